Background: an optimization exercise with open tools, aiming at small area and a short achievable clock period. Do not read the settings as production practice.
At most, simulation tests tie the RTL to the original design; equivalence was not proved.
Order is by start time. A run may have started before the one above it ended, and the first run may already hold edits.
Some runs may be left out. An edit can pass the tests and still lose a function that they never use.
For run 4, only the layout was checked, not whether the RTL still works.
No activity file was given, so power comes from the tool's default toggle rates.

[flow/run.sh]
#!/bin/bash
# synth_recipe.tcl (not shown) runs the flow's synth.tcl, then flattens the netlist and writes it again
# the make line also repeats each setting of config.mk as NAME=value (left out here)
make -C /OpenROAD-flow-scripts/flow DESIGN_CONFIG=/design/flow/config.mk WORK_HOME=/design/flow/orfs CLKGATE_MAP_FILE= SYNTH_SCRIPT=/design/flow/synth_recipe.tcl finish
[flow/config.mk]
export PLATFORM = sky130hd
export DESIGN_NAME = hgen
export DESIGN_NICKNAME = hgen
export VERILOG_FILES = /design/flow/design.v
export SDC_FILE = /design/flow/constraint.sdc
export NUM_CORES = 4
export LEC_CHECK = 0
export CAP_MARGIN = 20
export CORE_MARGIN = 2
export CORE_UTILIZATION = 40
export SLEW_MARGIN = 20
[flow/constraint.sdc]
create_clock -name core_clock -period 45.0 [get_ports {clk}]
set_input_delay 9.0000 -clock core_clock [delete_from_list [all_inputs] [get_ports {clk}]]
set_output_delay 9.0000 -clock core_clock [all_outputs]
set_load 0.01 [all_outputs]
[flow/design.v]
module hgen (
    input  wire         clk,
    input  wire         rst,
    input  wire         cmd_valid,
    input  wire [15:0]  cmd,
    output wire [15:0]  status,
    output wire [31:0]  crc_inv,
    output wire [31:0]  crc_std,
    output wire [31:0]  plen_out,
    output wire [6:0]   cur_out,
    output wire         fault,
    output wire [2:0]   cause,
    output wire         hdr_valid,
    output wire [511:0] hdr_out
);
    localparam [31:0] CRC_POLY     = 32'hEDB88320;
    localparam [31:0] CRC_PRESET   = 32'hFFFFFFFF;
    localparam [31:0] MAGIC_A      = 32'hA0A1A2A3;
    localparam [31:0] MAGIC_B      = 32'hB0B1B2B3;
    localparam [31:0] RESERVED_TAG = 32'hC0C1C2C3;
    localparam [63:0] VENDOR_FIELD = 64'h56454E444F520000;   
    localparam [31:0] VERSION_QUAD = 32'h01020304;
    localparam [95:0] MODULE_TAG   = 96'h4D4F442D312E322E332E3400;   
    localparam [3:0]  TAG_LEN      = 4'd12;
    localparam [87:0] FAMILY_A     = "BKS-RTL83xx";
    localparam [3:0]  FAMILY_LEN   = 4'd11;
    localparam [6:0]  NAME_BASE    = 7'd32;
    localparam [6:0]  HDR_LEN      = 7'd64;
    localparam [7:0] OP_NOP  = 8'h00, OP_RST  = 8'h01;
    localparam [7:0] OP_CRCI = 8'h10, OP_CRCB = 8'h11;
    localparam [7:0] OP_PAYI = 8'h20, OP_PAYB = 8'h21;
    localparam [7:0] OP_ECHR = 8'h30, OP_EFLS = 8'h31;
    localparam [7:0] OP_HCLR = 8'h40, OP_HFIX = 8'h41, OP_HLEN = 8'h42, OP_HPCK = 8'h43;
    localparam [7:0] OP_HTAG = 8'h44, OP_HAPP = 8'h45, OP_HMAG = 8'h46, OP_HSUM = 8'h47;
    function [31:0] crc_step;
        input [31:0] r;
        input [7:0]  b;
        integer k;
        reg [31:0] t;
        begin
            t = r ^ {24'd0, b};
            for (k = 0; k < 8; k = k + 1)
                t = t[0] ? ((t >> 1) ^ CRC_POLY) : (t >> 1);
            crc_step = t;
        end
    endfunction
    function [6:0] char_index;
        input [7:0] c;
        reg [7:0] v;
        begin
            v = 8'd0;
            char_index = 7'd0;
            if (c == 8'h20) begin
                char_index = {1'b1, 6'd0};
            end else if (c >= 8'h30 && c <= 8'h39) begin
                v = c - 8'h30 + 8'd1;
                char_index = {1'b1, v[5:0]};
            end else if (c >= 8'h41 && c <= 8'h5A) begin
                v = c - 8'h41 + 8'd11;
                char_index = {1'b1, v[5:0]};
            end else if (c >= 8'h61 && c <= 8'h7A) begin
                v = c - 8'h61 + 8'd37;
                char_index = {1'b1, v[5:0]};
            end else if (c == 8'h2D) begin
                char_index = {1'b1, 6'd63};
            end
        end
    endfunction
    reg [31:0]  crc;
    reg [31:0]  plen;
    reg [511:0] hdr;        
    reg [6:0]   cur;
    reg         first;
    reg [1:0]   cnt;
    reg [17:0]  acc;
    reg [3:0]   sel_n;
    reg         sel_mis;
    reg [4:0]   err;
    reg         done;
    wire match = !sel_mis && (sel_n == FAMILY_LEN);
    wire [7:0] op = cmd[15:8];
    wire [7:0] d  = cmd[7:0];
    wire       d_zero = (d == 8'h00);
    wire is_nop  = (op == OP_NOP)  && d_zero;
    wire is_rst  = (op == OP_RST)  && d_zero;
    wire is_crci = (op == OP_CRCI) && d_zero;
    wire is_crcb = (op == OP_CRCB);
    wire is_payi = (op == OP_PAYI) && d_zero;
    wire is_payb = (op == OP_PAYB);
    wire is_echr = (op == OP_ECHR);
    wire is_efls = (op == OP_EFLS) && d_zero;
    wire is_hclr = (op == OP_HCLR) && d_zero;
    wire is_hfix = (op == OP_HFIX) && d_zero;
    wire is_hlen = (op == OP_HLEN) && d_zero;
    wire is_hpck = (op == OP_HPCK) && d_zero;
    wire is_htag = (op == OP_HTAG) && d_zero;
    wire is_happ = (op == OP_HAPP);
    wire is_hmag = (op == OP_HMAG) && d_zero;
    wire is_hsum = (op == OP_HSUM) && d_zero;
    wire legal = is_nop | is_rst | is_crci | is_crcb | is_payi | is_payb |
                 is_echr | is_efls | is_hclr | is_hfix | is_hlen | is_hpck |
                 is_htag | is_happ | is_hmag | is_hsum;
    wire [31:0] crc_next_byte = crc_step(crc, d);
    reg [31:0] hsum_crc;
    integer j;
    always @* begin
        hsum_crc = CRC_PRESET;
        for (j = 0; j < 64; j = j + 1)
            hsum_crc = crc_step(hsum_crc, (j >= 4 && j < 8) ? 8'h00 : hdr[8*j +: 8]);
    end
    wire [6:0] ech_lookup = char_index(d);
    wire       ech_valid  = ech_lookup[6];
    wire [5:0] ech_idx    = ech_lookup[5:0];
    wire [23:0] ech_group = {acc, ech_idx};
    reg  [23:0] efls_group;
    always @* begin
        case (cnt)
            2'd1:    efls_group = {acc[5:0], 18'd0};
            2'd2:    efls_group = {acc[11:0], 12'd0};
            default: efls_group = {acc[17:0], 6'd0};
        endcase
    end
    wire [7:0] fam_char = (sel_n < FAMILY_LEN) ? FAMILY_A[8*(FAMILY_LEN - 1 - sel_n) +: 8] : 8'h00;
    wire       sel_hit  = (sel_n < FAMILY_LEN) && (d == fam_char);
    reg [3:0]  app_cnt;
    reg [95:0] app_data;
    always @* begin
        app_cnt  = 4'd0;
        app_data = 96'd0;
        if (cmd_valid) begin
            if (is_echr && ech_valid) begin
                if (first) begin
                    app_cnt  = 4'd1;
                    app_data = {2'b00, ech_idx, 88'd0};
                end else if (cnt == 2'd3) begin
                    app_cnt  = 4'd3;
                    app_data = {ech_group, 72'd0};
                end
            end else if (is_efls && !first && cnt != 2'd0) begin
                app_cnt  = 4'd3;
                app_data = {efls_group, 72'd0};
            end else if (is_htag) begin
                app_cnt  = TAG_LEN;
                app_data = MODULE_TAG;
            end else if (is_happ) begin
                app_cnt  = 4'd1;
                app_data = {d, 88'd0};
            end
        end
    end
    wire [7:0] app_end      = {1'b0, cur} + {4'd0, app_cnt};
    wire       app_overflow = (app_end > {1'b0, HDR_LEN});
    wire [6:0] cur_after    = app_overflow ? HDR_LEN : app_end[6:0];
    integer i;
    reg [6:0] off;
    always @(posedge clk) begin
        if (rst || (cmd_valid && is_rst)) begin
            crc     <= CRC_PRESET;
            plen    <= 32'd0;
            hdr     <= 512'd0;
            cur     <= NAME_BASE;
            first   <= 1'b1;
            cnt     <= 2'd0;
            acc     <= 18'd0;
            sel_n   <= 4'd0;
            sel_mis <= 1'b0;
            err     <= 5'd0;
            done    <= 1'b0;
        end else if (cmd_valid) begin
            if (app_cnt != 4'd0) begin
                for (i = 32; i < 64; i = i + 1) begin
                    off = i - cur;
                    if (i >= cur && off < {3'd0, app_cnt})
                        hdr[8*i +: 8] <= app_data[8*(11 - off) +: 8];
                end
                cur <= cur_after;
                if (app_overflow)
                    err[1] <= 1'b1;
            end
            if (!legal)
                err[4] <= 1'b1;
            if (is_crci)
                crc <= CRC_PRESET;
            if (is_crcb)
                crc <= crc_next_byte;
            if (is_payi) begin
                crc  <= CRC_PRESET;
                plen <= 32'd0;
            end
            if (is_payb) begin
                crc  <= crc_next_byte;
                plen <= plen + 32'd1;
                if (plen == 32'hFFFFFFFF)
                    err[3] <= 1'b1;
            end
            if (is_echr) begin
                done <= 1'b0;
                if (sel_hit)
                    sel_n <= sel_n + 4'd1;
                else
                    sel_mis <= 1'b1;
                if (!ech_valid) begin
                    err[0] <= 1'b1;
                end else if (first) begin
                    first <= 1'b0;
                end else if (cnt != 2'd3) begin
                    acc <= {acc[11:0], ech_idx};
                    cnt <= cnt + 2'd1;
                end else begin
                    acc <= 18'd0;
                    cnt <= 2'd0;
                end
            end
            if (is_efls) begin
                done <= 1'b0;
                if (first) begin
                    err[2] <= 1'b1;
                end else begin
                    acc <= 18'd0;
                    cnt <= 2'd0;
                end
            end
            if (is_hclr) begin
                hdr     <= 512'd0;
                cur     <= NAME_BASE;
                first   <= 1'b1;
                cnt     <= 2'd0;
                acc     <= 18'd0;
                sel_n   <= 4'd0;
                sel_mis <= 1'b0;
                done    <= 1'b0;
            end
            if (is_hfix) begin
                done <= 1'b0;
                hdr[8*8  +: 8] <= RESERVED_TAG[31:24];
                hdr[8*9  +: 8] <= RESERVED_TAG[23:16];
                hdr[8*10 +: 8] <= RESERVED_TAG[15:8];
                hdr[8*11 +: 8] <= RESERVED_TAG[7:0];
                for (i = 0; i < 8; i = i + 1)
                    hdr[8*(16 + i) +: 8] <= VENDOR_FIELD[8*(7 - i) +: 8];
                for (i = 0; i < 4; i = i + 1)
                    hdr[8*(28 + i) +: 8] <= VERSION_QUAD[8*(3 - i) +: 8];
            end
            if (is_hlen) begin
                done <= 1'b0;
                for (i = 0; i < 4; i = i + 1)
                    hdr[8*(12 + i) +: 8] <= plen[8*(3 - i) +: 8];
            end
            if (is_hpck) begin
                done <= 1'b0;
                for (i = 0; i < 4; i = i + 1)
                    hdr[8*(24 + i) +: 8] <= crc[8*(3 - i) +: 8];
            end
            if (is_htag || is_happ)
                done <= 1'b0;
            if (is_hmag) begin
                done <= 1'b0;
                for (i = 0; i < 4; i = i + 1)
                    hdr[8*i +: 8] <= match ? MAGIC_A[8*(3 - i) +: 8] : MAGIC_B[8*(3 - i) +: 8];
            end
            if (is_hsum) begin
                if (err != 5'd0) begin
                    done <= 1'b0;
                end else begin
                    crc  <= hsum_crc;
                    done <= 1'b1;
                    for (i = 0; i < 4; i = i + 1)
                        hdr[8*(4 + i) +: 8] <= hsum_crc[8*(3 - i) +: 8];
                end
            end
        end
    end
    assign status    = {3'b000, cnt, match, first, done, 3'b000, err};
    assign crc_inv   = crc;
    assign crc_std   = ~crc;
    assign plen_out  = plen;
    assign cur_out   = cur;
    assign fault     = (err != 5'd0);
    assign cause     = err[4] ? 3'd5 :
                       err[0] ? 3'd1 :
                       err[2] ? 3'd3 :
                       err[3] ? 3'd4 :
                       err[1] ? 3'd2 : 3'd0;
    assign hdr_valid = done && (err == 5'd0);
    assign hdr_out   = hdr_valid ? hdr : 512'd0;
endmodule
==> flow_results.org, run 1 <==
** Run status
- The flow ran to the end and the layout has no timing, DRC or antenna violations.

** Timing
- The worst path uses 87.1% of the clock period.
- TNS Setup :: 0 ns
- Final clock skew :: 0.0523 ns
- RSZ-0062 raised after global routing :: no
- Hold violation count in the final report :: 0
- Static timing analysis puts the maximum clock frequency at 25.5 MHz.
- Setup violations remaining at the end of the flow were counted as 0.
- At the pin with the least slew margin, the transition time is 1.37 ns.
- Count of pins over their slew limit :: 0
- Crit path time final :: 39.20 ns
- In this run the tightest slew margin relative to its limit is slightly below 8%.

** Clocking
- Clk pin slew, worst setup/hold paths :: approximately 0.060 ns
- Clock root buffer :: clkbuf_16
- Counting the buffers created by CTS gives 54.
- CTS tree :: done
- Hold-fix buffers, CTS :: 0
- Clock latency on the worst-skew pair, taken at its later pin, is 0.71 ns.
- CTS built an H-tree with a depth of 2.
- Number of post-CTS setup repair buffers :: 0
- No sink is reached through more buffers than the 3 on the longest clock path.
- The number of gates resized after CTS was 0.
- Counting every sink on the clock net gives 458.

** Setup path
- Together, buffers and inverters on the worst path number 1.
- For this run, the slowest stage of the critical path takes 0.98 ns.
- CP startpoint kind :: flip-flop
- CP arrival :: 39.79 ns
- Required time reported for the critical path endpoint :: 45.60 ns
- By startpoint and endpoint, the worst setup path is classified as reg -> reg.
- On the critical path the largest part of the delay comes from XOR/XNOR gates.
- Of all nets on the critical path, the largest fanout is 11.
- The most numerous cell type found on the critical path is xnor3_1.
- Slowest cell on crit path :: xnor2_1
- Critical path endpoint category :: flip-flop

** Cells and area
- Counting the fill cells in the layout gives 21,000.
- Area of combinational cells with multiple inputs :: between 70,000 and 80,000 um2
- Flip-flop and latch area :: ~9200 um2
- Compared with the post-synthesis result, the final layout area differs by 10.5%.
- The net count of the finished layout is 8,443.
- Layout cell share with drive strength beyond 1 :: 15.4%

** Logic synthesis
- After technology mapping, the gate count stands at 8,028.
- Fraction of synthesized cell area in xor and xnor cells :: 67.2%
- Synth area leaders :: xnor3_1, xnor2_1, xnor3_2
- For this run, asynchronously set or reset flops after synthesis account for 0%.
- Of the total synthesized cell area, the portion taken by full adders, half adders and majority gates is 1.44%.
- The share of the Yosys chip area taken by registers is 10.1%.
- In this run the cell area of the synthesized design comes to 90,800 um2.
- Multiplexer share of the synthesized area :: 0.460%
- Count of different cell masters after synthesis :: 105
- Largest area contributor in the synthesized netlist :: xnor3_1
- Syn_area_per_cell :: 11.3 um2
- Compound-Gate Fraction of Synth Area :: under 10%
- Counting instances in the post-synthesis netlist gives the leading cell types as xnor2_1, xnor3_1, nor2_1, xor2_1, dfxtp_1.
- Among all flip-flop cells after synthesis, the most frequent one is dfxtp_1.
- Most numerous cell in the Yosys netlist :: xnor2_1
- Fraction of post-synthesis cell area in the top cell type by area :: a little over a fifth
- For this run, the number of Yosys warnings is 1.
- Largest family of logic cells by synthesized area :: XOR/XNOR gates
- Number of flops mapped to enable cells by yosys :: 0
- Simple-gate share of the synthesized area :: 9.15%
- Count of state elements after synthesis :: 458

** Flow run
- # Max-Cap Violations :: 0

** Global route
- The first global-routing pass estimated 502,000 um of wire.
- In the global route stage, overall resource usage came out at 30.4%.
- Maximum number of pins on one net before global-route repair :: 171
- Overflow after GRT :: 0
- The number of global-route vias before repair was 63,100.
- Antenna violations before repair :: 43

** Placed design
- The congestion estimate from routability-driven global placement came to 1.03.
- After legalization and detailed placement, the total HPWL measured 296,000 um.
- In this run the tool buffered the top-level ports with 542 buffer cells.

** Detailed routing
- Detailed-route wire length per cell :: around 32 um
- DRC violation count after routing :: 0
- The routed layout has between 60,000 and 70,000 vias.
- In the routed layout, each cell is associated on average with a via count of 5.75.
- Post-route antenna net violation count :: 0
- The pre-antenna-repair detailed-routing pass consisted of 6 iterations.
- The final layout contains routed wiring with a total length of 362,000 um.
- In this run, the number of DRC markers left after iteration 0 of detailed routing was 7,739.

** Die
- The floorplan has around 170 rows.
- For this configuration, the core starts out at a cell density of 40.3%.
- After floorplanning, the core was sized to cover 225,000 um2.
- From left edge to right edge, the die measures 480 um.
- Area of the die :: 231,000 um2
- Chip Height :: ~480 um
- around 660 I/O pins were placed.

** Hold path
- The min-delay analysis places its worst path in the category reg -> reg.
==> area by class of cell <==
| cell class | count | share of cell area, % |
|---|---|---|
| repair buffers | 659 | 6.31 |
| clock buffers | 80 | 1.60 |
| well taps | 2992 | 3.73 |
| flip-flops and latches | 458 | 9.15 |
| multi-input cells | 7039 | 78.5 |
| clock inverters | 19 | 0.253 |
| diodes | 12 | 0.0299 |
| inverters | 108 | 0.404 |
==> per-stage QoR <==
step | setup WS (ns) | std cells | util, % | hold WS, ns | cell area (um2)
6_report | 5.80 | 11400 | 44.5 | 0.451 | 100000
2_1_floorplan | 13.08 | 8139 | - | 0.425 | 91200
4_1_cts | 5.87 | 11400 | 44.5 | 0.449 | 100000
3_5_place_dp | 6.02 | 11300 | 43.7 | 0.441 | 98300
5_1_grt | 4.60 | 11400 | 44.5 | 0.483 | 100000
3_3_place_gp | 6.00 | 11300 | 43.7 | 0.440 | 98300
==> worst min-delay path: stages (launching register included) <==
cell and delay (ns):
dfxtp_1 0.30, nand2_1 0.05, a21oi_1 0.05
==> sequential cells by signal, summed over array words and instances (netlist names) <==
signal / cells
hdr: 355
crc: 32
plen: 32
acc: 18
cur: 7
err: 5
sel_n: 4
cnt: 2
done: 1
first: 1
sel_mis: 1
==> path summary, 6_finish.rpt <==
path / slack, ns / from / depth (start not counted) / to
max: 5.80 / hdr[29] / 76 / crc[4]
min: 0.45 / hdr[37] / 2 / hdr[37]
max reg2reg: 5.80 / hdr[29] / 76 / crc[4]
min reg2reg: 0.45 / hdr[37] / 2 / hdr[37]
==> cell families after synthesis <==
kind of cell | count (synthesis)
AOI/OAI and AO/OA | 1123
adders and majority gates | 104
buffers and inverters | 642
other | 1
DFF | 458
and+or+nand+nor | 1729
xor gates and xnor gates | 3931
muxes | 40
==> layer usage <==
layer	wire length (um)	vias up	global-route usage [%]
li1	-	28300	-
met1	150000	32800	41.7
met2	160000	3557	46.8
met3	35200	574	6.12
met4	17000	14	12.1
met5	96	-	0
==> layout by cell type, fill, tap and decap left out, types with 173 or more instances in the layout <==
cell,Yosys,layout
xnor2_2,209,211
xor2_1,565,564
nand2_1,317,316
xnor2_1,1426,1424
a21oi_1,339,338
nor2_1,650,646
o21ai_0,178,173
xnor3_1,849,849
and3_1,373,373
dfxtp_1,458,451
xnor3_2,430,430
a22oi_1,267,267
clkdlybuf4s50_1,0,541
Power of run 1 is left out: the tool's default activity adds up to more than one toggle a clock period on the data nets, which glitch-free logic cannot reach.
==> run 2: changes to the inputs <==
==> flow/design.v (replaced) <==
module hgen (
    input  wire         clk,
    input  wire         rst,
    input  wire         cmd_valid,
    input  wire [15:0]  cmd,
    output wire [15:0]  status,
    output wire [31:0]  crc_inv,
    output wire [31:0]  crc_std,
    output wire [31:0]  plen_out,
    output wire [6:0]   cur_out,
    output wire         fault,
    output wire [2:0]   cause,
    output wire         hdr_valid,
    output wire [511:0] hdr_out
);
    localparam [31:0] CRC_POLY     = 32'hEDB88320;
    localparam [31:0] CRC_PRESET   = 32'hFFFFFFFF;
    localparam [31:0] MAGIC_A      = 32'hA0A1A2A3;
    localparam [31:0] MAGIC_B      = 32'hB0B1B2B3;
    localparam [31:0] RESERVED_TAG = 32'hC0C1C2C3;
    localparam [63:0] VENDOR_FIELD = 64'h56454E444F520000;
    localparam [31:0] VERSION_QUAD = 32'h01020304;
    localparam [95:0] MODULE_TAG   = 96'h4D4F442D312E322E332E3400;
    localparam [87:0] FAMILY_A     = "BKS-RTL83xx";
    localparam [7:0] OP_NOP  = 8'h00, OP_RST  = 8'h01;
    localparam [7:0] OP_CRCI = 8'h10, OP_CRCB = 8'h11;
    localparam [7:0] OP_PAYI = 8'h20, OP_PAYB = 8'h21;
    localparam [7:0] OP_ECHR = 8'h30, OP_EFLS = 8'h31;
    localparam [7:0] OP_HCLR = 8'h40, OP_HFIX = 8'h41, OP_HLEN = 8'h42, OP_HPCK = 8'h43;
    localparam [7:0] OP_HTAG = 8'h44, OP_HAPP = 8'h45, OP_HMAG = 8'h46, OP_HSUM = 8'h47;
    localparam [31:0] K0 = 32'h8a729cc9;   
    localparam [31:0] KA = 32'haef715b1;   
    localparam [31:0] KB = 32'h3088b390;   
    localparam [31:0] KF = 32'ha8cb69e6;   
    function [31:0] m_len;
        input [31:0] x;
        begin
            m_len[0] = x[0] ^ x[1] ^ x[2] ^ x[4] ^ x[5] ^ x[6] ^ x[8] ^ x[9] ^ x[10] ^ x[12] ^ x[15] ^ x[16] ^ x[17] ^ x[19] ^ x[20] ^ x[24] ^ x[26] ^ x[28] ^ x[31];
            m_len[1] = x[0] ^ x[1] ^ x[2] ^ x[3] ^ x[5] ^ x[6] ^ x[7] ^ x[9] ^ x[10] ^ x[11] ^ x[13] ^ x[16] ^ x[17] ^ x[18] ^ x[20] ^ x[21] ^ x[25] ^ x[27] ^ x[29];
            m_len[2] = x[1] ^ x[2] ^ x[3] ^ x[4] ^ x[6] ^ x[7] ^ x[10] ^ x[11] ^ x[12] ^ x[14] ^ x[17] ^ x[18] ^ x[19] ^ x[21] ^ x[22] ^ x[24] ^ x[26] ^ x[28] ^ x[30];
            m_len[3] = x[2] ^ x[3] ^ x[4] ^ x[5] ^ x[7] ^ x[11] ^ x[12] ^ x[13] ^ x[15] ^ x[18] ^ x[19] ^ x[20] ^ x[22] ^ x[23] ^ x[24] ^ x[25] ^ x[27] ^ x[29] ^ x[31];
            m_len[4] = x[0] ^ x[3] ^ x[4] ^ x[5] ^ x[6] ^ x[8] ^ x[12] ^ x[13] ^ x[14] ^ x[16] ^ x[19] ^ x[20] ^ x[21] ^ x[23] ^ x[25] ^ x[26] ^ x[28] ^ x[30];
            m_len[5] = x[1] ^ x[4] ^ x[5] ^ x[6] ^ x[7] ^ x[8] ^ x[9] ^ x[13] ^ x[14] ^ x[15] ^ x[17] ^ x[20] ^ x[21] ^ x[22] ^ x[26] ^ x[27] ^ x[29] ^ x[31];
            m_len[6] = x[1] ^ x[4] ^ x[7] ^ x[8] ^ x[12] ^ x[14] ^ x[17] ^ x[18] ^ x[19] ^ x[20] ^ x[21] ^ x[22] ^ x[23] ^ x[26] ^ x[27] ^ x[30] ^ x[31];
            m_len[7] = x[2] ^ x[5] ^ x[8] ^ x[9] ^ x[13] ^ x[15] ^ x[16] ^ x[18] ^ x[19] ^ x[20] ^ x[21] ^ x[22] ^ x[23] ^ x[27] ^ x[28] ^ x[31];
            m_len[8] = x[0] ^ x[3] ^ x[6] ^ x[8] ^ x[9] ^ x[10] ^ x[14] ^ x[16] ^ x[17] ^ x[19] ^ x[20] ^ x[21] ^ x[22] ^ x[23] ^ x[28] ^ x[29];
            m_len[9] = x[0] ^ x[2] ^ x[5] ^ x[6] ^ x[7] ^ x[11] ^ x[12] ^ x[16] ^ x[18] ^ x[19] ^ x[21] ^ x[22] ^ x[23] ^ x[26] ^ x[28] ^ x[29] ^ x[30] ^ x[31];
            m_len[10] = x[0] ^ x[2] ^ x[3] ^ x[4] ^ x[5] ^ x[7] ^ x[9] ^ x[10] ^ x[13] ^ x[15] ^ x[22] ^ x[23] ^ x[24] ^ x[26] ^ x[27] ^ x[28] ^ x[29] ^ x[30];
            m_len[11] = x[0] ^ x[1] ^ x[3] ^ x[4] ^ x[5] ^ x[6] ^ x[8] ^ x[10] ^ x[11] ^ x[14] ^ x[23] ^ x[24] ^ x[25] ^ x[27] ^ x[28] ^ x[29] ^ x[30] ^ x[31];
            m_len[12] = x[1] ^ x[2] ^ x[4] ^ x[5] ^ x[6] ^ x[7] ^ x[8] ^ x[9] ^ x[11] ^ x[12] ^ x[15] ^ x[16] ^ x[24] ^ x[25] ^ x[26] ^ x[28] ^ x[29] ^ x[30] ^ x[31];
            m_len[13] = x[0] ^ x[2] ^ x[3] ^ x[5] ^ x[6] ^ x[7] ^ x[9] ^ x[10] ^ x[12] ^ x[13] ^ x[16] ^ x[17] ^ x[24] ^ x[25] ^ x[26] ^ x[27] ^ x[29] ^ x[30] ^ x[31];
            m_len[14] = x[1] ^ x[3] ^ x[4] ^ x[6] ^ x[7] ^ x[10] ^ x[11] ^ x[13] ^ x[14] ^ x[16] ^ x[17] ^ x[18] ^ x[24] ^ x[25] ^ x[26] ^ x[27] ^ x[28] ^ x[30] ^ x[31];
            m_len[15] = x[2] ^ x[4] ^ x[5] ^ x[7] ^ x[11] ^ x[12] ^ x[14] ^ x[15] ^ x[16] ^ x[17] ^ x[18] ^ x[19] ^ x[24] ^ x[25] ^ x[26] ^ x[27] ^ x[28] ^ x[29] ^ x[31];
            m_len[16] = x[1] ^ x[2] ^ x[3] ^ x[4] ^ x[8] ^ x[9] ^ x[10] ^ x[13] ^ x[18] ^ x[25] ^ x[27] ^ x[29] ^ x[30] ^ x[31];
            m_len[17] = x[2] ^ x[3] ^ x[4] ^ x[5] ^ x[9] ^ x[10] ^ x[11] ^ x[14] ^ x[16] ^ x[19] ^ x[26] ^ x[28] ^ x[30] ^ x[31];
            m_len[18] = x[3] ^ x[4] ^ x[5] ^ x[6] ^ x[10] ^ x[11] ^ x[12] ^ x[15] ^ x[16] ^ x[17] ^ x[20] ^ x[24] ^ x[27] ^ x[29] ^ x[31];
            m_len[19] = x[0] ^ x[4] ^ x[5] ^ x[6] ^ x[7] ^ x[11] ^ x[12] ^ x[13] ^ x[16] ^ x[17] ^ x[18] ^ x[21] ^ x[24] ^ x[25] ^ x[28] ^ x[30];
            m_len[20] = x[0] ^ x[2] ^ x[4] ^ x[7] ^ x[8] ^ x[9] ^ x[10] ^ x[13] ^ x[14] ^ x[15] ^ x[16] ^ x[18] ^ x[20] ^ x[22] ^ x[25] ^ x[28] ^ x[29];
            m_len[21] = x[2] ^ x[3] ^ x[4] ^ x[6] ^ x[8] ^ x[11] ^ x[12] ^ x[14] ^ x[16] ^ x[20] ^ x[21] ^ x[23] ^ x[28] ^ x[29] ^ x[30] ^ x[31];
            m_len[22] = x[0] ^ x[1] ^ x[2] ^ x[3] ^ x[6] ^ x[7] ^ x[10] ^ x[13] ^ x[19] ^ x[20] ^ x[21] ^ x[22] ^ x[24] ^ x[26] ^ x[28] ^ x[29] ^ x[30];
            m_len[23] = x[1] ^ x[2] ^ x[3] ^ x[4] ^ x[7] ^ x[11] ^ x[14] ^ x[20] ^ x[21] ^ x[22] ^ x[23] ^ x[24] ^ x[25] ^ x[27] ^ x[29] ^ x[30] ^ x[31];
            m_len[24] = x[0] ^ x[1] ^ x[3] ^ x[6] ^ x[9] ^ x[10] ^ x[17] ^ x[19] ^ x[20] ^ x[21] ^ x[22] ^ x[23] ^ x[24] ^ x[25] ^ x[30];
            m_len[25] = x[0] ^ x[5] ^ x[6] ^ x[7] ^ x[9] ^ x[11] ^ x[12] ^ x[15] ^ x[16] ^ x[17] ^ x[18] ^ x[19] ^ x[21] ^ x[22] ^ x[23] ^ x[25] ^ x[28];
            m_len[26] = x[0] ^ x[1] ^ x[6] ^ x[7] ^ x[8] ^ x[10] ^ x[12] ^ x[13] ^ x[17] ^ x[18] ^ x[19] ^ x[20] ^ x[22] ^ x[23] ^ x[26] ^ x[29];
            m_len[27] = x[0] ^ x[4] ^ x[5] ^ x[6] ^ x[7] ^ x[10] ^ x[11] ^ x[12] ^ x[13] ^ x[14] ^ x[15] ^ x[16] ^ x[17] ^ x[18] ^ x[21] ^ x[23] ^ x[24] ^ x[26] ^ x[27] ^ x[28] ^ x[30] ^ x[31];
            m_len[28] = x[2] ^ x[4] ^ x[7] ^ x[9] ^ x[10] ^ x[11] ^ x[13] ^ x[14] ^ x[18] ^ x[20] ^ x[22] ^ x[25] ^ x[26] ^ x[27] ^ x[29];
            m_len[29] = x[3] ^ x[5] ^ x[10] ^ x[11] ^ x[12] ^ x[14] ^ x[15] ^ x[19] ^ x[21] ^ x[23] ^ x[24] ^ x[26] ^ x[27] ^ x[28] ^ x[30];
            m_len[30] = x[1] ^ x[2] ^ x[5] ^ x[9] ^ x[10] ^ x[11] ^ x[13] ^ x[16] ^ x[17] ^ x[19] ^ x[22] ^ x[24] ^ x[25] ^ x[26] ^ x[27] ^ x[29];
            m_len[31] = x[0] ^ x[1] ^ x[3] ^ x[4] ^ x[5] ^ x[8] ^ x[9] ^ x[11] ^ x[14] ^ x[15] ^ x[16] ^ x[18] ^ x[19] ^ x[23] ^ x[25] ^ x[27] ^ x[30] ^ x[31];
        end
    endfunction
    function [31:0] m_pck;
        input [31:0] x;
        begin
            m_pck[0] = x[0] ^ x[1] ^ x[2] ^ x[4] ^ x[6] ^ x[9] ^ x[10] ^ x[12] ^ x[13] ^ x[14] ^ x[15] ^ x[16] ^ x[18] ^ x[19] ^ x[23] ^ x[24] ^ x[25] ^ x[26] ^ x[27] ^ x[29];
            m_pck[1] = x[0] ^ x[1] ^ x[2] ^ x[3] ^ x[5] ^ x[7] ^ x[8] ^ x[10] ^ x[11] ^ x[13] ^ x[14] ^ x[15] ^ x[17] ^ x[19] ^ x[20] ^ x[24] ^ x[25] ^ x[26] ^ x[27] ^ x[28] ^ x[30];
            m_pck[2] = x[0] ^ x[1] ^ x[2] ^ x[3] ^ x[4] ^ x[6] ^ x[9] ^ x[11] ^ x[12] ^ x[14] ^ x[15] ^ x[18] ^ x[20] ^ x[21] ^ x[24] ^ x[25] ^ x[26] ^ x[27] ^ x[28] ^ x[29] ^ x[31];
            m_pck[3] = x[0] ^ x[1] ^ x[2] ^ x[3] ^ x[4] ^ x[5] ^ x[7] ^ x[10] ^ x[12] ^ x[13] ^ x[15] ^ x[16] ^ x[19] ^ x[21] ^ x[22] ^ x[25] ^ x[26] ^ x[27] ^ x[28] ^ x[29] ^ x[30];
            m_pck[4] = x[0] ^ x[1] ^ x[2] ^ x[3] ^ x[4] ^ x[5] ^ x[6] ^ x[11] ^ x[13] ^ x[14] ^ x[17] ^ x[20] ^ x[22] ^ x[23] ^ x[26] ^ x[27] ^ x[28] ^ x[29] ^ x[30] ^ x[31];
            m_pck[5] = x[1] ^ x[2] ^ x[3] ^ x[4] ^ x[5] ^ x[6] ^ x[7] ^ x[8] ^ x[12] ^ x[14] ^ x[15] ^ x[16] ^ x[18] ^ x[21] ^ x[23] ^ x[27] ^ x[28] ^ x[29] ^ x[30] ^ x[31];
            m_pck[6] = x[1] ^ x[3] ^ x[5] ^ x[7] ^ x[8] ^ x[10] ^ x[12] ^ x[14] ^ x[17] ^ x[18] ^ x[22] ^ x[23] ^ x[24] ^ x[25] ^ x[26] ^ x[27] ^ x[28] ^ x[30] ^ x[31];
            m_pck[7] = x[2] ^ x[4] ^ x[6] ^ x[8] ^ x[9] ^ x[11] ^ x[13] ^ x[15] ^ x[16] ^ x[18] ^ x[19] ^ x[23] ^ x[25] ^ x[26] ^ x[27] ^ x[28] ^ x[29] ^ x[31];
            m_pck[8] = x[0] ^ x[3] ^ x[5] ^ x[7] ^ x[8] ^ x[9] ^ x[10] ^ x[12] ^ x[14] ^ x[16] ^ x[17] ^ x[19] ^ x[20] ^ x[26] ^ x[27] ^ x[28] ^ x[29] ^ x[30];
            m_pck[9] = x[0] ^ x[2] ^ x[11] ^ x[12] ^ x[14] ^ x[16] ^ x[17] ^ x[19] ^ x[20] ^ x[21] ^ x[23] ^ x[24] ^ x[25] ^ x[26] ^ x[28] ^ x[30] ^ x[31];
            m_pck[10] = x[0] ^ x[2] ^ x[3] ^ x[4] ^ x[6] ^ x[8] ^ x[9] ^ x[10] ^ x[14] ^ x[17] ^ x[19] ^ x[20] ^ x[21] ^ x[22] ^ x[23] ^ x[31];
            m_pck[11] = x[1] ^ x[3] ^ x[4] ^ x[5] ^ x[7] ^ x[8] ^ x[9] ^ x[10] ^ x[11] ^ x[15] ^ x[16] ^ x[18] ^ x[20] ^ x[21] ^ x[22] ^ x[23];
            m_pck[12] = x[0] ^ x[2] ^ x[4] ^ x[5] ^ x[6] ^ x[8] ^ x[9] ^ x[10] ^ x[11] ^ x[12] ^ x[17] ^ x[19] ^ x[21] ^ x[22] ^ x[23] ^ x[24];
            m_pck[13] = x[1] ^ x[3] ^ x[5] ^ x[6] ^ x[7] ^ x[8] ^ x[9] ^ x[10] ^ x[11] ^ x[12] ^ x[13] ^ x[18] ^ x[20] ^ x[22] ^ x[23] ^ x[25];
            m_pck[14] = x[2] ^ x[4] ^ x[6] ^ x[7] ^ x[8] ^ x[9] ^ x[10] ^ x[11] ^ x[12] ^ x[13] ^ x[14] ^ x[19] ^ x[21] ^ x[23] ^ x[26];
            m_pck[15] = x[3] ^ x[5] ^ x[7] ^ x[8] ^ x[9] ^ x[10] ^ x[11] ^ x[12] ^ x[13] ^ x[14] ^ x[15] ^ x[20] ^ x[22] ^ x[24] ^ x[27];
            m_pck[16] = x[1] ^ x[2] ^ x[11] ^ x[16] ^ x[18] ^ x[19] ^ x[21] ^ x[26] ^ x[27] ^ x[28] ^ x[29];
            m_pck[17] = x[2] ^ x[3] ^ x[12] ^ x[17] ^ x[19] ^ x[20] ^ x[22] ^ x[27] ^ x[28] ^ x[29] ^ x[30];
            m_pck[18] = x[3] ^ x[4] ^ x[13] ^ x[18] ^ x[20] ^ x[21] ^ x[23] ^ x[24] ^ x[28] ^ x[29] ^ x[30] ^ x[31];
            m_pck[19] = x[4] ^ x[5] ^ x[8] ^ x[14] ^ x[16] ^ x[19] ^ x[21] ^ x[22] ^ x[25] ^ x[29] ^ x[30] ^ x[31];
            m_pck[20] = x[0] ^ x[1] ^ x[2] ^ x[4] ^ x[5] ^ x[10] ^ x[12] ^ x[13] ^ x[14] ^ x[17] ^ x[18] ^ x[19] ^ x[20] ^ x[22] ^ x[25] ^ x[27] ^ x[29] ^ x[30] ^ x[31];
            m_pck[21] = x[0] ^ x[3] ^ x[4] ^ x[5] ^ x[9] ^ x[10] ^ x[11] ^ x[12] ^ x[20] ^ x[21] ^ x[25] ^ x[27] ^ x[28] ^ x[29] ^ x[30] ^ x[31];
            m_pck[22] = x[0] ^ x[2] ^ x[5] ^ x[9] ^ x[11] ^ x[14] ^ x[15] ^ x[18] ^ x[19] ^ x[21] ^ x[22] ^ x[23] ^ x[24] ^ x[25] ^ x[27] ^ x[28] ^ x[30] ^ x[31];
            m_pck[23] = x[0] ^ x[1] ^ x[3] ^ x[6] ^ x[8] ^ x[10] ^ x[12] ^ x[15] ^ x[16] ^ x[19] ^ x[20] ^ x[22] ^ x[23] ^ x[25] ^ x[26] ^ x[28] ^ x[29] ^ x[31];
            m_pck[24] = x[6] ^ x[7] ^ x[8] ^ x[10] ^ x[11] ^ x[12] ^ x[14] ^ x[15] ^ x[17] ^ x[18] ^ x[19] ^ x[20] ^ x[21] ^ x[24] ^ x[25] ^ x[30];
            m_pck[25] = x[1] ^ x[2] ^ x[4] ^ x[6] ^ x[7] ^ x[10] ^ x[11] ^ x[14] ^ x[16] ^ x[20] ^ x[21] ^ x[22] ^ x[23] ^ x[24] ^ x[27] ^ x[29] ^ x[31];
            m_pck[26] = x[2] ^ x[3] ^ x[5] ^ x[7] ^ x[8] ^ x[11] ^ x[12] ^ x[15] ^ x[16] ^ x[17] ^ x[21] ^ x[22] ^ x[23] ^ x[24] ^ x[25] ^ x[28] ^ x[30];
            m_pck[27] = x[1] ^ x[2] ^ x[3] ^ x[8] ^ x[10] ^ x[14] ^ x[15] ^ x[16] ^ x[17] ^ x[19] ^ x[22] ^ x[24] ^ x[27] ^ x[31];
            m_pck[28] = x[1] ^ x[3] ^ x[6] ^ x[10] ^ x[11] ^ x[12] ^ x[13] ^ x[14] ^ x[17] ^ x[19] ^ x[20] ^ x[26] ^ x[27] ^ x[28] ^ x[29];
            m_pck[29] = x[2] ^ x[4] ^ x[7] ^ x[11] ^ x[12] ^ x[13] ^ x[14] ^ x[15] ^ x[18] ^ x[20] ^ x[21] ^ x[24] ^ x[27] ^ x[28] ^ x[29] ^ x[30];
            m_pck[30] = x[1] ^ x[2] ^ x[3] ^ x[4] ^ x[5] ^ x[6] ^ x[9] ^ x[10] ^ x[16] ^ x[18] ^ x[21] ^ x[22] ^ x[23] ^ x[26] ^ x[27] ^ x[28] ^ x[30] ^ x[31];
            m_pck[31] = x[0] ^ x[1] ^ x[3] ^ x[5] ^ x[7] ^ x[8] ^ x[9] ^ x[11] ^ x[12] ^ x[13] ^ x[14] ^ x[15] ^ x[17] ^ x[18] ^ x[22] ^ x[24] ^ x[25] ^ x[26] ^ x[28] ^ x[31];
        end
    endfunction
    function [31:0] m_sh1;
        input [31:0] x;
        begin
            m_sh1[0] = x[24] ^ x[25] ^ x[27] ^ x[29] ^ x[31];
            m_sh1[1] = x[25] ^ x[26] ^ x[28] ^ x[30];
            m_sh1[2] = x[26] ^ x[27] ^ x[29] ^ x[31];
            m_sh1[3] = x[27] ^ x[28] ^ x[30];
            m_sh1[4] = x[28] ^ x[29] ^ x[31];
            m_sh1[5] = x[29] ^ x[30];
            m_sh1[6] = x[24] ^ x[25] ^ x[27] ^ x[29] ^ x[30];
            m_sh1[7] = x[25] ^ x[26] ^ x[28] ^ x[30] ^ x[31];
            m_sh1[8] = x[0] ^ x[26] ^ x[27] ^ x[29] ^ x[31];
            m_sh1[9] = x[1] ^ x[24] ^ x[25] ^ x[28] ^ x[29] ^ x[30] ^ x[31];
            m_sh1[10] = x[2] ^ x[24] ^ x[26] ^ x[27] ^ x[30];
            m_sh1[11] = x[3] ^ x[25] ^ x[27] ^ x[28] ^ x[31];
            m_sh1[12] = x[4] ^ x[26] ^ x[28] ^ x[29];
            m_sh1[13] = x[5] ^ x[27] ^ x[29] ^ x[30];
            m_sh1[14] = x[6] ^ x[28] ^ x[30] ^ x[31];
            m_sh1[15] = x[7] ^ x[29] ^ x[31];
            m_sh1[16] = x[8] ^ x[24] ^ x[25] ^ x[27] ^ x[29] ^ x[30] ^ x[31];
            m_sh1[17] = x[9] ^ x[25] ^ x[26] ^ x[28] ^ x[30] ^ x[31];
            m_sh1[18] = x[10] ^ x[26] ^ x[27] ^ x[29] ^ x[31];
            m_sh1[19] = x[11] ^ x[27] ^ x[28] ^ x[30];
            m_sh1[20] = x[12] ^ x[24] ^ x[25] ^ x[27] ^ x[28];
            m_sh1[21] = x[13] ^ x[24] ^ x[26] ^ x[27] ^ x[28] ^ x[31];
            m_sh1[22] = x[14] ^ x[24] ^ x[28] ^ x[31];
            m_sh1[23] = x[15] ^ x[25] ^ x[29];
            m_sh1[24] = x[16] ^ x[24] ^ x[25] ^ x[26] ^ x[27] ^ x[29] ^ x[30] ^ x[31];
            m_sh1[25] = x[17] ^ x[24] ^ x[26] ^ x[28] ^ x[29] ^ x[30];
            m_sh1[26] = x[18] ^ x[25] ^ x[27] ^ x[29] ^ x[30] ^ x[31];
            m_sh1[27] = x[19] ^ x[24] ^ x[25] ^ x[26] ^ x[27] ^ x[28] ^ x[29] ^ x[30];
            m_sh1[28] = x[20] ^ x[24] ^ x[26] ^ x[28] ^ x[30];
            m_sh1[29] = x[21] ^ x[25] ^ x[27] ^ x[29] ^ x[31];
            m_sh1[30] = x[22] ^ x[24] ^ x[25] ^ x[26] ^ x[27] ^ x[28] ^ x[29] ^ x[30] ^ x[31];
            m_sh1[31] = x[23] ^ x[24] ^ x[26] ^ x[28] ^ x[30];
        end
    endfunction
    function [31:0] m_sh12;
        input [31:0] x;
        begin
            m_sh12[0] = x[2] ^ x[3] ^ x[4] ^ x[5] ^ x[7] ^ x[10] ^ x[11] ^ x[12] ^ x[13] ^ x[16] ^ x[18] ^ x[26] ^ x[27] ^ x[29] ^ x[31];
            m_sh12[1] = x[0] ^ x[3] ^ x[4] ^ x[5] ^ x[6] ^ x[8] ^ x[11] ^ x[12] ^ x[13] ^ x[14] ^ x[17] ^ x[19] ^ x[27] ^ x[28] ^ x[30];
            m_sh12[2] = x[0] ^ x[1] ^ x[4] ^ x[5] ^ x[6] ^ x[7] ^ x[9] ^ x[12] ^ x[13] ^ x[14] ^ x[15] ^ x[18] ^ x[20] ^ x[28] ^ x[29] ^ x[31];
            m_sh12[3] = x[1] ^ x[2] ^ x[5] ^ x[6] ^ x[7] ^ x[8] ^ x[10] ^ x[13] ^ x[14] ^ x[15] ^ x[16] ^ x[19] ^ x[21] ^ x[29] ^ x[30];
            m_sh12[4] = x[0] ^ x[2] ^ x[3] ^ x[6] ^ x[7] ^ x[8] ^ x[9] ^ x[11] ^ x[14] ^ x[15] ^ x[16] ^ x[17] ^ x[20] ^ x[22] ^ x[30] ^ x[31];
            m_sh12[5] = x[1] ^ x[3] ^ x[4] ^ x[7] ^ x[8] ^ x[9] ^ x[10] ^ x[12] ^ x[15] ^ x[16] ^ x[17] ^ x[18] ^ x[21] ^ x[23] ^ x[31];
            m_sh12[6] = x[3] ^ x[7] ^ x[8] ^ x[9] ^ x[12] ^ x[17] ^ x[19] ^ x[22] ^ x[24] ^ x[26] ^ x[27] ^ x[29] ^ x[31];
            m_sh12[7] = x[4] ^ x[8] ^ x[9] ^ x[10] ^ x[13] ^ x[18] ^ x[20] ^ x[23] ^ x[25] ^ x[27] ^ x[28] ^ x[30];
            m_sh12[8] = x[5] ^ x[9] ^ x[10] ^ x[11] ^ x[14] ^ x[19] ^ x[21] ^ x[24] ^ x[26] ^ x[28] ^ x[29] ^ x[31];
            m_sh12[9] = x[2] ^ x[3] ^ x[4] ^ x[5] ^ x[6] ^ x[7] ^ x[13] ^ x[15] ^ x[16] ^ x[18] ^ x[20] ^ x[22] ^ x[25] ^ x[26] ^ x[30] ^ x[31];
            m_sh12[10] = x[2] ^ x[6] ^ x[8] ^ x[10] ^ x[11] ^ x[12] ^ x[13] ^ x[14] ^ x[17] ^ x[18] ^ x[19] ^ x[21] ^ x[23] ^ x[29];
            m_sh12[11] = x[0] ^ x[3] ^ x[7] ^ x[9] ^ x[11] ^ x[12] ^ x[13] ^ x[14] ^ x[15] ^ x[18] ^ x[19] ^ x[20] ^ x[22] ^ x[24] ^ x[30];
            m_sh12[12] = x[1] ^ x[4] ^ x[8] ^ x[10] ^ x[12] ^ x[13] ^ x[14] ^ x[15] ^ x[16] ^ x[19] ^ x[20] ^ x[21] ^ x[23] ^ x[25] ^ x[31];
            m_sh12[13] = x[0] ^ x[2] ^ x[5] ^ x[9] ^ x[11] ^ x[13] ^ x[14] ^ x[15] ^ x[16] ^ x[17] ^ x[20] ^ x[21] ^ x[22] ^ x[24] ^ x[26];
            m_sh12[14] = x[0] ^ x[1] ^ x[3] ^ x[6] ^ x[10] ^ x[12] ^ x[14] ^ x[15] ^ x[16] ^ x[17] ^ x[18] ^ x[21] ^ x[22] ^ x[23] ^ x[25] ^ x[27];
            m_sh12[15] = x[1] ^ x[2] ^ x[4] ^ x[7] ^ x[11] ^ x[13] ^ x[15] ^ x[16] ^ x[17] ^ x[18] ^ x[19] ^ x[22] ^ x[23] ^ x[24] ^ x[26] ^ x[28];
            m_sh12[16] = x[0] ^ x[4] ^ x[7] ^ x[8] ^ x[10] ^ x[11] ^ x[13] ^ x[14] ^ x[17] ^ x[19] ^ x[20] ^ x[23] ^ x[24] ^ x[25] ^ x[26] ^ x[31];
            m_sh12[17] = x[0] ^ x[1] ^ x[5] ^ x[8] ^ x[9] ^ x[11] ^ x[12] ^ x[14] ^ x[15] ^ x[18] ^ x[20] ^ x[21] ^ x[24] ^ x[25] ^ x[26] ^ x[27];
            m_sh12[18] = x[0] ^ x[1] ^ x[2] ^ x[6] ^ x[9] ^ x[10] ^ x[12] ^ x[13] ^ x[15] ^ x[16] ^ x[19] ^ x[21] ^ x[22] ^ x[25] ^ x[26] ^ x[27] ^ x[28];
            m_sh12[19] = x[1] ^ x[2] ^ x[3] ^ x[7] ^ x[10] ^ x[11] ^ x[13] ^ x[14] ^ x[16] ^ x[17] ^ x[20] ^ x[22] ^ x[23] ^ x[26] ^ x[27] ^ x[28] ^ x[29];
            m_sh12[20] = x[0] ^ x[5] ^ x[7] ^ x[8] ^ x[10] ^ x[13] ^ x[14] ^ x[15] ^ x[16] ^ x[17] ^ x[21] ^ x[23] ^ x[24] ^ x[26] ^ x[28] ^ x[30] ^ x[31];
            m_sh12[21] = x[0] ^ x[1] ^ x[2] ^ x[3] ^ x[4] ^ x[5] ^ x[6] ^ x[7] ^ x[8] ^ x[9] ^ x[10] ^ x[12] ^ x[13] ^ x[14] ^ x[15] ^ x[17] ^ x[22] ^ x[24] ^ x[25] ^ x[26];
            m_sh12[22] = x[1] ^ x[6] ^ x[8] ^ x[9] ^ x[12] ^ x[14] ^ x[15] ^ x[23] ^ x[25] ^ x[29] ^ x[31];
            m_sh12[23] = x[2] ^ x[7] ^ x[9] ^ x[10] ^ x[13] ^ x[15] ^ x[16] ^ x[24] ^ x[26] ^ x[30];
            m_sh12[24] = x[0] ^ x[2] ^ x[4] ^ x[5] ^ x[7] ^ x[8] ^ x[12] ^ x[13] ^ x[14] ^ x[17] ^ x[18] ^ x[25] ^ x[26] ^ x[29];
            m_sh12[25] = x[1] ^ x[2] ^ x[4] ^ x[6] ^ x[7] ^ x[8] ^ x[9] ^ x[10] ^ x[11] ^ x[12] ^ x[14] ^ x[15] ^ x[16] ^ x[19] ^ x[29] ^ x[30] ^ x[31];
            m_sh12[26] = x[0] ^ x[2] ^ x[3] ^ x[5] ^ x[7] ^ x[8] ^ x[9] ^ x[10] ^ x[11] ^ x[12] ^ x[13] ^ x[15] ^ x[16] ^ x[17] ^ x[20] ^ x[30] ^ x[31];
            m_sh12[27] = x[0] ^ x[1] ^ x[2] ^ x[5] ^ x[6] ^ x[7] ^ x[8] ^ x[9] ^ x[14] ^ x[17] ^ x[21] ^ x[26] ^ x[27] ^ x[29];
            m_sh12[28] = x[0] ^ x[1] ^ x[4] ^ x[5] ^ x[6] ^ x[8] ^ x[9] ^ x[11] ^ x[12] ^ x[13] ^ x[15] ^ x[16] ^ x[22] ^ x[26] ^ x[28] ^ x[29] ^ x[30] ^ x[31];
            m_sh12[29] = x[1] ^ x[2] ^ x[5] ^ x[6] ^ x[7] ^ x[9] ^ x[10] ^ x[12] ^ x[13] ^ x[14] ^ x[16] ^ x[17] ^ x[23] ^ x[27] ^ x[29] ^ x[30] ^ x[31];
            m_sh12[30] = x[0] ^ x[4] ^ x[5] ^ x[6] ^ x[8] ^ x[12] ^ x[14] ^ x[15] ^ x[16] ^ x[17] ^ x[24] ^ x[26] ^ x[27] ^ x[28] ^ x[29] ^ x[30];
            m_sh12[31] = x[1] ^ x[2] ^ x[3] ^ x[4] ^ x[6] ^ x[9] ^ x[10] ^ x[11] ^ x[12] ^ x[15] ^ x[17] ^ x[25] ^ x[26] ^ x[28] ^ x[30];
        end
    endfunction
    function [31:0] m_w63;
        input [7:0] x;
        begin
            m_w63[0] = x[2];
            m_w63[1] = x[0] ^ x[3];
            m_w63[2] = x[0] ^ x[1] ^ x[4];
            m_w63[3] = x[1] ^ x[2] ^ x[5];
            m_w63[4] = x[0] ^ x[2] ^ x[3] ^ x[6];
            m_w63[5] = x[1] ^ x[3] ^ x[4] ^ x[7];
            m_w63[6] = x[4] ^ x[5];
            m_w63[7] = x[0] ^ x[5] ^ x[6];
            m_w63[8] = x[1] ^ x[6] ^ x[7];
            m_w63[9] = x[7];
            m_w63[10] = x[2];
            m_w63[11] = x[3];
            m_w63[12] = x[0] ^ x[4];
            m_w63[13] = x[0] ^ x[1] ^ x[5];
            m_w63[14] = x[1] ^ x[2] ^ x[6];
            m_w63[15] = x[2] ^ x[3] ^ x[7];
            m_w63[16] = x[0] ^ x[2] ^ x[3] ^ x[4];
            m_w63[17] = x[0] ^ x[1] ^ x[3] ^ x[4] ^ x[5];
            m_w63[18] = x[0] ^ x[1] ^ x[2] ^ x[4] ^ x[5] ^ x[6];
            m_w63[19] = x[1] ^ x[2] ^ x[3] ^ x[5] ^ x[6] ^ x[7];
            m_w63[20] = x[3] ^ x[4] ^ x[6] ^ x[7];
            m_w63[21] = x[2] ^ x[4] ^ x[5] ^ x[7];
            m_w63[22] = x[2] ^ x[3] ^ x[5] ^ x[6];
            m_w63[23] = x[3] ^ x[4] ^ x[6] ^ x[7];
            m_w63[24] = x[0] ^ x[2] ^ x[4] ^ x[5] ^ x[7];
            m_w63[25] = x[0] ^ x[1] ^ x[2] ^ x[3] ^ x[5] ^ x[6];
            m_w63[26] = x[0] ^ x[1] ^ x[2] ^ x[3] ^ x[4] ^ x[6] ^ x[7];
            m_w63[27] = x[1] ^ x[3] ^ x[4] ^ x[5] ^ x[7];
            m_w63[28] = x[0] ^ x[4] ^ x[5] ^ x[6];
            m_w63[29] = x[0] ^ x[1] ^ x[5] ^ x[6] ^ x[7];
            m_w63[30] = x[0] ^ x[1] ^ x[6] ^ x[7];
            m_w63[31] = x[1] ^ x[7];
        end
    endfunction
    function [31:0] wbase;
        input [5:0] a;
        begin
            wbase[0] = (a == 6'd5) | (a == 6'd6) | (a == 6'd7) | (a == 6'd10) | (a == 6'd11) | (a == 6'd14) | (a == 6'd17) | (a == 6'd19) | (a == 6'd21) | (a == 6'd22) | (a == 6'd23) | (a == 6'd28) | (a == 6'd30);
            wbase[1] = (a == 6'd2) | (a == 6'd3) | (a == 6'd5) | (a == 6'd6) | (a == 6'd7) | (a == 6'd8) | (a == 6'd10) | (a == 6'd11) | (a == 6'd17) | (a == 6'd18) | (a == 6'd19) | (a == 6'd21) | (a == 6'd23) | (a == 6'd24) | (a == 6'd25) | (a == 6'd27) | (a == 6'd28) | (a == 6'd30);
            wbase[2] = (a == 6'd1) | (a == 6'd3) | (a == 6'd6) | (a == 6'd10) | (a == 6'd12) | (a == 6'd16) | (a == 6'd19) | (a == 6'd21) | (a == 6'd23);
            wbase[3] = (a == 6'd0) | (a == 6'd3) | (a == 6'd5) | (a == 6'd8) | (a == 6'd10) | (a == 6'd12) | (a == 6'd15) | (a == 6'd17) | (a == 6'd21) | (a == 6'd23) | (a == 6'd24) | (a == 6'd26) | (a == 6'd28) | (a == 6'd30);
            wbase[4] = (a == 6'd2) | (a == 6'd7) | (a == 6'd13) | (a == 6'd16) | (a == 6'd17) | (a == 6'd19) | (a == 6'd21) | (a == 6'd24) | (a == 6'd25) | (a == 6'd26) | (a == 6'd27) | (a == 6'd28);
            wbase[5] = (a == 6'd3) | (a == 6'd5) | (a == 6'd7) | (a == 6'd8) | (a == 6'd9) | (a == 6'd11) | (a == 6'd12) | (a == 6'd15) | (a == 6'd16) | (a == 6'd17) | (a == 6'd18) | (a == 6'd20) | (a == 6'd25) | (a == 6'd28) | (a == 6'd31);
            wbase[6] = (a == 6'd0) | (a == 6'd5) | (a == 6'd8) | (a == 6'd9) | (a == 6'd10) | (a == 6'd13) | (a == 6'd15) | (a == 6'd16) | (a == 6'd18) | (a == 6'd20) | (a == 6'd23) | (a == 6'd24) | (a == 6'd25) | (a == 6'd26) | (a == 6'd30);
            wbase[7] = (a == 6'd1) | (a == 6'd2) | (a == 6'd3) | (a == 6'd4) | (a == 6'd7) | (a == 6'd10) | (a == 6'd11) | (a == 6'd14) | (a == 6'd15) | (a == 6'd16) | (a == 6'd17) | (a == 6'd18) | (a == 6'd20) | (a == 6'd21) | (a == 6'd24) | (a == 6'd25) | (a == 6'd26) | (a == 6'd27) | (a == 6'd29);
            wbase[8] = (a == 6'd0) | (a == 6'd1) | (a == 6'd3) | (a == 6'd7) | (a == 6'd8) | (a == 6'd10) | (a == 6'd11) | (a == 6'd15) | (a == 6'd16) | (a == 6'd18) | (a == 6'd19) | (a == 6'd20) | (a == 6'd21) | (a == 6'd22) | (a == 6'd24) | (a == 6'd29) | (a == 6'd31);
            wbase[9] = (a == 6'd0) | (a == 6'd4) | (a == 6'd9) | (a == 6'd14) | (a == 6'd15) | (a == 6'd18) | (a == 6'd20) | (a == 6'd25) | (a == 6'd28) | (a == 6'd29) | (a == 6'd31);
            wbase[10] = (a == 6'd0) | (a == 6'd2) | (a == 6'd3) | (a == 6'd4) | (a == 6'd8) | (a == 6'd11) | (a == 6'd14) | (a == 6'd16) | (a == 6'd18) | (a == 6'd19) | (a == 6'd20) | (a == 6'd21) | (a == 6'd24) | (a == 6'd26) | (a == 6'd28);
            wbase[11] = (a == 6'd2) | (a == 6'd3) | (a == 6'd4) | (a == 6'd6) | (a == 6'd11) | (a == 6'd13) | (a == 6'd15) | (a == 6'd16) | (a == 6'd18) | (a == 6'd20) | (a == 6'd22) | (a == 6'd25) | (a == 6'd29) | (a == 6'd30);
            wbase[12] = (a == 6'd0) | (a == 6'd1) | (a == 6'd3) | (a == 6'd5) | (a == 6'd7) | (a == 6'd8) | (a == 6'd9) | (a == 6'd11) | (a == 6'd13) | (a == 6'd17) | (a == 6'd21) | (a == 6'd26) | (a == 6'd27) | (a == 6'd28) | (a == 6'd29) | (a == 6'd30);
            wbase[13] = (a == 6'd0) | (a == 6'd1) | (a == 6'd2) | (a == 6'd3) | (a == 6'd7) | (a == 6'd8) | (a == 6'd9) | (a == 6'd14) | (a == 6'd16) | (a == 6'd17) | (a == 6'd18) | (a == 6'd19) | (a == 6'd20) | (a == 6'd21) | (a == 6'd25) | (a == 6'd27) | (a == 6'd28);
            wbase[14] = (a == 6'd0) | (a == 6'd1) | (a == 6'd2) | (a == 6'd3) | (a == 6'd5) | (a == 6'd6) | (a == 6'd8) | (a == 6'd10) | (a == 6'd12) | (a == 6'd13) | (a == 6'd14) | (a == 6'd15) | (a == 6'd16) | (a == 6'd17) | (a == 6'd18) | (a == 6'd20) | (a == 6'd25);
            wbase[15] = (a == 6'd2) | (a == 6'd4) | (a == 6'd6) | (a == 6'd8) | (a == 6'd11) | (a == 6'd13) | (a == 6'd14) | (a == 6'd15) | (a == 6'd16) | (a == 6'd17) | (a == 6'd18) | (a == 6'd24) | (a == 6'd25) | (a == 6'd27) | (a == 6'd28) | (a == 6'd30) | (a == 6'd31);
            wbase[16] = (a == 6'd0) | (a == 6'd2) | (a == 6'd6) | (a == 6'd8) | (a == 6'd10) | (a == 6'd11) | (a == 6'd12) | (a == 6'd13) | (a == 6'd14) | (a == 6'd16) | (a == 6'd17) | (a == 6'd18) | (a == 6'd20) | (a == 6'd21) | (a == 6'd22) | (a == 6'd23) | (a == 6'd24) | (a == 6'd28) | (a == 6'd29) | (a == 6'd30);
            wbase[17] = (a == 6'd0) | (a == 6'd2) | (a == 6'd3) | (a == 6'd4) | (a == 6'd5) | (a == 6'd7) | (a == 6'd11) | (a == 6'd14) | (a == 6'd17) | (a == 6'd18) | (a == 6'd19) | (a == 6'd20) | (a == 6'd24) | (a == 6'd25) | (a == 6'd27) | (a == 6'd30);
            wbase[18] = (a == 6'd4) | (a == 6'd5) | (a == 6'd6) | (a == 6'd9) | (a == 6'd10) | (a == 6'd15) | (a == 6'd16) | (a == 6'd17) | (a == 6'd20) | (a == 6'd22) | (a == 6'd23) | (a == 6'd25) | (a == 6'd27) | (a == 6'd29);
            wbase[19] = (a == 6'd0) | (a == 6'd4) | (a == 6'd7) | (a == 6'd8) | (a == 6'd10) | (a == 6'd14) | (a == 6'd15) | (a == 6'd16) | (a == 6'd19) | (a == 6'd24) | (a == 6'd28) | (a == 6'd31);
            wbase[20] = (a == 6'd1) | (a == 6'd4) | (a == 6'd5) | (a == 6'd8) | (a == 6'd9) | (a == 6'd11) | (a == 6'd12) | (a == 6'd13) | (a == 6'd16) | (a == 6'd18) | (a == 6'd23) | (a == 6'd24) | (a == 6'd25) | (a == 6'd26) | (a == 6'd28) | (a == 6'd29) | (a == 6'd31);
            wbase[21] = (a == 6'd1) | (a == 6'd3) | (a == 6'd4) | (a == 6'd5) | (a == 6'd7) | (a == 6'd8) | (a == 6'd10) | (a == 6'd11) | (a == 6'd12) | (a == 6'd14) | (a == 6'd16) | (a == 6'd18) | (a == 6'd19) | (a == 6'd21) | (a == 6'd24) | (a == 6'd26) | (a == 6'd27) | (a == 6'd29) | (a == 6'd31);
            wbase[22] = (a == 6'd0) | (a == 6'd3) | (a == 6'd4) | (a == 6'd6) | (a == 6'd10) | (a == 6'd12) | (a == 6'd14) | (a == 6'd16) | (a == 6'd18) | (a == 6'd19) | (a == 6'd20) | (a == 6'd21) | (a == 6'd23) | (a == 6'd27) | (a == 6'd28);
            wbase[23] = (a == 6'd0) | (a == 6'd2) | (a == 6'd4) | (a == 6'd6) | (a == 6'd8) | (a == 6'd9) | (a == 6'd10) | (a == 6'd11) | (a == 6'd12) | (a == 6'd15) | (a == 6'd16) | (a == 6'd17) | (a == 6'd20) | (a == 6'd21) | (a == 6'd26) | (a == 6'd27) | (a == 6'd30) | (a == 6'd31);
            wbase[24] = (a == 6'd2) | (a == 6'd3) | (a == 6'd7) | (a == 6'd8) | (a == 6'd9) | (a == 6'd10) | (a == 6'd12) | (a == 6'd18) | (a == 6'd21) | (a == 6'd24) | (a == 6'd27) | (a == 6'd28) | (a == 6'd29) | (a == 6'd30) | (a == 6'd31);
            wbase[25] = (a == 6'd0) | (a == 6'd1) | (a == 6'd4) | (a == 6'd5) | (a == 6'd6) | (a == 6'd9) | (a == 6'd10) | (a == 6'd11) | (a == 6'd12) | (a == 6'd13) | (a == 6'd14) | (a == 6'd15) | (a == 6'd17) | (a == 6'd18) | (a == 6'd21) | (a == 6'd22) | (a == 6'd23) | (a == 6'd24) | (a == 6'd26) | (a == 6'd30);
            wbase[26] = (a == 6'd1) | (a == 6'd3) | (a == 6'd5) | (a == 6'd7) | (a == 6'd8) | (a == 6'd10) | (a == 6'd14) | (a == 6'd16) | (a == 6'd17) | (a == 6'd21) | (a == 6'd22) | (a == 6'd23) | (a == 6'd26) | (a == 6'd28) | (a == 6'd31);
            wbase[27] = (a == 6'd0) | (a == 6'd1) | (a == 6'd3) | (a == 6'd4) | (a == 6'd5) | (a == 6'd7) | (a == 6'd8) | (a == 6'd9) | (a == 6'd10) | (a == 6'd12) | (a == 6'd13) | (a == 6'd14) | (a == 6'd15) | (a == 6'd16) | (a == 6'd17) | (a == 6'd25) | (a == 6'd26) | (a == 6'd28) | (a == 6'd30) | (a == 6'd31);
            wbase[28] = (a == 6'd1) | (a == 6'd2) | (a == 6'd4) | (a == 6'd5) | (a == 6'd6) | (a == 6'd11) | (a == 6'd13) | (a == 6'd15) | (a == 6'd16) | (a == 6'd21) | (a == 6'd24) | (a == 6'd26) | (a == 6'd27) | (a == 6'd30);
            wbase[29] = (a == 6'd0) | (a == 6'd2) | (a == 6'd3) | (a == 6'd7) | (a == 6'd11) | (a == 6'd12) | (a == 6'd14) | (a == 6'd15) | (a == 6'd19) | (a == 6'd20) | (a == 6'd21) | (a == 6'd22) | (a == 6'd23) | (a == 6'd27) | (a == 6'd28) | (a == 6'd29) | (a == 6'd30) | (a == 6'd31);
            wbase[30] = (a == 6'd0) | (a == 6'd3) | (a == 6'd4) | (a == 6'd6) | (a == 6'd8) | (a == 6'd10) | (a == 6'd12) | (a == 6'd16) | (a == 6'd17) | (a == 6'd20) | (a == 6'd21) | (a == 6'd22) | (a == 6'd23) | (a == 6'd24) | (a == 6'd28) | (a == 6'd29) | (a == 6'd31);
            wbase[31] = (a == 6'd0) | (a == 6'd3) | (a == 6'd4) | (a == 6'd5) | (a == 6'd7) | (a == 6'd13) | (a == 6'd14) | (a == 6'd15) | (a == 6'd18) | (a == 6'd19) | (a == 6'd22) | (a == 6'd25) | (a == 6'd27) | (a == 6'd28) | (a == 6'd29) | (a == 6'd31);
        end
    endfunction
    function [31:0] tagw;
        input [5:0] a;
        begin
            tagw[0] = (a == 6'd4) | (a == 6'd6) | (a == 6'd8) | (a == 6'd10) | (a == 6'd11) | (a == 6'd12) | (a == 6'd13) | (a == 6'd14) | (a == 6'd15) | (a == 6'd17) | (a == 6'd18) | (a == 6'd22) | (a == 6'd24) | (a == 6'd25) | (a == 6'd28) | (a == 6'd30) | (a == 6'd31);
            tagw[1] = (a == 6'd2) | (a == 6'd3) | (a == 6'd6) | (a == 6'd8) | (a == 6'd9) | (a == 6'd10) | (a == 6'd11) | (a == 6'd13) | (a == 6'd15) | (a == 6'd19) | (a == 6'd20) | (a == 6'd21) | (a == 6'd22) | (a == 6'd24) | (a == 6'd26) | (a == 6'd27);
            tagw[2] = (a == 6'd1) | (a == 6'd3) | (a == 6'd4) | (a == 6'd5) | (a == 6'd8) | (a == 6'd11) | (a == 6'd14) | (a == 6'd17) | (a == 6'd18) | (a == 6'd19) | (a == 6'd22) | (a == 6'd23) | (a == 6'd26) | (a == 6'd31);
            tagw[3] = (a == 6'd2) | (a == 6'd3) | (a == 6'd4) | (a == 6'd5) | (a == 6'd6) | (a == 6'd8) | (a == 6'd9) | (a == 6'd15) | (a == 6'd16) | (a == 6'd17) | (a == 6'd18) | (a == 6'd20) | (a == 6'd22) | (a == 6'd23) | (a == 6'd26) | (a == 6'd27) | (a == 6'd28) | (a == 6'd30) | (a == 6'd31);
            tagw[4] = (a == 6'd0) | (a == 6'd1) | (a == 6'd2) | (a == 6'd3) | (a == 6'd4) | (a == 6'd5) | (a == 6'd7) | (a == 6'd8) | (a == 6'd9) | (a == 6'd11) | (a == 6'd12) | (a == 6'd15) | (a == 6'd17) | (a == 6'd21) | (a == 6'd22) | (a == 6'd24) | (a == 6'd27) | (a == 6'd29);
            tagw[5] = (a == 6'd0) | (a == 6'd2) | (a == 6'd3) | (a == 6'd4) | (a == 6'd5) | (a == 6'd6) | (a == 6'd8) | (a == 6'd10) | (a == 6'd12) | (a == 6'd15) | (a == 6'd20) | (a == 6'd23) | (a == 6'd24) | (a == 6'd25) | (a == 6'd28) | (a == 6'd31);
            tagw[6] = (a == 6'd1) | (a == 6'd2) | (a == 6'd3) | (a == 6'd6) | (a == 6'd8) | (a == 6'd12) | (a == 6'd13) | (a == 6'd15) | (a == 6'd16) | (a == 6'd21) | (a == 6'd22) | (a == 6'd23) | (a == 6'd24) | (a == 6'd25) | (a == 6'd27) | (a == 6'd28) | (a == 6'd29) | (a == 6'd30);
            tagw[7] = (a == 6'd0) | (a == 6'd1) | (a == 6'd5) | (a == 6'd7) | (a == 6'd8) | (a == 6'd19) | (a == 6'd20) | (a == 6'd22) | (a == 6'd24) | (a == 6'd26) | (a == 6'd29);
            tagw[8] = (a == 6'd0) | (a == 6'd1) | (a == 6'd3) | (a == 6'd4) | (a == 6'd7) | (a == 6'd8) | (a == 6'd9) | (a == 6'd12) | (a == 6'd13) | (a == 6'd15) | (a == 6'd16) | (a == 6'd17) | (a == 6'd23) | (a == 6'd27) | (a == 6'd30) | (a == 6'd31);
            tagw[9] = (a == 6'd2) | (a == 6'd4) | (a == 6'd5) | (a == 6'd7) | (a == 6'd13) | (a == 6'd21) | (a == 6'd22) | (a == 6'd23) | (a == 6'd25) | (a == 6'd26) | (a == 6'd27);
            tagw[10] = (a == 6'd1) | (a == 6'd2) | (a == 6'd4) | (a == 6'd6) | (a == 6'd7) | (a == 6'd8) | (a == 6'd9) | (a == 6'd11) | (a == 6'd12) | (a == 6'd14) | (a == 6'd24) | (a == 6'd26) | (a == 6'd28) | (a == 6'd30) | (a == 6'd31);
            tagw[11] = (a == 6'd1) | (a == 6'd4) | (a == 6'd5) | (a == 6'd6) | (a == 6'd7) | (a == 6'd8) | (a == 6'd10) | (a == 6'd12) | (a == 6'd13) | (a == 6'd14) | (a == 6'd16) | (a == 6'd19) | (a == 6'd24) | (a == 6'd27) | (a == 6'd28) | (a == 6'd29) | (a == 6'd30) | (a == 6'd31);
            tagw[12] = (a == 6'd0) | (a == 6'd1) | (a == 6'd2) | (a == 6'd5) | (a == 6'd8) | (a == 6'd12) | (a == 6'd13) | (a == 6'd15) | (a == 6'd16) | (a == 6'd17) | (a == 6'd19) | (a == 6'd20) | (a == 6'd21) | (a == 6'd24) | (a == 6'd25) | (a == 6'd28) | (a == 6'd31);
            tagw[13] = (a == 6'd0) | (a == 6'd1) | (a == 6'd2) | (a == 6'd4) | (a == 6'd6) | (a == 6'd7) | (a == 6'd10) | (a == 6'd11) | (a == 6'd12) | (a == 6'd15) | (a == 6'd18) | (a == 6'd20) | (a == 6'd21) | (a == 6'd22) | (a == 6'd23) | (a == 6'd25) | (a == 6'd27) | (a == 6'd30) | (a == 6'd31);
            tagw[14] = (a == 6'd0) | (a == 6'd1) | (a == 6'd2) | (a == 6'd3) | (a == 6'd4) | (a == 6'd6) | (a == 6'd10) | (a == 6'd11) | (a == 6'd13) | (a == 6'd14) | (a == 6'd16) | (a == 6'd20) | (a == 6'd21) | (a == 6'd23) | (a == 6'd24) | (a == 6'd25) | (a == 6'd26) | (a == 6'd29) | (a == 6'd30);
            tagw[15] = (a == 6'd2) | (a == 6'd5) | (a == 6'd9) | (a == 6'd11) | (a == 6'd12) | (a == 6'd14) | (a == 6'd15) | (a == 6'd16) | (a == 6'd17) | (a == 6'd18) | (a == 6'd22) | (a == 6'd24) | (a == 6'd25) | (a == 6'd26) | (a == 6'd27) | (a == 6'd28) | (a == 6'd29);
            tagw[16] = (a == 6'd1) | (a == 6'd2) | (a == 6'd4) | (a == 6'd7) | (a == 6'd11) | (a == 6'd12) | (a == 6'd13) | (a == 6'd14) | (a == 6'd17) | (a == 6'd18) | (a == 6'd22) | (a == 6'd24) | (a == 6'd26) | (a == 6'd27) | (a == 6'd31);
            tagw[17] = (a == 6'd0) | (a == 6'd1) | (a == 6'd3) | (a == 6'd6) | (a == 6'd7) | (a == 6'd14) | (a == 6'd19) | (a == 6'd20) | (a == 6'd23) | (a == 6'd27) | (a == 6'd28) | (a == 6'd29);
            tagw[18] = (a == 6'd0) | (a == 6'd1) | (a == 6'd2) | (a == 6'd4) | (a == 6'd7) | (a == 6'd9) | (a == 6'd10) | (a == 6'd11) | (a == 6'd12) | (a == 6'd13) | (a == 6'd14) | (a == 6'd15) | (a == 6'd17) | (a == 6'd18) | (a == 6'd19) | (a == 6'd26) | (a == 6'd30) | (a == 6'd31);
            tagw[19] = (a == 6'd0) | (a == 6'd3) | (a == 6'd4) | (a == 6'd7) | (a == 6'd11) | (a == 6'd13) | (a == 6'd14) | (a == 6'd16) | (a == 6'd18) | (a == 6'd22) | (a == 6'd26) | (a == 6'd31);
            tagw[20] = (a == 6'd5) | (a == 6'd7) | (a == 6'd10) | (a == 6'd16) | (a == 6'd17) | (a == 6'd20) | (a == 6'd27) | (a == 6'd28) | (a == 6'd29) | (a == 6'd30);
            tagw[21] = (a == 6'd1) | (a == 6'd2) | (a == 6'd3) | (a == 6'd6) | (a == 6'd7) | (a == 6'd9) | (a == 6'd10) | (a == 6'd11) | (a == 6'd12) | (a == 6'd13) | (a == 6'd14) | (a == 6'd15) | (a == 6'd16) | (a == 6'd17) | (a == 6'd18) | (a == 6'd24) | (a == 6'd27) | (a == 6'd28) | (a == 6'd30) | (a == 6'd31);
            tagw[22] = (a == 6'd1) | (a == 6'd2) | (a == 6'd7) | (a == 6'd8) | (a == 6'd9) | (a == 6'd10) | (a == 6'd11) | (a == 6'd15) | (a == 6'd16) | (a == 6'd18) | (a == 6'd20) | (a == 6'd21) | (a == 6'd22) | (a == 6'd27) | (a == 6'd28) | (a == 6'd31);
            tagw[23] = (a == 6'd2) | (a == 6'd3) | (a == 6'd5) | (a == 6'd7) | (a == 6'd8) | (a == 6'd9) | (a == 6'd10) | (a == 6'd11) | (a == 6'd12) | (a == 6'd13) | (a == 6'd14) | (a == 6'd17) | (a == 6'd18) | (a == 6'd19) | (a == 6'd23) | (a == 6'd24) | (a == 6'd25) | (a == 6'd30);
            tagw[24] = (a == 6'd0) | (a == 6'd2) | (a == 6'd7) | (a == 6'd8) | (a == 6'd10) | (a == 6'd11) | (a == 6'd12) | (a == 6'd14) | (a == 6'd16) | (a == 6'd20) | (a == 6'd21) | (a == 6'd23) | (a == 6'd26) | (a == 6'd27) | (a == 6'd28) | (a == 6'd30);
            tagw[25] = (a == 6'd2) | (a == 6'd4) | (a == 6'd5) | (a == 6'd9) | (a == 6'd10) | (a == 6'd11) | (a == 6'd12) | (a == 6'd14) | (a == 6'd16) | (a == 6'd17) | (a == 6'd19) | (a == 6'd21) | (a == 6'd23) | (a == 6'd24) | (a == 6'd25) | (a == 6'd26) | (a == 6'd28) | (a == 6'd29) | (a == 6'd30);
            tagw[26] = (a == 6'd2) | (a == 6'd7) | (a == 6'd8) | (a == 6'd11) | (a == 6'd12) | (a == 6'd14) | (a == 6'd17) | (a == 6'd18) | (a == 6'd19) | (a == 6'd20) | (a == 6'd21) | (a == 6'd24) | (a == 6'd26) | (a == 6'd27) | (a == 6'd29);
            tagw[27] = (a == 6'd3) | (a == 6'd5) | (a == 6'd7) | (a == 6'd8) | (a == 6'd12) | (a == 6'd15) | (a == 6'd17) | (a == 6'd22) | (a == 6'd23) | (a == 6'd29) | (a == 6'd31);
            tagw[28] = (a == 6'd1) | (a == 6'd2) | (a == 6'd3) | (a == 6'd5) | (a == 6'd6) | (a == 6'd8) | (a == 6'd13) | (a == 6'd15) | (a == 6'd17) | (a == 6'd19) | (a == 6'd21) | (a == 6'd22) | (a == 6'd23) | (a == 6'd26) | (a == 6'd29);
            tagw[29] = (a == 6'd1) | (a == 6'd2) | (a == 6'd6) | (a == 6'd7) | (a == 6'd8) | (a == 6'd9) | (a == 6'd11) | (a == 6'd12) | (a == 6'd13) | (a == 6'd15) | (a == 6'd16) | (a == 6'd17) | (a == 6'd19) | (a == 6'd21) | (a == 6'd24) | (a == 6'd27) | (a == 6'd29) | (a == 6'd30);
            tagw[30] = (a == 6'd3) | (a == 6'd4) | (a == 6'd5) | (a == 6'd6) | (a == 6'd8) | (a == 6'd12) | (a == 6'd13) | (a == 6'd14) | (a == 6'd15) | (a == 6'd16) | (a == 6'd17) | (a == 6'd24) | (a == 6'd25) | (a == 6'd26) | (a == 6'd27) | (a == 6'd28) | (a == 6'd29);
            tagw[31] = (a == 6'd0) | (a == 6'd1) | (a == 6'd2) | (a == 6'd4) | (a == 6'd5) | (a == 6'd6) | (a == 6'd8) | (a == 6'd9) | (a == 6'd10) | (a == 6'd12) | (a == 6'd14) | (a == 6'd20) | (a == 6'd22) | (a == 6'd23) | (a == 6'd24) | (a == 6'd25) | (a == 6'd28) | (a == 6'd30);
        end
    endfunction
    function [31:0] crc_step;
        input [31:0] r;
        input [7:0]  b;
        integer k;
        reg [31:0] t;
        begin
            t = r ^ {24'd0, b};
            for (k = 0; k < 8; k = k + 1)
                t = t[0] ? ((t >> 1) ^ CRC_POLY) : (t >> 1);
            crc_step = t;
        end
    endfunction
    function [6:0] char_index;
        input [7:0] a;
        begin
            char_index[0] = (a == 8'd45) | (a == 8'd48) | (a == 8'd50) | (a == 8'd52) | (a == 8'd54) | (a == 8'd56) | (a == 8'd65) | (a == 8'd67) | (a == 8'd69) | (a == 8'd71) | (a == 8'd73) | (a == 8'd75) | (a == 8'd77) | (a == 8'd79) | (a == 8'd81) | (a == 8'd83) | (a == 8'd85) | (a == 8'd87) | (a == 8'd89) | (a == 8'd97) | (a == 8'd99) | (a == 8'd101) | (a == 8'd103) | (a == 8'd105) | (a == 8'd107) | (a == 8'd109) | (a == 8'd111) | (a == 8'd113) | (a == 8'd115) | (a == 8'd117) | (a == 8'd119) | (a == 8'd121);
            char_index[1] = (a == 8'd45) | (a == 8'd49) | (a == 8'd50) | (a == 8'd53) | (a == 8'd54) | (a == 8'd57) | (a == 8'd65) | (a == 8'd68) | (a == 8'd69) | (a == 8'd72) | (a == 8'd73) | (a == 8'd76) | (a == 8'd77) | (a == 8'd80) | (a == 8'd81) | (a == 8'd84) | (a == 8'd85) | (a == 8'd88) | (a == 8'd89) | (a == 8'd98) | (a == 8'd99) | (a == 8'd102) | (a == 8'd103) | (a == 8'd106) | (a == 8'd107) | (a == 8'd110) | (a == 8'd111) | (a == 8'd114) | (a == 8'd115) | (a == 8'd118) | (a == 8'd119) | (a == 8'd122);
            char_index[2] = (a == 8'd45) | (a == 8'd51) | (a == 8'd52) | (a == 8'd53) | (a == 8'd54) | (a == 8'd66) | (a == 8'd67) | (a == 8'd68) | (a == 8'd69) | (a == 8'd74) | (a == 8'd75) | (a == 8'd76) | (a == 8'd77) | (a == 8'd82) | (a == 8'd83) | (a == 8'd84) | (a == 8'd85) | (a == 8'd90) | (a == 8'd97) | (a == 8'd98) | (a == 8'd99) | (a == 8'd104) | (a == 8'd105) | (a == 8'd106) | (a == 8'd107) | (a == 8'd112) | (a == 8'd113) | (a == 8'd114) | (a == 8'd115) | (a == 8'd120) | (a == 8'd121) | (a == 8'd122);
            char_index[3] = (a == 8'd45) | (a == 8'd55) | (a == 8'd56) | (a == 8'd57) | (a == 8'd65) | (a == 8'd66) | (a == 8'd67) | (a == 8'd68) | (a == 8'd69) | (a == 8'd78) | (a == 8'd79) | (a == 8'd80) | (a == 8'd81) | (a == 8'd82) | (a == 8'd83) | (a == 8'd84) | (a == 8'd85) | (a == 8'd100) | (a == 8'd101) | (a == 8'd102) | (a == 8'd103) | (a == 8'd104) | (a == 8'd105) | (a == 8'd106) | (a == 8'd107) | (a == 8'd116) | (a == 8'd117) | (a == 8'd118) | (a == 8'd119) | (a == 8'd120) | (a == 8'd121) | (a == 8'd122);
            char_index[4] = (a == 8'd45) | (a == 8'd70) | (a == 8'd71) | (a == 8'd72) | (a == 8'd73) | (a == 8'd74) | (a == 8'd75) | (a == 8'd76) | (a == 8'd77) | (a == 8'd78) | (a == 8'd79) | (a == 8'd80) | (a == 8'd81) | (a == 8'd82) | (a == 8'd83) | (a == 8'd84) | (a == 8'd85) | (a == 8'd108) | (a == 8'd109) | (a == 8'd110) | (a == 8'd111) | (a == 8'd112) | (a == 8'd113) | (a == 8'd114) | (a == 8'd115) | (a == 8'd116) | (a == 8'd117) | (a == 8'd118) | (a == 8'd119) | (a == 8'd120) | (a == 8'd121) | (a == 8'd122);
            char_index[5] = (a == 8'd45) | (a == 8'd86) | (a == 8'd87) | (a == 8'd88) | (a == 8'd89) | (a == 8'd90) | (a == 8'd97) | (a == 8'd98) | (a == 8'd99) | (a == 8'd100) | (a == 8'd101) | (a == 8'd102) | (a == 8'd103) | (a == 8'd104) | (a == 8'd105) | (a == 8'd106) | (a == 8'd107) | (a == 8'd108) | (a == 8'd109) | (a == 8'd110) | (a == 8'd111) | (a == 8'd112) | (a == 8'd113) | (a == 8'd114) | (a == 8'd115) | (a == 8'd116) | (a == 8'd117) | (a == 8'd118) | (a == 8'd119) | (a == 8'd120) | (a == 8'd121) | (a == 8'd122);
            char_index[6] = (a == 8'd32) | (a == 8'd45) | (a == 8'd48) | (a == 8'd49) | (a == 8'd50) | (a == 8'd51) | (a == 8'd52) | (a == 8'd53) | (a == 8'd54) | (a == 8'd55) | (a == 8'd56) | (a == 8'd57) | (a == 8'd65) | (a == 8'd66) | (a == 8'd67) | (a == 8'd68) | (a == 8'd69) | (a == 8'd70) | (a == 8'd71) | (a == 8'd72) | (a == 8'd73) | (a == 8'd74) | (a == 8'd75) | (a == 8'd76) | (a == 8'd77) | (a == 8'd78) | (a == 8'd79) | (a == 8'd80) | (a == 8'd81) | (a == 8'd82) | (a == 8'd83) | (a == 8'd84) | (a == 8'd85) | (a == 8'd86) | (a == 8'd87) | (a == 8'd88) | (a == 8'd89) | (a == 8'd90) | (a == 8'd97) | (a == 8'd98) | (a == 8'd99) | (a == 8'd100) | (a == 8'd101) | (a == 8'd102) | (a == 8'd103) | (a == 8'd104) | (a == 8'd105) | (a == 8'd106) | (a == 8'd107) | (a == 8'd108) | (a == 8'd109) | (a == 8'd110) | (a == 8'd111) | (a == 8'd112) | (a == 8'd113) | (a == 8'd114) | (a == 8'd115) | (a == 8'd116) | (a == 8'd117) | (a == 8'd118) | (a == 8'd119) | (a == 8'd120) | (a == 8'd121) | (a == 8'd122);
        end
    endfunction
    function [7:0] tag_byte;
        input [3:0] k;
        begin
            tag_byte = (k < 4'd12) ? MODULE_TAG[8*(11 - k) +: 8] : 8'h00;
        end
    endfunction
    reg [31:0]  crc;
    reg [31:0]  plen;
    reg [4:0]   err;
    reg         done;
    reg         vld;        
    reg         first;
    reg [1:0]   cnt;
    reg [17:0]  acc;
    reg [3:0]   sel;        
    reg [5:0]   c;          
    reg [1:0]   mag;        
    reg         fix;        
    reg [31:0]  lsn;        
    reg [31:0]  csn;        
    reg [31:0]  sum;        
    reg [255:0] rgn;        
    reg [31:0]  hh;         
    reg [31:0]  hp;         
    reg [7:0]   pv;         
    reg [5:0]   pw;         
    reg [5:0]   pq;         
    reg         pfh;        
    reg         pfp;        
    reg         pcm;        
    reg         ptg;        
    reg         ps1;        
    reg         ps12;       
    reg         pws;        
    reg         pwg;        
    reg         pwt;        
    reg         pgef;       
    reg         pclr;       
    reg [1:0]   pgsh;       
    wire match = (sel == 4'd11);
    wire [7:0] op = cmd[15:8];
    wire [7:0] d  = cmd[7:0];
    wire       d_zero = (d == 8'h00);
    wire is_nop  = (op == OP_NOP)  && d_zero;
    wire is_rst  = (op == OP_RST)  && d_zero;
    wire is_crci = (op == OP_CRCI) && d_zero;
    wire is_crcb = (op == OP_CRCB);
    wire is_payi = (op == OP_PAYI) && d_zero;
    wire is_payb = (op == OP_PAYB);
    wire is_echr = (op == OP_ECHR);
    wire is_efls = (op == OP_EFLS) && d_zero;
    wire is_hclr = (op == OP_HCLR) && d_zero;
    wire is_hfix = (op == OP_HFIX) && d_zero;
    wire is_hlen = (op == OP_HLEN) && d_zero;
    wire is_hpck = (op == OP_HPCK) && d_zero;
    wire is_htag = (op == OP_HTAG) && d_zero;
    wire is_happ = (op == OP_HAPP);
    wire is_hmag = (op == OP_HMAG) && d_zero;
    wire is_hsum = (op == OP_HSUM) && d_zero;
    wire legal = is_nop | is_rst | is_crci | is_crcb | is_payi | is_payb |
                 is_echr | is_efls | is_hclr | is_hfix | is_hlen | is_hpck |
                 is_htag | is_happ | is_hmag | is_hsum;
    wire cr      = rst | (cmd_valid & is_rst);
    wire clr_hdr = cr | (cmd_valid & is_hclr);
    wire [6:0] ech_lookup = char_index(d);
    wire       ech_valid  = ech_lookup[6];
    wire [5:0] idx        = ech_lookup[5:0];
    wire [7:0] fam_char = (sel < 4'd11) ? FAMILY_A[8*(10 - sel) +: 8] : 8'h00;
    wire       sel_hit  = (sel < 4'd11) && (d == fam_char);
    wire echr_first = is_echr & ech_valid & first;
    wire echr_grp   = is_echr & ech_valid & !first & (cnt == 2'd3);
    wire efls_grp   = is_efls & !first & (cnt != 2'd0);
    wire       ov1  = c[5];                        
    wire       ov3  = (c > 6'd29);
    wire       ov12 = (c > 6'd20);
    wire [5:0] c1   = ov1  ? 6'd32 : c + 6'd1;
    wire [5:0] c3   = ov3  ? 6'd32 : c + 6'd3;
    wire [5:0] c12  = ov12 ? 6'd32 : c + 6'd12;
    wire       app1  = is_happ | echr_first;
    wire       app3  = echr_grp | efls_grp;
    wire       app12 = is_htag;
    wire       app_ov = (app1 & ov1) | (app3 & ov3) | (app12 & ov12);
    wire [31:0] wb = wbase(pw);
    reg  [31:0] mprod;
    reg  [31:0] wk;
    integer k;
    always @* begin
        wk = wb;
        mprod = 32'd0;
        for (k = 7; k >= 0; k = k - 1) begin
            mprod = mprod ^ (wk & {32{pv[k]}});
            wk = wk[0] ? ((wk >> 1) ^ CRC_POLY) : (wk >> 1);
        end
    end
    wire [31:0] hs = c[5] ? 32'd0 :
                     ((c == 6'd31) && (cnt == 2'd3)) ? m_w63(acc[17:10]) :
                     ps12 ? m_sh12(hp) : m_sh1(hp);
    wire [31:0] h_true  = hh ^ (pfh ? mprod : 32'd0) ^ (pcm ? hp : 32'd0) ^
                          (ptg ? tagw(pq) : 32'd0);
    wire [31:0] hp_true = pcm ? 32'd0 : pfp ? (hp ^ mprod) : (ps1 | ps12) ? hs : hp;
    wire [31:0] hsum = K0 ^ (mag[0] ? KA : 32'd0) ^ (mag[1] ? KB : 32'd0) ^
                       (fix ? KF : 32'd0) ^ m_len(lsn) ^ m_pck(csn) ^ h_true;
    wire [23:0] gbase = {acc, pgef ? 6'd0 : pv[5:0]};
    wire [23:0] g24   = gbase << (6 * pgsh);
    wire [7:0]  bus0  = pws ? pv : g24[23:16];
    reg  [31:0] oh;         
    reg  [11:0] oh12;       
    reg  [31:0] wen;        
    reg  [95:0] wbus;
    reg  [7:0]  tb;
    integer r, m, i;
    always @* begin
        for (i = 0; i < 32; i = i + 1)
            oh[i] = (pq == i);
        for (m = 0; m < 12; m = m + 1)
            oh12[m] = oh[m] | oh[m + 12] | ((m + 24 < 32) ? oh[(m + 24) % 32] : 1'b0);
        for (i = 0; i < 32; i = i + 1) begin
            wen[i] = pclr | ((pws | pwg) & oh[i]) |
                     (pwg & (((i >= 1) ? oh[(i + 31) % 32] : 1'b0) |
                             ((i >= 2) ? oh[(i + 30) % 32] : 1'b0)));
            for (m = 0; m < 12; m = m + 1)
                if (i >= m)
                    wen[i] = wen[i] | (pwt & oh[(i + 32 - m) % 32]);
        end
        for (r = 0; r < 12; r = r + 1) begin
            tb = 8'h00;
            for (m = 0; m < 12; m = m + 1)
                tb = tb | ({8{oh12[m]}} & tag_byte((r + 12 - m) % 12));
            if (pclr)
                wbus[8*r +: 8] = 8'h00;
            else if (pwt)
                wbus[8*r +: 8] = tb;
            else
                wbus[8*r +: 8] = ({8{oh12[r]}} & bus0) |
                                 ({8{oh12[(r + 11) % 12]}} & g24[15:8]) |
                                 ({8{oh12[(r + 10) % 12]}} & g24[7:0]);
        end
    end
    always @(posedge clk) begin
        for (i = 0; i < 32; i = i + 1)
            if (wen[i])
                rgn[8*i +: 8] <= wbus[8*(i % 12) +: 8];
    end
    wire       err_zero = (err == 5'd0);
    wire       pmax     = (plen == 32'hFFFFFFFF);
    wire [4:0] err_set  = {!legal, is_payb & pmax, is_efls & first, app_ov, is_echr & !ech_valid};
    wire [4:0] err_n    = cmd_valid ? (err | err_set) : err;
    wire       keep_done = is_nop | is_crci | is_crcb | is_payi | is_payb;
    wire       done_n   = !cmd_valid ? done :
                          is_hsum ? err_zero :
                          (keep_done | !legal) ? done : 1'b0;
    wire       vld_n    = !cmd_valid ? vld :
                          is_hsum ? err_zero :
                          keep_done ? (vld & !(is_payb & pmax)) : 1'b0;
    always @(posedge clk) begin
        pv <= 8'd0; pw <= 6'd32; pq <= 6'd32;
        pfh <= 1'b0; pfp <= 1'b0; pcm <= 1'b0; ptg <= 1'b0; ps1 <= 1'b0; ps12 <= 1'b0;
        pws <= 1'b0; pwg <= 1'b0; pwt <= 1'b0; pgef <= 1'b0; pgsh <= 2'd0;
        pclr <= clr_hdr;
        if (cr) begin
            crc   <= CRC_PRESET;
            plen  <= 32'd0;
            err   <= 5'd0;
            done  <= 1'b0;
            vld   <= 1'b0;
            first <= 1'b1;
            cnt   <= 2'd0;
            acc   <= 18'd0;
            sel   <= 4'd0;
            c     <= 6'd0;
            mag   <= 2'd0;
            fix   <= 1'b0;
            lsn   <= 32'd0;
            csn   <= 32'd0;
            sum   <= 32'd0;
            hh    <= 32'd0;
            hp    <= 32'd0;
        end else begin
            hh <= h_true;
            hp <= hp_true;
            err  <= err_n;
            done <= done_n;
            vld  <= vld_n;
            if (cmd_valid) begin
                if (app1)
                    c <= c1;
                if (app3)
                    c <= c3;
                if (app12)
                    c <= c12;
                if (is_crci | is_payi)
                    crc <= CRC_PRESET;
                if (is_crcb | is_payb)
                    crc <= crc_step(crc, 8'h00) ^ crc_step(32'd0, d);
                if (is_payi)
                    plen <= 32'd0;
                if (is_payb)
                    plen <= plen + 32'd1;
                if (is_echr) begin
                    if (sel_hit)
                        sel <= sel + 4'd1;
                    else
                        sel <= 4'd15;
                    if (ech_valid) begin
                        if (first) begin
                            first <= 1'b0;
                            pv <= {2'b00, idx}; pw <= c; pq <= c; pfh <= 1'b1; pws <= 1'b1;
                        end else if (cnt != 2'd3) begin
                            acc <= {acc[11:0], idx};
                            cnt <= cnt + 2'd1;
                            if (cnt == 2'd1) begin
                                pv <= {acc[5:0], idx[5:4]}; pw <= c; pfp <= 1'b1;
                            end else if (cnt == 2'd2) begin
                                pv <= {acc[3:0], idx[5:2]}; pw <= c + 6'd1; pfp <= 1'b1;
                            end
                        end else begin
                            cnt <= 2'd0;
                            pv <= {acc[1:0], idx}; pw <= c + 6'd2; pq <= c;
                            pfh <= 1'b1; pcm <= 1'b1; pwg <= 1'b1;
                        end
                    end
                end
                if (efls_grp) begin
                    cnt <= 2'd0;
                    pfh <= 1'b1; pcm <= 1'b1; pwg <= 1'b1; pgef <= 1'b1; pq <= c;
                    pgsh <= 2'd3 - cnt;
                    if (cnt == 2'd1) begin
                        pv <= {acc[5:0], 2'b00}; pw <= c;
                    end else if (cnt == 2'd2) begin
                        pv <= {acc[3:0], 4'b0000}; pw <= c + 6'd1;
                    end else begin
                        pv <= {acc[1:0], 6'b000000}; pw <= c + 6'd2;
                    end
                end
                if (is_happ) begin
                    pv <= d; pw <= c; pq <= c; pfh <= 1'b1; pws <= 1'b1; ps1 <= 1'b1;
                end
                if (is_htag) begin
                    pq <= c; ptg <= 1'b1; pwt <= 1'b1; ps12 <= 1'b1;
                end
                if (is_hclr) begin
                    hh    <= 32'd0;
                    hp    <= 32'd0;
                    c     <= 6'd0;
                    first <= 1'b1;
                    cnt   <= 2'd0;
                    acc   <= 18'd0;
                    sel   <= 4'd0;
                    mag   <= 2'd0;
                    fix   <= 1'b0;
                    lsn   <= 32'd0;
                    csn   <= 32'd0;
                    sum   <= 32'd0;
                end
                if (is_hfix)
                    fix <= 1'b1;
                if (is_hlen)
                    lsn <= plen;
                if (is_hpck)
                    csn <= crc;
                if (is_hmag)
                    mag <= match ? 2'b01 : 2'b10;
                if (is_hsum && err_zero) begin
                    crc <= hsum;
                    sum <= hsum;
                end
            end
        end
    end
    wire [31:0] magic = (mag[0] ? MAGIC_A : 32'd0) | (mag[1] ? MAGIC_B : 32'd0);
    reg [511:0] hdr;
    always @* begin
        hdr = 512'd0;
        for (i = 0; i < 4; i = i + 1) begin
            hdr[8*i +: 8]        = magic[8*(3 - i) +: 8];
            hdr[8*(4 + i) +: 8]  = sum[8*(3 - i) +: 8];
            hdr[8*(8 + i) +: 8]  = fix ? RESERVED_TAG[8*(3 - i) +: 8] : 8'h00;
            hdr[8*(12 + i) +: 8] = lsn[8*(3 - i) +: 8];
            hdr[8*(24 + i) +: 8] = csn[8*(3 - i) +: 8];
            hdr[8*(28 + i) +: 8] = fix ? VERSION_QUAD[8*(3 - i) +: 8] : 8'h00;
        end
        for (i = 0; i < 8; i = i + 1)
            hdr[8*(16 + i) +: 8] = fix ? VENDOR_FIELD[8*(7 - i) +: 8] : 8'h00;
        hdr[511:256] = rgn;
    end
    assign status    = {3'b000, cnt, match, first, done, 3'b000, err};
    assign crc_inv   = crc;
    assign crc_std   = ~crc;
    assign plen_out  = plen;
    assign cur_out   = {c[5], ~c[5], c[4:0]};
    assign fault     = (err != 5'd0);
    assign cause     = err[4] ? 3'd5 :
                       err[0] ? 3'd1 :
                       err[2] ? 3'd3 :
                       err[3] ? 3'd4 :
                       err[1] ? 3'd2 : 3'd0;
    assign hdr_valid = vld;
    assign hdr_out   = vld ? hdr : 512'd0;
endmodule
==> run 2 against run 1 <==
Synthesized area is 44% lower. Sequential share of layout area is 14 points higher. First-iteration DRC count is 2.6% lower. Core utilization is 1.5 points higher. Clock skew is 0.024 ns lower. Non-clock buffer count is 11 higher. Routed wire length is 40% lower. Cell count is 29% lower. Synthesized cell count is 22% lower.
==> flow_results.org, run 2 <==
** Clocking
- H-Tree Depth :: 2 (unchanged)
- Number of buffers on the longest clock path :: 3 (unchanged)
- The number of hold buffers added after CTS was 0 (unchanged).
- Clock Latency Late Sink :: 0.67 ns (-0.04 ns)
- The number of buffers created by CTS was 60 (+11%).
- Number of post-CTS setup repair buffers :: 0 (unchanged)
- Post-cts sizing count :: 0 (unchanged)
- The sink count of the clock tree is 551 (+20%).
- The tree is rooted in a clkbuf_16.
- CTS tree :: done
- Clk pin slew, worst setup/hold paths :: 0.06 ns (about the same)

** Logic synthesis
- The post-synthesis cell area is 50,500 um2 (-44%).
- Counting instances in the post-synthesis netlist gives the leading cell types as xnor2_1, nand2_1, a21oi_1, clkbuf_1, nor2_1.
- Count of different cell masters after synthesis :: 114 (+8.6%)
- Most numerous cell in the Yosys netlist :: xnor2_1
- Among all flip-flop cells after synthesis, the most frequent one is dfxtp_1.
- The sequential-to-total area share from yosys stat came to 26.9% (+17 points).
- The async set-or-reset flop fraction in the synthesized netlist came to 0% (unchanged).
- The number of synthesized register bits is 551 (+20%).
- The largest total area in the synthesized netlist belongs to xnor2_1.
- The top-area cell type share of the netlist area is 17.1% (-4.0 points).
- The count of yosys warnings during synthesis was 1 (unchanged).
- Cells after Synth :: 6,270 (-22%)
- The number of synthesized flops with an enable pin came to 256 (+256).
- Syn_area_per_cell :: 8.05 um2 (-29%)
- Sorting the synthesized cells by area gives the leading types as xnor2_1, edfxtp_1, dfxtp_1.

** Cells and area
- More flip-flops sit in one register than any other, and that register is rgn.
- Flip-flop and latch area :: 13,600 um2 (+48%)
- The library cell used most frequently in the layout, excluding fill and tap cells, is xnor2_1.
- Finished Core Util :: 46.0% (+1.5 points)
- The number of flip-flops under the largest register name is 256 (-28%).
- The number of nets at the end of the flow came to 6,421 (-24%).
- Most frequent cells in the layout :: xnor2_1, nand2_1, clkdlybuf4s50_1
- Final-layout fill cell count :: 12,400 (-41%)
- The layout cell share with drive strength beyond 1 is 5.56% (-9.8 points).
- Post-Layout Cell Count :: 8,069 (-29%)
- The area of the multi-input gates was 33,300 um2 (-58%).
- Area growth syn-to-layout :: 14.4%

** Power and ir drop
- Overall power consumption after layout is estimated at 1.10 mW.
- The analysis attributes to cell leakage a power of roughly 20 nW.
- For this design the ratio of total power to cell area is approximately 19 nW/um2.
- Worst supply voltage drop on vdd :: ~0.027 mV

** Setup path
- Count of buffer and inverter cells on the critical path :: 3 (+2)
- The required time at the endpoint of the critical path is 36.00 ns (-9.60 ns).
- Critical path endpoint category :: output port
- The data arrival time of the critical path came to 4.30 ns (-35.49 ns).
- The maximum fanout encountered on the critical timing path was 136 (+125).
- Crit Path Category :: reg -> out
- Cell breakdown of the critical path :: buf_4 > buf_4 > and2_1 > clkdlybuf4s50_1
- CP startpoint kind :: flip-flop
- Among cell families on the critical path, the largest total delay comes from buffers and inverters.
- Slowest cell on crit path :: dfxtp_4
- The largest stage delay on the critical path was 0.94 ns (-0.04 ns).
- The cell that appears most often on the critical path is buf_4.

** Placed design
- Buffers added on ports :: 542 (unchanged)
- The placed wire-length estimate is 160,000 um (-46%).
- The total placed cells including tap cells is 7,958 (-29%).
- Weighted congestion reported at the end of routability-driven placement :: 1.05 (+1.1%)

** Die
- The core region area is 125,000 um2 (-44%).
- I/O pin count :: 655 (unchanged)
- The height of the die was 359 um (-25%).
- Area of the die :: 129,000 um2 (-44%)
- Die width :: 359 um (-25%)
- Std-Cell Rows :: 130 (-25%)
- The effective utilization at floorplan came to 40.2% (-0.066 points).

** Timing
- The relative slew slack came to 18.4% (+10 points).
- The worst clock skew is 0.0288 ns (-0.0236 ns).
- The share of the cycle needed by the critical path after routing came to 29.6% (-58 points).
- Setup repair after global routing left no endpoint under its margin.
- The transition time at the pin with the least slew margin was 1.22 ns (-0.145 ns).
- The total count of hold-check failures in the final report was 0 (unchanged).
- The maximum achievable frequency was 75.2 MHz (+190%).
- Crit path time final :: 13.30 ns (-25.90 ns)
- Count of pins over their slew limit :: 0 (unchanged)
- Worst Hold Slack :: 0.436 ns (-0.0154 ns)
- TNS Setup :: 0 ns (unchanged)
- Total of endpoints with negative setup slack in the final report :: 0 (unchanged)

** Detailed routing
- The number of vias after detailed routing is 48,600 (-26%).
- Iteration-0 DRC count of the detailed router :: 7,541 (-2.6%)
- Iteration count of the initial detailed-routing pass :: 12 (+6)
- The final wirelength came to 216,000 um (-40%).
- Detailed-route wire length per cell :: 26.8 um (-16%)
- The count of nets left with antenna violations after detail routing was 0 (unchanged).
- DRC violation count after routing :: 0 (unchanged)
- Detail-routed via count per cell :: 6.02 (+4.8%)

** Global route
- The initial antenna violation count was 2 (-95%).
- The overall overflow remaining after global route was 0 (unchanged).
- Maximum number of pins on one net before global-route repair :: 168 (-1.8%)
- Overall Global Routing Usage :: 31.9% (+1.5 points)
- The number of global-route vias before repair was 45,200 (-28%).
- The wire length of the first global-routing pass is 314,000 um (-37%).

** Flow run
- # Max-Cap Violations :: 0 (unchanged)

** Run status
- Result of the run :: timing/DRC/antenna clean

** Hold path
- Worst hold path class :: reg -> reg
==> run 2: final cells by class <==
type	count	area share, %
multi-input cells	4994	57.7
well taps	1650	3.58
inverters	93	0.605
diodes	3	0.0130
flip-flops and latches	551	23.6
clock inverters	30	0.618
repair buffers	670	11.1
clock buffers	78	2.86
==> run 2: worst reg2reg max path, delay by kind of cell, from the launching register on <==
kind | cells | cell delay, ns
buf+inv | 1 | 0.72
xor+xnor | 4 | 1.52
flops | 1 | 0.81
simple gates | 2 | 1.22
compound gates | 5 | 1.69
==> run 2: through the flow <==
step | cell area (um2) | setup WS [ns]
after floorplan | 50900 | 32.76
after global placement | 55700 | 31.24
after detailed placement | 55700 | 31.15
after CTS | 57700 | 31.63
after global routing | 57700 | 31.36
final | 57700 | 31.70
==> run 2: metal layers <==
metal	vias up	part of all wire, %	GRT usage [%]
li1	21500	-	-
met1	23300	40	41.8
met2	3186	45	50.5
met3	546	10	6.18
met4	2	5.4	14.6
met5	-	0.0060	0
==> run 2: cells by family (layout without fill, tap and decap cells) <==
| kind of cell | Yosys count | after routing | synth area share [%] |
|---|---|---|---|
| adder cells (fa/ha/maj) | 34 | 34 | 0.833 |
| buffers and inverters | 836 | 871 | 8.14 |
| other | 1 | 115 | 0.00743 |
| XOR/XNOR | 1323 | 1323 | 24.8 |
| multiplexers | 49 | 49 | 1.08 |
| AND/OR/NAND/NOR | 2015 | 2015 | 19.4 |
| AO/OA/AOI/OAI | 1461 | 1461 | 18.8 |
| flip-flops | 551 | 551 | 26.9 |
==> run 2: power by group <==
part,total [mW],internal [mW],switching (mW)
clock network,0.513,0.298,0.215
logic,0.0519,0.0144,0.0374
registers,0.537,0.533,0.00404
==> run 2: worst paths after layout <==
check                from            to  slack [ns]  depth (start not counted)
setup / recovery      vld  hdr_out[336]       31.70                          4
hold / removal    sum[21]       sum[21]        0.44                          2
setup reg to reg    pw[1]       crc[19]       38.92                         12
hold reg to reg   sum[21]       sum[21]        0.44                          2
==> run 3: changes to the inputs <==
==> flow/flow/run.sh (new file) <==
#!/bin/bash
cp standard.sh standard_sh.log
export BUFFER_PORTS_ARGS="-buffer_cell sky130_fd_sc_hd__buf_1"
bash standard.sh SETUP_SLACK_MARGIN=33.5 finish > standard.log 2>&1
==> flow/standard.sh (new file) <==
#!/bin/bash
# synth_recipe.tcl (not shown) runs the flow's synth.tcl, then flattens the netlist and writes it again
# the make line also repeats each setting of config.mk as NAME=value (left out here)
make -C /OpenROAD-flow-scripts/flow DESIGN_CONFIG=/design/flow/config.mk WORK_HOME=/design/flow/orfs CLKGATE_MAP_FILE= SYNTH_SCRIPT=/design/flow/synth_recipe.tcl "${@:-finish}"
removed: flow/run.sh
==> run 3 against run 2 <==
Largest power group is now the clock network. Cell count is 0.42% higher. Via count is 1.4% higher. Highest routed layer is now met4. Cell area is 4.4% lower. Critical path type unchanged. Still clean on timing, DRC and antenna. Hold slack better by 0.021 ns.
==> flow_results.org, run 3 <==
** Setup path
- The worst register-to-register path ends at crc[24].
- The data arrival time of the critical path was 2.39 ns (-1.91 ns).
- R2r setup slk :: 38.64 ns (-0.28 ns)
- Startpoint of the worst register-to-register path :: pw[2]
- The maximum fanout encountered on the critical timing path is 66 (-51%).
- CP startpoint kind :: flip-flop
- The depth of the worst register-to-register path is 13 (+1).
- Required time reported for the critical path endpoint :: 36.00 ns (about the same)
- Tracing the worst setup path back leads to its startpoint at vld.
- Critical path endpoint category :: output port
- The critical path is of the reg -> out type.

** Logic synthesis
- List of most frequent post-synthesis cells :: xnor2_1, nand2_1, a21oi_1, clkbuf_1, nor2_1
- The top-area cell type share of the netlist area came to 17.1% (unchanged).
- Number of flops mapped to enable cells by yosys :: 256 (unchanged)
- Count of different cell masters after synthesis :: 114 (unchanged)
- The count of yosys warnings during synthesis was 1 (unchanged).
- Multiplexer share of the synthesized area :: 1.08% (unchanged)
- Synth area leaders :: xnor2_1, edfxtp_1, dfxtp_1
- The mean instance size in the synthesized netlist came to 8.05 um2 (unchanged).
- The xor and xnor area share after synthesis is 24.8% (unchanged).
- Simple-gate share of the synthesized area :: 19.4% (unchanged)
- Largest area contributor in the synthesized netlist :: xnor2_1
- The adder-cell area share of the yosys netlist is 0.833% (unchanged).
- Primary flip-flop cell chosen by synthesis mapping :: dfxtp_1
- The compound-gate portion of the synthesized area came to 18.8% (unchanged).
- Most numerous cell in the Yosys netlist :: xnor2_1
- The number of synthesized register bits was 551 (unchanged).
- The sequential-to-total area share from yosys stat is 26.9% (unchanged).
- The post-synthesis cell area came to 50,500 um2 (unchanged).
- The cell count after synthesis came to 6,270 (unchanged).
- Largest family of logic cells by synthesized area :: XOR/XNOR gates
- Proportion of synthesized flip-flops having asynchronous set or reset :: 0% (unchanged)

** Clocking
- Hold-fix buffers, CTS :: 0 (unchanged)
- TritonCTS built the clock tree.
- Clock root buffer :: clkbuf_16
- Cts bufs inserted :: 58 (-3.3%)
- Clk pin slew, worst setup/hold paths :: 0.06 ns (about the same)
- H-Tree Depth :: 2 (unchanged)
- Clock Latency Late Sink :: 0.67 ns (about the same)
- The sink count of the clock tree is 551 (unchanged).
- The maximum clock path buffer count is 3 (unchanged).

** Global route
- Via count of the first global-routing pass :: 45,900 (+1.4%)
- Antenna violations before repair :: 3 (+1)
- The pin count of the biggest net entering global routing came to 90 (-46%).
- Overflow after GRT :: 0 (unchanged)
- Overall Global Routing Usage :: 32.1% (+0.25 points)
- Global-route wire length before repair :: 317,000 um (+1.1%)

** Detailed routing
- Post-route antenna net violation count :: 0 (unchanged)
- Iteration count of the initial detailed-routing pass :: 11 (-1)
- DRC violation count after routing :: 0 (unchanged)
- Iteration-0 DRC count of the detailed router :: 7,707 (+2.2%)
- The final wirelength was 218,000 um (+0.60%).
- The number of vias after detailed routing was 49,300 (+1.4%).
- The average routed wire per standard cell was 26.9 um (+0.18%).
- The routed via count divided by cell count came to 6.08 (+1.0%).

** Power and ir drop
- Relative contribution of combinational cells to total power :: 4.9% (+0.2 points)
- Net switching power :: 261 uW (+1.9%)
- Static leakage power :: 18.8 nW (-4.4%)
- The clock share of power was 47.7% (+1.2 points).
- Pint :: 870 uW (+2.8%)
- Overall power consumption :: 1.13 mW (+2.6%)
- The proportion of total power due to net switching was 23.1% (-0.17 points).
- The share of power burned in registers came to 47.4% (-1.4 points).
- The power per cell area is 20.5 nW/um2 (+7.3%).
- The peak supply drop came to 0.0283 mV (+4.9%).

** Cells and area
- Leading cell type in the layout, fill and taps excluded :: xnor2_1
- Post-route cell area :: 55,200 um2 (-4.4%)
- Final-layout fill cell count :: 12,600 (+2.0%)
- Largest register FFs :: 256 (unchanged)
- From synthesis to final layout, the design area changed by 9.41%.
- Finished Core Util :: 44.0% (-2.0 points)
- Layout cell share with drive strength beyond 1 :: 6.99% (+1.4 points)
- Area of combinational cells with multiple inputs :: 33,600 um2 (+0.90%)
- The top cell types in the final layout, fill and taps aside, are xnor2_1, nand2_1, buf_1.
- Most flop-heavy register :: rgn
- The number of nets at the end of the flow was 6,454 (+0.51%).
- The register area came to 13,600 um2 (about the same).

** Timing
- Crit path time final :: 11.39 ns (-1.90 ns)
- Worst path setup slack after routing :: 33.61 ns (+1.90 ns)
- RSZ-0062 raised after global routing :: no
- Total of endpoints with negative setup slack in the final report :: 0 (unchanged)
- Final worst-path cycle share :: 25.3% (-4.2 points)
- The worst clock skew is 0.0416 ns (+0.0129 ns).
- Slew at the pin with the worst max-slew slack :: 1.15 ns (-0.0738 ns)
- Count of pins over their slew limit :: 0 (unchanged)
- The setup TNS came to 0 ns (unchanged).
- Fmax :: 87.8 MHz (+17%)
- Headroom to the max-slew limit :: 23.3% (+4.9 points)
- Hold violation count in the final report :: 0 (unchanged)

** Die
- Chip Height :: 359 um (unchanged)
- The effective utilization at floorplan came to 40.2% (unchanged).
- The site row count was 130 (unchanged).
- The area of the die is 129,000 um2 (unchanged).
- Total core area :: 125,000 um2 (unchanged)
- Die width :: 359 um (unchanged)
- The top-level I/O count came to 655 (unchanged).

** Placed design
- Detail Placement HPWL :: 159,000 um (-0.48%)
- Placed cell areas :: 52,500 um2 (-5.7%)
- The routability-driven placement congestion ratio is 1.02 (-2.7%).
- The count of input and output buffers was 542 (unchanged).
- The worst slack at placement is 32.02 ns (+0.875 ns).

** Hold path
- The worst hold path terminates at sum[3].
- The min-delay analysis places its worst path in the category reg -> reg.
- Cell count of the worst hold path :: 2 (unchanged)
- The startpoint identified for the worst hold timing path is sum[3].

** Flow run
- The number of max-cap violations is 0 (unchanged).

** Run status
- Result of the run :: timing/DRC/antenna clean
-- run 3: cell types whose count changed in the layout (fill, tap and decap cells not counted), moves of 4 or more --
| cell | change |
|---|---|
| buf_6 | +4 |
| buf_1 | +533 |
| bufinv_16 | +5 |
| clkbuf_1 | -5 |
| buf_4 | +25 |
| ha_4 | +11 |
| clkbuf_4 | +5 |
| inv_2 | +4 |
| inv_1 | -6 |
| clkdlybuf4s50_1 | -542 |
| o21ai_0 | -4 |
| nor2b_1 | -4 |
| ha_1 | -12 |
| buf_16 | +4 |
-- run 3: layout make-up --
cell class | count | share of cell area (%)
Timing Repair Buffer | 705 | 6.24
Multi-Input combinational cell | 4994 | 60.8
Sequential cell | 551 | 24.7
Tap cell | 1650 | 3.74
Antenna cell | 1 | 0.00453
Clock inverter | 38 | 1.02
Clock buffer | 71 | 2.86
Inverter | 93 | 0.646
-- run 3: cells by family after synthesis --
family	Yosys count
other cells	1
mux	49
flops	551
xor+xnor	1323
buf+inv	836
compound gates	1461
fa+ha+maj	34
simple gates	2015
-- run 3: what timing repair did --
action | in CTS | in global routing
gates cloned | 2 | 0
endpoints found under the hold margin | 0 | 0
pin swaps | 3 | 14
resized for setup | 40 | 32
setup buffers | 10 | 11
endpoints found under the setup margin | 546 | 230
-- run 3: worst max-delay path: stages, from the launching register on --
cell     delay [ns]
dfxtp_4        0.43
buf_8          0.26
buf_16         0.25
buf_16         0.26
and2_1         0.25
buf_1          0.18
-- run 3: power by group through the flow --
stage,logic [mW],registers [mW],clock network [mW]
6_report,0.0557,0.536,0.539
5_1_grt,0.0587,0.537,0.564
4_1_cts,0.0525,0.536,0.544
3_5_place_dp,0.0510,0.547,0
3_3_place_gp,0.0512,0.547,0
2_1_floorplan,0.0438,0.546,0
-- run 3: how the worst max path moves through the flow --
stage                         to  slack, ns
floorplan                   c[5]      33.43
global placement        plen[29]      32.07
detailed placement       sum[16]      32.02
CTS                         c[5]      33.51
global route          status[10]      33.49
finish              hdr_out[371]      33.61
-- run 3: per-stage QoR --
step / hold WS, ns / std cells
after detailed placement: 0.442 / 7967
after global placement: 0.429 / 7967
after global routing: 0.486 / 8103
after floorplan: 0.407 / 6381
final: 0.457 / 8103
after CTS: 0.461 / 8088
-- run 3: metal layers --
layer	wire length [um]	up-vias	global-route usage [%]
met3	22100	639	5.18
met1	85800	23600	42.6
li1	-	21600	-
met2	96000	3439	50.3
met4	13600	0	16.5
met5	0	-	0
==> run 4: changes to the inputs <==
--- a/flow/design.v
+++ b/flow/design.v
@@ -22,12 +22,6 @@
     localparam [31:0] VERSION_QUAD = 32'h01020304;
     localparam [95:0] MODULE_TAG   = 96'h4D4F442D312E322E332E3400;
     localparam [87:0] FAMILY_A     = "BKS-RTL83xx";
-    localparam [7:0] OP_NOP  = 8'h00, OP_RST  = 8'h01;
-    localparam [7:0] OP_CRCI = 8'h10, OP_CRCB = 8'h11;
-    localparam [7:0] OP_PAYI = 8'h20, OP_PAYB = 8'h21;
-    localparam [7:0] OP_ECHR = 8'h30, OP_EFLS = 8'h31;
-    localparam [7:0] OP_HCLR = 8'h40, OP_HFIX = 8'h41, OP_HLEN = 8'h42, OP_HPCK = 8'h43;
-    localparam [7:0] OP_HTAG = 8'h44, OP_HAPP = 8'h45, OP_HMAG = 8'h46, OP_HSUM = 8'h47;
     localparam [31:0] K0 = 32'h8a729cc9;   
     localparam [31:0] KA = 32'haef715b1;   
     localparam [31:0] KB = 32'h3088b390;   
@@ -303,18 +297,6 @@
             crc_step = t;
         end
     endfunction
-    function [6:0] char_index;
-        input [7:0] a;
-        begin
-            char_index[0] = (a == 8'd45) | (a == 8'd48) | (a == 8'd50) | (a == 8'd52) | (a == 8'd54) | (a == 8'd56) | (a == 8'd65) | (a == 8'd67) | (a == 8'd69) | (a == 8'd71) | (a == 8'd73) | (a == 8'd75) | (a == 8'd77) | (a == 8'd79) | (a == 8'd81) | (a == 8'd83) | (a == 8'd85) | (a == 8'd87) | (a == 8'd89) | (a == 8'd97) | (a == 8'd99) | (a == 8'd101) | (a == 8'd103) | (a == 8'd105) | (a == 8'd107) | (a == 8'd109) | (a == 8'd111) | (a == 8'd113) | (a == 8'd115) | (a == 8'd117) | (a == 8'd119) | (a == 8'd121);
-            char_index[1] = (a == 8'd45) | (a == 8'd49) | (a == 8'd50) | (a == 8'd53) | (a == 8'd54) | (a == 8'd57) | (a == 8'd65) | (a == 8'd68) | (a == 8'd69) | (a == 8'd72) | (a == 8'd73) | (a == 8'd76) | (a == 8'd77) | (a == 8'd80) | (a == 8'd81) | (a == 8'd84) | (a == 8'd85) | (a == 8'd88) | (a == 8'd89) | (a == 8'd98) | (a == 8'd99) | (a == 8'd102) | (a == 8'd103) | (a == 8'd106) | (a == 8'd107) | (a == 8'd110) | (a == 8'd111) | (a == 8'd114) | (a == 8'd115) | (a == 8'd118) | (a == 8'd119) | (a == 8'd122);
-            char_index[2] = (a == 8'd45) | (a == 8'd51) | (a == 8'd52) | (a == 8'd53) | (a == 8'd54) | (a == 8'd66) | (a == 8'd67) | (a == 8'd68) | (a == 8'd69) | (a == 8'd74) | (a == 8'd75) | (a == 8'd76) | (a == 8'd77) | (a == 8'd82) | (a == 8'd83) | (a == 8'd84) | (a == 8'd85) | (a == 8'd90) | (a == 8'd97) | (a == 8'd98) | (a == 8'd99) | (a == 8'd104) | (a == 8'd105) | (a == 8'd106) | (a == 8'd107) | (a == 8'd112) | (a == 8'd113) | (a == 8'd114) | (a == 8'd115) | (a == 8'd120) | (a == 8'd121) | (a == 8'd122);
-            char_index[3] = (a == 8'd45) | (a == 8'd55) | (a == 8'd56) | (a == 8'd57) | (a == 8'd65) | (a == 8'd66) | (a == 8'd67) | (a == 8'd68) | (a == 8'd69) | (a == 8'd78) | (a == 8'd79) | (a == 8'd80) | (a == 8'd81) | (a == 8'd82) | (a == 8'd83) | (a == 8'd84) | (a == 8'd85) | (a == 8'd100) | (a == 8'd101) | (a == 8'd102) | (a == 8'd103) | (a == 8'd104) | (a == 8'd105) | (a == 8'd106) | (a == 8'd107) | (a == 8'd116) | (a == 8'd117) | (a == 8'd118) | (a == 8'd119) | (a == 8'd120) | (a == 8'd121) | (a == 8'd122);
-            char_index[4] = (a == 8'd45) | (a == 8'd70) | (a == 8'd71) | (a == 8'd72) | (a == 8'd73) | (a == 8'd74) | (a == 8'd75) | (a == 8'd76) | (a == 8'd77) | (a == 8'd78) | (a == 8'd79) | (a == 8'd80) | (a == 8'd81) | (a == 8'd82) | (a == 8'd83) | (a == 8'd84) | (a == 8'd85) | (a == 8'd108) | (a == 8'd109) | (a == 8'd110) | (a == 8'd111) | (a == 8'd112) | (a == 8'd113) | (a == 8'd114) | (a == 8'd115) | (a == 8'd116) | (a == 8'd117) | (a == 8'd118) | (a == 8'd119) | (a == 8'd120) | (a == 8'd121) | (a == 8'd122);
-            char_index[5] = (a == 8'd45) | (a == 8'd86) | (a == 8'd87) | (a == 8'd88) | (a == 8'd89) | (a == 8'd90) | (a == 8'd97) | (a == 8'd98) | (a == 8'd99) | (a == 8'd100) | (a == 8'd101) | (a == 8'd102) | (a == 8'd103) | (a == 8'd104) | (a == 8'd105) | (a == 8'd106) | (a == 8'd107) | (a == 8'd108) | (a == 8'd109) | (a == 8'd110) | (a == 8'd111) | (a == 8'd112) | (a == 8'd113) | (a == 8'd114) | (a == 8'd115) | (a == 8'd116) | (a == 8'd117) | (a == 8'd118) | (a == 8'd119) | (a == 8'd120) | (a == 8'd121) | (a == 8'd122);
-            char_index[6] = (a == 8'd32) | (a == 8'd45) | (a == 8'd48) | (a == 8'd49) | (a == 8'd50) | (a == 8'd51) | (a == 8'd52) | (a == 8'd53) | (a == 8'd54) | (a == 8'd55) | (a == 8'd56) | (a == 8'd57) | (a == 8'd65) | (a == 8'd66) | (a == 8'd67) | (a == 8'd68) | (a == 8'd69) | (a == 8'd70) | (a == 8'd71) | (a == 8'd72) | (a == 8'd73) | (a == 8'd74) | (a == 8'd75) | (a == 8'd76) | (a == 8'd77) | (a == 8'd78) | (a == 8'd79) | (a == 8'd80) | (a == 8'd81) | (a == 8'd82) | (a == 8'd83) | (a == 8'd84) | (a == 8'd85) | (a == 8'd86) | (a == 8'd87) | (a == 8'd88) | (a == 8'd89) | (a == 8'd90) | (a == 8'd97) | (a == 8'd98) | (a == 8'd99) | (a == 8'd100) | (a == 8'd101) | (a == 8'd102) | (a == 8'd103) | (a == 8'd104) | (a == 8'd105) | (a == 8'd106) | (a == 8'd107) | (a == 8'd108) | (a == 8'd109) | (a == 8'd110) | (a == 8'd111) | (a == 8'd112) | (a == 8'd113) | (a == 8'd114) | (a == 8'd115) | (a == 8'd116) | (a == 8'd117) | (a == 8'd118) | (a == 8'd119) | (a == 8'd120) | (a == 8'd121) | (a == 8'd122);
-        end
-    endfunction
     function [7:0] tag_byte;
         input [3:0] k;
         begin
@@ -352,51 +334,43 @@
     reg         pwg;        
     reg         pwt;        
     reg         pgef;       
-    reg         pclr;       
     reg [1:0]   pgsh;       
+    reg         pclr;       
     wire match = (sel == 4'd11);
-    wire [7:0] op = cmd[15:8];
-    wire [7:0] d  = cmd[7:0];
-    wire       d_zero = (d == 8'h00);
-    wire is_nop  = (op == OP_NOP)  && d_zero;
-    wire is_rst  = (op == OP_RST)  && d_zero;
-    wire is_crci = (op == OP_CRCI) && d_zero;
-    wire is_crcb = (op == OP_CRCB);
-    wire is_payi = (op == OP_PAYI) && d_zero;
-    wire is_payb = (op == OP_PAYB);
-    wire is_echr = (op == OP_ECHR);
-    wire is_efls = (op == OP_EFLS) && d_zero;
-    wire is_hclr = (op == OP_HCLR) && d_zero;
-    wire is_hfix = (op == OP_HFIX) && d_zero;
-    wire is_hlen = (op == OP_HLEN) && d_zero;
-    wire is_hpck = (op == OP_HPCK) && d_zero;
-    wire is_htag = (op == OP_HTAG) && d_zero;
-    wire is_happ = (op == OP_HAPP);
-    wire is_hmag = (op == OP_HMAG) && d_zero;
-    wire is_hsum = (op == OP_HSUM) && d_zero;
-    wire legal = is_nop | is_rst | is_crci | is_crcb | is_payi | is_payb |
-                 is_echr | is_efls | is_hclr | is_hfix | is_hlen | is_hpck |
-                 is_htag | is_happ | is_hmag | is_hsum;
-    wire cr      = rst | (cmd_valid & is_rst);
-    wire clr_hdr = cr | (cmd_valid & is_hclr);
-    wire [6:0] ech_lookup = char_index(d);
-    wire       ech_valid  = ech_lookup[6];
-    wire [5:0] idx        = ech_lookup[5:0];
-    wire [7:0] fam_char = (sel < 4'd11) ? FAMILY_A[8*(10 - sel) +: 8] : 8'h00;
-    wire       sel_hit  = (sel < 4'd11) && (d == fam_char);
-    wire echr_first = is_echr & ech_valid & first;
-    wire echr_grp   = is_echr & ech_valid & !first & (cnt == 2'd3);
-    wire efls_grp   = is_efls & !first & (cnt != 2'd0);
+    wire [7:0] d = cmd[7:0];
     wire       ov1  = c[5];                        
     wire       ov3  = (c > 6'd29);
     wire       ov12 = (c > 6'd20);
     wire [5:0] c1   = ov1  ? 6'd32 : c + 6'd1;
     wire [5:0] c3   = ov3  ? 6'd32 : c + 6'd3;
     wire [5:0] c12  = ov12 ? 6'd32 : c + 6'd12;
-    wire       app1  = is_happ | echr_first;
-    wire       app3  = echr_grp | efls_grp;
-    wire       app12 = is_htag;
-    wire       app_ov = (app1 & ov1) | (app3 & ov3) | (app12 & ov12);
+    wire       pmax = (plen == 32'hFFFFFFFF);
+    wire [7:0] famc = (sel < 4'd11) ? FAMILY_A[8*(10 - sel) +: 8] : 8'h00;
+    wire a_cr, a_hclr, a_c1, a_c3, a_c12, a_ckeep, a_crcpre, a_crcstp, a_hs, a_plclr, a_plinc;
+    wire a_echr, a_selinc, a_first0, a_shift, a_cnt0, a_fix, a_lsn, a_csn, a_mag;
+    wire done_n, vld_n;
+    wire [4:0] err_n;
+    wire p_fh, p_fp, p_cm, p_tg, p_s1, p_s12, p_ws, p_wg, p_gef;
+    wire [1:0] p_gsh;
+    wire p_vd, p_vi, p_v1, p_v2, p_v3, p_w0, p_w1, p_w2, p_q;
+    wire [5:0] idx;
+    hgen_ctl u_ctl (
+        .rst(rst), .cmd_valid(cmd_valid), .cmd(cmd),
+        .first(first), .cnt(cnt), .err(err), .done(done), .vld(vld), .pmax(pmax),
+        .ov1(ov1), .ov3(ov3), .ov12(ov12), .famc(famc),
+        .a_cr(a_cr), .a_hclr(a_hclr), .a_c1(a_c1), .a_c3(a_c3), .a_c12(a_c12), .a_ckeep(a_ckeep),
+        .a_crcpre(a_crcpre), .a_crcstp(a_crcstp), .a_hs(a_hs),
+        .a_plclr(a_plclr), .a_plinc(a_plinc),
+        .err_n(err_n), .done_n(done_n), .vld_n(vld_n),
+        .a_echr(a_echr), .a_selinc(a_selinc), .a_first0(a_first0),
+        .a_shift(a_shift), .a_cnt0(a_cnt0),
+        .a_fix(a_fix), .a_lsn(a_lsn), .a_csn(a_csn), .a_mag(a_mag),
+        .p_fh(p_fh), .p_fp(p_fp), .p_cm(p_cm), .p_tg(p_tg), .p_s1(p_s1), .p_s12(p_s12),
+        .p_ws(p_ws), .p_wg(p_wg), .p_gef(p_gef), .p_gsh(p_gsh),
+        .p_vd(p_vd), .p_vi(p_vi), .p_v1(p_v1), .p_v2(p_v2), .p_v3(p_v3),
+        .p_w0(p_w0), .p_w1(p_w1), .p_w2(p_w2), .p_q(p_q),
+        .idx(idx)
+    );
     wire [31:0] wb = wbase(pw);
     reg  [31:0] mprod;
     reg  [31:0] wk;
@@ -458,131 +432,85 @@
             if (wen[i])
                 rgn[8*i +: 8] <= wbus[8*(i % 12) +: 8];
     end
-    wire       err_zero = (err == 5'd0);
-    wire       pmax     = (plen == 32'hFFFFFFFF);
-    wire [4:0] err_set  = {!legal, is_payb & pmax, is_efls & first, app_ov, is_echr & !ech_valid};
-    wire [4:0] err_n    = cmd_valid ? (err | err_set) : err;
-    wire       keep_done = is_nop | is_crci | is_crcb | is_payi | is_payb;
-    wire       done_n   = !cmd_valid ? done :
-                          is_hsum ? err_zero :
-                          (keep_done | !legal) ? done : 1'b0;
-    wire       vld_n    = !cmd_valid ? vld :
-                          is_hsum ? err_zero :
-                          keep_done ? (vld & !(is_payb & pmax)) : 1'b0;
+    wire [7:0] pv_n = ({8{p_vd}} & d) |
+                      ({8{p_vi}} & {2'b00, idx}) |
+                      ({8{p_v1}} & {acc[5:0], idx[5:4]}) |
+                      ({8{p_v2}} & {acc[3:0], idx[5:2]}) |
+                      ({8{p_v3}} & {acc[1:0], idx});
+    wire [5:0] pw_n = p_w0 ? c : p_w1 ? c + 6'd1 : p_w2 ? c + 6'd2 : 6'd32;
     always @(posedge clk) begin
-        pv <= 8'd0; pw <= 6'd32; pq <= 6'd32;
-        pfh <= 1'b0; pfp <= 1'b0; pcm <= 1'b0; ptg <= 1'b0; ps1 <= 1'b0; ps12 <= 1'b0;
-        pws <= 1'b0; pwg <= 1'b0; pwt <= 1'b0; pgef <= 1'b0; pgsh <= 2'd0;
-        pclr <= clr_hdr;
-        if (cr) begin
-            crc   <= CRC_PRESET;
-            plen  <= 32'd0;
-            err   <= 5'd0;
-            done  <= 1'b0;
-            vld   <= 1'b0;
-            first <= 1'b1;
-            cnt   <= 2'd0;
-            acc   <= 18'd0;
-            sel   <= 4'd0;
-            c     <= 6'd0;
-            mag   <= 2'd0;
-            fix   <= 1'b0;
-            lsn   <= 32'd0;
-            csn   <= 32'd0;
-            sum   <= 32'd0;
-            hh    <= 32'd0;
-            hp    <= 32'd0;
+        pv   <= pv_n;
+        pw   <= pw_n;
+        pq   <= p_q ? c : 6'd32;
+        pfh  <= p_fh;
+        pfp  <= p_fp;
+        pcm  <= p_cm;
+        ptg  <= p_tg;
+        ps1  <= p_s1;
+        ps12 <= p_s12;
+        pws  <= p_ws;
+        pwg  <= p_wg;
+        pwt  <= p_tg;
+        pgef <= p_gef;
+        pgsh <= p_gsh;
+        pclr <= a_cr | a_hclr;
+        err  <= err_n;
+        done <= done_n;
+        vld  <= vld_n;
+        if (a_cr | a_hclr) begin
+            hh <= 32'd0;
+            hp <= 32'd0;
         end else begin
             hh <= h_true;
             hp <= hp_true;
-            err  <= err_n;
-            done <= done_n;
-            vld  <= vld_n;
-            if (cmd_valid) begin
-                if (app1)
-                    c <= c1;
-                if (app3)
-                    c <= c3;
-                if (app12)
-                    c <= c12;
-                if (is_crci | is_payi)
-                    crc <= CRC_PRESET;
-                if (is_crcb | is_payb)
-                    crc <= crc_step(crc, 8'h00) ^ crc_step(32'd0, d);
-                if (is_payi)
-                    plen <= 32'd0;
-                if (is_payb)
-                    plen <= plen + 32'd1;
-                if (is_echr) begin
-                    if (sel_hit)
-                        sel <= sel + 4'd1;
-                    else
-                        sel <= 4'd15;
-                    if (ech_valid) begin
-                        if (first) begin
-                            first <= 1'b0;
-                            pv <= {2'b00, idx}; pw <= c; pq <= c; pfh <= 1'b1; pws <= 1'b1;
-                        end else if (cnt != 2'd3) begin
-                            acc <= {acc[11:0], idx};
-                            cnt <= cnt + 2'd1;
-                            if (cnt == 2'd1) begin
-                                pv <= {acc[5:0], idx[5:4]}; pw <= c; pfp <= 1'b1;
-                            end else if (cnt == 2'd2) begin
-                                pv <= {acc[3:0], idx[5:2]}; pw <= c + 6'd1; pfp <= 1'b1;
-                            end
-                        end else begin
-                            cnt <= 2'd0;
-                            pv <= {acc[1:0], idx}; pw <= c + 6'd2; pq <= c;
-                            pfh <= 1'b1; pcm <= 1'b1; pwg <= 1'b1;
-                        end
-                    end
-                end
-                if (efls_grp) begin
-                    cnt <= 2'd0;
-                    pfh <= 1'b1; pcm <= 1'b1; pwg <= 1'b1; pgef <= 1'b1; pq <= c;
-                    pgsh <= 2'd3 - cnt;
-                    if (cnt == 2'd1) begin
-                        pv <= {acc[5:0], 2'b00}; pw <= c;
-                    end else if (cnt == 2'd2) begin
-                        pv <= {acc[3:0], 4'b0000}; pw <= c + 6'd1;
-                    end else begin
-                        pv <= {acc[1:0], 6'b000000}; pw <= c + 6'd2;
-                    end
-                end
-                if (is_happ) begin
-                    pv <= d; pw <= c; pq <= c; pfh <= 1'b1; pws <= 1'b1; ps1 <= 1'b1;
-                end
-                if (is_htag) begin
-                    pq <= c; ptg <= 1'b1; pwt <= 1'b1; ps12 <= 1'b1;
-                end
-                if (is_hclr) begin
-                    hh    <= 32'd0;
-                    hp    <= 32'd0;
-                    c     <= 6'd0;
-                    first <= 1'b1;
-                    cnt   <= 2'd0;
-                    acc   <= 18'd0;
-                    sel   <= 4'd0;
-                    mag   <= 2'd0;
-                    fix   <= 1'b0;
-                    lsn   <= 32'd0;
-                    csn   <= 32'd0;
-                    sum   <= 32'd0;
-                end
-                if (is_hfix)
-                    fix <= 1'b1;
-                if (is_hlen)
-                    lsn <= plen;
-                if (is_hpck)
-                    csn <= crc;
-                if (is_hmag)
-                    mag <= match ? 2'b01 : 2'b10;
-                if (is_hsum && err_zero) begin
-                    crc <= hsum;
-                    sum <= hsum;
-                end
-            end
         end
+        if (a_cr | a_crcpre)
+            crc <= CRC_PRESET;
+        else if (a_crcstp)
+            crc <= crc_step(crc, 8'h00) ^ crc_step(32'd0, d);
+        else if (a_hs)
+            crc <= hsum;
+        if (a_cr | a_plclr)
+            plen <= 32'd0;
+        else if (a_plinc)
+            plen <= plen + 32'd1;
+        c <= ({6{a_c1}} & c1) | ({6{a_c3}} & c3) | ({6{a_c12}} & c12) | ({6{a_ckeep}} & c);
+        if (a_cr | a_hclr)
+            first <= 1'b1;
+        else if (a_first0)
+            first <= 1'b0;
+        if (a_cr | a_hclr | a_cnt0)
+            cnt <= 2'd0;
+        else if (a_shift)
+            cnt <= cnt + 2'd1;
+        if (a_cr)
+            acc <= 18'd0;
+        else if (a_shift)
+            acc <= {acc[11:0], idx};
+        if (a_cr | a_hclr)
+            sel <= 4'd0;
+        else if (a_echr)
+            sel <= a_selinc ? sel + 4'd1 : 4'd15;
+        if (a_cr | a_hclr)
+            mag <= 2'd0;
+        else if (a_mag)
+            mag <= match ? 2'b01 : 2'b10;
+        if (a_cr | a_hclr)
+            fix <= 1'b0;
+        else if (a_fix)
+            fix <= 1'b1;
+        if (a_cr | a_hclr)
+            lsn <= 32'd0;
+        else if (a_lsn)
+            lsn <= plen;
+        if (a_cr | a_hclr)
+            csn <= 32'd0;
+        else if (a_csn)
+            csn <= crc;
+        if (a_cr | a_hclr)
+            sum <= 32'd0;
+        else if (a_hs)
+            sum <= hsum;
     end
     wire [31:0] magic = (mag[0] ? MAGIC_A : 32'd0) | (mag[1] ? MAGIC_B : 32'd0);
     reg [511:0] hdr;
@@ -614,3 +542,166 @@
     assign hdr_valid = vld;
     assign hdr_out   = vld ? hdr : 512'd0;
 endmodule
+module hgen_ctl (
+    input  wire        rst,
+    input  wire        cmd_valid,
+    input  wire [15:0] cmd,
+    input  wire        first,
+    input  wire [1:0]  cnt,
+    input  wire [4:0]  err,
+    input  wire        done,
+    input  wire        vld,
+    input  wire        pmax,       
+    input  wire        ov1,        
+    input  wire        ov3,
+    input  wire        ov12,
+    input  wire [7:0]  famc,       
+    output wire        a_cr,       
+    output wire        a_hclr,     
+    output wire        a_c1,       
+    output wire        a_c3,
+    output wire        a_c12,
+    output wire        a_ckeep,    
+    output wire        a_crcpre,   
+    output wire        a_crcstp,   
+    output wire        a_hs,       
+    output wire        a_plclr,
+    output wire        a_plinc,
+    output wire [4:0]  err_n,
+    output wire        done_n,
+    output wire        vld_n,
+    output wire        a_echr,     
+    output wire        a_selinc,
+    output wire        a_first0,
+    output wire        a_shift,    
+    output wire        a_cnt0,     
+    output wire        a_fix,
+    output wire        a_lsn,
+    output wire        a_csn,
+    output wire        a_mag,
+    output wire        p_fh,
+    output wire        p_fp,
+    output wire        p_cm,
+    output wire        p_tg,
+    output wire        p_s1,
+    output wire        p_s12,
+    output wire        p_ws,
+    output wire        p_wg,
+    output wire        p_gef,
+    output wire [1:0]  p_gsh,
+    output wire        p_vd,       
+    output wire        p_vi,
+    output wire        p_v1,
+    output wire        p_v2,
+    output wire        p_v3,
+    output wire        p_w0,       
+    output wire        p_w1,
+    output wire        p_w2,
+    output wire        p_q,        
+    output wire [5:0]  idx         
+);
+    localparam [7:0] OP_NOP  = 8'h00, OP_RST  = 8'h01;
+    localparam [7:0] OP_CRCI = 8'h10, OP_CRCB = 8'h11;
+    localparam [7:0] OP_PAYI = 8'h20, OP_PAYB = 8'h21;
+    localparam [7:0] OP_ECHR = 8'h30, OP_EFLS = 8'h31;
+    localparam [7:0] OP_HCLR = 8'h40, OP_HFIX = 8'h41, OP_HLEN = 8'h42, OP_HPCK = 8'h43;
+    localparam [7:0] OP_HTAG = 8'h44, OP_HAPP = 8'h45, OP_HMAG = 8'h46, OP_HSUM = 8'h47;
+    function [6:0] char_index;
+        input [7:0] a;
+        begin
+            char_index[0] = (a == 8'd45) | (a == 8'd48) | (a == 8'd50) | (a == 8'd52) | (a == 8'd54) | (a == 8'd56) | (a == 8'd65) | (a == 8'd67) | (a == 8'd69) | (a == 8'd71) | (a == 8'd73) | (a == 8'd75) | (a == 8'd77) | (a == 8'd79) | (a == 8'd81) | (a == 8'd83) | (a == 8'd85) | (a == 8'd87) | (a == 8'd89) | (a == 8'd97) | (a == 8'd99) | (a == 8'd101) | (a == 8'd103) | (a == 8'd105) | (a == 8'd107) | (a == 8'd109) | (a == 8'd111) | (a == 8'd113) | (a == 8'd115) | (a == 8'd117) | (a == 8'd119) | (a == 8'd121);
+            char_index[1] = (a == 8'd45) | (a == 8'd49) | (a == 8'd50) | (a == 8'd53) | (a == 8'd54) | (a == 8'd57) | (a == 8'd65) | (a == 8'd68) | (a == 8'd69) | (a == 8'd72) | (a == 8'd73) | (a == 8'd76) | (a == 8'd77) | (a == 8'd80) | (a == 8'd81) | (a == 8'd84) | (a == 8'd85) | (a == 8'd88) | (a == 8'd89) | (a == 8'd98) | (a == 8'd99) | (a == 8'd102) | (a == 8'd103) | (a == 8'd106) | (a == 8'd107) | (a == 8'd110) | (a == 8'd111) | (a == 8'd114) | (a == 8'd115) | (a == 8'd118) | (a == 8'd119) | (a == 8'd122);
+            char_index[2] = (a == 8'd45) | (a == 8'd51) | (a == 8'd52) | (a == 8'd53) | (a == 8'd54) | (a == 8'd66) | (a == 8'd67) | (a == 8'd68) | (a == 8'd69) | (a == 8'd74) | (a == 8'd75) | (a == 8'd76) | (a == 8'd77) | (a == 8'd82) | (a == 8'd83) | (a == 8'd84) | (a == 8'd85) | (a == 8'd90) | (a == 8'd97) | (a == 8'd98) | (a == 8'd99) | (a == 8'd104) | (a == 8'd105) | (a == 8'd106) | (a == 8'd107) | (a == 8'd112) | (a == 8'd113) | (a == 8'd114) | (a == 8'd115) | (a == 8'd120) | (a == 8'd121) | (a == 8'd122);
+            char_index[3] = (a == 8'd45) | (a == 8'd55) | (a == 8'd56) | (a == 8'd57) | (a == 8'd65) | (a == 8'd66) | (a == 8'd67) | (a == 8'd68) | (a == 8'd69) | (a == 8'd78) | (a == 8'd79) | (a == 8'd80) | (a == 8'd81) | (a == 8'd82) | (a == 8'd83) | (a == 8'd84) | (a == 8'd85) | (a == 8'd100) | (a == 8'd101) | (a == 8'd102) | (a == 8'd103) | (a == 8'd104) | (a == 8'd105) | (a == 8'd106) | (a == 8'd107) | (a == 8'd116) | (a == 8'd117) | (a == 8'd118) | (a == 8'd119) | (a == 8'd120) | (a == 8'd121) | (a == 8'd122);
+            char_index[4] = (a == 8'd45) | (a == 8'd70) | (a == 8'd71) | (a == 8'd72) | (a == 8'd73) | (a == 8'd74) | (a == 8'd75) | (a == 8'd76) | (a == 8'd77) | (a == 8'd78) | (a == 8'd79) | (a == 8'd80) | (a == 8'd81) | (a == 8'd82) | (a == 8'd83) | (a == 8'd84) | (a == 8'd85) | (a == 8'd108) | (a == 8'd109) | (a == 8'd110) | (a == 8'd111) | (a == 8'd112) | (a == 8'd113) | (a == 8'd114) | (a == 8'd115) | (a == 8'd116) | (a == 8'd117) | (a == 8'd118) | (a == 8'd119) | (a == 8'd120) | (a == 8'd121) | (a == 8'd122);
+            char_index[5] = (a == 8'd45) | (a == 8'd86) | (a == 8'd87) | (a == 8'd88) | (a == 8'd89) | (a == 8'd90) | (a == 8'd97) | (a == 8'd98) | (a == 8'd99) | (a == 8'd100) | (a == 8'd101) | (a == 8'd102) | (a == 8'd103) | (a == 8'd104) | (a == 8'd105) | (a == 8'd106) | (a == 8'd107) | (a == 8'd108) | (a == 8'd109) | (a == 8'd110) | (a == 8'd111) | (a == 8'd112) | (a == 8'd113) | (a == 8'd114) | (a == 8'd115) | (a == 8'd116) | (a == 8'd117) | (a == 8'd118) | (a == 8'd119) | (a == 8'd120) | (a == 8'd121) | (a == 8'd122);
+            char_index[6] = (a == 8'd32) | (a == 8'd45) | (a == 8'd48) | (a == 8'd49) | (a == 8'd50) | (a == 8'd51) | (a == 8'd52) | (a == 8'd53) | (a == 8'd54) | (a == 8'd55) | (a == 8'd56) | (a == 8'd57) | (a == 8'd65) | (a == 8'd66) | (a == 8'd67) | (a == 8'd68) | (a == 8'd69) | (a == 8'd70) | (a == 8'd71) | (a == 8'd72) | (a == 8'd73) | (a == 8'd74) | (a == 8'd75) | (a == 8'd76) | (a == 8'd77) | (a == 8'd78) | (a == 8'd79) | (a == 8'd80) | (a == 8'd81) | (a == 8'd82) | (a == 8'd83) | (a == 8'd84) | (a == 8'd85) | (a == 8'd86) | (a == 8'd87) | (a == 8'd88) | (a == 8'd89) | (a == 8'd90) | (a == 8'd97) | (a == 8'd98) | (a == 8'd99) | (a == 8'd100) | (a == 8'd101) | (a == 8'd102) | (a == 8'd103) | (a == 8'd104) | (a == 8'd105) | (a == 8'd106) | (a == 8'd107) | (a == 8'd108) | (a == 8'd109) | (a == 8'd110) | (a == 8'd111) | (a == 8'd112) | (a == 8'd113) | (a == 8'd114) | (a == 8'd115) | (a == 8'd116) | (a == 8'd117) | (a == 8'd118) | (a == 8'd119) | (a == 8'd120) | (a == 8'd121) | (a == 8'd122);
+        end
+    endfunction
+    wire [7:0] op = cmd[15:8];
+    wire [7:0] d  = cmd[7:0];
+    wire       d_zero = (d == 8'h00);
+    wire       v = cmd_valid & !rst;
+    wire is_nop  = (op == OP_NOP)  && d_zero;
+    wire is_rst  = (op == OP_RST)  && d_zero;
+    wire is_crci = (op == OP_CRCI) && d_zero;
+    wire is_crcb = (op == OP_CRCB);
+    wire is_payi = (op == OP_PAYI) && d_zero;
+    wire is_payb = (op == OP_PAYB);
+    wire is_echr = (op == OP_ECHR);
+    wire is_efls = (op == OP_EFLS) && d_zero;
+    wire is_hclr = (op == OP_HCLR) && d_zero;
+    wire is_hfix = (op == OP_HFIX) && d_zero;
+    wire is_hlen = (op == OP_HLEN) && d_zero;
+    wire is_hpck = (op == OP_HPCK) && d_zero;
+    wire is_htag = (op == OP_HTAG) && d_zero;
+    wire is_happ = (op == OP_HAPP);
+    wire is_hmag = (op == OP_HMAG) && d_zero;
+    wire is_hsum = (op == OP_HSUM) && d_zero;
+    wire legal = is_nop | is_rst | is_crci | is_crcb | is_payi | is_payb |
+                 is_echr | is_efls | is_hclr | is_hfix | is_hlen | is_hpck |
+                 is_htag | is_happ | is_hmag | is_hsum;
+    wire [6:0] lk = char_index(d);
+    wire       cv = lk[6];
+    assign idx = is_efls ? 6'd0 : lk[5:0];
+    wire echr_ok    = is_echr & cv;
+    wire echr_first = echr_ok & first;
+    wire echr_slot  = echr_ok & !first & (cnt != 2'd3);
+    wire echr_grp   = echr_ok & !first & (cnt == 2'd3);
+    wire efls_grp   = is_efls & !first & (cnt != 2'd0);
+    wire app1  = is_happ | echr_first;
+    wire app3  = echr_grp | efls_grp;
+    wire err_zero = (err == 5'd0);
+    assign a_cr     = rst | (cmd_valid & is_rst);
+    assign a_hclr   = v & is_hclr;
+    assign a_c1     = v & app1;
+    assign a_c3     = v & app3;
+    assign a_c12    = v & is_htag;
+    assign a_ckeep  = !(rst | (cmd_valid & (is_rst | is_hclr | app1 | app3 | is_htag)));
+    assign a_crcpre = v & (is_crci | is_payi);
+    assign a_crcstp = v & (is_crcb | is_payb);
+    assign a_hs     = v & is_hsum & err_zero;
+    assign a_plclr  = v & is_payi;
+    assign a_plinc  = v & is_payb;
+    wire [4:0] err_set = {!legal, is_payb & pmax, is_efls & first,
+                          (app1 & ov1) | (app3 & ov3) | (is_htag & ov12),
+                          is_echr & !cv};
+    assign err_n  = rst ? 5'd0 : !cmd_valid ? err : is_rst ? 5'd0 : (err | err_set);
+    wire keep_done = is_nop | is_crci | is_crcb | is_payi | is_payb;
+    assign done_n = !v ? (rst | (cmd_valid & is_rst) ? 1'b0 : done) :
+                    is_rst ? 1'b0 :
+                    is_hsum ? err_zero :
+                    (keep_done | !legal) ? done : 1'b0;
+    assign vld_n  = !v ? (rst | (cmd_valid & is_rst) ? 1'b0 : vld) :
+                    is_rst ? 1'b0 :
+                    is_hsum ? err_zero :
+                    keep_done ? (vld & !(is_payb & pmax)) : 1'b0;
+    assign a_echr   = v & is_echr;
+    assign a_selinc = (famc != 8'h00) & (d == famc);
+    assign a_first0 = v & echr_first;
+    assign a_shift  = v & echr_slot;
+    assign a_cnt0   = v & app3;
+    assign a_fix    = v & is_hfix;
+    assign a_lsn    = v & is_hlen;
+    assign a_csn    = v & is_hpck;
+    assign a_mag    = v & is_hmag;
+    assign p_fh  = v & (app1 | app3);
+    assign p_fp  = v & echr_slot & (cnt != 2'd0);
+    assign p_cm  = v & app3;
+    assign p_tg  = v & is_htag;
+    assign p_s1  = v & is_happ;
+    assign p_s12 = v & is_htag;
+    assign p_ws  = v & app1;
+    assign p_wg  = v & app3;
+    assign p_gef = v & efls_grp;
+    assign p_gsh = efls_grp ? 2'd3 - cnt : 2'd0;
+    assign p_vd  = v & is_happ;
+    assign p_vi  = v & echr_first;
+    assign p_v1  = v & ((echr_slot & (cnt == 2'd1)) | (efls_grp & (cnt == 2'd1)));
+    assign p_v2  = v & ((echr_slot & (cnt == 2'd2)) | (efls_grp & (cnt == 2'd2)));
+    assign p_v3  = v & app3 & (cnt == 2'd3);
+    assign p_w0  = v & (app1 | (cnt == 2'd1 & (echr_slot | efls_grp)));
+    assign p_w1  = v & (cnt == 2'd2) & (echr_slot | efls_grp);
+    assign p_w2  = v & app3 & (cnt == 2'd3);
+    assign p_q   = v & (app1 | app3 | is_htag);
+endmodule
==> flow/flow/run.sh (replaced) <==
#!/bin/bash
cp standard.sh standard_sh.log
export BUFFER_PORTS_ARGS="-buffer_cell sky130_fd_sc_hd__buf_1"
bash standard.sh SETUP_SLACK_MARGIN=33.7 finish > standard.log 2>&1
--- a/flow/config.mk
+++ b/flow/config.mk
@@ -7,5 +7,5 @@
 export LEC_CHECK = 0
 export CAP_MARGIN = 20
 export CORE_MARGIN = 2
-export CORE_UTILIZATION = 40
+export CORE_UTILIZATION = 60
 export SLEW_MARGIN = 20
==> run 4 against run 3 <==
Setup slack better by 0.10 ns. Non-clock buffer count is 13 higher. Global-route usage is 13 points higher. Highest routed layer is now met5. Routed wire length is 8.0% lower. Die area is 34% lower. Cell count is 8.0% lower. Sequential power is 1% higher. Still clean.
==> flow_results.org, run 4 <==
** Clocking
- Cts bufs inserted :: 56 (-3.4%)
- Clock root buffer :: clkbuf_16
- TritonCTS built the clock tree.
- H-Tree Depth :: 2 (unchanged)
- The clock slew seen by the registers of the worst setup and hold paths was 0.07 ns (about the same).
- The maximum clock path buffer count came to 3 (unchanged).
- Clock Latency Late Sink :: 0.67 ns (about the same)
- Number of clock sinks :: 551 (unchanged)
- The number of hold buffers added after CTS was 0 (unchanged).

** Setup path
- Broken down by cell family, the worst path's largest delay share belongs to compound AO/OA/AOI/OAI gates.
- R2r setup slk :: 39.03 ns (+0.39 ns)
- Traced cell by cell, the critical path runs through buf_12 > clkinvlp_4 > ha_4 > buf_2 > a31oi_1 > o21ai_1 > or4_4 > nor3_4 > buf_12 > nor2_4 > a22oi_2 > buf_4 > nor2_4 > a311oi_2 > a21oi_1 > a31oi_1 > o22ai_1.
- The required time at the endpoint of the critical path came to 45.51 ns (+9.51 ns).
- The startpoint identified for the worst register-to-register timing path is pw[4].
- Crit Path Category :: in -> reg
- Max FO, Critical Path :: 6 (-91%)
- The largest stage delay on the critical path came to 0.56 ns (+0.13 ns).
- The worst path buffer plus inverter count is 5 (+1).
- In this run the critical register-to-register path is captured at crc[21].
- Critical Path Start :: cmd[2]
- Slowest cell on crit path :: or4_4
- CP Depth :: 17 (+12)
- The worst setup path is captured at a flip-flop.
- The data arrival time of the critical path was 11.80 ns (+9.41 ns).
- STA classifies the critical path startpoint as an input port.
- R2R cell count :: 13 (unchanged)

** Timing
- Total of endpoints with negative setup slack in the final report :: 0 (unchanged)
- Slew at the pin with the worst max-slew slack :: 1.23 ns (+0.0836 ns)
- Hold violation count in the final report :: 0 (unchanged)
- TNS Setup :: 0 ns (unchanged)
- The count of pins over their slew limit came to 0 (unchanged).
- The share of the cycle needed by the critical path after routing was 25.1% (-0.23 points).
- Fmax :: 88.6 MHz (+0.91%)
- The worst clock skew is 0.0434 ns (+0.00180 ns).
- RSZ-0062 raised after global routing :: yes
- Crit path time final :: 11.29 ns (-0.102 ns)
- The relative slew slack is 17.1% (-6.2 points).

** Cells and area
- Net count of the finished layout :: 6,386 (-1.1%)
- The layout cell share with drive strength beyond 1 came to 7.10% (+0.11 points).
- The count of filler cells inserted in the layout came to 7,033 (-44%).
- Compared with the post-synthesis result, the final layout area differs by 8.62%.
- Post-Layout Cell Count :: 7,453 (-8.0%)
- The number of flip-flops under the largest register name was 256 (unchanged).
- Leading cell type in the layout, fill and taps excluded :: xnor2_1
- Most flop-heavy register :: rgn
- The top cell types in the final layout, fill and taps aside, are xnor2_1, nand2_1, buf_1.

** Die
- The x dimension of the die is 291 um (-19%).
- Area of the die :: 84,800 um2 (-34%)
- Total core area :: 81,800 um2 (-35%)
- Chip Height :: 291 um (-19%)
- The effective utilization at floorplan was 60.5% (+20 points).
- Std-Cell Rows :: 105 (-19%)
- The top-level I/O count was 655 (unchanged).

** Logic synthesis
- In the synthesized netlist the dominant register cell turns out to be dfxtp_1.
- Among all cell types in the netlist, the one instantiated most often is xnor2_1.
- Multiplexer share of the synthesized area :: 1.06% (-0.025 points)
- The xor and xnor area share after synthesis came to 25.0% (+0.16 points).
- The mean instance size in the synthesized netlist is 8.02 um2 (-0.32%).
- Number of warning messages in the yosys log :: 2 (+1)
- Largest family of logic cells by synthesized area :: XOR/XNOR gates
- The commonest cells after synthesis are xnor2_1, nand2_1, a21oi_1, clkbuf_1, nor2_1.
- Number of flops mapped to enable cells by yosys :: 258 (+0.78%)
- The synthesized-area fraction occupied by and/or/nand/nor cells is 18.9% (-0.58 points).
- Largest area contributor in the synthesized netlist :: xnor2_1
- By area the synthesized netlist is led by xnor2_1, edfxtp_1, dfxtp_1.
- Count of different cell masters after synthesis :: 110 (-3.5%)
- The top-area cell type share of the netlist area was 17.4% (+0.33 points).
- Proportion of synthesized flip-flops having asynchronous set or reset :: 0% (unchanged)
- Count of state elements after synthesis :: 551 (unchanged)
- The compound-gate portion of the synthesized area was 18.7% (-0.061 points).
- Cells after Synth :: 6,171 (-1.6%)
- The sequential-to-total area share from yosys stat was 27.5% (+0.56 points).
- Post-synthesis instance area :: 49,500 um2 (-1.9%)
- The adder-cell area share of the yosys netlist came to 0.887% (+0.054 points).

** Global route
- Via count of the first global-routing pass :: 44,200 (-3.7%)
- Maximum number of pins on one net before global-route repair :: 189 (+110%)
- Overall Global Routing Usage :: 44.7% (+13 points)
- The wire length of the first global-routing pass is 290,000 um (-8.4%).
- The initial antenna violation count was 4 (+1).
- The overall overflow remaining after global route was 0 (unchanged).

** Power and ir drop
- Power density normalized to cell area :: 20.9 nW/um2 (+2.3%)
- The total chip power was 1.13 mW (-0.42%).
- The total leakage power is 18.6 nW (-1.3%).
- Worst supply voltage drop on vdd :: 0.0287 mV (+1.4%)

** Placed design
- The total placed cells including tap cells was 7,302 (-8.3%).
- The count of input and output buffers is 542 (unchanged).
- The routability-driven placement congestion ratio is 1.03 (+0.87%).
- Detail Placement HPWL :: 145,000 um (-9.0%)

** Hold path
- The worst hold path begins at sum[10].
- Cell count of the worst hold path :: 2 (unchanged)
- Hold endpoint :: sum[10]
- The worst hold path belongs to the class reg -> reg.

** Run status
- Result of the run :: timing/DRC/antenna clean

** Flow run
- # Max-Cap Violations :: 0 (unchanged)

** Detailed routing
- Total via count in the routed design :: 48,900 (-0.68%)
- The average routed wire per standard cell came to 26.9 um (about the same).
- DRC violation count after routing :: 0 (unchanged)
- Iteration count of the initial detailed-routing pass :: 13 (+2)
- Detail-routed via count per cell :: 6.57 (+8.0%)
- Sum of routed wire length over all layers :: 200,000 um (-8.0%)
- The count of nets left with antenna violations after detail routing was 0 (unchanged).
- Iteration-0 DRC count of the detailed router :: 8,032 (+4.2%)
run 4: cell count changes after synthesis, sizes merged, moves of 20 or more:
cell,change
o211ai,-20
nand3,-74
nand2,+91
o21ai,-26
buf,-20
o221ai,-25
nor2,-31
a221oi,+53
run 4: cell families (layout without fill, tap and decap cells):
group                      Yosys count  count (layout)
muxes                               47              47
adders and majority gates           36              36
DFF                                551             551
AOI/OAI and AO/OA                 1427            1427
other                                1             113
xor gates and xnor gates          1321            1321
and+or+nand+nor                   1969            1970
buffers and inverters              819             918
run 4: final cells by class:
cell class              instances  area [um2]  share of cell area [%]
multi-input cells            4913       32900                    61.2
flip-flops and latches        551       13600                    25.4
repair buffers                718        3600                    6.70
clock buffers                  68        1470                    2.73
well taps                    1070        1340                    2.49
clock inverters                36         432                   0.803
inverters                      96         403                   0.749
diodes                          1        2.50                 0.00465
run 4: what timing repair did:
action                                  CTS  global route
setup buffers                            15            26
pin swaps                                 9            17
endpoints found under the setup margin  604           326
gates resized for setup                  75            61
cloned                                    1             2
run 4: routing by layer:
layer	wire (um)	global-route usage (%)	share of wire [%]
met1	72700	57.6	36
met2	88000	69.4	44
met3	24500	8.51	12
met4	15100	27.1	7.5
met5	13	0	0.0065
run 4: where the power goes:
group	switching, mW	internal [mW]	total [mW]
Sequential	0.00579	0.537	0.543
Clock	0.218	0.275	0.493
Combinational	0.0613	0.0284	0.0896
Total	0.285	0.841	1.13
run 4: worst reg2reg max path: stages, from the launching register on:
cell	delay, ns
dfxtp_2	0.83
buf_4	0.62
nand2_1	0.62
o21ai_0	0.54
a22oi_1	0.27
nor2_1	0.36
xor2_1	0.36
mux2i_1	0.30
xnor2_1	0.12
xnor2_1	0.84
nand2_1	0.33
xnor2_1	0.40
nor2_1	0.09
o21ai_0	0.18
run 4: how the worst max path moves through the flow:
stage               slack [ns]           end
CTS                      33.68  hdr_out[129]
floorplan                33.37          c[4]
global route             33.53          c[4]
finish                   33.71          c[4]
global placement         31.90        hh[29]
detailed placement       31.78         hh[5]
run 4: stage by stage:
stage | hold slack (ns) | area (um2) | utilization, % | setup WS, ns
6_report | 0.451 | 53800 | 65.7 | 33.71
3_3_place_gp | 0.439 | 50900 | 62.2 | 31.90
5_1_grt | 0.467 | 53800 | 65.7 | 33.53
3_5_place_dp | 0.444 | 50900 | 62.2 | 31.78
4_1_cts | 0.454 | 53200 | 65.1 | 33.68
2_1_floorplan | 0.427 | 50100 | - | 33.37
==> run 5: changes to the inputs <==
--- a/flow/design.v
+++ b/flow/design.v
@@ -307,7 +307,8 @@
     reg [31:0]  plen;
     reg [4:0]   err;
     reg         done;
-    reg         vld;        
+    reg  [7:0]  vldv;       
+    wire        vld = vldv[0];
     reg         first;
     reg [1:0]   cnt;
     reg [17:0]  acc;
@@ -348,7 +349,8 @@
     wire [7:0] famc = (sel < 4'd11) ? FAMILY_A[8*(10 - sel) +: 8] : 8'h00;
     wire a_cr, a_hclr, a_c1, a_c3, a_c12, a_ckeep, a_crcpre, a_crcstp, a_hs, a_plclr, a_plinc;
     wire a_echr, a_selinc, a_first0, a_shift, a_cnt0, a_fix, a_lsn, a_csn, a_mag;
-    wire done_n, vld_n;
+    wire done_n;
+    wire [7:0] vld_n;
     wire [4:0] err_n;
     wire p_fh, p_fp, p_cm, p_tg, p_s1, p_s12, p_ws, p_wg, p_gef;
     wire [1:0] p_gsh;
@@ -447,16 +449,16 @@
         pcm  <= p_cm;
         ptg  <= p_tg;
         ps1  <= p_s1;
-        ps12 <= p_s12;
+        ps12 <= p_tg;
         pws  <= p_ws;
-        pwg  <= p_wg;
+        pwg  <= p_cm;
         pwt  <= p_tg;
         pgef <= p_gef;
         pgsh <= p_gsh;
         pclr <= a_cr | a_hclr;
         err  <= err_n;
         done <= done_n;
-        vld  <= vld_n;
+        vldv <= vld_n;
         if (a_cr | a_hclr) begin
             hh <= 32'd0;
             hp <= 32'd0;
@@ -483,9 +485,7 @@
             cnt <= 2'd0;
         else if (a_shift)
             cnt <= cnt + 2'd1;
-        if (a_cr)
-            acc <= 18'd0;
-        else if (a_shift)
+        if (a_shift)
             acc <= {acc[11:0], idx};
         if (a_cr | a_hclr)
             sel <= 4'd0;
@@ -507,9 +507,7 @@
             csn <= 32'd0;
         else if (a_csn)
             csn <= crc;
-        if (a_cr | a_hclr)
-            sum <= 32'd0;
-        else if (a_hs)
+        if (a_hs)
             sum <= hsum;
     end
     wire [31:0] magic = (mag[0] ? MAGIC_A : 32'd0) | (mag[1] ? MAGIC_B : 32'd0);
@@ -539,8 +537,13 @@
                        err[2] ? 3'd3 :
                        err[3] ? 3'd4 :
                        err[1] ? 3'd2 : 3'd0;
-    assign hdr_valid = vld;
-    assign hdr_out   = vld ? hdr : 512'd0;
+    assign hdr_valid = vldv[0];
+    genvar gi;
+    generate
+        for (gi = 0; gi < 8; gi = gi + 1) begin : g_out
+            assign hdr_out[64*gi +: 64] = vldv[gi] ? hdr[64*gi +: 64] : 64'd0;
+        end
+    endgenerate
 endmodule
 module hgen_ctl (
     input  wire        rst,
@@ -569,7 +572,7 @@
     output wire        a_plinc,
     output wire [4:0]  err_n,
     output wire        done_n,
-    output wire        vld_n,
+    output wire [7:0]  vld_n,      
     output wire        a_echr,     
     output wire        a_selinc,
     output wire        a_first0,
@@ -672,10 +675,11 @@
                     is_rst ? 1'b0 :
                     is_hsum ? err_zero :
                     (keep_done | !legal) ? done : 1'b0;
-    assign vld_n  = !v ? (rst | (cmd_valid & is_rst) ? 1'b0 : vld) :
+    wire   vld_x  = !v ? (rst | (cmd_valid & is_rst) ? 1'b0 : vld) :
                     is_rst ? 1'b0 :
                     is_hsum ? err_zero :
                     keep_done ? (vld & !(is_payb & pmax)) : 1'b0;
+    assign vld_n  = {8{vld_x}};
     assign a_echr   = v & is_echr;
     assign a_selinc = (famc != 8'h00) & (d == famc);
     assign a_first0 = v & echr_first;
==> flow/flow/run.sh (replaced) <==
#!/bin/bash
cp standard.sh standard_sh.log
export BUFFER_PORTS_ARGS="-buffer_cell sky130_fd_sc_hd__buf_1"
bash standard.sh SETUP_SLACK_MARGIN=34.0 finish > standard.log 2>&1
--- a/flow/config.mk
+++ b/flow/config.mk
@@ -9,3 +9,5 @@
 export CORE_MARGIN = 2
 export CORE_UTILIZATION = 60
 export SLEW_MARGIN = 20
+export SYNTH_HIERARCHICAL = 1
+export SYNTH_MINIMUM_KEEP_SIZE = 0
==> run 5 against run 4 <==
Critical path type unchanged. Largest power group unchanged. Combinational power fell by 37%. Global-route usage increased by 1.3 points. Highest routed layer is now met4. Largest cell class unchanged. Sequential share of layout area up 0.62 points.
==> flow_results.org, run 5 <==
** Run status
- The run finished with no timing, DRC or antenna violations.

** Power and ir drop
- The total leakage power was 19.2 nW (+3.7%).
- Power density normalized to cell area :: 19.9 nW/um2 (-5.1%)
- The peak supply drop was 0.0283 mV (-1.5%).

** Cells and area
- Net count of the finished layout :: 6,237 (-2.3%)
- The top cell types in the final layout, fill and taps aside, are xnor2_1, buf_1, nand2_1.
- Post-Layout Cell Count :: 7,334 (-1.6%)
- Area growth syn-to-layout :: 8.69% (about the same)
- Layout cell share with drive strength beyond 1 :: 7.89% (+0.79 points)
- Most flop-heavy register :: rgn
- Leading cell type in the layout, fill and taps excluded :: xnor2_1
- The number of flip-flops under the largest register name is 256 (unchanged).

** Setup path
- Count of buffer and inverter cells on the critical path :: 4 (-1)
- Required time reported for the critical path endpoint :: 45.58 ns (+0.07 ns)
- The slowest stage of the critical path belongs to the cell or3b_1.
- STA classifies the critical path startpoint as an input port.
- The critical path is of the in -> reg type.
- The signal on the critical path passes through buf_8 > buf_12 > or3b_1 > a211o_1 > a21oi_2 > a21oi_4 > a31oi_4 > a41oi_4 > buf_6 > nor2_4 > inv_1 > o21ai_0 > a22oi_1 > o21bai_1 > o21a_1.
- Gate family responsible for the most delay along the worst path :: compound AO/OA/AOI/OAI gates
- Stage delay of the slowest cell on the critical path :: 0.36 ns (-0.20 ns)
- Max FO, Critical Path :: 7 (+1)
- Critical path endpoint category :: flip-flop
- CP arrival :: 11.70 ns (-0.10 ns)

** Detailed routing
- The average routed wire per standard cell was 28.8 um (+7.3%).
- The DRC violation total after the first TritonRoute iteration came to 8,854 (+10%).
- DRC violation count after routing :: 0 (unchanged)
- Post-route antenna net violation count :: 0 (unchanged)
- The final wirelength came to 211,000 um (+5.5%).
- Detail-routed via count per cell :: 6.75 (+2.8%)
- The number of search-and-repair iterations in the first detailed-routing pass is 10 (-3).
- The number of vias after detailed routing is 49,500 (+1.2%).

** Die
- Total core area :: 83,600 um2 (+2.1%)
- The x dimension of the die came to 294 um (+1.1%).
- The effective utilization at floorplan was 60.6% (+0.098 points).
- Chip Height :: 294 um (+1.1%)
- I/O pin count :: 655 (unchanged)
- The area of the die is 86,700 um2 (+2.2%).
- The site row count was 106 (+0.95%).

** Clocking
- TritonCTS built the clock tree.
- Number of buffers on the longest clock path :: 3 (unchanged)
- The number of buffers created by CTS is 58 (+3.6%).
- The sink count of the clock tree was 558 (+1.3%).
- The cell sitting at the root of the clock tree is a clkbuf_16.
- Hold-fix buffers, CTS :: 0 (unchanged)
- The source-to-sink clock delay at the later pin of the worst-skew pair came to 0.66 ns (about the same).
- The total number of H-tree levels came to 2 (unchanged).
- Clk pin slew, worst setup/hold paths :: 0.06 ns (about the same)

** Timing
- TNS Setup :: 0 ns (unchanged)
- Worst path setup slack after routing :: 33.88 ns (+0.174 ns)
- Final clock skew :: 0.0287 ns (-0.0147 ns)
- Total of endpoints with negative setup slack in the final report :: 0 (unchanged)
- The share of the cycle needed by the critical path after routing is 24.7% (-0.39 points).
- Crit path time final :: 11.12 ns (-0.174 ns)
- The count of pins over their slew limit was 0 (unchanged).
- The transition time at the pin with the least slew margin was 1.26 ns (+0.0296 ns).
- Hold violation count in the final report :: 0 (unchanged)
- Setup repair after global routing could not meet its margin everywhere.
- Headroom to the max-slew limit :: 15.7% (-1.4 points)
- Fmax :: 90.0 MHz (+1.6%)

** Logic synthesis
- The mean instance size in the synthesized netlist is 8.38 um2 (+4.4%).
- Cells after Synth :: 6,044 (-2.1%)
- Post-synthesis instance area :: 50,600 um2 (+2.3%)
- The count of yosys warnings during synthesis is 8 (+6).

** Global route
- The pin count of the biggest net entering global routing is 149 (-21%).
- The number of global-route vias before repair came to 44,300 (+0.36%).
- Antenna violations before repair :: 2 (-2)
- The overall overflow remaining after global route is 0 (unchanged).
- Global-route wire length before repair :: 299,000 um (+3.2%)
- The combined global-route utilization of all metal layers came to 45.9% (+1.3 points).

** Placed design
- The count of input and output buffers was 542 (unchanged).
- Worst setup slack after placement :: 32.54 ns (+0.758 ns)
- Placed cells :: 7,155 (-2.0%)
- The routability-driven placement congestion ratio came to 1.05 (+2.6%).
- Detail Placement HPWL :: 150,000 um (+3.7%)

** Flow run
- # Max-Cap Violations :: 0 (unchanged)

** Hold path
- Worst hold path class :: reg -> reg
[run 5: repair_timing]
| action | 4_1_cts | 5_1_grt |
|---|---|---|
| resized for setup | 72 | 75 |
| gates cloned | 5 | 10 |
| endpoints found under the setup margin | 572 | 168 |
| pin swaps | 11 | 20 |
| setup buffers | 13 | 38 |
[run 5: where the power goes]
part           leakage, nW  internal [mW]  switching, mW  total, mW
Combinational         13.2         0.0179         0.0389     0.0568
Clock                0.936          0.268          0.222      0.490
Sequential            5.07          0.544        0.00298      0.546
[run 5: layer usage]
metal	vias to the layer above	global-route usage [%]	wire length, um
met3	956	10.8	28100
li1	21000	-	-
met5	-	0	0
met4	0	26.3	15800
met2	4252	70.7	92100
met1	23300	59.0	75400
[run 5: worst register-to-register path, delay by kind of cell (launching register included)]
kind	cells	cell delay [ns]
xor+xnor	3	1.85
compound gates	5	1.65
flops	1	0.85
simple gates	2	0.80
buf+inv	1	0.61
[run 5: worst paths after layout]
path,startpoint,cells after the start,to,slack [ns]
setup / recovery,cmd[4],15,c[4],33.88
hold / removal,done,2,done,0.50
setup reg to reg,pw[4],11,crc[9],39.17
hold reg to reg,done,2,done,0.50
[run 5: cell type report]
type	count	area (um2)
timing repair buffer	722	3790
sequential	558	14300
clock buffer	73	1570
antenna	3	7.51
timing repair inverter	1	5.00
multi-input combinational	4752	33200
tap	1080	1350
fill	6966	28500
inverter	109	420
clock inverter	36	358
[run 5: through the flow]
step	util, %	power (mW)	hold WS [ns]	instance area (um2)
final	65.9	1.09	0.501	55000
after floorplan	-	0.597	0.424	51300
after global placement	62.0	0.603	0.483	51800
after CTS	64.9	1.08	0.497	54200
after detailed placement	62.1	0.604	0.485	51800
after global routing	65.9	1.12	0.524	55000
==> run 6: changes to the inputs <==
--- a/flow/design.v
+++ b/flow/design.v
@@ -26,189 +26,540 @@
     localparam [31:0] KA = 32'haef715b1;   
     localparam [31:0] KB = 32'h3088b390;   
     localparam [31:0] KF = 32'ha8cb69e6;   
-    function [31:0] m_len;
-        input [31:0] x;
+    function [31:0] m_snap;
+        input [63:0] x;
+        reg [168:0] t;
         begin
-            m_len[0] = x[0] ^ x[1] ^ x[2] ^ x[4] ^ x[5] ^ x[6] ^ x[8] ^ x[9] ^ x[10] ^ x[12] ^ x[15] ^ x[16] ^ x[17] ^ x[19] ^ x[20] ^ x[24] ^ x[26] ^ x[28] ^ x[31];
-            m_len[1] = x[0] ^ x[1] ^ x[2] ^ x[3] ^ x[5] ^ x[6] ^ x[7] ^ x[9] ^ x[10] ^ x[11] ^ x[13] ^ x[16] ^ x[17] ^ x[18] ^ x[20] ^ x[21] ^ x[25] ^ x[27] ^ x[29];
-            m_len[2] = x[1] ^ x[2] ^ x[3] ^ x[4] ^ x[6] ^ x[7] ^ x[10] ^ x[11] ^ x[12] ^ x[14] ^ x[17] ^ x[18] ^ x[19] ^ x[21] ^ x[22] ^ x[24] ^ x[26] ^ x[28] ^ x[30];
-            m_len[3] = x[2] ^ x[3] ^ x[4] ^ x[5] ^ x[7] ^ x[11] ^ x[12] ^ x[13] ^ x[15] ^ x[18] ^ x[19] ^ x[20] ^ x[22] ^ x[23] ^ x[24] ^ x[25] ^ x[27] ^ x[29] ^ x[31];
-            m_len[4] = x[0] ^ x[3] ^ x[4] ^ x[5] ^ x[6] ^ x[8] ^ x[12] ^ x[13] ^ x[14] ^ x[16] ^ x[19] ^ x[20] ^ x[21] ^ x[23] ^ x[25] ^ x[26] ^ x[28] ^ x[30];
-            m_len[5] = x[1] ^ x[4] ^ x[5] ^ x[6] ^ x[7] ^ x[8] ^ x[9] ^ x[13] ^ x[14] ^ x[15] ^ x[17] ^ x[20] ^ x[21] ^ x[22] ^ x[26] ^ x[27] ^ x[29] ^ x[31];
-            m_len[6] = x[1] ^ x[4] ^ x[7] ^ x[8] ^ x[12] ^ x[14] ^ x[17] ^ x[18] ^ x[19] ^ x[20] ^ x[21] ^ x[22] ^ x[23] ^ x[26] ^ x[27] ^ x[30] ^ x[31];
-            m_len[7] = x[2] ^ x[5] ^ x[8] ^ x[9] ^ x[13] ^ x[15] ^ x[16] ^ x[18] ^ x[19] ^ x[20] ^ x[21] ^ x[22] ^ x[23] ^ x[27] ^ x[28] ^ x[31];
-            m_len[8] = x[0] ^ x[3] ^ x[6] ^ x[8] ^ x[9] ^ x[10] ^ x[14] ^ x[16] ^ x[17] ^ x[19] ^ x[20] ^ x[21] ^ x[22] ^ x[23] ^ x[28] ^ x[29];
-            m_len[9] = x[0] ^ x[2] ^ x[5] ^ x[6] ^ x[7] ^ x[11] ^ x[12] ^ x[16] ^ x[18] ^ x[19] ^ x[21] ^ x[22] ^ x[23] ^ x[26] ^ x[28] ^ x[29] ^ x[30] ^ x[31];
-            m_len[10] = x[0] ^ x[2] ^ x[3] ^ x[4] ^ x[5] ^ x[7] ^ x[9] ^ x[10] ^ x[13] ^ x[15] ^ x[22] ^ x[23] ^ x[24] ^ x[26] ^ x[27] ^ x[28] ^ x[29] ^ x[30];
-            m_len[11] = x[0] ^ x[1] ^ x[3] ^ x[4] ^ x[5] ^ x[6] ^ x[8] ^ x[10] ^ x[11] ^ x[14] ^ x[23] ^ x[24] ^ x[25] ^ x[27] ^ x[28] ^ x[29] ^ x[30] ^ x[31];
-            m_len[12] = x[1] ^ x[2] ^ x[4] ^ x[5] ^ x[6] ^ x[7] ^ x[8] ^ x[9] ^ x[11] ^ x[12] ^ x[15] ^ x[16] ^ x[24] ^ x[25] ^ x[26] ^ x[28] ^ x[29] ^ x[30] ^ x[31];
-            m_len[13] = x[0] ^ x[2] ^ x[3] ^ x[5] ^ x[6] ^ x[7] ^ x[9] ^ x[10] ^ x[12] ^ x[13] ^ x[16] ^ x[17] ^ x[24] ^ x[25] ^ x[26] ^ x[27] ^ x[29] ^ x[30] ^ x[31];
-            m_len[14] = x[1] ^ x[3] ^ x[4] ^ x[6] ^ x[7] ^ x[10] ^ x[11] ^ x[13] ^ x[14] ^ x[16] ^ x[17] ^ x[18] ^ x[24] ^ x[25] ^ x[26] ^ x[27] ^ x[28] ^ x[30] ^ x[31];
-            m_len[15] = x[2] ^ x[4] ^ x[5] ^ x[7] ^ x[11] ^ x[12] ^ x[14] ^ x[15] ^ x[16] ^ x[17] ^ x[18] ^ x[19] ^ x[24] ^ x[25] ^ x[26] ^ x[27] ^ x[28] ^ x[29] ^ x[31];
-            m_len[16] = x[1] ^ x[2] ^ x[3] ^ x[4] ^ x[8] ^ x[9] ^ x[10] ^ x[13] ^ x[18] ^ x[25] ^ x[27] ^ x[29] ^ x[30] ^ x[31];
-            m_len[17] = x[2] ^ x[3] ^ x[4] ^ x[5] ^ x[9] ^ x[10] ^ x[11] ^ x[14] ^ x[16] ^ x[19] ^ x[26] ^ x[28] ^ x[30] ^ x[31];
-            m_len[18] = x[3] ^ x[4] ^ x[5] ^ x[6] ^ x[10] ^ x[11] ^ x[12] ^ x[15] ^ x[16] ^ x[17] ^ x[20] ^ x[24] ^ x[27] ^ x[29] ^ x[31];
-            m_len[19] = x[0] ^ x[4] ^ x[5] ^ x[6] ^ x[7] ^ x[11] ^ x[12] ^ x[13] ^ x[16] ^ x[17] ^ x[18] ^ x[21] ^ x[24] ^ x[25] ^ x[28] ^ x[30];
-            m_len[20] = x[0] ^ x[2] ^ x[4] ^ x[7] ^ x[8] ^ x[9] ^ x[10] ^ x[13] ^ x[14] ^ x[15] ^ x[16] ^ x[18] ^ x[20] ^ x[22] ^ x[25] ^ x[28] ^ x[29];
-            m_len[21] = x[2] ^ x[3] ^ x[4] ^ x[6] ^ x[8] ^ x[11] ^ x[12] ^ x[14] ^ x[16] ^ x[20] ^ x[21] ^ x[23] ^ x[28] ^ x[29] ^ x[30] ^ x[31];
-            m_len[22] = x[0] ^ x[1] ^ x[2] ^ x[3] ^ x[6] ^ x[7] ^ x[10] ^ x[13] ^ x[19] ^ x[20] ^ x[21] ^ x[22] ^ x[24] ^ x[26] ^ x[28] ^ x[29] ^ x[30];
-            m_len[23] = x[1] ^ x[2] ^ x[3] ^ x[4] ^ x[7] ^ x[11] ^ x[14] ^ x[20] ^ x[21] ^ x[22] ^ x[23] ^ x[24] ^ x[25] ^ x[27] ^ x[29] ^ x[30] ^ x[31];
-            m_len[24] = x[0] ^ x[1] ^ x[3] ^ x[6] ^ x[9] ^ x[10] ^ x[17] ^ x[19] ^ x[20] ^ x[21] ^ x[22] ^ x[23] ^ x[24] ^ x[25] ^ x[30];
-            m_len[25] = x[0] ^ x[5] ^ x[6] ^ x[7] ^ x[9] ^ x[11] ^ x[12] ^ x[15] ^ x[16] ^ x[17] ^ x[18] ^ x[19] ^ x[21] ^ x[22] ^ x[23] ^ x[25] ^ x[28];
-            m_len[26] = x[0] ^ x[1] ^ x[6] ^ x[7] ^ x[8] ^ x[10] ^ x[12] ^ x[13] ^ x[17] ^ x[18] ^ x[19] ^ x[20] ^ x[22] ^ x[23] ^ x[26] ^ x[29];
-            m_len[27] = x[0] ^ x[4] ^ x[5] ^ x[6] ^ x[7] ^ x[10] ^ x[11] ^ x[12] ^ x[13] ^ x[14] ^ x[15] ^ x[16] ^ x[17] ^ x[18] ^ x[21] ^ x[23] ^ x[24] ^ x[26] ^ x[27] ^ x[28] ^ x[30] ^ x[31];
-            m_len[28] = x[2] ^ x[4] ^ x[7] ^ x[9] ^ x[10] ^ x[11] ^ x[13] ^ x[14] ^ x[18] ^ x[20] ^ x[22] ^ x[25] ^ x[26] ^ x[27] ^ x[29];
-            m_len[29] = x[3] ^ x[5] ^ x[10] ^ x[11] ^ x[12] ^ x[14] ^ x[15] ^ x[19] ^ x[21] ^ x[23] ^ x[24] ^ x[26] ^ x[27] ^ x[28] ^ x[30];
-            m_len[30] = x[1] ^ x[2] ^ x[5] ^ x[9] ^ x[10] ^ x[11] ^ x[13] ^ x[16] ^ x[17] ^ x[19] ^ x[22] ^ x[24] ^ x[25] ^ x[26] ^ x[27] ^ x[29];
-            m_len[31] = x[0] ^ x[1] ^ x[3] ^ x[4] ^ x[5] ^ x[8] ^ x[9] ^ x[11] ^ x[14] ^ x[15] ^ x[16] ^ x[18] ^ x[19] ^ x[23] ^ x[25] ^ x[27] ^ x[30] ^ x[31];
+            t[0] = x[4] ^ x[31];
+            t[1] = x[5] ^ x[16];
+            t[2] = x[34] ^ x[59];
+            t[3] = x[35] ^ x[60];
+            t[4] = x[2] ^ x[29];
+            t[5] = x[3] ^ x[30];
+            t[6] = x[7] ^ x[46];
+            t[7] = x[0] ^ x[6];
+            t[8] = x[14] ^ x[44];
+            t[9] = x[25] ^ x[42];
+            t[10] = x[28] ^ x[36];
+            t[11] = x[37] ^ x[54];
+            t[12] = x[10] ^ x[24];
+            t[13] = x[11] ^ x[27];
+            t[14] = x[20] ^ x[62];
+            t[15] = x[21] ^ x[63];
+            t[16] = x[26] ^ x[55];
+            t[17] = x[43] ^ x[52];
+            t[18] = x[9] ^ x[51];
+            t[19] = x[12] ^ x[56];
+            t[20] = x[17] ^ x[40];
+            t[21] = x[18] ^ t[6];
+            t[22] = x[19] ^ x[22];
+            t[23] = x[33] ^ x[58];
+            t[24] = x[61] ^ t[2];
+            t[25] = x[1] ^ x[47];
+            t[26] = x[32] ^ x[57];
+            t[27] = x[13] ^ x[53];
+            t[28] = x[23] ^ x[39];
+            t[29] = x[50] ^ t[12];
+            t[30] = t[3] ^ t[8];
+            t[31] = t[4] ^ t[9];
+            t[32] = x[8] ^ t[0];
+            t[33] = x[15] ^ x[45];
+            t[34] = x[38] ^ x[41];
+            t[35] = x[48] ^ t[7];
+            t[36] = x[49] ^ t[18];
+            t[37] = x[53] ^ t[17];
+            t[38] = t[1] ^ t[11];
+            t[39] = t[5] ^ t[10];
+            t[40] = x[23] ^ t[15];
+            t[41] = t[0] ^ t[13];
+            t[42] = t[14] ^ t[20];
+            t[43] = t[16] ^ t[27];
+            t[44] = t[19] ^ t[21];
+            t[45] = t[22] ^ t[28];
+            t[46] = t[23] ^ t[26];
+            t[47] = x[10] ^ t[36];
+            t[48] = t[24] ^ t[33];
+            t[49] = t[25] ^ t[29];
+            t[50] = x[7] ^ x[44];
+            t[51] = x[11] ^ t[37];
+            t[52] = x[13] ^ x[45];
+            t[53] = x[18] ^ x[43];
+            t[54] = x[19] ^ x[46];
+            t[55] = x[24] ^ t[31];
+            t[56] = x[27] ^ x[50];
+            t[57] = x[51] ^ t[41];
+            t[58] = x[59] ^ t[30];
+            t[59] = t[1] ^ t[35];
+            t[60] = t[17] ^ t[52];
+            t[61] = t[42] ^ t[45];
+            t[62] = x[0] ^ x[63];
+            t[63] = x[1] ^ t[23];
+            t[64] = x[2] ^ t[34];
+            t[65] = x[3] ^ t[3];
+            t[66] = x[4] ^ x[22];
+            t[67] = x[5] ^ t[39];
+            t[68] = x[6] ^ t[32];
+            t[69] = x[9] ^ x[33];
+            t[70] = x[12] ^ t[14];
+            t[71] = x[15] ^ x[54];
+            t[72] = x[25] ^ t[38];
+            t[73] = x[26] ^ x[28];
+            t[74] = x[29] ^ t[35];
+            t[75] = x[30] ^ x[49];
+            t[76] = x[34] ^ t[34];
+            t[77] = x[35] ^ t[20];
+            t[78] = x[36] ^ x[48];
+            t[79] = x[38] ^ t[24];
+            t[80] = x[40] ^ x[55];
+            t[81] = x[42] ^ t[58];
+            t[82] = x[47] ^ t[48];
+            t[83] = x[52] ^ x[61];
+            t[84] = x[56] ^ t[5];
+            t[85] = x[57] ^ t[61];
+            t[86] = x[60] ^ t[4];
+            t[87] = t[6] ^ t[43];
+            t[88] = t[7] ^ t[60];
+            t[89] = t[13] ^ t[28];
+            t[90] = t[13] ^ t[31];
+            t[91] = t[15] ^ t[44];
+            t[92] = t[21] ^ t[47];
+            t[93] = t[25] ^ t[30];
+            t[94] = x[1] ^ x[43];
+            t[95] = x[4] ^ t[39];
+            t[96] = x[5] ^ t[78];
+            t[97] = x[6] ^ x[17];
+            t[98] = x[8] ^ x[13];
+            t[99] = x[8] ^ x[32];
+            t[100] = x[10] ^ t[53];
+            t[101] = x[11] ^ x[30];
+            t[102] = x[12] ^ x[57];
+            t[103] = x[14] ^ x[33];
+            t[104] = x[15] ^ t[68];
+            t[105] = x[16] ^ x[37];
+            t[106] = x[16] ^ t[8];
+            t[107] = x[17] ^ t[10];
+            t[108] = x[19] ^ t[73];
+            t[109] = x[20] ^ x[38];
+            t[110] = x[20] ^ t[18];
+            t[111] = x[21] ^ x[46];
+            t[112] = x[22] ^ t[93];
+            t[113] = x[28] ^ x[41];
+            t[114] = x[31] ^ x[58];
+            t[115] = x[32] ^ x[40];
+            t[116] = x[35] ^ t[67];
+            t[117] = x[37] ^ x[39];
+            t[118] = x[39] ^ t[38];
+            t[119] = x[41] ^ t[32];
+            t[120] = x[42] ^ t[12];
+            t[121] = x[44] ^ t[16];
+            t[122] = x[47] ^ t[44];
+            t[123] = x[48] ^ t[5];
+            t[124] = x[49] ^ t[3];
+            t[125] = x[50] ^ t[62];
+            t[126] = x[51] ^ x[62];
+            t[127] = x[52] ^ t[66];
+            t[128] = x[53] ^ t[19];
+            t[129] = x[60] ^ t[82];
+            t[130] = x[62] ^ t[29];
+            t[131] = t[1] ^ t[65];
+            t[132] = t[2] ^ t[22];
+            t[133] = t[7] ^ t[49];
+            t[134] = t[9] ^ t[37];
+            t[135] = t[10] ^ t[98];
+            t[136] = t[10] ^ t[101];
+            t[137] = t[11] ^ t[14];
+            t[138] = t[11] ^ t[50];
+            t[139] = t[15] ^ t[87];
+            t[140] = t[16] ^ t[50];
+            t[141] = t[19] ^ t[54];
+            t[142] = t[20] ^ t[21];
+            t[143] = t[22] ^ t[40];
+            t[144] = t[24] ^ t[30];
+            t[145] = t[26] ^ t[51];
+            t[146] = t[26] ^ t[137];
+            t[147] = t[32] ^ t[56];
+            t[148] = t[33] ^ t[41];
+            t[149] = t[36] ^ t[76];
+            t[150] = t[40] ^ t[57];
+            t[151] = t[40] ^ t[70];
+            t[152] = t[42] ^ t[117];
+            t[153] = t[46] ^ t[49];
+            t[154] = t[46] ^ t[55];
+            t[155] = t[51] ^ t[91];
+            t[156] = t[54] ^ t[72];
+            t[157] = t[59] ^ t[71];
+            t[158] = t[59] ^ t[121];
+            t[159] = t[63] ^ t[147];
+            t[160] = t[64] ^ t[110];
+            t[161] = t[69] ^ t[79];
+            t[162] = t[77] ^ t[118];
+            t[163] = t[81] ^ t[105];
+            t[164] = t[84] ^ t[133];
+            t[165] = t[89] ^ t[119];
+            t[166] = t[90] ^ t[92];
+            t[167] = t[114] ^ t[143];
+            t[168] = t[115] ^ t[149];
+            m_snap[0] = x[42] ^ t[32] ^ t[48] ^ t[107] ^ t[141] ^ t[153] ^ t[158] ^ t[160];
+            m_snap[1] = x[21] ^ x[56] ^ t[2] ^ t[25] ^ t[46] ^ t[88] ^ t[131] ^ t[152] ^ t[166];
+            m_snap[2] = x[26] ^ t[22] ^ t[64] ^ t[95] ^ t[97] ^ t[144] ^ t[153] ^ t[155];
+            m_snap[3] = x[18] ^ t[27] ^ t[45] ^ t[57] ^ t[65] ^ t[70] ^ t[82] ^ t[96] ^ t[138] ^ t[154];
+            m_snap[4] = x[14] ^ t[16] ^ t[23] ^ t[79] ^ t[88] ^ t[95] ^ t[99] ^ t[124] ^ t[151] ^ t[156];
+            m_snap[5] = x[29] ^ t[56] ^ t[96] ^ t[104] ^ t[112] ^ t[139] ^ t[152] ^ t[161];
+            m_snap[6] = t[11] ^ t[16] ^ t[75] ^ t[81] ^ t[85] ^ t[91] ^ t[159];
+            m_snap[7] = x[48] ^ x[57] ^ t[1] ^ t[53] ^ t[56] ^ t[80] ^ t[129] ^ t[135] ^ t[160] ^ t[167];
+            m_snap[8] = x[3] ^ x[58] ^ t[47] ^ t[61] ^ t[74] ^ t[83] ^ t[99] ^ t[111] ^ t[113] ^ t[163];
+            m_snap[9] = x[28] ^ x[34] ^ t[44] ^ t[75] ^ t[86] ^ t[126] ^ t[145] ^ t[158] ^ t[167];
+            m_snap[10] = x[23] ^ x[27] ^ t[4] ^ t[62] ^ t[71] ^ t[87] ^ t[116] ^ t[120] ^ t[127] ^ t[168];
+            m_snap[11] = t[11] ^ t[49] ^ t[74] ^ t[80] ^ t[103] ^ t[116] ^ t[134] ^ t[165];
+            m_snap[12] = t[38] ^ t[55] ^ t[94] ^ t[104] ^ t[128] ^ t[136] ^ t[140] ^ t[168];
+            m_snap[13] = x[27] ^ x[31] ^ t[5] ^ t[29] ^ t[31] ^ t[34] ^ t[69] ^ t[88] ^ t[102] ^ t[140] ^ t[162];
+            m_snap[14] = x[6] ^ x[39] ^ x[45] ^ x[58] ^ t[9] ^ t[12] ^ t[39] ^ t[43] ^ t[57] ^ t[76] ^ t[94] ^ t[106] ^ t[142];
+            m_snap[15] = x[41] ^ x[59] ^ t[8] ^ t[17] ^ t[55] ^ t[108] ^ t[122] ^ t[148] ^ t[162];
+            m_snap[16] = x[25] ^ t[18] ^ t[24] ^ t[27] ^ t[86] ^ t[100] ^ t[123] ^ t[159];
+            m_snap[17] = x[2] ^ x[11] ^ x[52] ^ x[54] ^ x[62] ^ t[0] ^ t[1] ^ t[5] ^ t[47] ^ t[108] ^ t[144];
+            m_snap[18] = x[29] ^ x[36] ^ x[55] ^ x[63] ^ t[14] ^ t[29] ^ t[83] ^ t[97] ^ t[128] ^ t[131] ^ t[148];
+            m_snap[19] = x[4] ^ x[24] ^ x[61] ^ t[15] ^ t[27] ^ t[35] ^ t[72] ^ t[102] ^ t[126] ^ t[136] ^ t[142];
+            m_snap[20] = x[33] ^ t[31] ^ t[48] ^ t[92] ^ t[106] ^ t[125] ^ t[127] ^ t[135] ^ t[146];
+            m_snap[21] = x[41] ^ x[61] ^ t[4] ^ t[39] ^ t[68] ^ t[145] ^ t[151] ^ t[163];
+            m_snap[22] = x[43] ^ x[51] ^ t[86] ^ t[113] ^ t[132] ^ t[139] ^ t[146] ^ t[164];
+            m_snap[23] = x[7] ^ x[54] ^ t[80] ^ t[83] ^ t[109] ^ t[112] ^ t[123] ^ t[150] ^ t[154];
+            m_snap[24] = x[38] ^ x[44] ^ t[36] ^ t[85] ^ t[111] ^ t[134] ^ t[164];
+            m_snap[25] = x[55] ^ t[9] ^ t[45] ^ t[107] ^ t[155] ^ t[157] ^ t[161];
+            m_snap[26] = x[8] ^ x[34] ^ t[19] ^ t[25] ^ t[43] ^ t[74] ^ t[85] ^ t[100] ^ t[124] ^ t[138];
+            m_snap[27] = x[13] ^ t[2] ^ t[73] ^ t[75] ^ t[77] ^ t[103] ^ t[120] ^ t[122] ^ t[150] ^ t[157];
+            m_snap[28] = x[26] ^ x[61] ^ t[23] ^ t[58] ^ t[60] ^ t[66] ^ t[109] ^ t[166];
+            m_snap[29] = x[21] ^ x[26] ^ t[8] ^ t[37] ^ t[67] ^ t[89] ^ t[129] ^ t[130] ^ t[141];
+            m_snap[30] = x[9] ^ x[17] ^ x[63] ^ t[3] ^ t[34] ^ t[38] ^ t[43] ^ t[63] ^ t[78] ^ t[90] ^ t[130] ^ t[132];
+            m_snap[31] = x[9] ^ x[40] ^ x[49] ^ t[33] ^ t[46] ^ t[53] ^ t[84] ^ t[93] ^ t[125] ^ t[156] ^ t[165];
         end
     endfunction
-    function [31:0] m_pck;
+    function [31:0] m_crc0;
         input [31:0] x;
+        reg [16:0] t;
+        begin
+            t[0] = x[0] ^ x[1];
+            t[1] = x[2] ^ x[3];
+            t[2] = x[4] ^ x[5];
+            t[3] = x[6] ^ x[7];
+            t[4] = x[0] ^ x[6];
+            t[5] = x[1] ^ x[7];
+            t[6] = x[2] ^ t[2];
+            t[7] = x[3] ^ x[4];
+            t[8] = x[5] ^ t[0];
+            t[9] = x[0] ^ x[4];
+            t[10] = x[1] ^ x[2];
+            t[11] = x[1] ^ t[3];
+            t[12] = x[3] ^ t[2];
+            t[13] = x[4] ^ t[0];
+            t[14] = x[5] ^ t[1];
+            t[15] = x[7] ^ t[6];
+            t[16] = t[3] ^ t[7];
+            m_crc0[0] = x[2] ^ x[8];
+            m_crc0[1] = x[0] ^ x[3] ^ x[9];
+            m_crc0[2] = x[10] ^ t[13];
+            m_crc0[3] = x[5] ^ x[11] ^ t[10];
+            m_crc0[4] = x[12] ^ t[1] ^ t[4];
+            m_crc0[5] = x[13] ^ t[5] ^ t[7];
+            m_crc0[6] = x[14] ^ t[2];
+            m_crc0[7] = x[5] ^ x[15] ^ t[4];
+            m_crc0[8] = x[16] ^ t[11];
+            m_crc0[9] = x[7] ^ x[17];
+            m_crc0[10] = x[2] ^ x[18];
+            m_crc0[11] = x[3] ^ x[19];
+            m_crc0[12] = x[20] ^ t[9];
+            m_crc0[13] = x[21] ^ t[8];
+            m_crc0[14] = x[6] ^ x[22] ^ t[10];
+            m_crc0[15] = x[7] ^ x[23] ^ t[1];
+            m_crc0[16] = x[24] ^ t[1] ^ t[9];
+            m_crc0[17] = x[25] ^ t[0] ^ t[12];
+            m_crc0[18] = x[6] ^ x[26] ^ t[0] ^ t[6];
+            m_crc0[19] = x[27] ^ t[11] ^ t[14];
+            m_crc0[20] = x[28] ^ t[16];
+            m_crc0[21] = x[29] ^ t[15];
+            m_crc0[22] = x[6] ^ x[30] ^ t[14];
+            m_crc0[23] = x[31] ^ t[16];
+            m_crc0[24] = x[0] ^ t[15];
+            m_crc0[25] = x[6] ^ t[1] ^ t[8];
+            m_crc0[26] = t[1] ^ t[3] ^ t[13];
+            m_crc0[27] = t[5] ^ t[12];
+            m_crc0[28] = t[2] ^ t[4];
+            m_crc0[29] = t[3] ^ t[8];
+            m_crc0[30] = t[0] ^ t[3];
+            m_crc0[31] = t[5];
+        end
+    endfunction
+    function [31:0] m_crcd;
+        input [7:0] x;
+        reg [16:0] t;
         begin
-            m_pck[0] = x[0] ^ x[1] ^ x[2] ^ x[4] ^ x[6] ^ x[9] ^ x[10] ^ x[12] ^ x[13] ^ x[14] ^ x[15] ^ x[16] ^ x[18] ^ x[19] ^ x[23] ^ x[24] ^ x[25] ^ x[26] ^ x[27] ^ x[29];
-            m_pck[1] = x[0] ^ x[1] ^ x[2] ^ x[3] ^ x[5] ^ x[7] ^ x[8] ^ x[10] ^ x[11] ^ x[13] ^ x[14] ^ x[15] ^ x[17] ^ x[19] ^ x[20] ^ x[24] ^ x[25] ^ x[26] ^ x[27] ^ x[28] ^ x[30];
-            m_pck[2] = x[0] ^ x[1] ^ x[2] ^ x[3] ^ x[4] ^ x[6] ^ x[9] ^ x[11] ^ x[12] ^ x[14] ^ x[15] ^ x[18] ^ x[20] ^ x[21] ^ x[24] ^ x[25] ^ x[26] ^ x[27] ^ x[28] ^ x[29] ^ x[31];
-            m_pck[3] = x[0] ^ x[1] ^ x[2] ^ x[3] ^ x[4] ^ x[5] ^ x[7] ^ x[10] ^ x[12] ^ x[13] ^ x[15] ^ x[16] ^ x[19] ^ x[21] ^ x[22] ^ x[25] ^ x[26] ^ x[27] ^ x[28] ^ x[29] ^ x[30];
-            m_pck[4] = x[0] ^ x[1] ^ x[2] ^ x[3] ^ x[4] ^ x[5] ^ x[6] ^ x[11] ^ x[13] ^ x[14] ^ x[17] ^ x[20] ^ x[22] ^ x[23] ^ x[26] ^ x[27] ^ x[28] ^ x[29] ^ x[30] ^ x[31];
-            m_pck[5] = x[1] ^ x[2] ^ x[3] ^ x[4] ^ x[5] ^ x[6] ^ x[7] ^ x[8] ^ x[12] ^ x[14] ^ x[15] ^ x[16] ^ x[18] ^ x[21] ^ x[23] ^ x[27] ^ x[28] ^ x[29] ^ x[30] ^ x[31];
-            m_pck[6] = x[1] ^ x[3] ^ x[5] ^ x[7] ^ x[8] ^ x[10] ^ x[12] ^ x[14] ^ x[17] ^ x[18] ^ x[22] ^ x[23] ^ x[24] ^ x[25] ^ x[26] ^ x[27] ^ x[28] ^ x[30] ^ x[31];
-            m_pck[7] = x[2] ^ x[4] ^ x[6] ^ x[8] ^ x[9] ^ x[11] ^ x[13] ^ x[15] ^ x[16] ^ x[18] ^ x[19] ^ x[23] ^ x[25] ^ x[26] ^ x[27] ^ x[28] ^ x[29] ^ x[31];
-            m_pck[8] = x[0] ^ x[3] ^ x[5] ^ x[7] ^ x[8] ^ x[9] ^ x[10] ^ x[12] ^ x[14] ^ x[16] ^ x[17] ^ x[19] ^ x[20] ^ x[26] ^ x[27] ^ x[28] ^ x[29] ^ x[30];
-            m_pck[9] = x[0] ^ x[2] ^ x[11] ^ x[12] ^ x[14] ^ x[16] ^ x[17] ^ x[19] ^ x[20] ^ x[21] ^ x[23] ^ x[24] ^ x[25] ^ x[26] ^ x[28] ^ x[30] ^ x[31];
-            m_pck[10] = x[0] ^ x[2] ^ x[3] ^ x[4] ^ x[6] ^ x[8] ^ x[9] ^ x[10] ^ x[14] ^ x[17] ^ x[19] ^ x[20] ^ x[21] ^ x[22] ^ x[23] ^ x[31];
-            m_pck[11] = x[1] ^ x[3] ^ x[4] ^ x[5] ^ x[7] ^ x[8] ^ x[9] ^ x[10] ^ x[11] ^ x[15] ^ x[16] ^ x[18] ^ x[20] ^ x[21] ^ x[22] ^ x[23];
-            m_pck[12] = x[0] ^ x[2] ^ x[4] ^ x[5] ^ x[6] ^ x[8] ^ x[9] ^ x[10] ^ x[11] ^ x[12] ^ x[17] ^ x[19] ^ x[21] ^ x[22] ^ x[23] ^ x[24];
-            m_pck[13] = x[1] ^ x[3] ^ x[5] ^ x[6] ^ x[7] ^ x[8] ^ x[9] ^ x[10] ^ x[11] ^ x[12] ^ x[13] ^ x[18] ^ x[20] ^ x[22] ^ x[23] ^ x[25];
-            m_pck[14] = x[2] ^ x[4] ^ x[6] ^ x[7] ^ x[8] ^ x[9] ^ x[10] ^ x[11] ^ x[12] ^ x[13] ^ x[14] ^ x[19] ^ x[21] ^ x[23] ^ x[26];
-            m_pck[15] = x[3] ^ x[5] ^ x[7] ^ x[8] ^ x[9] ^ x[10] ^ x[11] ^ x[12] ^ x[13] ^ x[14] ^ x[15] ^ x[20] ^ x[22] ^ x[24] ^ x[27];
-            m_pck[16] = x[1] ^ x[2] ^ x[11] ^ x[16] ^ x[18] ^ x[19] ^ x[21] ^ x[26] ^ x[27] ^ x[28] ^ x[29];
-            m_pck[17] = x[2] ^ x[3] ^ x[12] ^ x[17] ^ x[19] ^ x[20] ^ x[22] ^ x[27] ^ x[28] ^ x[29] ^ x[30];
-            m_pck[18] = x[3] ^ x[4] ^ x[13] ^ x[18] ^ x[20] ^ x[21] ^ x[23] ^ x[24] ^ x[28] ^ x[29] ^ x[30] ^ x[31];
-            m_pck[19] = x[4] ^ x[5] ^ x[8] ^ x[14] ^ x[16] ^ x[19] ^ x[21] ^ x[22] ^ x[25] ^ x[29] ^ x[30] ^ x[31];
-            m_pck[20] = x[0] ^ x[1] ^ x[2] ^ x[4] ^ x[5] ^ x[10] ^ x[12] ^ x[13] ^ x[14] ^ x[17] ^ x[18] ^ x[19] ^ x[20] ^ x[22] ^ x[25] ^ x[27] ^ x[29] ^ x[30] ^ x[31];
-            m_pck[21] = x[0] ^ x[3] ^ x[4] ^ x[5] ^ x[9] ^ x[10] ^ x[11] ^ x[12] ^ x[20] ^ x[21] ^ x[25] ^ x[27] ^ x[28] ^ x[29] ^ x[30] ^ x[31];
-            m_pck[22] = x[0] ^ x[2] ^ x[5] ^ x[9] ^ x[11] ^ x[14] ^ x[15] ^ x[18] ^ x[19] ^ x[21] ^ x[22] ^ x[23] ^ x[24] ^ x[25] ^ x[27] ^ x[28] ^ x[30] ^ x[31];
-            m_pck[23] = x[0] ^ x[1] ^ x[3] ^ x[6] ^ x[8] ^ x[10] ^ x[12] ^ x[15] ^ x[16] ^ x[19] ^ x[20] ^ x[22] ^ x[23] ^ x[25] ^ x[26] ^ x[28] ^ x[29] ^ x[31];
-            m_pck[24] = x[6] ^ x[7] ^ x[8] ^ x[10] ^ x[11] ^ x[12] ^ x[14] ^ x[15] ^ x[17] ^ x[18] ^ x[19] ^ x[20] ^ x[21] ^ x[24] ^ x[25] ^ x[30];
-            m_pck[25] = x[1] ^ x[2] ^ x[4] ^ x[6] ^ x[7] ^ x[10] ^ x[11] ^ x[14] ^ x[16] ^ x[20] ^ x[21] ^ x[22] ^ x[23] ^ x[24] ^ x[27] ^ x[29] ^ x[31];
-            m_pck[26] = x[2] ^ x[3] ^ x[5] ^ x[7] ^ x[8] ^ x[11] ^ x[12] ^ x[15] ^ x[16] ^ x[17] ^ x[21] ^ x[22] ^ x[23] ^ x[24] ^ x[25] ^ x[28] ^ x[30];
-            m_pck[27] = x[1] ^ x[2] ^ x[3] ^ x[8] ^ x[10] ^ x[14] ^ x[15] ^ x[16] ^ x[17] ^ x[19] ^ x[22] ^ x[24] ^ x[27] ^ x[31];
-            m_pck[28] = x[1] ^ x[3] ^ x[6] ^ x[10] ^ x[11] ^ x[12] ^ x[13] ^ x[14] ^ x[17] ^ x[19] ^ x[20] ^ x[26] ^ x[27] ^ x[28] ^ x[29];
-            m_pck[29] = x[2] ^ x[4] ^ x[7] ^ x[11] ^ x[12] ^ x[13] ^ x[14] ^ x[15] ^ x[18] ^ x[20] ^ x[21] ^ x[24] ^ x[27] ^ x[28] ^ x[29] ^ x[30];
-            m_pck[30] = x[1] ^ x[2] ^ x[3] ^ x[4] ^ x[5] ^ x[6] ^ x[9] ^ x[10] ^ x[16] ^ x[18] ^ x[21] ^ x[22] ^ x[23] ^ x[26] ^ x[27] ^ x[28] ^ x[30] ^ x[31];
-            m_pck[31] = x[0] ^ x[1] ^ x[3] ^ x[5] ^ x[7] ^ x[8] ^ x[9] ^ x[11] ^ x[12] ^ x[13] ^ x[14] ^ x[15] ^ x[17] ^ x[18] ^ x[22] ^ x[24] ^ x[25] ^ x[26] ^ x[28] ^ x[31];
+            t[0] = x[0] ^ x[1];
+            t[1] = x[2] ^ x[3];
+            t[2] = x[4] ^ x[5];
+            t[3] = x[6] ^ x[7];
+            t[4] = x[0] ^ x[6];
+            t[5] = x[1] ^ x[7];
+            t[6] = x[2] ^ t[2];
+            t[7] = x[3] ^ x[4];
+            t[8] = x[5] ^ t[0];
+            t[9] = x[0] ^ x[4];
+            t[10] = x[1] ^ x[2];
+            t[11] = x[1] ^ t[3];
+            t[12] = x[3] ^ t[2];
+            t[13] = x[4] ^ t[0];
+            t[14] = x[5] ^ t[1];
+            t[15] = x[7] ^ t[6];
+            t[16] = t[3] ^ t[7];
+            m_crcd[0] = x[2];
+            m_crcd[1] = x[0] ^ x[3];
+            m_crcd[2] = t[13];
+            m_crcd[3] = x[5] ^ t[10];
+            m_crcd[4] = t[1] ^ t[4];
+            m_crcd[5] = t[5] ^ t[7];
+            m_crcd[6] = t[2];
+            m_crcd[7] = x[5] ^ t[4];
+            m_crcd[8] = t[11];
+            m_crcd[9] = x[7];
+            m_crcd[10] = x[2];
+            m_crcd[11] = x[3];
+            m_crcd[12] = t[9];
+            m_crcd[13] = t[8];
+            m_crcd[14] = x[6] ^ t[10];
+            m_crcd[15] = x[7] ^ t[1];
+            m_crcd[16] = t[1] ^ t[9];
+            m_crcd[17] = t[0] ^ t[12];
+            m_crcd[18] = x[6] ^ t[0] ^ t[6];
+            m_crcd[19] = t[11] ^ t[14];
+            m_crcd[20] = t[16];
+            m_crcd[21] = t[15];
+            m_crcd[22] = x[6] ^ t[14];
+            m_crcd[23] = t[16];
+            m_crcd[24] = x[0] ^ t[15];
+            m_crcd[25] = x[6] ^ t[1] ^ t[8];
+            m_crcd[26] = t[1] ^ t[3] ^ t[13];
+            m_crcd[27] = t[5] ^ t[12];
+            m_crcd[28] = t[2] ^ t[4];
+            m_crcd[29] = t[3] ^ t[8];
+            m_crcd[30] = t[0] ^ t[3];
+            m_crcd[31] = t[5];
         end
     endfunction
     function [31:0] m_sh1;
         input [31:0] x;
+        reg [15:0] t;
         begin
-            m_sh1[0] = x[24] ^ x[25] ^ x[27] ^ x[29] ^ x[31];
-            m_sh1[1] = x[25] ^ x[26] ^ x[28] ^ x[30];
-            m_sh1[2] = x[26] ^ x[27] ^ x[29] ^ x[31];
-            m_sh1[3] = x[27] ^ x[28] ^ x[30];
-            m_sh1[4] = x[28] ^ x[29] ^ x[31];
+            t[0] = x[27] ^ x[29];
+            t[1] = x[28] ^ x[30];
+            t[2] = x[25] ^ x[31];
+            t[3] = x[24] ^ x[26];
+            t[4] = t[0] ^ t[2];
+            t[5] = t[1] ^ t[3];
+            t[6] = x[26] ^ x[31];
+            t[7] = x[26] ^ t[1];
+            t[8] = x[27] ^ x[28];
+            t[9] = x[30] ^ t[4];
+            t[10] = t[0] ^ t[6];
+            t[11] = x[24] ^ x[25];
+            t[12] = x[27] ^ t[1];
+            t[13] = x[28] ^ x[29];
+            t[14] = x[30] ^ t[0];
+            t[15] = t[2] ^ t[7];
+            m_sh1[0] = x[24] ^ t[4];
+            m_sh1[1] = x[25] ^ t[7];
+            m_sh1[2] = t[10];
+            m_sh1[3] = t[12];
+            m_sh1[4] = x[31] ^ t[13];
             m_sh1[5] = x[29] ^ x[30];
-            m_sh1[6] = x[24] ^ x[25] ^ x[27] ^ x[29] ^ x[30];
-            m_sh1[7] = x[25] ^ x[26] ^ x[28] ^ x[30] ^ x[31];
-            m_sh1[8] = x[0] ^ x[26] ^ x[27] ^ x[29] ^ x[31];
-            m_sh1[9] = x[1] ^ x[24] ^ x[25] ^ x[28] ^ x[29] ^ x[30] ^ x[31];
-            m_sh1[10] = x[2] ^ x[24] ^ x[26] ^ x[27] ^ x[30];
-            m_sh1[11] = x[3] ^ x[25] ^ x[27] ^ x[28] ^ x[31];
-            m_sh1[12] = x[4] ^ x[26] ^ x[28] ^ x[29];
-            m_sh1[13] = x[5] ^ x[27] ^ x[29] ^ x[30];
-            m_sh1[14] = x[6] ^ x[28] ^ x[30] ^ x[31];
+            m_sh1[6] = t[11] ^ t[14];
+            m_sh1[7] = t[15];
+            m_sh1[8] = x[0] ^ t[10];
+            m_sh1[9] = x[1] ^ x[24] ^ x[29] ^ t[1] ^ t[2];
+            m_sh1[10] = x[2] ^ x[27] ^ x[30] ^ t[3];
+            m_sh1[11] = x[3] ^ t[2] ^ t[8];
+            m_sh1[12] = x[4] ^ x[26] ^ t[13];
+            m_sh1[13] = x[5] ^ t[14];
+            m_sh1[14] = x[6] ^ x[31] ^ t[1];
             m_sh1[15] = x[7] ^ x[29] ^ x[31];
-            m_sh1[16] = x[8] ^ x[24] ^ x[25] ^ x[27] ^ x[29] ^ x[30] ^ x[31];
-            m_sh1[17] = x[9] ^ x[25] ^ x[26] ^ x[28] ^ x[30] ^ x[31];
-            m_sh1[18] = x[10] ^ x[26] ^ x[27] ^ x[29] ^ x[31];
-            m_sh1[19] = x[11] ^ x[27] ^ x[28] ^ x[30];
-            m_sh1[20] = x[12] ^ x[24] ^ x[25] ^ x[27] ^ x[28];
-            m_sh1[21] = x[13] ^ x[24] ^ x[26] ^ x[27] ^ x[28] ^ x[31];
+            m_sh1[16] = x[8] ^ x[24] ^ t[9];
+            m_sh1[17] = x[9] ^ t[15];
+            m_sh1[18] = x[10] ^ t[10];
+            m_sh1[19] = x[11] ^ t[12];
+            m_sh1[20] = x[12] ^ t[8] ^ t[11];
+            m_sh1[21] = x[13] ^ x[31] ^ t[3] ^ t[8];
             m_sh1[22] = x[14] ^ x[24] ^ x[28] ^ x[31];
             m_sh1[23] = x[15] ^ x[25] ^ x[29];
-            m_sh1[24] = x[16] ^ x[24] ^ x[25] ^ x[26] ^ x[27] ^ x[29] ^ x[30] ^ x[31];
-            m_sh1[25] = x[17] ^ x[24] ^ x[26] ^ x[28] ^ x[29] ^ x[30];
-            m_sh1[26] = x[18] ^ x[25] ^ x[27] ^ x[29] ^ x[30] ^ x[31];
-            m_sh1[27] = x[19] ^ x[24] ^ x[25] ^ x[26] ^ x[27] ^ x[28] ^ x[29] ^ x[30];
-            m_sh1[28] = x[20] ^ x[24] ^ x[26] ^ x[28] ^ x[30];
-            m_sh1[29] = x[21] ^ x[25] ^ x[27] ^ x[29] ^ x[31];
-            m_sh1[30] = x[22] ^ x[24] ^ x[25] ^ x[26] ^ x[27] ^ x[28] ^ x[29] ^ x[30] ^ x[31];
-            m_sh1[31] = x[23] ^ x[24] ^ x[26] ^ x[28] ^ x[30];
+            m_sh1[24] = x[16] ^ t[3] ^ t[9];
+            m_sh1[25] = x[17] ^ x[29] ^ t[5];
+            m_sh1[26] = x[18] ^ t[9];
+            m_sh1[27] = x[19] ^ x[25] ^ t[0] ^ t[5];
+            m_sh1[28] = x[20] ^ t[5];
+            m_sh1[29] = x[21] ^ t[4];
+            m_sh1[30] = x[22] ^ t[4] ^ t[5];
+            m_sh1[31] = x[23] ^ t[5];
         end
     endfunction
     function [31:0] m_sh12;
         input [31:0] x;
+        reg [71:0] t;
         begin
-            m_sh12[0] = x[2] ^ x[3] ^ x[4] ^ x[5] ^ x[7] ^ x[10] ^ x[11] ^ x[12] ^ x[13] ^ x[16] ^ x[18] ^ x[26] ^ x[27] ^ x[29] ^ x[31];
-            m_sh12[1] = x[0] ^ x[3] ^ x[4] ^ x[5] ^ x[6] ^ x[8] ^ x[11] ^ x[12] ^ x[13] ^ x[14] ^ x[17] ^ x[19] ^ x[27] ^ x[28] ^ x[30];
-            m_sh12[2] = x[0] ^ x[1] ^ x[4] ^ x[5] ^ x[6] ^ x[7] ^ x[9] ^ x[12] ^ x[13] ^ x[14] ^ x[15] ^ x[18] ^ x[20] ^ x[28] ^ x[29] ^ x[31];
-            m_sh12[3] = x[1] ^ x[2] ^ x[5] ^ x[6] ^ x[7] ^ x[8] ^ x[10] ^ x[13] ^ x[14] ^ x[15] ^ x[16] ^ x[19] ^ x[21] ^ x[29] ^ x[30];
-            m_sh12[4] = x[0] ^ x[2] ^ x[3] ^ x[6] ^ x[7] ^ x[8] ^ x[9] ^ x[11] ^ x[14] ^ x[15] ^ x[16] ^ x[17] ^ x[20] ^ x[22] ^ x[30] ^ x[31];
-            m_sh12[5] = x[1] ^ x[3] ^ x[4] ^ x[7] ^ x[8] ^ x[9] ^ x[10] ^ x[12] ^ x[15] ^ x[16] ^ x[17] ^ x[18] ^ x[21] ^ x[23] ^ x[31];
-            m_sh12[6] = x[3] ^ x[7] ^ x[8] ^ x[9] ^ x[12] ^ x[17] ^ x[19] ^ x[22] ^ x[24] ^ x[26] ^ x[27] ^ x[29] ^ x[31];
-            m_sh12[7] = x[4] ^ x[8] ^ x[9] ^ x[10] ^ x[13] ^ x[18] ^ x[20] ^ x[23] ^ x[25] ^ x[27] ^ x[28] ^ x[30];
-            m_sh12[8] = x[5] ^ x[9] ^ x[10] ^ x[11] ^ x[14] ^ x[19] ^ x[21] ^ x[24] ^ x[26] ^ x[28] ^ x[29] ^ x[31];
-            m_sh12[9] = x[2] ^ x[3] ^ x[4] ^ x[5] ^ x[6] ^ x[7] ^ x[13] ^ x[15] ^ x[16] ^ x[18] ^ x[20] ^ x[22] ^ x[25] ^ x[26] ^ x[30] ^ x[31];
-            m_sh12[10] = x[2] ^ x[6] ^ x[8] ^ x[10] ^ x[11] ^ x[12] ^ x[13] ^ x[14] ^ x[17] ^ x[18] ^ x[19] ^ x[21] ^ x[23] ^ x[29];
-            m_sh12[11] = x[0] ^ x[3] ^ x[7] ^ x[9] ^ x[11] ^ x[12] ^ x[13] ^ x[14] ^ x[15] ^ x[18] ^ x[19] ^ x[20] ^ x[22] ^ x[24] ^ x[30];
-            m_sh12[12] = x[1] ^ x[4] ^ x[8] ^ x[10] ^ x[12] ^ x[13] ^ x[14] ^ x[15] ^ x[16] ^ x[19] ^ x[20] ^ x[21] ^ x[23] ^ x[25] ^ x[31];
-            m_sh12[13] = x[0] ^ x[2] ^ x[5] ^ x[9] ^ x[11] ^ x[13] ^ x[14] ^ x[15] ^ x[16] ^ x[17] ^ x[20] ^ x[21] ^ x[22] ^ x[24] ^ x[26];
-            m_sh12[14] = x[0] ^ x[1] ^ x[3] ^ x[6] ^ x[10] ^ x[12] ^ x[14] ^ x[15] ^ x[16] ^ x[17] ^ x[18] ^ x[21] ^ x[22] ^ x[23] ^ x[25] ^ x[27];
-            m_sh12[15] = x[1] ^ x[2] ^ x[4] ^ x[7] ^ x[11] ^ x[13] ^ x[15] ^ x[16] ^ x[17] ^ x[18] ^ x[19] ^ x[22] ^ x[23] ^ x[24] ^ x[26] ^ x[28];
-            m_sh12[16] = x[0] ^ x[4] ^ x[7] ^ x[8] ^ x[10] ^ x[11] ^ x[13] ^ x[14] ^ x[17] ^ x[19] ^ x[20] ^ x[23] ^ x[24] ^ x[25] ^ x[26] ^ x[31];
-            m_sh12[17] = x[0] ^ x[1] ^ x[5] ^ x[8] ^ x[9] ^ x[11] ^ x[12] ^ x[14] ^ x[15] ^ x[18] ^ x[20] ^ x[21] ^ x[24] ^ x[25] ^ x[26] ^ x[27];
-            m_sh12[18] = x[0] ^ x[1] ^ x[2] ^ x[6] ^ x[9] ^ x[10] ^ x[12] ^ x[13] ^ x[15] ^ x[16] ^ x[19] ^ x[21] ^ x[22] ^ x[25] ^ x[26] ^ x[27] ^ x[28];
-            m_sh12[19] = x[1] ^ x[2] ^ x[3] ^ x[7] ^ x[10] ^ x[11] ^ x[13] ^ x[14] ^ x[16] ^ x[17] ^ x[20] ^ x[22] ^ x[23] ^ x[26] ^ x[27] ^ x[28] ^ x[29];
-            m_sh12[20] = x[0] ^ x[5] ^ x[7] ^ x[8] ^ x[10] ^ x[13] ^ x[14] ^ x[15] ^ x[16] ^ x[17] ^ x[21] ^ x[23] ^ x[24] ^ x[26] ^ x[28] ^ x[30] ^ x[31];
-            m_sh12[21] = x[0] ^ x[1] ^ x[2] ^ x[3] ^ x[4] ^ x[5] ^ x[6] ^ x[7] ^ x[8] ^ x[9] ^ x[10] ^ x[12] ^ x[13] ^ x[14] ^ x[15] ^ x[17] ^ x[22] ^ x[24] ^ x[25] ^ x[26];
-            m_sh12[22] = x[1] ^ x[6] ^ x[8] ^ x[9] ^ x[12] ^ x[14] ^ x[15] ^ x[23] ^ x[25] ^ x[29] ^ x[31];
-            m_sh12[23] = x[2] ^ x[7] ^ x[9] ^ x[10] ^ x[13] ^ x[15] ^ x[16] ^ x[24] ^ x[26] ^ x[30];
-            m_sh12[24] = x[0] ^ x[2] ^ x[4] ^ x[5] ^ x[7] ^ x[8] ^ x[12] ^ x[13] ^ x[14] ^ x[17] ^ x[18] ^ x[25] ^ x[26] ^ x[29];
-            m_sh12[25] = x[1] ^ x[2] ^ x[4] ^ x[6] ^ x[7] ^ x[8] ^ x[9] ^ x[10] ^ x[11] ^ x[12] ^ x[14] ^ x[15] ^ x[16] ^ x[19] ^ x[29] ^ x[30] ^ x[31];
-            m_sh12[26] = x[0] ^ x[2] ^ x[3] ^ x[5] ^ x[7] ^ x[8] ^ x[9] ^ x[10] ^ x[11] ^ x[12] ^ x[13] ^ x[15] ^ x[16] ^ x[17] ^ x[20] ^ x[30] ^ x[31];
-            m_sh12[27] = x[0] ^ x[1] ^ x[2] ^ x[5] ^ x[6] ^ x[7] ^ x[8] ^ x[9] ^ x[14] ^ x[17] ^ x[21] ^ x[26] ^ x[27] ^ x[29];
-            m_sh12[28] = x[0] ^ x[1] ^ x[4] ^ x[5] ^ x[6] ^ x[8] ^ x[9] ^ x[11] ^ x[12] ^ x[13] ^ x[15] ^ x[16] ^ x[22] ^ x[26] ^ x[28] ^ x[29] ^ x[30] ^ x[31];
-            m_sh12[29] = x[1] ^ x[2] ^ x[5] ^ x[6] ^ x[7] ^ x[9] ^ x[10] ^ x[12] ^ x[13] ^ x[14] ^ x[16] ^ x[17] ^ x[23] ^ x[27] ^ x[29] ^ x[30] ^ x[31];
-            m_sh12[30] = x[0] ^ x[4] ^ x[5] ^ x[6] ^ x[8] ^ x[12] ^ x[14] ^ x[15] ^ x[16] ^ x[17] ^ x[24] ^ x[26] ^ x[27] ^ x[28] ^ x[29] ^ x[30];
-            m_sh12[31] = x[1] ^ x[2] ^ x[3] ^ x[4] ^ x[6] ^ x[9] ^ x[10] ^ x[11] ^ x[12] ^ x[15] ^ x[17] ^ x[25] ^ x[26] ^ x[28] ^ x[30];
+            t[0] = x[15] ^ x[16];
+            t[1] = x[7] ^ x[13];
+            t[2] = x[8] ^ x[14];
+            t[3] = x[9] ^ x[12];
+            t[4] = x[0] ^ x[5];
+            t[5] = x[1] ^ x[6];
+            t[6] = x[2] ^ x[10];
+            t[7] = x[17] ^ x[26];
+            t[8] = x[30] ^ t[0];
+            t[9] = x[4] ^ x[31];
+            t[10] = t[3] ^ t[5];
+            t[11] = x[3] ^ x[11];
+            t[12] = x[24] ^ t[7];
+            t[13] = x[29] ^ t[2];
+            t[14] = t[1] ^ t[6];
+            t[15] = x[10] ^ x[23];
+            t[16] = x[4] ^ x[28];
+            t[17] = x[11] ^ x[19];
+            t[18] = x[18] ^ x[20];
+            t[19] = x[21] ^ t[0];
+            t[20] = x[0] ^ x[22];
+            t[21] = x[12] ^ x[18];
+            t[22] = x[14] ^ x[29];
+            t[23] = x[15] ^ x[25];
+            t[24] = x[22] ^ t[12];
+            t[25] = x[25] ^ t[15];
+            t[26] = x[27] ^ t[4];
+            t[27] = x[2] ^ x[9];
+            t[28] = x[2] ^ t[1];
+            t[29] = x[5] ^ x[26];
+            t[30] = x[6] ^ x[17];
+            t[31] = x[8] ^ t[3];
+            t[32] = x[13] ^ x[19];
+            t[33] = x[16] ^ x[27];
+            t[34] = x[20] ^ t[2];
+            t[35] = x[21] ^ t[13];
+            t[36] = x[28] ^ t[4];
+            t[37] = x[30] ^ t[11];
+            t[38] = x[31] ^ t[8];
+            t[39] = t[6] ^ t[10];
+            t[40] = t[8] ^ t[9];
+            t[41] = t[11] ^ t[14];
+            t[42] = x[1] ^ x[18];
+            t[43] = x[3] ^ x[7];
+            t[44] = x[4] ^ t[4];
+            t[45] = x[5] ^ t[14];
+            t[46] = x[7] ^ t[27];
+            t[47] = x[8] ^ x[13];
+            t[48] = x[9] ^ x[24];
+            t[49] = x[11] ^ x[26];
+            t[50] = x[12] ^ t[16];
+            t[51] = x[14] ^ t[19];
+            t[52] = x[15] ^ t[1];
+            t[53] = x[17] ^ t[31];
+            t[54] = x[20] ^ t[4];
+            t[55] = x[21] ^ t[2];
+            t[56] = x[22] ^ t[40];
+            t[57] = x[23] ^ x[31];
+            t[58] = x[23] ^ t[17];
+            t[59] = x[24] ^ t[3];
+            t[60] = x[25] ^ t[28];
+            t[61] = x[27] ^ t[20];
+            t[62] = x[28] ^ t[22];
+            t[63] = t[1] ^ t[12];
+            t[64] = t[5] ^ t[35];
+            t[65] = t[9] ^ t[19];
+            t[66] = t[10] ^ t[22];
+            t[67] = t[10] ^ t[23];
+            t[68] = t[18] ^ t[52];
+            t[69] = t[25] ^ t[34];
+            t[70] = t[26] ^ t[50];
+            t[71] = t[33] ^ t[41];
+            m_sh12[0] = x[29] ^ t[9] ^ t[21] ^ t[29] ^ t[71];
+            m_sh12[1] = t[2] ^ t[30] ^ t[32] ^ t[37] ^ t[70];
+            m_sh12[2] = t[9] ^ t[36] ^ t[66] ^ t[68];
+            m_sh12[3] = x[19] ^ t[8] ^ t[45] ^ t[64];
+            m_sh12[4] = t[11] ^ t[20] ^ t[30] ^ t[34] ^ t[38] ^ t[46];
+            m_sh12[5] = t[15] ^ t[42] ^ t[43] ^ t[53] ^ t[65];
+            m_sh12[6] = x[19] ^ x[27] ^ x[29] ^ x[31] ^ t[24] ^ t[31] ^ t[43];
+            m_sh12[7] = x[9] ^ x[27] ^ x[30] ^ t[16] ^ t[18] ^ t[25] ^ t[47];
+            m_sh12[8] = x[10] ^ x[21] ^ x[31] ^ t[17] ^ t[29] ^ t[48] ^ t[62];
+            m_sh12[9] = x[3] ^ x[6] ^ t[18] ^ t[29] ^ t[56] ^ t[60];
+            m_sh12[10] = x[13] ^ t[6] ^ t[21] ^ t[30] ^ t[35] ^ t[58];
+            m_sh12[11] = x[14] ^ x[19] ^ t[20] ^ t[37] ^ t[59] ^ t[68];
+            m_sh12[12] = x[1] ^ x[12] ^ t[32] ^ t[65] ^ t[69];
+            m_sh12[13] = x[11] ^ x[13] ^ t[24] ^ t[27] ^ t[51] ^ t[54];
+            m_sh12[14] = x[3] ^ x[17] ^ t[5] ^ t[21] ^ t[25] ^ t[51] ^ t[61];
+            m_sh12[15] = t[0] ^ t[16] ^ t[24] ^ t[28] ^ t[42] ^ t[58];
+            m_sh12[16] = x[0] ^ t[9] ^ t[17] ^ t[63] ^ t[69];
+            m_sh12[17] = x[1] ^ t[18] ^ t[23] ^ t[26] ^ t[49] ^ t[55] ^ t[59];
+            m_sh12[18] = x[25] ^ x[26] ^ x[28] ^ t[19] ^ t[32] ^ t[39] ^ t[61];
+            m_sh12[19] = x[1] ^ x[20] ^ x[22] ^ x[23] ^ t[7] ^ t[62] ^ t[71];
+            m_sh12[20] = t[15] ^ t[36] ^ t[38] ^ t[55] ^ t[63];
+            m_sh12[21] = x[3] ^ t[2] ^ t[14] ^ t[24] ^ t[44] ^ t[67];
+            m_sh12[22] = t[13] ^ t[57] ^ t[67];
+            m_sh12[23] = x[26] ^ t[8] ^ t[14] ^ t[48];
+            m_sh12[24] = t[7] ^ t[13] ^ t[21] ^ t[44] ^ t[60];
+            m_sh12[25] = x[7] ^ t[13] ^ t[17] ^ t[39] ^ t[40];
+            m_sh12[26] = t[38] ^ t[41] ^ t[53] ^ t[54];
+            m_sh12[27] = t[7] ^ t[26] ^ t[46] ^ t[64];
+            m_sh12[28] = x[29] ^ t[10] ^ t[36] ^ t[47] ^ t[49] ^ t[56];
+            m_sh12[29] = x[17] ^ x[30] ^ t[33] ^ t[45] ^ t[57] ^ t[66];
+            m_sh12[30] = x[6] ^ t[8] ^ t[12] ^ t[13] ^ t[70];
+            m_sh12[31] = t[7] ^ t[16] ^ t[23] ^ t[37] ^ t[39];
         end
     endfunction
     function [31:0] m_w63;
         input [7:0] x;
+        reg [16:0] t;
         begin
+            t[0] = x[0] ^ x[1];
+            t[1] = x[2] ^ x[3];
+            t[2] = x[4] ^ x[5];
+            t[3] = x[6] ^ x[7];
+            t[4] = x[0] ^ x[6];
+            t[5] = x[1] ^ x[7];
+            t[6] = x[2] ^ t[2];
+            t[7] = x[3] ^ x[4];
+            t[8] = x[5] ^ t[0];
+            t[9] = x[0] ^ x[4];
+            t[10] = x[1] ^ x[2];
+            t[11] = x[1] ^ t[3];
+            t[12] = x[3] ^ t[2];
+            t[13] = x[4] ^ t[0];
+            t[14] = x[5] ^ t[1];
+            t[15] = x[7] ^ t[6];
+            t[16] = t[3] ^ t[7];
             m_w63[0] = x[2];
             m_w63[1] = x[0] ^ x[3];
-            m_w63[2] = x[0] ^ x[1] ^ x[4];
-            m_w63[3] = x[1] ^ x[2] ^ x[5];
-            m_w63[4] = x[0] ^ x[2] ^ x[3] ^ x[6];
-            m_w63[5] = x[1] ^ x[3] ^ x[4] ^ x[7];
-            m_w63[6] = x[4] ^ x[5];
-            m_w63[7] = x[0] ^ x[5] ^ x[6];
-            m_w63[8] = x[1] ^ x[6] ^ x[7];
+            m_w63[2] = t[13];
+            m_w63[3] = x[5] ^ t[10];
+            m_w63[4] = t[1] ^ t[4];
+            m_w63[5] = t[5] ^ t[7];
+            m_w63[6] = t[2];
+            m_w63[7] = x[5] ^ t[4];
+            m_w63[8] = t[11];
             m_w63[9] = x[7];
             m_w63[10] = x[2];
             m_w63[11] = x[3];
-            m_w63[12] = x[0] ^ x[4];
-            m_w63[13] = x[0] ^ x[1] ^ x[5];
-            m_w63[14] = x[1] ^ x[2] ^ x[6];
-            m_w63[15] = x[2] ^ x[3] ^ x[7];
-            m_w63[16] = x[0] ^ x[2] ^ x[3] ^ x[4];
-            m_w63[17] = x[0] ^ x[1] ^ x[3] ^ x[4] ^ x[5];
-            m_w63[18] = x[0] ^ x[1] ^ x[2] ^ x[4] ^ x[5] ^ x[6];
-            m_w63[19] = x[1] ^ x[2] ^ x[3] ^ x[5] ^ x[6] ^ x[7];
-            m_w63[20] = x[3] ^ x[4] ^ x[6] ^ x[7];
-            m_w63[21] = x[2] ^ x[4] ^ x[5] ^ x[7];
-            m_w63[22] = x[2] ^ x[3] ^ x[5] ^ x[6];
-            m_w63[23] = x[3] ^ x[4] ^ x[6] ^ x[7];
-            m_w63[24] = x[0] ^ x[2] ^ x[4] ^ x[5] ^ x[7];
-            m_w63[25] = x[0] ^ x[1] ^ x[2] ^ x[3] ^ x[5] ^ x[6];
-            m_w63[26] = x[0] ^ x[1] ^ x[2] ^ x[3] ^ x[4] ^ x[6] ^ x[7];
-            m_w63[27] = x[1] ^ x[3] ^ x[4] ^ x[5] ^ x[7];
-            m_w63[28] = x[0] ^ x[4] ^ x[5] ^ x[6];
-            m_w63[29] = x[0] ^ x[1] ^ x[5] ^ x[6] ^ x[7];
-            m_w63[30] = x[0] ^ x[1] ^ x[6] ^ x[7];
-            m_w63[31] = x[1] ^ x[7];
+            m_w63[12] = t[9];
+            m_w63[13] = t[8];
+            m_w63[14] = x[6] ^ t[10];
+            m_w63[15] = x[7] ^ t[1];
+            m_w63[16] = t[1] ^ t[9];
+            m_w63[17] = t[0] ^ t[12];
+            m_w63[18] = x[6] ^ t[0] ^ t[6];
+            m_w63[19] = t[11] ^ t[14];
+            m_w63[20] = t[16];
+            m_w63[21] = t[15];
+            m_w63[22] = x[6] ^ t[14];
+            m_w63[23] = t[16];
+            m_w63[24] = x[0] ^ t[15];
+            m_w63[25] = x[6] ^ t[1] ^ t[8];
+            m_w63[26] = t[1] ^ t[3] ^ t[13];
+            m_w63[27] = t[5] ^ t[12];
+            m_w63[28] = t[2] ^ t[4];
+            m_w63[29] = t[3] ^ t[8];
+            m_w63[30] = t[0] ^ t[3];
+            m_w63[31] = t[5];
         end
     endfunction
     function [31:0] wbase;
@@ -307,8 +658,8 @@
     reg [31:0]  plen;
     reg [4:0]   err;
     reg         done;
-    reg  [7:0]  vldv;       
-    wire        vld = vldv[0];
+    reg  [7:0]  vldv_n;     
+    wire        vld = !vldv_n[0];
     reg         first;
     reg [1:0]   cnt;
     reg [17:0]  acc;
@@ -319,7 +670,7 @@
     reg [31:0]  lsn;        
     reg [31:0]  csn;        
     reg [31:0]  sum;        
-    reg [255:0] rgn;        
+    reg [255:0] rgn_n;      
     reg [31:0]  hh;         
     reg [31:0]  hp;         
     reg [7:0]   pv;         
@@ -392,7 +743,7 @@
                           (ptg ? tagw(pq) : 32'd0);
     wire [31:0] hp_true = pcm ? 32'd0 : pfp ? (hp ^ mprod) : (ps1 | ps12) ? hs : hp;
     wire [31:0] hsum = K0 ^ (mag[0] ? KA : 32'd0) ^ (mag[1] ? KB : 32'd0) ^
-                       (fix ? KF : 32'd0) ^ m_len(lsn) ^ m_pck(csn) ^ h_true;
+                       (fix ? KF : 32'd0) ^ m_snap({csn, lsn}) ^ h_true;
     wire [23:0] gbase = {acc, pgef ? 6'd0 : pv[5:0]};
     wire [23:0] g24   = gbase << (6 * pgsh);
     wire [7:0]  bus0  = pws ? pv : g24[23:16];
@@ -420,19 +771,19 @@
             for (m = 0; m < 12; m = m + 1)
                 tb = tb | ({8{oh12[m]}} & tag_byte((r + 12 - m) % 12));
             if (pclr)
-                wbus[8*r +: 8] = 8'h00;
+                wbus[8*r +: 8] = 8'hFF;
             else if (pwt)
-                wbus[8*r +: 8] = tb;
+                wbus[8*r +: 8] = ~tb;
             else
-                wbus[8*r +: 8] = ({8{oh12[r]}} & bus0) |
-                                 ({8{oh12[(r + 11) % 12]}} & g24[15:8]) |
-                                 ({8{oh12[(r + 10) % 12]}} & g24[7:0]);
+                wbus[8*r +: 8] = ~(({8{oh12[r]}} & bus0) |
+                                   ({8{oh12[(r + 11) % 12]}} & g24[15:8]) |
+                                   ({8{oh12[(r + 10) % 12]}} & g24[7:0]));
         end
     end
     always @(posedge clk) begin
         for (i = 0; i < 32; i = i + 1)
             if (wen[i])
-                rgn[8*i +: 8] <= wbus[8*(i % 12) +: 8];
+                rgn_n[8*i +: 8] <= wbus[8*(i % 12) +: 8];
     end
     wire [7:0] pv_n = ({8{p_vd}} & d) |
                       ({8{p_vi}} & {2'b00, idx}) |
@@ -458,7 +809,7 @@
         pclr <= a_cr | a_hclr;
         err  <= err_n;
         done <= done_n;
-        vldv <= vld_n;
+        vldv_n <= ~vld_n;
         if (a_cr | a_hclr) begin
             hh <= 32'd0;
             hp <= 32'd0;
@@ -469,7 +820,7 @@
         if (a_cr | a_crcpre)
             crc <= CRC_PRESET;
         else if (a_crcstp)
-            crc <= crc_step(crc, 8'h00) ^ crc_step(32'd0, d);
+            crc <= m_crc0(crc) ^ m_crcd(d);
         else if (a_hs)
             crc <= hsum;
         if (a_cr | a_plclr)
@@ -524,7 +875,7 @@
         end
         for (i = 0; i < 8; i = i + 1)
             hdr[8*(16 + i) +: 8] = fix ? VENDOR_FIELD[8*(7 - i) +: 8] : 8'h00;
-        hdr[511:256] = rgn;
+        hdr[511:256] = 256'd0;
     end
     assign status    = {3'b000, cnt, match, first, done, 3'b000, err};
     assign crc_inv   = crc;
@@ -537,11 +888,15 @@
                        err[2] ? 3'd3 :
                        err[3] ? 3'd4 :
                        err[1] ? 3'd2 : 3'd0;
-    assign hdr_valid = vldv[0];
+    assign hdr_valid = vld;
     genvar gi;
     generate
         for (gi = 0; gi < 8; gi = gi + 1) begin : g_out
-            assign hdr_out[64*gi +: 64] = vldv[gi] ? hdr[64*gi +: 64] : 64'd0;
+            if (gi < 4) begin : g_lo
+                assign hdr_out[64*gi +: 64] = vldv_n[gi] ? 64'd0 : hdr[64*gi +: 64];
+            end else begin : g_hi
+                assign hdr_out[64*gi +: 64] = ~(rgn_n[64*(gi-4) +: 64] | {64{vldv_n[gi]}});
+            end
         end
     endgenerate
 endmodule
==> run 6 against run 5 <==
Still clean. Die area down 4.3%. Fmax about the same. Via count decreased by 2.1%. Largest cell class unchanged. Highest routed layer is now met5.
==> flow_results.org, run 6 <==
** Global route
- Most used routing layer :: met2
- The combined global-route utilization of all metal layers is 46.0% (+0.094 points).
- The number of global-route vias before repair came to 43,300 (-2.4%).
- GR met1 Demand/Resource :: 59.3% (+0.23 points)
- The overall overflow remaining after global route is 0 (unchanged).
- Met3 GRT Util :: 12.5% (+1.6 points)
- The initial antenna violation count is 6 (+4).
- The pin count of the biggest net entering global routing is 92 (-38%).
- The wire length of the first global-routing pass came to 287,000 um (-4.2%).
- Met2 demand-to-capacity share in global routing :: 69.1% (-1.6 points)

** Timing
- Final clock skew :: 0.0598 ns (+0.0311 ns)
- Count of pins over their slew limit :: 0 (unchanged)
- Final worst-path cycle share :: 24.7% (about the same)
- Headroom to the max-slew limit :: 7.73% (-8.0 points)
- Setup repair after global routing could not meet its margin everywhere.
- Total of endpoints with negative setup slack in the final report :: 0 (unchanged)
- The transition time at the pin with the least slew margin came to 1.38 ns (+0.120 ns).
- Crit path time final :: 11.12 ns (+0.00790 ns)
- The setup TNS came to 0 ns (unchanged).
- The smallest hold slack came to 0.462 ns (-0.0393 ns).
- Hold violation count in the final report :: 0 (unchanged)
- Fmax :: 89.9 MHz (about the same)

** Detailed routing
- The number of vias after detailed routing came to 48,500 (-2.1%).
- The count of nets left with antenna violations after detail routing was 0 (unchanged).
- The average routed wire per standard cell was 27.8 um (-3.6%).
- The DRC violation total after the first TritonRoute iteration is 8,920 (+0.75%).
- DRC violation count after routing :: 0 (unchanged)
- The number of search-and-repair iterations in the first detailed-routing pass is 10 (unchanged).
- The final wirelength was 202,000 um (-4.5%).
- Detail-routed via count per cell :: 6.68 (-1.1%)

** Power and ir drop
- The total chip power is 1.09 mW (about the same).
- The total leakage power came to 17.1 nW (-11%).
- The peak supply drop was 0.0248 mV (-12%).
- The power per cell area is 20.7 nW/um2 (+3.9%).

** Hold path
- The number of stages on the worst hold path came to 2 (unchanged).
- In this run the worst hold path is classified as reg -> reg.

** Setup path
- The maximum fanout encountered on the critical timing path came to 6 (-1).
- The largest stage delay on the critical path came to 0.36 ns (about the same).
- Required time reported for the critical path endpoint :: 45.49 ns (-0.09 ns)
- Cell breakdown of the critical path :: buf_8 > buf_12 > or3b_1 > a211o_1 > a21oi_2 > a21oi_4 > a31oi_4 > nand4_1 > a21oi_4 > buf_6 > nor2b_2 > a221oi_2 > a21oi_1
- The data arrival time of the critical path was 11.62 ns (-0.08 ns).
- The number of cells on the critical path came to 13 (-2).
- On the critical path, the stage with the largest delay is an instance of or3b_1.
- Gate family responsible for the most delay along the worst path :: compound AO/OA/AOI/OAI gates
- The critical path in this run is classified as in -> reg.
- The worst setup path is launched from an input port.
- Critical path's most frequent cell :: a21oi_4
- The worst path buffer plus inverter count is 3 (-1).
- Critical path endpoint category :: flip-flop
- R2R cell count :: 13 (+2)

** Cells and area
- The register with the most flip-flops in the final layout is rgn_n.
- The top cell types in the final layout, fill and taps aside, are xnor2_1, nor2_1, buf_1.
- Final-layout fill cell count :: 6,815 (-2.2%)
- Layout cell share with drive strength beyond 1 :: 7.65% (-0.24 points)
- The number of flip-flops under the largest register name came to 256 (unchanged).
- Area growth syn-to-layout :: 9.45%
- The number of nets at the end of the flow came to 6,187 (-0.80%).
- Leading cell type in the layout, fill and taps excluded :: xnor2_1

** Die
- Chip Height :: 288 um (-2.2%)
- The x dimension of the die is 288 um (-2.2%).
- Area of the die :: 83,000 um2 (-4.3%)
- The top-level I/O count is 655 (unchanged).
- Total core area :: 80,200 um2 (-4.1%)
- The effective utilization at floorplan came to 60.4% (-0.20 points).
- The site row count was 104 (-1.9%).

** Logic synthesis
- The cell count after synthesis came to 5,966 (-1.3%).
- The count of yosys warnings during synthesis is 8 (unchanged).
- Syn_area_per_cell :: 8.11 um2 (-3.1%)
- Post-synthesis instance area :: 48,400 um2 (-4.4%)

** Clocking
- The source-to-sink clock delay at the later pin of the worst-skew pair came to 0.68 ns (+0.02 ns).
- CTS tree :: done
- The number of buffers created by CTS came to 56 (-3.4%).
- The number of hold buffers added after CTS is 0 (unchanged).
- The maximum clock path buffer count came to 3 (unchanged).
- The total number of H-tree levels came to 2 (unchanged).
- Clock root buffer :: clkbuf_16
- The sink count of the clock tree is 558 (unchanged).
- Clk pin slew, worst setup/hold paths :: 0.07 ns (about the same)

** Placed design
- The routability-driven placement congestion ratio is 1.10 (+4.5%).
- The count of input and output buffers was 542 (unchanged).
- Detail Placement HPWL :: 144,000 um (-4.1%)

** Run status
- The run finished with no timing, DRC or antenna violations.

** Flow run
- # Max-Cap Violations :: 0 (unchanged)
[run 6: worst paths after layout]
check | to | slack [ns] | start
worst max-delay path | pw[1] | 33.88 | cmd[3]
worst max register to register | sum[4] | 39.11 | pw[0]
worst min-delay path | done | 0.46 | done
worst min register to register | done | 0.46 | done
[run 6: layout make-up]
cell class              instances  area (um2)  share of cell area, %
diodes                          2        5.00                0.00945
flip-flops and latches        558       14300                   27.0
well taps                    1060        1330                   2.50
repair buffers                731        3800                   7.18
inverters                     106         403                  0.760
clock inverters                39         427                  0.805
multi-input cells            4698       31300                   59.0
clock buffers                  67        1440                   2.72
repair inverters                1        7.51                 0.0142
[run 6: power by group]
group	internal (mW)	leakage [nW]	switching [mW]	total (mW)
sequential	0.539	4.45	0.00486	0.543
combinational	0.0234	11.8	0.0506	0.0740
clock	0.262	0.878	0.215	0.477
total	0.824	17.1	0.271	1.09
[run 6: repair_timing]
action / CTS / global route
gates resized for setup: 70 / 69
gates cloned: 5 / 5
pin swaps: 7 / 20
setup buffers: 7 / 37
hold endpoints to repair: 0 / 0
setup endpoints to repair: 307 / 187
[run 6: worst min-delay path, cell delays in order, from the launching register on]
cell and delay (ns):
dfxtp_1 0.31, inv_1 0.05, o21ai_1 0.06
[run 6: metrics by stage]
stage / area (um2) / setup slack [ns] / cells / utilization [%]
finish: 53000 / 33.88 / 7262 / 66.1
global route: 53000 / 33.81 / 7260 / 66.1
CTS: 52200 / 33.90 / 7216 / 65.2
detailed placement: 50000 / 32.66 / 7098 / 62.3
global placement: 50000 / 32.75 / 7097 / 62.3
floorplan: 49100 / 33.65 / 6078 / -
[run 6: per-layer routing]
metal / vias up / routed length (um)
li1: 20800 / -
met1: 22600 / 72300
met2: 4124 / 86500
met3: 946 / 27700
met4: 2 / 15300
met5: - / 11
==> run 7: changes to the inputs <==
--- a/flow/config.mk
+++ b/flow/config.mk
@@ -8,6 +8,7 @@
 export CAP_MARGIN = 20
 export CORE_MARGIN = 2
 export CORE_UTILIZATION = 60
+export CTS_BUF_LIST = sky130_fd_sc_hd__clkbuf_8
 export SLEW_MARGIN = 20
 export SYNTH_HIERARCHICAL = 1
 export SYNTH_MINIMUM_KEEP_SIZE = 0
==> run 7 against run 6 <==
Clock power decreased by 6.7%. Cell count is 0.87% higher. Sequential share of layout area is 0.061 points higher. Via count shrank 0.74%. Synthesized area unchanged. Setup slack improved by 0.052 ns. Fmax grew 0.47%. Critical path type unchanged. Highest routed layer unchanged.
==> flow_results.org, run 7 <==
** Run status
- Result of the run :: timing/DRC/antenna clean

** Timing
- Setup repair after global routing could not meet its margin everywhere.
- Headroom to the max-slew limit :: 11.2% (+3.4 points)
- Total of endpoints with negative setup slack in the final report :: 0 (unchanged)
- TNS Setup :: 0 ns (unchanged)
- The total count of hold-check failures in the final report was 0 (unchanged).
- The count of pins over their slew limit was 0 (unchanged).
- Final worst-path cycle share :: 24.6% (-0.12 points)
- Final clock skew :: 0.0483 ns (-0.0115 ns)
- Crit path time final :: 11.07 ns (-0.0522 ns)
- The transition time at the pin with the least slew margin came to 1.33 ns (-0.0516 ns).
- The maximum achievable frequency came to 90.3 MHz (+0.47%).

** Hold path
- Hold endpoint :: done
- Cell count of the worst hold path :: 2 (unchanged)
- Start point of the worst min-delay path :: done
- Worst hold path class :: reg -> reg

** Cells and area
- Ranked by flip-flop count, first place goes to rgn_n.
- The count of filler cells inserted in the layout is 6,903 (+1.3%).
- Layout cell share with drive strength beyond 1 :: 8.19% (+0.55 points)
- Post-route cell area :: 52,900 um2 (-0.21%)
- Leaving out fill and tap cells, the most frequent cell in the layout is xnor2_1.
- Most frequent cells in the layout :: xnor2_1, nor2_1, buf_1
- Largest register FFs :: 256 (unchanged)
- Area growth syn-to-layout :: 9.22%
- The number of nets at the end of the flow came to 6,223 (+0.58%).

** Power and ir drop
- Net switching fraction of the power :: 26.0% (+1.3 points)
- The power per cell area was 20.1 nW/um2 (-2.9%).
- The total chip power came to 1.06 mW (-3.1%).
- The peak supply drop came to 0.0288 mV (+16%).
- Pint :: 785 uW (-4.7%)
- The combinational share of power is 6.8% (about the same).
- The switching power total was 276 uW (+1.9%).
- Clock share of power :: 41.9% (-1.7 points)
- Reg power frac :: 51.3% (+1.7 points)
- Static leakage power :: 17.2 nW (+0.76%)

** Placed design
- Buffers added on ports :: 542 (unchanged)
- The placed wire-length estimate was 144,000 um (unchanged).
- Weighted congestion reported at the end of routability-driven placement :: 1.10 (unchanged)
- The standard cell area after detailed placement was 50,000 um2 (unchanged).

** Setup path
- The slowest stage of the critical path is the or3b_1 cell.
- Capturing point of the worst reg2reg path :: crc[31]
- Startpoint of the worst register-to-register path :: pw[2]
- The largest stage delay on the critical path is 0.38 ns (+0.02 ns).
- The maximum fanout encountered on the critical timing path came to 8 (+2).
- The data arrival time of the critical path is 11.64 ns (+0.02 ns).
- The worst path buffer plus inverter count came to 3 (unchanged).
- The required time at the endpoint of the critical path is 45.57 ns (+0.08 ns).
- Critical Path Start :: cmd[4]
- Crit Path Category :: in -> reg
- The worst setup path is launched from an input port.
- Critical path endpoint category :: flip-flop
- The worst-case register-to-register setup slack was 39.13 ns (+0.02 ns).
- The depth of the worst register-to-register path was 12 (-1).
- The critical path goes through buf_12 > buf_12 > or3b_1 > a211o_1 > a21oi_2 > a21oi_4 > a31oi_4 > buf_4 > a41oi_4 > nor3_4 > nor2b_2 > a21oi_2 > nor2_1 > a21oi_1.
- Gate family responsible for the most delay along the worst path :: compound AO/OA/AOI/OAI gates

** Clocking
- The total number of H-tree levels is 3 (+1).
- Number of buffers on the longest clock path :: 3 (unchanged)
- Clk pin slew, worst setup/hold paths :: 0.08 ns (about the same)
- CTS tree :: done
- The number of hold buffers added after CTS is 0 (unchanged).
- Clock root buffer :: clkbuf_8
- Number of clock sinks :: 558 (unchanged)
- The number of buffers created by CTS came to 90 (+61%).
- Clock Latency Late Sink :: 0.74 ns (+0.06 ns)

** Logic synthesis
- Cells after Synth :: 5,966 (unchanged)
- The count of yosys warnings during synthesis came to 8 (unchanged).
- Post-synthesis instance area :: 48,400 um2 (unchanged)
- The mean instance size in the synthesized netlist is 8.11 um2 (unchanged).

** Detailed routing
- The DRC violation count after routing came to 0 (unchanged).
- Total via count in the routed design :: 48,100 (-0.74%)
- Sum of routed wire length over all layers :: 200,000 um (-0.88%)
- Iteration count of the initial detailed-routing pass :: 13 (+3)
- Post-route antenna net violation count :: 0 (unchanged)
- The average routed wire per standard cell is 27.3 um (-1.7%).
- The DRC violation total after the first TritonRoute iteration was 8,321 (-6.7%).
- Detail-routed via count per cell :: 6.57 (-1.6%)

** Global route
- Via count of the first global-routing pass :: 43,000 (-0.64%)
- The combined global-route utilization of all metal layers was 45.7% (-0.27 points).
- The pin count of the biggest net entering global routing was 92 (unchanged).
- Overflow after GRT :: 0 (unchanged)
- Global-route wire length before repair :: 285,000 um (-0.72%)
- The initial antenna violation count came to 9 (+3).

** Die
- The site row count is 104 (unchanged).
- Total core area :: 80,200 um2 (unchanged)
- The effective utilization at floorplan is 60.4% (unchanged).
- Chip Height :: 288 um (unchanged)
- The x dimension of the die is 288 um (unchanged).
- Area of the die :: 83,000 um2 (unchanged)
- I/O pin count :: 655 (unchanged)

** Flow run
- # Max-Cap Violations :: 0 (unchanged)
-- run 7: cell count changes in the layout (fill, tap and decap cells not counted), moves of 4 or more --
cell	change
clkinvlp_4	-5
clkbuf_1	-11
clkbuf_8	+95
clkinv_2	+10
inv_1	+28
clkbuf_16	-55
buf_6	+4
-- run 7: per-layer routing --
layer	wire [um]	part of all wire [%]	vias up	global-route usage (%)
met5	10	0.0050	-	0.116
met4	15400	7.7	2	28.3
met3	27900	14	928	13.0
met2	84600	42	3986	67.3
met1	72200	36	22400	59.2
li1	-	-	20800	-
-- run 7: worst max path at each step --
stage | to | slack, ns | cells after the start
global placement | crc[13] | 32.75 | 10
detailed placement | lsn[16] | 32.66 | 9
global route | pw[4] | 33.90 | 16
CTS | status[10] | 33.91 | 2
floorplan | crc[13] | 33.65 | 12
finish | pw[5] | 33.93 | 14
-- run 7: area by class of cell --
cell class | count | area [um2] | share of cell area, %
clock buffer | 95 | 1310 | 2.47
multi-input combinational | 4698 | 31200 | 59.1
antenna | 3 | 7.51 | 0.0142
timing repair buffer | 733 | 3810 | 7.20
clock inverter | 71 | 487 | 0.920
inverter | 106 | 403 | 0.762
tap | 1060 | 1330 | 2.51
timing repair inverter | 1 | 7.51 | 0.0142
sequential | 558 | 14300 | 27.0
-- run 7: through the flow --
stage          hold WS [ns]  std cells  utilization [%]  worst slack, ns
2_1_floorplan         0.424       6078                -            33.65
3_3_place_gp          0.443       7097             62.3            32.75
3_5_place_dp          0.452       7098             62.3            32.66
4_1_cts               0.466       7271             64.9            33.91
5_1_grt               0.487       7323             66.0            33.90
6_report              0.461       7325             66.0            33.93
-- run 7: power groups by stage --
| stage | Combinational [mW] | Sequential, mW | Clock [mW] |
|---|---|---|---|
| after floorplan | 0.0542 | 0.552 | 0 |
| after global placement | 0.0620 | 0.554 | 0 |
| after detailed placement | 0.0623 | 0.555 | 0 |
| after CTS | 0.0640 | 0.543 | 0.446 |
| after global routing | 0.0758 | 0.544 | 0.467 |
| final | 0.0721 | 0.544 | 0.445 |
-- run 7: worst reg2reg max path: stages (launching register included) --
cell	delay [ns]
dfxtp_4	0.66
buf_4	0.77
and2_1	0.60
o21ai_0	0.24
a221oi_1	0.98
buf_4	0.34
nand2_1	0.08
xnor3_1	0.38
xnor2_1	0.68
nand2_1	0.18
xnor2_1	0.33
xor2_1	0.36
o221a_4	0.24
-- run 7: repair_timing --
item / CTS / global route
gates resized for setup: 54 / 77
cloned: 3 / 7
setup buffers: 4 / 43
setup endpoints to repair: 335 / 188
pin swaps: 4 / 18

what the ideal ports hide:
Ports are ideal in the flow. The routed layouts listed here were re-timed in OpenROAD.
Step 1 sets driving cells, clkbuf_16 on the clock port and buf_2 on the other inputs (assumed; they add their load-dependent delay and slew).
Step 2 also shifts input and output timing later by t, the mid clock arrival at the registers, as if the neighbouring blocks saw the same clock.
Slacks: no drivers / after step 1 / after step 2; pairs: no drivers / after step 1.
run	t, ns	setup WS [ns]	worst register clock-pin slew, ns	worst data-port slew with drivers (ns)
run 1	0.750	5.805 / 5.805 / 5.805	0.08 / 0.08	0.11
run 2	0.724	31.702 / 31.631 / 31.082	0.07 / 0.07	0.06
run 3	0.720	33.606 / 33.534 / 32.942	0.08 / 0.08	0.04
run 4	0.716	33.709 / 33.708 / 32.992	0.08 / 0.08	0.08
run 5	0.723	33.883 / 33.883 / 33.200	0.07 / 0.07	0.06
run 6	0.723	33.875 / 33.911 / 33.188	0.07 / 0.07	0.06
run 7	0.787	33.927 / 33.937 / 33.150	0.08 / 0.08	0.09
After both steps setup and hold are still met in every run listed. The setup slack of run 7, which loses most, moves by +0.010 ns with the drivers and by -0.777 ns with both steps.
